This is an optimization exercise on Yosys and OpenROAD, whose aim is small area, not a production implementation. At most, simulation tests tie the RTL to the original design; equivalence was not proved. Order is by start time. A run may have started before the one above it ended, and the first run may already hold edits. The series may have gaps, and a smaller design here may also do less where the tests do not look. Only the layout flow was run in run 5; the RTL was not checked for function there.

--- design/flow/config.mk ---
export PLATFORM = sky130hd
export DESIGN_NAME = sht1x_engine
export DESIGN_NICKNAME = sht1x_engine
export VERILOG_FILES = /design/flow/design.v
export SDC_FILE = /design/flow/constraint.sdc
export NUM_CORES = 4
export LEC_CHECK = 0
export CAP_MARGIN = 20
export CORE_MARGIN = 2
export CORE_UTILIZATION = 40
export PLACE_DENSITY = 0.6
export SLEW_MARGIN = 20
--- design/flow/run.sh ---
#!/bin/bash
# synth_recipe.tcl (not shown) runs the flow's synth.tcl, then flattens the netlist and writes it again
# the make line also repeats each setting of config.mk as NAME=value (left out here)
make -C /OpenROAD-flow-scripts/flow DESIGN_CONFIG=/design/flow/config.mk WORK_HOME=/design/flow/orfs CLKGATE_MAP_FILE= SYNTH_SCRIPT=/design/flow/synth_recipe.tcl finish
--- design/flow/constraint.sdc ---
create_clock -name core_clock -period 10.0 [get_ports {clk}]
set_input_delay 2.0000 -clock core_clock [delete_from_list [all_inputs] [get_ports {clk}]]
set_output_delay 2.0000 -clock core_clock [all_outputs]
set_load 0.01 [all_outputs]
--- design/flow/design.v ---
module sht1x_crc_table (
    input  wire [7:0] index,
    output reg  [7:0] value
);
    always @(*) begin
      case (index)
      8'h00: value = 8'h00;
      8'h01: value = 8'h31;
      8'h02: value = 8'h62;
      8'h03: value = 8'h53;
      8'h04: value = 8'hC4;
      8'h05: value = 8'hF5;
      8'h06: value = 8'hA6;
      8'h07: value = 8'h97;
      8'h08: value = 8'hB9;
      8'h09: value = 8'h88;
      8'h0A: value = 8'hDB;
      8'h0B: value = 8'hEA;
      8'h0C: value = 8'h7D;
      8'h0D: value = 8'h4C;
      8'h0E: value = 8'h1F;
      8'h0F: value = 8'h2E;
      8'h10: value = 8'h43;
      8'h11: value = 8'h72;
      8'h12: value = 8'h21;
      8'h13: value = 8'h10;
      8'h14: value = 8'h87;
      8'h15: value = 8'hB6;
      8'h16: value = 8'hE5;
      8'h17: value = 8'hD4;
      8'h18: value = 8'hFA;
      8'h19: value = 8'hCB;
      8'h1A: value = 8'h98;
      8'h1B: value = 8'hA9;
      8'h1C: value = 8'h3E;
      8'h1D: value = 8'h0F;
      8'h1E: value = 8'h5C;
      8'h1F: value = 8'h6D;
      8'h20: value = 8'h86;
      8'h21: value = 8'hB7;
      8'h22: value = 8'hE4;
      8'h23: value = 8'hD5;
      8'h24: value = 8'h42;
      8'h25: value = 8'h73;
      8'h26: value = 8'h20;
      8'h27: value = 8'h11;
      8'h28: value = 8'h3F;
      8'h29: value = 8'h0E;
      8'h2A: value = 8'h5D;
      8'h2B: value = 8'h6C;
      8'h2C: value = 8'hFB;
      8'h2D: value = 8'hCA;
      8'h2E: value = 8'h99;
      8'h2F: value = 8'hA8;
      8'h30: value = 8'hC5;
      8'h31: value = 8'hF4;
      8'h32: value = 8'hA7;
      8'h33: value = 8'h96;
      8'h34: value = 8'h01;
      8'h35: value = 8'h30;
      8'h36: value = 8'h63;
      8'h37: value = 8'h52;
      8'h38: value = 8'h7C;
      8'h39: value = 8'h4D;
      8'h3A: value = 8'h1E;
      8'h3B: value = 8'h2F;
      8'h3C: value = 8'hB8;
      8'h3D: value = 8'h89;
      8'h3E: value = 8'hDA;
      8'h3F: value = 8'hEB;
      8'h40: value = 8'h3D;
      8'h41: value = 8'h0C;
      8'h42: value = 8'h5F;
      8'h43: value = 8'h6E;
      8'h44: value = 8'hF9;
      8'h45: value = 8'hC8;
      8'h46: value = 8'h9B;
      8'h47: value = 8'hAA;
      8'h48: value = 8'h84;
      8'h49: value = 8'hB5;
      8'h4A: value = 8'hE6;
      8'h4B: value = 8'hD7;
      8'h4C: value = 8'h40;
      8'h4D: value = 8'h71;
      8'h4E: value = 8'h22;
      8'h4F: value = 8'h13;
      8'h50: value = 8'h7E;
      8'h51: value = 8'h4F;
      8'h52: value = 8'h1C;
      8'h53: value = 8'h2D;
      8'h54: value = 8'hBA;
      8'h55: value = 8'h8B;
      8'h56: value = 8'hD8;
      8'h57: value = 8'hE9;
      8'h58: value = 8'hC7;
      8'h59: value = 8'hF6;
      8'h5A: value = 8'hA5;
      8'h5B: value = 8'h94;
      8'h5C: value = 8'h03;
      8'h5D: value = 8'h32;
      8'h5E: value = 8'h61;
      8'h5F: value = 8'h50;
      8'h60: value = 8'hBB;
      8'h61: value = 8'h8A;
      8'h62: value = 8'hD9;
      8'h63: value = 8'hE8;
      8'h64: value = 8'h7F;
      8'h65: value = 8'h4E;
      8'h66: value = 8'h1D;
      8'h67: value = 8'h2C;
      8'h68: value = 8'h02;
      8'h69: value = 8'h33;
      8'h6A: value = 8'h60;
      8'h6B: value = 8'h51;
      8'h6C: value = 8'hC6;
      8'h6D: value = 8'hF7;
      8'h6E: value = 8'hA4;
      8'h6F: value = 8'h95;
      8'h70: value = 8'hF8;
      8'h71: value = 8'hC9;
      8'h72: value = 8'h9A;
      8'h73: value = 8'hAB;
      8'h74: value = 8'h3C;
      8'h75: value = 8'h0D;
      8'h76: value = 8'h5E;
      8'h77: value = 8'h6F;
      8'h78: value = 8'h41;
      8'h79: value = 8'h70;
      8'h7A: value = 8'h23;
      8'h7B: value = 8'h12;
      8'h7C: value = 8'h85;
      8'h7D: value = 8'hB4;
      8'h7E: value = 8'hE7;
      8'h7F: value = 8'hD6;
      8'h80: value = 8'h7A;
      8'h81: value = 8'h4B;
      8'h82: value = 8'h18;
      8'h83: value = 8'h29;
      8'h84: value = 8'hBE;
      8'h85: value = 8'h8F;
      8'h86: value = 8'hDC;
      8'h87: value = 8'hED;
      8'h88: value = 8'hC3;
      8'h89: value = 8'hF2;
      8'h8A: value = 8'hA1;
      8'h8B: value = 8'h90;
      8'h8C: value = 8'h07;
      8'h8D: value = 8'h36;
      8'h8E: value = 8'h65;
      8'h8F: value = 8'h54;
      8'h90: value = 8'h39;
      8'h91: value = 8'h08;
      8'h92: value = 8'h5B;
      8'h93: value = 8'h6A;
      8'h94: value = 8'hFD;
      8'h95: value = 8'hCC;
      8'h96: value = 8'h9F;
      8'h97: value = 8'hAE;
      8'h98: value = 8'h80;
      8'h99: value = 8'hB1;
      8'h9A: value = 8'hE2;
      8'h9B: value = 8'hD3;
      8'h9C: value = 8'h44;
      8'h9D: value = 8'h75;
      8'h9E: value = 8'h26;
      8'h9F: value = 8'h17;
      8'hA0: value = 8'hFC;
      8'hA1: value = 8'hCD;
      8'hA2: value = 8'h9E;
      8'hA3: value = 8'hAF;
      8'hA4: value = 8'h38;
      8'hA5: value = 8'h09;
      8'hA6: value = 8'h5A;
      8'hA7: value = 8'h6B;
      8'hA8: value = 8'h45;
      8'hA9: value = 8'h74;
      8'hAA: value = 8'h27;
      8'hAB: value = 8'h16;
      8'hAC: value = 8'h81;
      8'hAD: value = 8'hB0;
      8'hAE: value = 8'hE3;
      8'hAF: value = 8'hD2;
      8'hB0: value = 8'hBF;
      8'hB1: value = 8'h8E;
      8'hB2: value = 8'hDD;
      8'hB3: value = 8'hEC;
      8'hB4: value = 8'h7B;
      8'hB5: value = 8'h4A;
      8'hB6: value = 8'h19;
      8'hB7: value = 8'h28;
      8'hB8: value = 8'h06;
      8'hB9: value = 8'h37;
      8'hBA: value = 8'h64;
      8'hBB: value = 8'h55;
      8'hBC: value = 8'hC2;
      8'hBD: value = 8'hF3;
      8'hBE: value = 8'hA0;
      8'hBF: value = 8'h91;
      8'hC0: value = 8'h47;
      8'hC1: value = 8'h76;
      8'hC2: value = 8'h25;
      8'hC3: value = 8'h14;
      8'hC4: value = 8'h83;
      8'hC5: value = 8'hB2;
      8'hC6: value = 8'hE1;
      8'hC7: value = 8'hD0;
      8'hC8: value = 8'hFE;
      8'hC9: value = 8'hCF;
      8'hCA: value = 8'h9C;
      8'hCB: value = 8'hAD;
      8'hCC: value = 8'h3A;
      8'hCD: value = 8'h0B;
      8'hCE: value = 8'h58;
      8'hCF: value = 8'h69;
      8'hD0: value = 8'h04;
      8'hD1: value = 8'h35;
      8'hD2: value = 8'h66;
      8'hD3: value = 8'h57;
      8'hD4: value = 8'hC0;
      8'hD5: value = 8'hF1;
      8'hD6: value = 8'hA2;
      8'hD7: value = 8'h93;
      8'hD8: value = 8'hBD;
      8'hD9: value = 8'h8C;
      8'hDA: value = 8'hDF;
      8'hDB: value = 8'hEE;
      8'hDC: value = 8'h79;
      8'hDD: value = 8'h48;
      8'hDE: value = 8'h1B;
      8'hDF: value = 8'h2A;
      8'hE0: value = 8'hC1;
      8'hE1: value = 8'hF0;
      8'hE2: value = 8'hA3;
      8'hE3: value = 8'h92;
      8'hE4: value = 8'h05;
      8'hE5: value = 8'h34;
      8'hE6: value = 8'h67;
      8'hE7: value = 8'h56;
      8'hE8: value = 8'h78;
      8'hE9: value = 8'h49;
      8'hEA: value = 8'h1A;
      8'hEB: value = 8'h2B;
      8'hEC: value = 8'hBC;
      8'hED: value = 8'h8D;
      8'hEE: value = 8'hDE;
      8'hEF: value = 8'hEF;
      8'hF0: value = 8'h82;
      8'hF1: value = 8'hB3;
      8'hF2: value = 8'hE0;
      8'hF3: value = 8'hD1;
      8'hF4: value = 8'h46;
      8'hF5: value = 8'h77;
      8'hF6: value = 8'h24;
      8'hF7: value = 8'h15;
      8'hF8: value = 8'h3B;
      8'hF9: value = 8'h0A;
      8'hFA: value = 8'h59;
      8'hFB: value = 8'h68;
      8'hFC: value = 8'hFF;
      8'hFD: value = 8'hCE;
      8'hFE: value = 8'h9D;
      8'hFF: value = 8'hAC;
      default: value = 8'h00;
      endcase
    end
endmodule
module sht1x_link (
    input  wire       clk,
    input  wire       rst,
    input  wire       start,
    input  wire [3:0] proc,
    input  wire [7:0] byte_in,
    output wire       done,
    output wire [7:0] rx_now,     
    output wire       ev_valid,
    output reg  [1:0] ev_kind,
    output reg        ev_pin,
    output reg        ev_val,
    output reg  [1:0] ev_sleep,
    input  wire       ev_ready,
    input  wire       data_in
);
    localparam P_TSTART  = 4'd0;
    localparam P_TRESET  = 4'd1;
    localparam P_SENDB   = 4'd2;
    localparam P_GETB    = 4'd3;
    localparam P_SACK    = 4'd4;
    localparam P_SKIPACK = 4'd5;
    localparam P_RD      = 4'd6;    
    localparam P_DIN     = 4'd7;    
    localparam P_POLL    = 4'd8;    
    localparam P_SETTLE  = 4'd9;    
    localparam P_RELEASE = 4'd10;   
    localparam K_DIR = 2'd0, K_WR = 2'd1, K_RD = 2'd2, K_SLEEP = 2'd3;
    localparam PIN_SCK = 1'b0, PIN_DATA = 1'b1;
    localparam SL_SCK = 2'd0, SL_POLL = 2'd1, SL_SETTLE = 2'd2;
    localparam L_IDLE   = 5'd0;
    localparam L_DIRD   = 5'd1;    
    localparam L_DIRS   = 5'd2;    
    localparam L_DH     = 5'd3;    
    localparam L_TS     = 5'd4;    
    localparam L_DL     = 5'd5;    
    localparam L_DB     = 5'd6;    
    localparam L_CKH    = 5'd7;    
    localparam L_SLH    = 5'd8;    
    localparam L_SAMP   = 5'd9;    
    localparam L_CKL    = 5'd10;   
    localparam L_SLL    = 5'd11;   
    localparam L_DIN    = 5'd12;   
    localparam L_RD     = 5'd13;   
    localparam L_POLL   = 5'd14;   
    localparam L_SETTLE = 5'd15;   
    reg [4:0] state;
    reg [3:0] cur_proc;
    reg [7:0] data_byte;
    reg [3:0] cnt;        
    reg       ack_phase;  
    reg [7:0] rx;         
    assign ev_valid = (state != L_IDLE);
    wire fire = ev_valid && ev_ready;
    wire sampling = (cur_proc == P_GETB) || (cur_proc == P_SENDB && ack_phase);
    reg last;
    always @(*) begin
        last = 1'b0;
        case (state)
            L_DIRD:   last = (cur_proc == P_DIN);
            L_DIRS:   last = (cur_proc == P_RELEASE);
            L_TS:     last = (cnt == 4'd9);
            L_SLL: begin
                case (cur_proc)
                    P_TRESET: last = (cnt == 4'd8);
                    P_GETB:   last = (cnt == 4'd7);
                    P_SENDB:  last = ack_phase;
                    default:  last = 1'b1;    
                endcase
            end
            L_RD, L_POLL, L_SETTLE: last = 1'b1;
            default:  last = 1'b0;
        endcase
    end
    assign done = fire && last;
    assign rx_now = (fire && ev_kind == K_RD) ? {rx[6:0], data_in} : rx;
    always @(*) begin
        ev_kind  = K_DIR;
        ev_pin   = PIN_DATA;
        ev_val   = 1'b0;
        ev_sleep = SL_SCK;
        case (state)
            L_DIRD: begin
                ev_kind = K_DIR; ev_pin = PIN_DATA;
                ev_val  = !(cur_proc == P_GETB || cur_proc == P_DIN || cur_proc == P_RELEASE);
            end
            L_DIRS: begin
                ev_kind = K_DIR; ev_pin = PIN_SCK;
                ev_val  = (cur_proc != P_RELEASE);
            end
            L_DH:  begin ev_kind = K_WR; ev_pin = PIN_DATA; ev_val = 1'b1; end
            L_DL:  begin ev_kind = K_WR; ev_pin = PIN_DATA; ev_val = 1'b0; end
            L_DB:  begin ev_kind = K_WR; ev_pin = PIN_DATA; ev_val = data_byte[3'd7 - cnt[2:0]]; end
            L_TS: begin
                case (cnt)
                    4'd0: begin ev_kind = K_WR; ev_pin = PIN_SCK;  ev_val = 1'b1; end
                    4'd1: begin ev_kind = K_SLEEP; end
                    4'd2: begin ev_kind = K_WR; ev_pin = PIN_DATA; ev_val = 1'b0; end
                    4'd3: begin ev_kind = K_WR; ev_pin = PIN_SCK;  ev_val = 1'b0; end
                    4'd4: begin ev_kind = K_SLEEP; end
                    4'd5: begin ev_kind = K_WR; ev_pin = PIN_SCK;  ev_val = 1'b1; end
                    4'd6: begin ev_kind = K_SLEEP; end
                    4'd7: begin ev_kind = K_WR; ev_pin = PIN_DATA; ev_val = 1'b1; end
                    4'd8: begin ev_kind = K_WR; ev_pin = PIN_SCK;  ev_val = 1'b0; end
                    default: begin ev_kind = K_SLEEP; end
                endcase
            end
            L_CKH:    begin ev_kind = K_WR; ev_pin = PIN_SCK; ev_val = 1'b1; end
            L_CKL:    begin ev_kind = K_WR; ev_pin = PIN_SCK; ev_val = 1'b0; end
            L_SLH, L_SLL: begin ev_kind = K_SLEEP; ev_sleep = SL_SCK; end
            L_SAMP, L_RD: begin ev_kind = K_RD; ev_pin = PIN_DATA; end
            L_DIN:    begin ev_kind = K_DIR; ev_pin = PIN_DATA; ev_val = 1'b0; end
            L_POLL:   begin ev_kind = K_SLEEP; ev_sleep = SL_POLL; end
            L_SETTLE: begin ev_kind = K_SLEEP; ev_sleep = SL_SETTLE; end
            default: ;
        endcase
    end
    always @(posedge clk) begin
        if (rst) begin
            state     <= L_IDLE;
            cur_proc  <= 4'd0;
            data_byte <= 8'd0;
            cnt       <= 4'd0;
            ack_phase <= 1'b0;
            rx        <= 8'd0;
        end else if (state == L_IDLE) begin
            if (start) begin
                cur_proc  <= proc;
                data_byte <= byte_in;
                cnt       <= 4'd0;
                ack_phase <= 1'b0;
                case (proc)
                    P_RD:     state <= L_RD;
                    P_POLL:   state <= L_POLL;
                    P_SETTLE: state <= L_SETTLE;
                    default:  state <= L_DIRD;
                endcase
            end
        end else if (fire) begin
            if (ev_kind == K_RD)
                rx <= {rx[6:0], data_in};
            case (state)
                L_DIRD: state <= last ? L_IDLE : L_DIRS;
                L_DIRS: begin
                    case (cur_proc)
                        P_RELEASE: state <= L_IDLE;
                        P_SENDB:   state <= L_DB;
                        P_GETB:    state <= L_CKH;
                        default:   state <= L_DH;     
                    endcase
                end
                L_DH: begin
                    case (cur_proc)
                        P_TSTART: state <= L_TS;
                        P_SACK:   state <= L_DL;
                        default:  state <= L_CKH;     
                    endcase
                end
                L_TS: begin
                    if (last) state <= L_IDLE;
                    else      cnt   <= cnt + 4'd1;
                end
                L_DL:   state <= L_CKH;
                L_DB:   state <= L_CKH;
                L_CKH:  state <= L_SLH;
                L_SLH:  state <= sampling ? L_SAMP : L_CKL;
                L_SAMP: state <= L_CKL;
                L_CKL:  state <= L_SLL;
                L_SLL: begin
                    if (last) begin
                        state <= L_IDLE;
                    end else if (cur_proc == P_SENDB) begin
                        if (cnt == 4'd7) begin
                            state <= L_DIN;
                        end else begin
                            cnt   <= cnt + 4'd1;
                            state <= L_DB;
                        end
                    end else begin
                        cnt   <= cnt + 4'd1;      
                        state <= L_CKH;
                    end
                end
                L_DIN: begin
                    ack_phase <= 1'b1;
                    state     <= L_CKH;
                end
                default: state <= L_IDLE;         
            endcase
        end
    end
endmodule
module sht1x_engine (
    input  wire        clk,
    input  wire        rst,           
    input  wire        req_valid,
    input  wire [15:0] req_word,
    output wire        busy,
    output reg         done,
    output reg  [2:0]  rsp_err,
    output reg  [15:0] rsp_val,
    output wire        ev_valid,
    output wire [1:0]  ev_kind,
    output wire        ev_pin,
    output wire        ev_val,
    output wire [1:0]  ev_sleep,
    input  wire        ev_ready,
    input  wire        data_in
);
    localparam OP_REVB    = 8'h01, OP_CRCLUT = 8'h02, OP_CRCINIT = 8'h03,
               OP_CRCUPD  = 8'h04, OP_CRCOUT = 8'h05;
    localparam OP_TSTART  = 8'h10, OP_TRESET = 8'h11, OP_SENDB   = 8'h12,
               OP_GETB    = 8'h13, OP_SACK   = 8'h14, OP_SKIPACK = 8'h15;
    localparam OP_SRREAD  = 8'h20, OP_SRWRITE = 8'h21, OP_SRRESET = 8'h22,
               OP_INIT    = 8'h23, OP_SETHTR  = 8'h24, OP_SETOTP  = 8'h25,
               OP_SETRES  = 8'h26, OP_RELEASE = 8'h27, OP_RDREG   = 8'h28;
    localparam OP_SENDCMD = 8'h30, OP_SENDCMDM = 8'h31, OP_AWAIT  = 8'h32,
               OP_RDMEAS  = 8'h33, OP_SOFTRST  = 8'h34, OP_MEAST  = 8'h35,
               OP_MEASRH  = 8'h36;
    localparam W_TEMP = 8'h03, W_HUMI = 8'h05, W_RDSR = 8'h07,
               W_WRSR = 8'h06, W_SRST = 8'h1E, W_NOP  = 8'h00;
    localparam E_NONE = 3'd0, E_ACK = 3'd1, E_FRAME = 3'd2, E_TIMEOUT = 3'd3,
               E_CRC  = 3'd4, E_UNKNOWN = 3'd5, E_NOSESSION = 3'd6,
               E_ILLEGAL = 3'd7;
    localparam F_IDLE = 4'd0, F_CMDSENT = 4'd1, F_ACKOK = 4'd2, F_ACKFAIL = 4'd3,
               F_MEASPEND = 4'd4, F_DATAREADY = 4'd5, F_TIMEOUT = 4'd6,
               F_DATAREAD = 4'd7, F_CRCOK = 4'd8, F_CRCFAIL = 4'd9;
    localparam P_TSTART = 4'd0, P_TRESET = 4'd1, P_SENDB = 4'd2, P_GETB = 4'd3,
               P_SACK = 4'd4, P_SKIPACK = 4'd5, P_RD = 4'd6, P_DIN = 4'd7,
               P_POLL = 4'd8, P_SETTLE = 4'd9, P_RELEASE = 4'd10;
    localparam N_POLL = 6'd35;
    localparam S_IDLE     = 5'd0;
    localparam S_LINKOP   = 5'd1;    
    localparam S_SC_TS    = 5'd2;    
    localparam S_SC_SB    = 5'd3;    
    localparam S_SC_FR    = 5'd4;    
    localparam S_AW_DIR   = 5'd5;    
    localparam S_AW_SLP   = 5'd6;    
    localparam S_AW_RD    = 5'd7;    
    localparam S_RM_HI    = 5'd8;    
    localparam S_RM_SACK  = 5'd9;    
    localparam S_RM_LO    = 5'd10;   
    localparam S_SR_GET   = 5'd11;   
    localparam S_END_SKIP = 5'd12;   
    localparam S_VC_SACK  = 5'd13;   
    localparam S_VC_GET   = 5'd14;   
    localparam S_VC_SKIP  = 5'd15;   
    localparam S_VC_C0    = 5'd16;   
    localparam S_VC_C1    = 5'd17;   
    localparam S_VC_C2    = 5'd18;   
    localparam S_VC_CMP   = 5'd19;   
    localparam S_SETTLE   = 5'd20;   
    localparam S_TRESET   = 5'd21;   
    localparam S_WMASK    = 5'd22;   
    localparam S_INITREL  = 5'd23;   
    localparam S_RELEASE  = 5'd24;   
    reg [7:0]  sr;         
    reg [7:0]  acc;        
    reg [7:0]  cmd;        
    reg [15:0] dat;        
    reg [7:0]  crx;        
    reg [3:0]  cfg;        
    reg        own;        
    reg        stale;      
    reg [2:0]  err;        
    reg [7:0]  einfo;      
    reg [3:0]  fsm;        
    reg [3:0]  pins;       
    reg [4:0]  state;
    reg [7:0]  opc;
    reg [7:0]  imm;
    reg [7:0]  cmd_byte;   
    reg        recov;      
    reg        wide;       
    reg [7:0]  fail_op;    
    reg [5:0]  polls;      
    reg        lk_start;
    reg [3:0]  lk_proc;
    reg [7:0]  lk_byte;
    wire       lk_done;
    wire [7:0] lk_rx;      
    sht1x_link u_link (
        .clk      (clk),
        .rst      (rst),
        .start    (lk_start),
        .proc     (lk_proc),
        .byte_in  (lk_byte),
        .done     (lk_done),
        .rx_now   (lk_rx),
        .ev_valid (ev_valid),
        .ev_kind  (ev_kind),
        .ev_pin   (ev_pin),
        .ev_val   (ev_val),
        .ev_sleep (ev_sleep),
        .ev_ready (ev_ready),
        .data_in  (data_in)
    );
    assign busy = (state != S_IDLE);
    function [7:0] rev8(input [7:0] b);
        rev8 = {b[0], b[1], b[2], b[3], b[4], b[5], b[6], b[7]};
    endfunction
    wire [7:0] seed    = rev8(sr) & 8'hF0;
    wire [7:0] cfgmask = {5'b0, cfg[2:0]};
    wire       sample  = lk_rx[0];            
    wire [7:0] req_opc = req_word[15:8];
    wire [7:0] req_imm = req_word[7:0];
    reg  [7:0] tbl_index;
    wire [7:0] tbl_value;
    sht1x_crc_table u_table (.index(tbl_index), .value(tbl_value));
    always @(*) begin
        case (state)
            S_VC_C0: tbl_index = seed ^ cmd;
            S_VC_C1: tbl_index = acc ^ dat[15:8];
            S_VC_C2: tbl_index = acc ^ dat[7:0];
            default: begin
                case (req_opc)
                    OP_CRCINIT: tbl_index = seed ^ req_imm;
                    OP_CRCUPD:  tbl_index = acc ^ req_imm;
                    default:    tbl_index = req_imm;           
                endcase
            end
        endcase
    end
    reg legal, needs_own;
    always @(*) begin
        legal     = 1'b0;
        needs_own = 1'b1;
        case (req_opc)
            OP_REVB, OP_CRCLUT, OP_CRCINIT, OP_CRCUPD:
                begin legal = 1'b1;                 needs_own = 1'b0; end
            OP_CRCOUT:
                begin legal = (req_imm == 8'h00);   needs_own = 1'b0; end
            OP_TSTART, OP_TRESET, OP_GETB, OP_SACK, OP_SKIPACK:
                legal = (req_imm == 8'h00);
            OP_SENDB, OP_SRWRITE, OP_SENDCMD, OP_SENDCMDM:
                legal = 1'b1;
            OP_SRREAD, OP_SRRESET, OP_RELEASE:
                legal = (req_imm == 8'h00);
            OP_INIT:
                begin legal = (req_imm[7:4] == 4'h0); needs_own = 1'b0; end
            OP_SETHTR, OP_SETOTP, OP_SETRES:
                legal = (req_imm[7:1] == 7'h00);
            OP_RDREG:
                begin legal = (req_imm <= 8'd8);    needs_own = 1'b0; end
            OP_AWAIT, OP_RDMEAS, OP_SOFTRST, OP_MEAST, OP_MEASRH:
                legal = (req_imm == 8'h00);
            default:
                legal = 1'b0;
        endcase
    end
    wire known_wire = (req_imm == W_TEMP) || (req_imm == W_HUMI) ||
                      (req_imm == W_RDSR) || (req_imm == W_WRSR) ||
                      (req_imm == W_SRST) || (req_imm == W_NOP);
    reg [15:0] reg_view;
    always @(*) begin
        case (req_imm[3:0])
            4'd0:    reg_view = {8'h00, sr};
            4'd1:    reg_view = {8'h00, acc};
            4'd2:    reg_view = {8'h00, cmd};
            4'd3:    reg_view = dat;
            4'd4:    reg_view = {8'h00, crx};
            4'd5:    reg_view = {12'h000, cfg};
            4'd6:    reg_view = {einfo, 1'b0, err, 2'b00, stale, own};
            4'd7:    reg_view = {12'h000, fsm};
            default: reg_view = {12'h000, pins};
        endcase
    end
    task complete(input [15:0] v);
        begin
            err     <= E_NONE;
            einfo   <= 8'h00;
            rsp_err <= E_NONE;
            rsp_val <= v;
            done    <= 1'b1;
            state   <= S_IDLE;
        end
    endtask
    task fail(input [2:0] code, input [7:0] info);
        begin
            if (code <= E_CRC)
                fsm <= F_IDLE;
            err     <= code;
            einfo   <= info;
            rsp_err <= code;
            rsp_val <= {8'h00, info};
            done    <= 1'b1;
            state   <= S_IDLE;
        end
    endtask
    task link(input [3:0] p, input [7:0] b, input [4:0] next);
        begin
            lk_start <= 1'b1;
            lk_proc  <= p;
            lk_byte  <= b;
            state    <= next;
        end
    endtask
    task after_command;
        begin
            fsm <= F_ACKOK;
            if (recov) begin
                link(P_SETTLE, 8'h00, S_SETTLE);
            end else begin
                case (opc)
                    OP_SENDCMD:  complete(16'h0000);
                    OP_SENDCMDM, OP_MEAST, OP_MEASRH:
                                 link(P_RD, 8'h00, S_SC_FR);
                    OP_SRREAD:   link(P_GETB, 8'h00, S_SR_GET);
                    OP_SRWRITE:  link(P_SENDB, imm, S_WMASK);
                    OP_SRRESET:  link(P_SENDB, 8'h00, S_WMASK);
                    OP_SOFTRST:  link(P_SETTLE, 8'h00, S_SETTLE);
                    default:     link(P_SENDB, cfgmask, S_WMASK);    
                endcase
            end
        end
    endtask
    task command(input [7:0] b);
        begin
            cmd_byte <= b;
            link(P_TSTART, 8'h00, S_SC_TS);
        end
    endtask
    always @(posedge clk) begin
        if (rst) begin
            sr       <= 8'h00;
            acc      <= 8'h00;
            cmd      <= 8'h00;
            dat      <= 16'h0000;
            crx      <= 8'h00;
            cfg      <= 4'h0;
            own      <= 1'b0;
            stale    <= 1'b0;
            err      <= E_NONE;
            einfo    <= 8'h00;
            fsm      <= F_IDLE;
            pins     <= 4'h0;
            state    <= S_IDLE;
            opc      <= 8'h00;
            imm      <= 8'h00;
            cmd_byte <= 8'h00;
            recov    <= 1'b0;
            wide     <= 1'b0;
            fail_op  <= 8'h00;
            polls    <= 6'd0;
            lk_start <= 1'b0;
            lk_proc  <= 4'd0;
            lk_byte  <= 8'h00;
            done     <= 1'b0;
            rsp_err  <= E_NONE;
            rsp_val  <= 16'h0000;
        end else begin
            done     <= 1'b0;
            lk_start <= 1'b0;
            if (ev_valid && ev_ready) begin
                if (ev_kind == 2'd0) begin
                    if (ev_pin) pins[3] <= ev_val; else pins[1] <= ev_val;
                end else if (ev_kind == 2'd1) begin
                    if (ev_pin) pins[2] <= ev_val; else pins[0] <= ev_val;
                end
            end
            case (state)
            S_IDLE: begin
                if (req_valid) begin
                    opc   <= req_opc;
                    imm   <= req_imm;
                    recov <= 1'b0;
                    if (!legal) begin
                        fail(E_ILLEGAL, req_opc);
                    end else if (needs_own && !own) begin
                        fail(E_NOSESSION, req_opc);
                    end else if ((req_opc == OP_SENDCMD || req_opc == OP_SENDCMDM) && !known_wire) begin
                        fail(E_UNKNOWN, req_imm);
                    end else begin
                        case (req_opc)
                            OP_REVB:    complete({8'h00, rev8(req_imm)});
                            OP_CRCLUT:  complete({8'h00, tbl_value});
                            OP_CRCINIT, OP_CRCUPD: begin
                                acc <= tbl_value;
                                complete({8'h00, tbl_value});
                            end
                            OP_CRCOUT:  complete({8'h00, rev8(acc)});
                            OP_RDREG: begin
                                rsp_err <= E_NONE;
                                rsp_val <= reg_view;
                                done    <= 1'b1;
                            end
                            OP_TSTART:  link(P_TSTART,  8'h00, S_LINKOP);
                            OP_TRESET:  link(P_TRESET,  8'h00, S_LINKOP);
                            OP_SENDB:   link(P_SENDB,   req_imm, S_LINKOP);
                            OP_GETB:    link(P_GETB,    8'h00, S_LINKOP);
                            OP_SACK:    link(P_SACK,    8'h00, S_LINKOP);
                            OP_SKIPACK: link(P_SKIPACK, 8'h00, S_LINKOP);
                            OP_SRREAD:  command(W_RDSR);
                            OP_SRWRITE, OP_SRRESET: command(W_WRSR);
                            OP_INIT: begin
                                cfg <= req_imm[3:0];
                                own <= 1'b1;
                                link(P_TRESET, 8'h00, S_TRESET);
                            end
                            OP_SETHTR: begin
                                cfg[2] <= req_imm[0];
                                link(P_TRESET, 8'h00, S_TRESET);
                            end
                            OP_SETOTP: begin
                                cfg[1] <= req_imm[0];
                                link(P_TRESET, 8'h00, S_TRESET);
                            end
                            OP_SETRES: begin
                                cfg[0] <= req_imm[0];
                                link(P_TRESET, 8'h00, S_TRESET);
                            end
                            OP_RELEASE: link(P_RELEASE, 8'h00, S_RELEASE);
                            OP_SENDCMD, OP_SENDCMDM: command(req_imm);
                            OP_AWAIT:   link(P_DIN, 8'h00, S_AW_DIR);
                            OP_RDMEAS:  link(P_GETB, 8'h00, S_RM_HI);
                            OP_SOFTRST: command(W_SRST);
                            OP_MEAST:   command(W_TEMP);
                            default:    command(W_HUMI);           
                        endcase
                    end
                end
            end
            S_LINKOP: if (lk_done) begin
                case (opc)
                    OP_SENDB: complete({15'h0000, !sample});
                    OP_GETB:  complete({8'h00, lk_rx});
                    default:  complete(16'h0000);
                endcase
            end
            S_SC_TS: if (lk_done) begin
                cmd <= cmd_byte;
                link(P_SENDB, cmd_byte, S_SC_SB);
            end
            S_SC_SB: if (lk_done) begin
                fsm <= F_CMDSENT;
                if (sample) begin
                    fsm <= F_ACKFAIL;
                    if (opc == OP_INIT && !recov) begin
                        link(P_RELEASE, 8'h00, S_INITREL);
                    end else begin
                        fail(E_ACK, cmd_byte);
                    end
                end else begin
                    after_command;
                end
            end
            S_SC_FR: if (lk_done) begin
                if (sample) begin
                    fail(E_FRAME, cmd);
                end else begin
                    fsm <= F_MEASPEND;
                    if (opc == OP_SENDCMDM)
                        complete(16'h0000);
                    else
                        link(P_DIN, 8'h00, S_AW_DIR);
                end
            end
            S_AW_DIR: if (lk_done) begin
                polls <= 6'd0;
                link(P_POLL, 8'h00, S_AW_SLP);
            end
            S_AW_SLP: if (lk_done) begin
                polls <= polls + 6'd1;
                link(P_RD, 8'h00, S_AW_RD);
            end
            S_AW_RD: if (lk_done) begin
                if (!sample) begin
                    fsm <= F_DATAREADY;
                    if (opc == OP_AWAIT)
                        complete({10'h000, polls});
                    else
                        link(P_GETB, 8'h00, S_RM_HI);
                end else if (polls == N_POLL) begin
                    fsm <= F_TIMEOUT;
                    fail(E_TIMEOUT, cmd);
                end else begin
                    link(P_POLL, 8'h00, S_AW_SLP);
                end
            end
            S_RM_HI: if (lk_done) begin
                dat[15:8] <= lk_rx;
                link(P_SACK, 8'h00, S_RM_SACK);
            end
            S_RM_SACK: if (lk_done) begin
                link(P_GETB, 8'h00, S_RM_LO);
            end
            S_RM_LO: if (lk_done) begin
                dat[7:0] <= lk_rx;
                fsm  <= F_DATAREAD;
                wide <= 1'b1;
                if (cfg[3]) link(P_SACK, 8'h00, S_VC_SACK);
                else        link(P_SKIPACK, 8'h00, S_END_SKIP);
            end
            S_SR_GET: if (lk_done) begin
                dat  <= {8'h00, lk_rx};
                fsm  <= F_DATAREAD;
                wide <= 1'b0;
                if (cfg[3]) link(P_SACK, 8'h00, S_VC_SACK);
                else        link(P_SKIPACK, 8'h00, S_END_SKIP);
            end
            S_END_SKIP: if (lk_done) begin
                if (opc == OP_SRREAD)
                    sr <= dat[7:0];
                fsm <= F_IDLE;
                complete(dat);
            end
            S_VC_SACK: if (lk_done) begin
                link(P_GETB, 8'h00, S_VC_GET);
            end
            S_VC_GET: if (lk_done) begin
                crx <= lk_rx;
                link(P_SKIPACK, 8'h00, S_VC_SKIP);
            end
            S_VC_SKIP: if (lk_done) begin
                state <= S_VC_C0;
            end
            S_VC_C0: begin
                acc   <= tbl_value;
                state <= wide ? S_VC_C1 : S_VC_C2;
            end
            S_VC_C1: begin
                acc   <= tbl_value;
                state <= S_VC_C2;
            end
            S_VC_C2: begin
                acc   <= tbl_value;
                state <= S_VC_CMP;
            end
            S_VC_CMP: begin
                if (rev8(acc) == crx) begin
                    fsm <= F_CRCOK;
                    if (opc == OP_SRREAD)
                        sr <= dat[7:0];
                    fsm <= F_IDLE;
                    complete(dat);
                end else begin
                    fsm     <= F_CRCFAIL;
                    fail_op <= cmd;
                    stale   <= 1'b1;
                    recov   <= 1'b1;
                    command(W_SRST);
                end
            end
            S_SETTLE: if (lk_done) begin
                sr  <= 8'h00;
                fsm <= F_IDLE;
                if (recov) fail(E_CRC, fail_op);
                else       complete(16'h0000);
            end
            S_TRESET: if (lk_done) begin
                command(W_WRSR);
            end
            S_WMASK: if (lk_done) begin
                if (!sample) begin
                    case (opc)
                        OP_SRWRITE: sr <= imm;
                        OP_SRRESET: sr <= 8'h00;
                        default:    sr <= cfgmask;
                    endcase
                    stale <= 1'b0;
                    fsm   <= F_IDLE;
                    complete(16'h0000);
                end else begin
                    fsm <= F_ACKFAIL;
                    if (opc == OP_INIT)
                        link(P_RELEASE, 8'h00, S_INITREL);
                    else
                        fail(E_ACK, W_WRSR);
                end
            end
            S_INITREL: if (lk_done) begin
                sr    <= 8'h00;
                acc   <= 8'h00;
                cmd   <= 8'h00;
                dat   <= 16'h0000;
                crx   <= 8'h00;
                cfg   <= 4'h0;
                own   <= 1'b0;
                stale <= 1'b0;
                fsm   <= F_IDLE;
                fail(E_ACK, W_WRSR);
            end
            S_RELEASE: if (lk_done) begin
                own   <= 1'b0;
                stale <= 1'b0;
                fsm   <= F_IDLE;
                complete(16'h0000);
            end
            default: state <= S_IDLE;
            endcase
        end
    end
endmodule
==> results.json, run 1 <==
{
  "status": "timing/DRC/antenna clean",
  "antenna_found_initial": 1,
  "maxCapViolCount": 0,
  "finalCritPeriodShare": 0.637,
  "synth_edf_count": 0,
  "most-common-layout-cells": "nor2_1 (225), dfxtp_1 (183), nand2_1 (173)",
  "die_h_um": 177,
  "cp-endpoint": "lk_byte[5]",
  "critical_path_arrival_ns": 6.75,
  "synth_cell_types": 89,
  "synth_area_um2": 12000,
  "r2r_end": "rsp_val[1]",
  "grt_usage": 0.312,
  "area_growth_pct": 10.4,
  "synth_ff_type": "dfxtp_1",
  "cts_buffer_depth": 2,
  "avgSynthCellArea_um2": 7.45,
  "start_util": 0.406,
  "path_clk_slew_ns": 0.07,
  "wl_um": 49400,
  "grt_overflow": 0,
  "hold-path-cell-count": 2,
  "cts_buffers": 17,
  "setup_tns_ns": 0,
  "ctsResizeCount": 0,
  "vias": 12902,
  "drc": 0,
  "wl_per_cell_um": 24.9,
  "worstReg2RegStart": "u_link.state[3]",
  "ys_seq_elements": 183,
  "postRouteAntennaNets": 0,
  "n_antenna_cell": 0,
  "syn-num-nets": 1646,
  "tritoncts": "done",
  "syn_inst": 1617,
  "grt_max_degree": 127,
  "root_buffer": "clkbuf_16",
  "slew_violations": 0,
  "num_rows": 63,
  "ff2ff_path_depth": 10,
  "clk_latency_ns": 0.47,
  "fin_crit_ns": 6.37,
  "grt_setup_unrepaired": "no",
  "startpoint": "req_word[11]",
  "die_w_um": 177,
  "skew_ns": 0.0130,
  "final_nets": 1608,
  "cts_sinks": 183,
  "drtPass1Iterations": 8,
  "final_common_cell": "nor2_1",
  "dp_hpwl_um": 36000,
  "fp.coreArea_um2": 29600,
  "gp_congestion": 1.02,
  "top_regs": "dat x16, rsp_val x16",
  "max_freq_mhz": 157,
  "post_cts_buffers": 0,
  "io_buffers": 48,
  "yosysSeqAreaShare": 0.304,
  "first_global_vias": 11814,
  "grt_pass1_wl_um": 74000,
  "hold_path.class": "flop to flop",
  "final-setup-viol-count": 0,
  "post_cts_hold_buffer_count": 0,
  "critPathLaunchType": "primary input",
  "layout-drive-gt1-share": 0.0628,
  "ys_async_sr_fraction": 0,
  "ys_warn_count": 3,
  "hold_start": "u_link.data_byte[1]",
  "path_max_fanout": 27,
  "hold_viol_final": 0,
  "drt_iter0_drc": 1918,
  "slew_headroom": 0.194,
  "viasPerCell": 6.51,
  "dieArea_um2": 31500,
  "required_ns": 10.38,
  "ios": 49,
  "r2r_slack_ns": 5.20,
  "cts.htree.levels": 4,
  "crit_type": "primary input to flop",
  "cp-end-kind": "flop",
  "worstMarginPinSlew_ns": 1.20
}
how the worst min path moves through the flow:
stage,to
global placement,u_link.data_byte[5]
detailed placement,rsp_val[5]
global route,lk_byte[4]
floorplan,u_link.data_byte[0]
CTS,u_link.data_byte[1]
finish,u_link.data_byte[1]
area by class of cell:
cell class | count | area [µm²]
clock buffers | 19 | 443
clock inverters | 13 | 148
fillers | 3035 | 16300
inverters | 25 | 93.8
multi-input cells | 1277 | 7770
flip-flops and latches | 183 | 3660
well taps | 390 | 488
repair buffers | 75 | 684
worst max-delay path, stage by stage:
cell	delay [ns]
clkdlybuf4s50_1	1.17
or3b_2	0.55
nor3_2	0.47
or2_2	0.29
or3_2	0.17
o211ai_2	0.33
o21a_4	0.38
or4_1	0.90
or2_0	0.36
a21oi_1	0.13
synth_stat cells (10+ instances only):
cell type	instances	share of area
a211oi_1	29	0.018
a21oi_1	137	0.057
a221oi_1	14	0.010
a222oi_1	16	0.013
a22o_1	10	0.0073
a22oi_1	51	0.032
a31oi_1	16	0.0083
and3_1	11	0.0057
buf_1	18	0.0056
clkbuf_1	105	0.033
dfxtp_1	183	0.30
inv_1	23	0.0072
mux2i_1	56	0.047
nand2_1	173	0.054
nand2b_1	16	0.0083
nand3_1	45	0.019
nor2_1	226	0.070
nor2b_1	23	0.012
nor3_1	64	0.027
nor3b_1	13	0.0081
nor4_1	12	0.0062
o21ai_0	77	0.032
or3_1	15	0.0078
xnor2_1	32	0.023
xor2_1	19	0.014
kinds of logic after synthesis:
| kind of cell | synth area share |
|---|---|
| compound gates | 0.266 |
| xor+xnor | 0.0390 |
| fa+ha+maj | 0.00831 |
| buf+inv | 0.0516 |
| flops | 0.304 |
| mux | 0.0634 |
| simple gates | 0.267 |
through the flow:
stage | hold WS (ns) | cell area (µm²) | setup slack, ns | utilization | cells
2_1_floorplan | 0.432 | 12000 | 5.02 | - | 1617
3_3_place_gp | 0.442 | 12700 | 3.28 | 0.428 | 1950
3_5_place_dp | 0.445 | 12700 | 3.25 | 0.428 | 1950
4_1_cts | 0.456 | 13300 | 3.72 | 0.448 | 1982
5_1_grt | 0.483 | 13300 | 3.44 | 0.448 | 1982
6_report | 0.455 | 13300 | 3.63 | 0.448 | 1982
per-layer routing:
| layer | global-route usage | share of wire | routed length (µm) | vias up |
|---|---|---|---|---|
| met5 | 0 | 0 | 0 | - |
| met4 | 0.139 | 0.050 | 2460 | 0 |
| met3 | 0.0536 | 0.091 | 4520 | 127 |
| met2 | 0.489 | 0.45 | 22000 | 720 |
| met1 | 0.420 | 0.41 | 20400 | 6207 |
| li1 | - | - | - | 5848 |
Power of run 1 is not shown: the default activity estimate is doubtful for this run.
==> run 2: changes to the inputs <==
==> design/flow/design.v (replaced) <==
module sht1x_crc_table (
    input  wire [7:0] index,
    output wire [7:0] value
);
    wire [7:0] i = index;
    assign value[0] = i[0] ^ i[3] ^ i[4] ^ i[6];
    assign value[1] = i[1] ^ i[4] ^ i[5] ^ i[7];
    assign value[2] = i[2] ^ i[5] ^ i[6];
    assign value[3] = i[3] ^ i[6] ^ i[7];
    assign value[4] = i[0] ^ i[3] ^ i[6] ^ i[7];
    assign value[5] = i[0] ^ i[1] ^ i[3] ^ i[6] ^ i[7];
    assign value[6] = i[1] ^ i[2] ^ i[4] ^ i[7];
    assign value[7] = i[2] ^ i[3] ^ i[5];
endmodule
module sht1x_link (
    input  wire       clk,
    input  wire       rst,
    input  wire [3:0] proc,
    input  wire       bit_in,     
    input  wire       cnt_ld,     
    input  wire [3:0] cnt_val,
    output reg  [3:0] cnt,        
    output wire       done,
    output wire       rd_fire,    
    output wire       ev_valid,
    output reg  [1:0] ev_kind,
    output reg        ev_pin,
    output reg        ev_val,
    output wire [1:0] ev_sleep,
    input  wire       ev_ready
);
    localparam P_TSTART  = 4'd0, P_TRESET = 4'd1, P_SENDB = 4'd2, P_GETB = 4'd3,
               P_SACK    = 4'd4, P_SKIPACK = 4'd5, P_RELEASE = 4'd6, P_DIN = 4'd7,
               P_RD      = 4'd8, P_POLL = 4'd9, P_SETTLE = 4'd10;
    localparam K_DIR = 2'd0, K_WR = 2'd1, K_RD = 2'd2, K_SLEEP = 2'd3;
    localparam L_IDLE = 4'd0, L_HDR1 = 4'd1, L_HDR2 = 4'd2, L_HDR3 = 4'd3,
               L_PRE  = 4'd4, L_CKH  = 4'd5, L_SLH  = 4'd6, L_MID  = 4'd7,
               L_CKL  = 4'd8, L_SLL  = 4'd9, L_ONE  = 4'd10;
    reg [3:0] ls;
    wire p_tstart = (proc == P_TSTART);
    wire p_treset = (proc == P_TRESET);
    wire p_sendb  = (proc == P_SENDB);
    wire p_getb   = (proc == P_GETB);
    wire p_sack   = (proc == P_SACK);
    wire p_skip   = (proc == P_SKIPACK);
    wire p_rel    = (proc == P_RELEASE);
    wire p_din    = (proc == P_DIN);
    wire p_one    = (proc == P_RD) || (proc == P_POLL) || (proc == P_SETTLE);
    wire p_any    = !proc[3] || p_one;
    assign ev_valid = (ls != L_IDLE);
    wire fire = ev_valid && ev_ready;
    assign ev_sleep = {proc == P_SETTLE, proc == P_POLL};
    wire last_pulse = (p_tstart && cnt[0]) || ((p_treset || p_sendb) && cnt[3]) ||
                      (p_getb && cnt[2:0] == 3'd7) || p_sack || p_skip;
    reg last;
    always @(*) begin
        ev_kind = K_WR;
        ev_pin  = 1'b1;
        ev_val  = 1'b0;
        last    = 1'b0;
        case (ls)
            L_HDR1: begin
                ev_kind = K_DIR;
                ev_val  = !(p_getb || p_rel || p_din);
                last    = p_din;
            end
            L_HDR2: begin
                ev_kind = K_DIR; ev_pin = 1'b0;
                ev_val  = !p_rel;
                last    = p_rel;
            end
            L_HDR3: ev_val = 1'b1;
            L_PRE: begin
                ev_kind = (p_sendb && cnt[3]) ? K_DIR : K_WR;
                ev_val  = p_sendb && !cnt[3] && bit_in;
            end
            L_CKH: begin ev_pin = 1'b0; ev_val = 1'b1; end
            L_SLH, L_SLL: begin
                ev_kind = K_SLEEP;
                last    = (ls == L_SLL) && last_pulse;
            end
            L_MID: begin
                ev_kind = p_tstart ? K_WR : K_RD;
                ev_val  = cnt[0];
            end
            L_CKL: ev_pin = 1'b0;
            L_ONE: begin
                ev_kind = (proc == P_RD) ? K_RD : K_SLEEP;
                last    = 1'b1;
            end
            default: ;
        endcase
    end
    assign done    = fire && last;
    assign rd_fire = fire && (ev_kind == K_RD);
    always @(posedge clk) begin
        if (rst) begin
            ls <= L_IDLE;
        end else if (ls == L_IDLE) begin
            if (p_any)
                ls <= p_one ? L_ONE : L_HDR1;
        end else if (fire) begin
            if (last) begin
                ls <= L_IDLE;
            end else begin
                case (ls)
                    L_HDR1: ls <= L_HDR2;
                    L_HDR2: ls <= p_sendb ? L_PRE : p_getb ? L_CKH : L_HDR3;
                    L_HDR3: ls <= p_sack ? L_PRE : L_CKH;
                    L_PRE:  ls <= L_CKH;
                    L_CKH:  ls <= L_SLH;
                    L_SLH:  ls <= (p_getb || p_tstart || (p_sendb && cnt[3])) ? L_MID : L_CKL;
                    L_MID:  ls <= L_CKL;
                    L_CKL:  ls <= L_SLL;
                    default: ls <= p_sendb ? L_PRE : L_CKH;    
                endcase
            end
        end
    end
    always @(posedge clk) begin
        if (cnt_ld)
            cnt <= cnt_val;
        else if (ls == L_IDLE && p_any)
            cnt <= 4'd0;
        else if (fire && ls == L_SLL)
            cnt <= cnt + 4'd1;
    end
endmodule
module sht1x_engine (
    input  wire        clk,
    input  wire        rst,           
    input  wire        req_valid,
    input  wire [15:0] req_word,
    output wire        busy,
    output reg         done,
    output wire [2:0]  rsp_err,
    output wire [15:0] rsp_val,
    output wire        ev_valid,
    output wire [1:0]  ev_kind,
    output wire        ev_pin,
    output wire        ev_val,
    output wire [1:0]  ev_sleep,
    input  wire        ev_ready,
    input  wire        data_in
);
    localparam OP_REVB    = 8'h01, OP_CRCLUT = 8'h02, OP_CRCINIT = 8'h03,
               OP_CRCUPD  = 8'h04, OP_CRCOUT = 8'h05;
    localparam OP_TSTART  = 8'h10, OP_TRESET = 8'h11, OP_SENDB   = 8'h12,
               OP_GETB    = 8'h13, OP_SACK   = 8'h14, OP_SKIPACK = 8'h15;
    localparam OP_SRREAD  = 8'h20, OP_SRWRITE = 8'h21, OP_SRRESET = 8'h22,
               OP_INIT    = 8'h23, OP_SETHTR  = 8'h24, OP_SETOTP  = 8'h25,
               OP_SETRES  = 8'h26, OP_RELEASE = 8'h27, OP_RDREG   = 8'h28;
    localparam OP_SENDCMD = 8'h30, OP_SENDCMDM = 8'h31, OP_AWAIT  = 8'h32,
               OP_RDMEAS  = 8'h33, OP_SOFTRST  = 8'h34, OP_MEAST  = 8'h35,
               OP_MEASRH  = 8'h36;
    localparam W_TEMP = 8'h03, W_HUMI = 8'h05, W_RDSR = 8'h07,
               W_WRSR = 8'h06, W_SRST = 8'h1E, W_NOP  = 8'h00;
    localparam E_NONE = 3'd0, E_ACK = 3'd1, E_FRAME = 3'd2, E_TIMEOUT = 3'd3,
               E_CRC  = 3'd4, E_UNKNOWN = 3'd5, E_NOSESSION = 3'd6,
               E_ILLEGAL = 3'd7;
    localparam C_TSTART = 4'd0,    
               C_TRESET = 4'd1, C_SENDB = 4'd2, C_GETB = 4'd3, C_SACK = 4'd4,
               C_SKIP = 4'd5, C_RELEASE = 4'd6, C_SRREAD = 4'd7,
               C_SW = 4'd8,        
               C_INIT = 4'd9, C_SENDCMD = 4'd10, C_SENDCMDM = 4'd11,
               C_AWAIT = 4'd12,
               C_MEAS = 4'd13,     
               C_SOFTRST = 4'd14, C_RDREG = 4'd15;
    localparam R_IDLE = 5'd0, R_CST = 5'd1, R_TRES = 5'd2, R_CSB = 5'd3,
               R_MASK = 5'd4, R_REL = 5'd5, R_FR = 5'd6, R_DIN = 5'd7,
               R_POLL = 5'd8, R_ARD = 5'd9, R_GHI = 5'd10, R_SACK1 = 5'd11,
               R_GLO = 5'd12, R_VSACK = 5'd13, R_VGET = 5'd14, R_SKIP = 5'd15,
               R_SETTLE = 5'd16, R_C0 = 5'd17, R_C1 = 5'd18, R_C2 = 5'd19;
    localparam P_TSTART = 4'd0, P_TRESET = 4'd1, P_SENDB = 4'd2, P_GETB = 4'd3,
               P_SACK = 4'd4, P_SKIPACK = 4'd5, P_RELEASE = 4'd6, P_DIN = 4'd7,
               P_RD = 4'd8, P_POLL = 4'd9, P_SETTLE = 4'd10, P_NONE = 4'd15;
    reg [7:0]  sr;
    reg [7:0]  acc;
    reg [3:0]  cmd;        
    reg [15:0] dat;
    reg [7:0]  crx;
    reg [3:0]  cfg;        
    reg        own;
    reg        stale;
    reg [2:0]  err;
    reg [7:0]  einfo;
    reg [1:0]  fsm;        
    reg [3:0]  pins;       
    reg [4:0]  rs;
    reg [3:0]  cls;
    reg        smp;        
    wire [7:0] cmd_dec = {3'b000, cmd[3], cmd[3], cmd[2], cmd[1], cmd[0]};
    wire [3:0] fsm_dec = {1'b0, fsm[1], fsm[0] & !fsm[1], fsm[0] & fsm[1]};
    function [7:0] rev8(input [7:0] b);
        rev8 = {b[0], b[1], b[2], b[3], b[4], b[5], b[6], b[7]};
    endfunction
    wire [7:0] seed    = {sr[0], sr[1], sr[2], sr[3], 4'b0000};
    wire [7:0] req_opc = req_word[15:8];
    wire [7:0] req_imm = req_word[7:0];
    reg  [3:0] proc;
    always @(*) begin
        case (rs)
            R_CST:                  proc = P_TSTART;
            R_TRES:                 proc = P_TRESET;
            R_CSB, R_MASK:          proc = P_SENDB;
            R_GHI, R_GLO, R_VGET:   proc = P_GETB;
            R_SACK1, R_VSACK:       proc = P_SACK;
            R_SKIP:                 proc = P_SKIPACK;
            R_REL:                  proc = P_RELEASE;
            R_DIN:                  proc = P_DIN;
            R_FR, R_ARD:            proc = P_RD;
            R_POLL:                 proc = P_POLL;
            R_SETTLE:               proc = P_SETTLE;
            default:                proc = P_NONE;
        endcase
    end
    wire [3:0] cnt;
    wire       ldone, rd_fire;
    wire [7:0] tx_byte = (rs == R_CSB) ? cmd_dec : einfo;
    wire       tx_bit  = tx_byte[3'd7 - cnt[2:0]];
    wire       idle_req = (rs == R_IDLE) && req_valid;
    sht1x_link u_link (
        .clk      (clk),
        .rst      (rst),
        .proc     (proc),
        .bit_in   (tx_bit),
        .cnt_ld   (idle_req),
        .cnt_val  (req_imm[3:0]),
        .cnt      (cnt),
        .done     (ldone),
        .rd_fire  (rd_fire),
        .ev_valid (ev_valid),
        .ev_kind  (ev_kind),
        .ev_pin   (ev_pin),
        .ev_val   (ev_val),
        .ev_sleep (ev_sleep),
        .ev_ready (ev_ready)
    );
    assign busy = (rs != R_IDLE);
    reg  [7:0] tbl_a, tbl_b;
    always @(*) begin
        case (rs)
            R_C0:    begin tbl_a = seed; tbl_b = cmd_dec;   end
            R_C1:    begin tbl_a = acc;  tbl_b = dat[15:8]; end
            R_C2:    begin tbl_a = acc;  tbl_b = dat[7:0];  end
            default: begin
                tbl_b = req_imm;
                case (req_opc)
                    OP_CRCINIT:            tbl_a = seed;
                    OP_CRCUPD, OP_CRCOUT:  tbl_a = acc;
                    default:               tbl_a = 8'h00;
                endcase
            end
        endcase
    end
    wire [7:0] tbl_index = tbl_a ^ tbl_b;
    wire [7:0] tbl_value;
    sht1x_crc_table u_table (.index(tbl_index), .value(tbl_value));
    reg legal, needs_own;
    always @(*) begin
        legal     = 1'b0;
        needs_own = 1'b1;
        case (req_opc)
            OP_REVB, OP_CRCLUT, OP_CRCINIT, OP_CRCUPD:
                begin legal = 1'b1;                 needs_own = 1'b0; end
            OP_CRCOUT:
                begin legal = (req_imm == 8'h00);   needs_own = 1'b0; end
            OP_TSTART, OP_TRESET, OP_GETB, OP_SACK, OP_SKIPACK:
                legal = (req_imm == 8'h00);
            OP_SENDB, OP_SRWRITE, OP_SENDCMD, OP_SENDCMDM:
                legal = 1'b1;
            OP_SRREAD, OP_SRRESET, OP_RELEASE:
                legal = (req_imm == 8'h00);
            OP_INIT:
                begin legal = (req_imm[7:4] == 4'h0); needs_own = 1'b0; end
            OP_SETHTR, OP_SETOTP, OP_SETRES:
                legal = (req_imm[7:1] == 7'h00);
            OP_RDREG:
                begin legal = (req_imm <= 8'd8);    needs_own = 1'b0; end
            OP_AWAIT, OP_RDMEAS, OP_SOFTRST, OP_MEAST, OP_MEASRH:
                legal = (req_imm == 8'h00);
            default:
                legal = 1'b0;
        endcase
    end
    wire known_wire = (req_imm == W_TEMP) || (req_imm == W_HUMI) ||
                      (req_imm == W_RDSR) || (req_imm == W_WRSR) ||
                      (req_imm == W_SRST) || (req_imm == W_NOP);
    reg [3:0] cfg_new;
    always @(*) begin
        cfg_new = cfg;
        case (req_opc)
            OP_SETHTR: cfg_new[2] = req_imm[0];
            OP_SETOTP: cfg_new[1] = req_imm[0];
            OP_SETRES: cfg_new[0] = req_imm[0];
            default:   cfg_new = req_imm[3:0];      
        endcase
    end
    reg [15:0] reg_view;
    always @(*) begin
        case (cnt)
            4'd0:    reg_view = {8'h00, sr};
            4'd1:    reg_view = {8'h00, acc};
            4'd2:    reg_view = {8'h00, cmd_dec};
            4'd3:    reg_view = dat;
            4'd4:    reg_view = {8'h00, crx};
            4'd5:    reg_view = {12'h000, cfg};
            4'd6:    reg_view = {einfo, 1'b0, err, 2'b00, stale, own};
            4'd7:    reg_view = {12'h000, fsm_dec};
            default: reg_view = {12'h000, pins};
        endcase
    end
    wire is_rdreg = (cls == C_RDREG);
    wire err_none = (err == E_NONE);
    assign rsp_err = is_rdreg ? E_NONE : err;
    assign rsp_val = is_rdreg ? reg_view :
                     (err_none && (cls == C_SRREAD || cls == C_MEAS)) ? dat :
                     {8'h00, einfo};
    task ok0;         
        begin
            err   <= E_NONE;
            einfo <= 8'h00;
            done  <= 1'b1;
            rs    <= R_IDLE;
        end
    endtask
    task okx;         
        begin
            err   <= E_NONE;
            done  <= 1'b1;
            rs    <= R_IDLE;
        end
    endtask
    task fail(input [2:0] code);    
        begin
            err   <= code;
            einfo <= cmd_dec;
            fsm   <= 2'd0;
            done  <= 1'b1;
            rs    <= R_IDLE;
        end
    endtask
    task finish_read;
        begin
            if (cls == C_SRREAD)
                sr <= dat[7:0];
            fsm <= 2'd0;
            okx;
        end
    endtask
    wire crc_match = (rev8(tbl_value) == crx);
    always @(posedge clk) begin
        if (rst) begin
            sr    <= 8'h00;
            acc   <= 8'h00;
            cmd   <= 4'h0;
            dat   <= 16'h0000;
            crx   <= 8'h00;
            cfg   <= 4'h0;
            own   <= 1'b0;
            stale <= 1'b0;
            err   <= E_NONE;
            einfo <= 8'h00;
            fsm   <= 2'd0;
            pins  <= 4'h0;
            rs    <= R_IDLE;
            done  <= 1'b0;
        end else begin
            done <= 1'b0;
            if (ev_valid && ev_ready) begin
                if (ev_kind == 2'd0) begin
                    if (ev_pin) pins[3] <= ev_val; else pins[1] <= ev_val;
                end else if (ev_kind == 2'd1) begin
                    if (ev_pin) pins[2] <= ev_val; else pins[0] <= ev_val;
                end
            end
            if (done && err_none && !is_rdreg)
                einfo <= 8'h00;
            if (rd_fire) begin
                smp <= data_in;
                if (rs == R_VGET)
                    crx <= {crx[6:0], data_in};
                else if (rs == R_GHI || rs == R_GLO) begin
                    if (cls == C_GETB)
                        einfo <= {einfo[6:0], data_in};
                    else
                        dat <= {dat[14:8], dat[7] & (cls != C_SRREAD), dat[6:0], data_in};
                end
            end
            case (rs)
            R_IDLE: if (req_valid) begin
                cls <= C_TSTART;
                if (!legal) begin
                    err <= E_ILLEGAL; einfo <= req_opc; done <= 1'b1;
                end else if (needs_own && !own) begin
                    err <= E_NOSESSION; einfo <= req_opc; done <= 1'b1;
                end else if ((req_opc == OP_SENDCMD || req_opc == OP_SENDCMDM) && !known_wire) begin
                    err <= E_UNKNOWN; einfo <= req_imm; done <= 1'b1;
                end else begin
                    einfo <= req_imm;
                    case (req_opc)
                        OP_REVB, OP_CRCLUT, OP_CRCINIT, OP_CRCUPD, OP_CRCOUT: begin
                            if (req_opc == OP_CRCINIT || req_opc == OP_CRCUPD)
                                acc <= tbl_value;
                            einfo <= (req_opc == OP_REVB || req_opc == OP_CRCOUT) ?
                                     rev8(tbl_index) : tbl_value;
                            err  <= E_NONE;
                            done <= 1'b1;
                        end
                        OP_RDREG: begin
                            cls   <= C_RDREG;
                            einfo <= einfo;
                            if (done && err_none && !is_rdreg)
                                einfo <= 8'h00;
                            done  <= 1'b1;
                        end
                        OP_TSTART:  begin cls <= C_TSTART;  rs <= R_CST;   end
                        OP_TRESET:  begin cls <= C_TRESET;  rs <= R_TRES;  end
                        OP_SENDB:   begin cls <= C_SENDB;   rs <= R_MASK;  end
                        OP_GETB:    begin cls <= C_GETB;    rs <= R_GHI;   end
                        OP_SACK:    begin cls <= C_SACK;    rs <= R_SACK1; end
                        OP_SKIPACK: begin cls <= C_SKIP;    rs <= R_SKIP;  end
                        OP_RELEASE: begin cls <= C_RELEASE; rs <= R_REL;   end
                        OP_SRREAD: begin
                            cls <= C_SRREAD; rs <= R_CST; cmd <= 4'b0111;
                        end
                        OP_SRWRITE, OP_SRRESET: begin
                            cls <= C_SW; rs <= R_CST; cmd <= 4'b0110;
                        end
                        OP_INIT, OP_SETHTR, OP_SETOTP, OP_SETRES: begin
                            cls   <= (req_opc == OP_INIT) ? C_INIT : C_SW;
                            rs    <= R_TRES;
                            cmd   <= 4'b0110;
                            cfg   <= cfg_new;
                            einfo <= {5'b00000, cfg_new[2:0]};
                            if (req_opc == OP_INIT) own <= 1'b1;
                        end
                        OP_SENDCMD: begin
                            cls <= C_SENDCMD; rs <= R_CST; cmd <= req_imm[3:0];
                        end
                        OP_SENDCMDM: begin
                            cls <= C_SENDCMDM; rs <= R_CST; cmd <= req_imm[3:0];
                        end
                        OP_AWAIT:   begin cls <= C_AWAIT; rs <= R_DIN; end
                        OP_RDMEAS:  begin cls <= C_MEAS;  rs <= R_GHI; end
                        OP_SOFTRST: begin
                            cls <= C_SOFTRST; rs <= R_CST; cmd <= 4'b1110;
                        end
                        OP_MEAST: begin
                            cls <= C_MEAS; rs <= R_CST; cmd <= 4'b0011;
                        end
                        default: begin       
                            cls <= C_MEAS; rs <= R_CST; cmd <= 4'b0101;
                        end
                    endcase
                end
            end
            R_CST: if (ldone) begin
                if (cls == C_TSTART) ok0;
                else                 rs <= R_CSB;
            end
            R_TRES: if (ldone) begin
                if (cls == C_TRESET) ok0;
                else                 rs <= R_CST;
            end
            R_CSB: if (ldone) begin
                if (smp) begin
                    if (cls == C_INIT) rs <= R_REL;
                    else               fail(E_ACK);
                end else if (cls == C_SENDCMD) begin
                    fsm <= 2'd1;
                    ok0;
                end else if (cls == C_SENDCMDM) begin
                    rs <= R_FR;
                end else if (cmd[3]) begin
                    rs <= R_SETTLE;           
                end else if (cls == C_MEAS) begin
                    rs <= R_FR;
                end else if (cls == C_SRREAD) begin
                    rs <= R_GLO;
                end else begin
                    rs <= R_MASK;             
                end
            end
            R_MASK: if (ldone) begin
                if (cls == C_SENDB) begin
                    einfo <= {7'b0000000, !smp};
                    okx;
                end else if (!smp) begin
                    sr    <= einfo;
                    stale <= 1'b0;
                    fsm   <= 2'd0;
                    ok0;
                end else if (cls == C_INIT) begin
                    rs <= R_REL;
                end else begin
                    fail(E_ACK);
                end
            end
            R_REL: if (ldone) begin
                own   <= 1'b0;
                stale <= 1'b0;
                fsm   <= 2'd0;
                if (cls == C_RELEASE) begin
                    ok0;
                end else begin
                    sr  <= 8'h00;
                    acc <= 8'h00;
                    cmd <= 4'h0;
                    dat <= 16'h0000;
                    crx <= 8'h00;
                    cfg <= 4'h0;
                    fail(E_ACK);
                end
            end
            R_FR: if (ldone) begin
                if (data_in)                fail(E_FRAME);
                else if (cls == C_SENDCMDM) begin fsm <= 2'd2; ok0; end
                else                        rs <= R_DIN;
            end
            R_DIN: if (ldone) rs <= R_POLL;
            R_POLL: if (ldone) begin
                einfo <= einfo + 8'd1;
                rs    <= R_ARD;
            end
            R_ARD: if (ldone) begin
                if (!data_in) begin
                    if (cls == C_AWAIT) begin fsm <= 2'd3; okx; end
                    else                rs <= R_GHI;
                end else if (einfo[5] && einfo[1] && einfo[0]) begin    
                    fail(E_TIMEOUT);
                end else begin
                    rs <= R_POLL;
                end
            end
            R_GHI: if (ldone) begin
                if (cls == C_GETB) okx;
                else               rs <= R_SACK1;
            end
            R_SACK1: if (ldone) begin
                if (cls == C_SACK) ok0;
                else               rs <= R_GLO;
            end
            R_GLO:   if (ldone) rs <= cfg[3] ? R_VSACK : R_SKIP;
            R_VSACK: if (ldone) rs <= R_VGET;
            R_VGET:  if (ldone) rs <= R_SKIP;
            R_SKIP: if (ldone) begin
                if (cls == C_SKIP)  ok0;
                else if (cfg[3])    rs <= R_C0;
                else                finish_read;
            end
            R_C0: begin
                acc <= tbl_value;
                rs  <= (cls == C_SRREAD) ? R_C2 : R_C1;
            end
            R_C1: begin
                acc <= tbl_value;
                rs  <= R_C2;
            end
            R_C2: begin
                acc <= tbl_value;
                if (crc_match) begin
                    finish_read;
                end else begin
                    stale <= 1'b1;
                    einfo <= cmd_dec;
                    cmd   <= 4'b1110;
                    rs    <= R_CST;
                end
            end
            R_SETTLE: if (ldone) begin
                sr  <= 8'h00;
                fsm <= 2'd0;
                if (cls == C_SOFTRST) begin
                    ok0;
                end else begin
                    err  <= E_CRC;
                    done <= 1'b1;
                    rs   <= R_IDLE;
                end
            end
            default: rs <= R_IDLE;
            endcase
        end
    end
endmodule
==> results.json, run 2 <==
{
  "status": "timing/DRC/antenna clean",
  "ff2ff_path_depth": 16,
  "synth_area_um2": 9480,
  "die_w_um": 158,
  "synth_ff_type": "dfxtp_1",
  "tritoncts": "done",
  "synth_compound_area_frac": 0.330,
  "slew_headroom": 0.269,
  "drt_iter0_drc": 1717,
  "yosysTopAreaCell": "dfxtp_1",
  "dieArea_um2": 24900,
  "startpoint": "req_word[9]",
  "root_buffer": "clkbuf_16",
  "grt_pass1_wl_um": 60800,
  "dp.cells": 1600,
  "path_cells": "clkdlybuf4s50_1, buf_4, or4bb_1, or3_4, a21boi_2, a21oi_2, xnor3_1, or2_1, o22ai_1, o2111ai_4, a21oi_1, nor2_1, ha_1, nand2_1, o21ai_0, mux2_2, a21o_1",
  "synth_edf_count": 9,
  "hold_path.class": "flop to flop",
  "max_stage_delay_ns": 0.95,
  "final-setup-viol-count": 0,
  "syn-num-nets": 1352,
  "fin_crit_ns": 7.09,
  "synth_cell_types": 104,
  "drtPass1Iterations": 8,
  "crit_type": "primary input to flop",
  "cp-endpoint": "u_link.proc[0]",
  "synth_comb_area_leader": "compound AO/OA/AOI/OAI gates",
  "wl_um": 40200,
  "hold_viol_final": 0,
  "maxCapViolCount": 0,
  "num_rows": 56,
  "gp_congestion": 1.07,
  "required_ns": 10.25,
  "post_cts_buffers": 0,
  "io_buffers": 48,
  "final_nets": 1323,
  "die_h_um": 158,
  "whs_ns": 0.506,
  "skew_ns": 0.00804,
  "largest_register": "dat",
  "path_clk_slew_ns": 0.07,
  "fillers": 2431,
  "synth_most_common_cell": "nor2_1",
  "yosys-top-cells-count": "nor2_1 (173), nand2_1 (129), a21oi_1 (96)",
  "ys_seq_elements": 90,
  "r2r_slack_ns": 4.27,
  "grt_setup_unrepaired": "no",
  "antenna_found_initial": 0,
  "vias": 10806,
  "placed_area_um2": 10100,
  "design_area_um2": 10400,
  "grt_max_degree": 56,
  "finalCritPeriodShare": 0.709,
  "yosys.area_share.adder": 0.0132,
  "avgSynthCellArea_um2": 7.17,
  "largest_reg_flops": 16,
  "grt_overflow": 0,
  "wl_per_cell_um": 24.9,
  "slew_violations": 0,
  "synth_xor_area_frac": 0.0550,
  "ys_warn_count": 2,
  "max_freq_mhz": 141,
  "first_global_vias": 9783,
  "yosysTopAreaCellShare": 0.171,
  "most-common-layout-cells": "nor2_1 (173), nand2_1 (129), a21oi_1 (96)",
  "yosys-mux-area-fraction": 0.0742,
  "cts_buffer_depth": 2,
  "post_cts_hold_buffer_count": 0,
  "path_max_fanout": 22,
  "cp-end-kind": "flop",
  "area_growth_pct": 9.37,
  "yosysSeqAreaShare": 0.200,
  "fp.coreArea_um2": 23300,
  "grt_usage": 0.320,
  "final_common_cell": "nor2_1",
  "critical_path_arrival_ns": 7.34,
  "worstReg2RegStart": "rs[4]",
  "start_util": 0.406,
  "n_antenna_cell": 0,
  "cts_buffers": 9,
  "clk_latency_ns": 0.35,
  "layout-drive-gt1-share": 0.0732,
  "worstMarginPinSlew_ns": 1.08,
  "critPathLaunchType": "primary input",
  "setup_tns_ns": 0,
  "yosys-top-cells-area": "dfxtp_1 (17%), nor2_1 (6.9%), mux2i_1 (5.5%)",
  "r2r_end": "u_link.proc[0]",
  "cts_sinks": 90,
  "ys_async_sr_fraction": 0,
  "viasPerCell": 6.69,
  "cts.htree.levels": 3,
  "critical_path.slowest_cell": "clkdlybuf4s50_1",
  "syn_inst": 1321,
  "postRouteAntennaNets": 0,
  "dp_hpwl_um": 30100,
  "ios": 49,
  "yosys.area_share.simple": 0.267,
  "ctsResizeCount": 0,
  "drc": 0,
  "instances_no_fill": 1616
}
run 2: cell count changes after synthesis, moves of 12 or more:
cell / previous run / this run
a22oi_1: 51 / 18
a31oi_1: 16 / 29
nand2_1: 173 / 129
inv_1: 23 / 35
nor2_1: 226 / 173
clkbuf_1: 105 / 88
a21oi_1: 137 / 96
o211ai_1: 7 / 19
a211oi_1: 29 / 16
xnor2_1: 32 / 20
dfxtp_1: 183 / 81
nor3_1: 64 / 31
run 2: final cells by class:
type / count / area, µm² / share of cell area
clock buffer: 9 / 225 / 0.0217
clock inverter: 7 / 66.3 / 0.00640
inverter: 36 / 135 / 0.0130
multi-input combinational: 1087 / 7020 / 0.677
sequential: 90 / 1890 / 0.182
tap: 319 / 399 / 0.0385
timing repair buffer: 68 / 626 / 0.0603
run 2: cells by family after synthesis:
| group | after synthesis |
|---|---|
| fa+ha+maj | 10 |
| simple gates | 523 |
| mux | 65 |
| buf+inv | 144 |
| flops | 90 |
| xor+xnor | 45 |
| compound gates | 444 |
run 2: metrics by stage:
stage                     worst slack (ns)  utilization
final                                 2.91        0.444
after global routing                  2.62        0.444
after CTS                             3.04        0.444
after detailed placement              2.69        0.432
after global placement                2.80        0.432
after floorplan                       4.27            -
run 2: worst max-delay path: cells and delay by family:
kind	cells	cell delay [ns]
XOR/XNOR	1	0.36
adder cells (fa/ha/maj)	1	0.26
AND/OR/NAND/NOR	5	1.41
AO/OA/AOI/OAI	7	1.73
multiplexers	1	0.28
buffers and inverters	2	1.28
run 2: how the worst min path moves through the flow:
stage,cells past startpoint,startpoint,endpoint,slack (ns)
finish,2,pins[2],pins[2],0.51
global route,2,cfg[1],cfg[1],0.56
CTS,2,sr[4],sr[4],0.50
detailed placement,2,pins[2],pins[2],0.49
global placement,2,sr[5],sr[5],0.49
floorplan,2,cfg[1],cfg[1],0.44
run 2: per-layer routing:
metal | track usage | up-vias | routed length, µm
li1 | - | 4867 | -
met1 | 0.444 | 5110 | 16900
met2 | 0.489 | 724 | 17200
met3 | 0.0673 | 105 | 4560
met4 | 0.113 | 0 | 1580
met5 | 0 | - | 0
Power of run 2 is not shown: the default activity estimate is doubtful for this run.
==> run 3: changes to the inputs <==
--- a/design/flow/design.v
+++ b/design/flow/design.v
@@ -175,4 +175,8 @@
                P_SACK = 4'd4, P_SKIPACK = 4'd5, P_RELEASE = 4'd6, P_DIN = 4'd7,
                P_RD = 4'd8, P_POLL = 4'd9, P_SETTLE = 4'd10, P_NONE = 4'd15;
+    localparam X_HOLD = 4'd0, X_ZERO = 4'd1, X_OPC = 4'd2, X_IMM = 4'd3,
+               X_MASK = 4'd4, X_TBL = 4'd5, X_REV = 4'd6, X_SHIFT = 4'd7,
+               X_ACK = 4'd8, X_INC = 4'd9, X_CMD = 4'd10;
+    localparam S_HOLD = 2'd0, S_ZERO = 2'd1, S_DAT = 2'd2, S_MASK = 2'd3;
     reg [7:0]  sr;
     reg [7:0]  acc;
@@ -257,4 +261,5 @@
     wire [7:0] tbl_value;
     sht1x_crc_table u_table (.index(tbl_index), .value(tbl_value));
+    wire crc_match = (rev8(tbl_value) == crx);
     reg legal, needs_own;
     always @(*) begin
@@ -317,55 +322,265 @@
                      (err_none && (cls == C_SRREAD || cls == C_MEAS)) ? dat :
                      {8'h00, einfo};
-    task ok0;         
-        begin
-            err   <= E_NONE;
-            einfo <= 8'h00;
-            done  <= 1'b1;
-            rs    <= R_IDLE;
+    reg [4:0] n_rs;
+    reg [3:0] n_cls;
+    reg       fin;         
+    reg       set_err;     
+    reg [2:0] f_err;
+    reg [3:0] xsel;        
+    reg [1:0] ssel;        
+    reg       fsm_we;
+    reg [1:0] fsm_v;
+    reg       cmd_we;
+    reg [3:0] cmd_v;
+    reg       acc_we, cfg_we, own_set, own_clr, stale_set, stale_clr, clr_all;
+    always @(*) begin
+        n_rs      = rs;
+        n_cls     = cls;
+        fin       = 1'b0;
+        set_err   = 1'b0;
+        f_err     = E_NONE;
+        xsel      = (done && err_none && !is_rdreg) ? X_ZERO : X_HOLD;
+        ssel      = S_HOLD;
+        fsm_we    = 1'b0;
+        fsm_v     = 2'd0;
+        cmd_we    = 1'b0;
+        cmd_v     = 4'h0;
+        acc_we    = 1'b0;
+        cfg_we    = 1'b0;
+        own_set   = 1'b0;
+        own_clr   = 1'b0;
+        stale_set = 1'b0;
+        stale_clr = 1'b0;
+        clr_all   = 1'b0;
+        if (rd_fire && rs == R_GHI && cls == C_GETB)
+            xsel = X_SHIFT;
+        case (rs)
+        R_IDLE: if (req_valid) begin
+            n_cls = C_TSTART;
+            if (!legal) begin
+                fin = 1'b1; set_err = 1'b1; f_err = E_ILLEGAL; xsel = X_OPC;
+            end else if (needs_own && !own) begin
+                fin = 1'b1; set_err = 1'b1; f_err = E_NOSESSION; xsel = X_OPC;
+            end else if ((req_opc == OP_SENDCMD || req_opc == OP_SENDCMDM) && !known_wire) begin
+                fin = 1'b1; set_err = 1'b1; f_err = E_UNKNOWN; xsel = X_IMM;
+            end else begin
+                xsel = X_IMM;
+                case (req_opc)
+                    OP_REVB, OP_CRCLUT, OP_CRCINIT, OP_CRCUPD, OP_CRCOUT: begin
+                        acc_we  = (req_opc == OP_CRCINIT || req_opc == OP_CRCUPD);
+                        xsel    = (req_opc == OP_REVB || req_opc == OP_CRCOUT) ? X_REV : X_TBL;
+                        fin     = 1'b1;
+                        set_err = 1'b1;
+                    end
+                    OP_RDREG: begin
+                        n_cls = C_RDREG;
+                        xsel  = (done && err_none && !is_rdreg) ? X_ZERO : X_HOLD;
+                        fin   = 1'b1;
+                    end
+                    OP_TSTART:  begin n_cls = C_TSTART;  n_rs = R_CST;   end
+                    OP_TRESET:  begin n_cls = C_TRESET;  n_rs = R_TRES;  end
+                    OP_SENDB:   begin n_cls = C_SENDB;   n_rs = R_MASK;  end
+                    OP_GETB:    begin n_cls = C_GETB;    n_rs = R_GHI;   end
+                    OP_SACK:    begin n_cls = C_SACK;    n_rs = R_SACK1; end
+                    OP_SKIPACK: begin n_cls = C_SKIP;    n_rs = R_SKIP;  end
+                    OP_RELEASE: begin n_cls = C_RELEASE; n_rs = R_REL;   end
+                    OP_SRREAD: begin
+                        n_cls = C_SRREAD; n_rs = R_CST; cmd_we = 1'b1; cmd_v = 4'b0111;
+                    end
+                    OP_SRWRITE, OP_SRRESET: begin
+                        n_cls = C_SW; n_rs = R_CST; cmd_we = 1'b1; cmd_v = 4'b0110;
+                    end
+                    OP_INIT, OP_SETHTR, OP_SETOTP, OP_SETRES: begin
+                        n_cls   = (req_opc == OP_INIT) ? C_INIT : C_SW;
+                        n_rs    = R_TRES;
+                        cmd_we  = 1'b1; cmd_v = 4'b0110;
+                        cfg_we  = 1'b1;
+                        xsel    = X_MASK;
+                        own_set = (req_opc == OP_INIT);
+                    end
+                    OP_SENDCMD: begin
+                        n_cls = C_SENDCMD; n_rs = R_CST; cmd_we = 1'b1; cmd_v = req_imm[3:0];
+                    end
+                    OP_SENDCMDM: begin
+                        n_cls = C_SENDCMDM; n_rs = R_CST; cmd_we = 1'b1; cmd_v = req_imm[3:0];
+                    end
+                    OP_AWAIT:   begin n_cls = C_AWAIT; n_rs = R_DIN; end
+                    OP_RDMEAS:  begin n_cls = C_MEAS;  n_rs = R_GHI; end
+                    OP_SOFTRST: begin
+                        n_cls = C_SOFTRST; n_rs = R_CST; cmd_we = 1'b1; cmd_v = 4'b1110;
+                    end
+                    OP_MEAST: begin
+                        n_cls = C_MEAS; n_rs = R_CST; cmd_we = 1'b1; cmd_v = 4'b0011;
+                    end
+                    default: begin       
+                        n_cls = C_MEAS; n_rs = R_CST; cmd_we = 1'b1; cmd_v = 4'b0101;
+                    end
+                endcase
+            end
         end
-    endtask
-    task okx;         
-        begin
-            err   <= E_NONE;
-            done  <= 1'b1;
-            rs    <= R_IDLE;
+        R_CST: if (ldone) begin
+            if (cls == C_TSTART) begin fin = 1'b1; set_err = 1'b1; xsel = X_ZERO; end
+            else                 n_rs = R_CSB;
         end
-    endtask
-    task fail(input [2:0] code);    
-        begin
-            err   <= code;
-            einfo <= cmd_dec;
-            fsm   <= 2'd0;
-            done  <= 1'b1;
-            rs    <= R_IDLE;
+        R_TRES: if (ldone) begin
+            if (cls == C_TRESET) begin fin = 1'b1; set_err = 1'b1; xsel = X_ZERO; end
+            else                 n_rs = R_CST;
+        end
+        R_CSB: if (ldone) begin
+            if (smp) begin
+                if (cls == C_INIT) n_rs = R_REL;
+                else begin
+                    fin = 1'b1; set_err = 1'b1; f_err = E_ACK; xsel = X_CMD; fsm_we = 1'b1;
+                end
+            end else if (cls == C_SENDCMD) begin
+                fin = 1'b1; set_err = 1'b1; xsel = X_ZERO; fsm_we = 1'b1; fsm_v = 2'd1;
+            end else if (cls == C_SENDCMDM) begin
+                n_rs = R_FR;
+            end else if (cmd[3]) begin
+                n_rs = R_SETTLE;          
+            end else if (cls == C_MEAS) begin
+                n_rs = R_FR;
+            end else if (cls == C_SRREAD) begin
+                n_rs = R_GLO;
+            end else begin
+                n_rs = R_MASK;            
+            end
         end
-    endtask
-    task finish_read;
-        begin
-            if (cls == C_SRREAD)
-                sr <= dat[7:0];
-            fsm <= 2'd0;
-            okx;
+        R_MASK: if (ldone) begin
+            if (cls == C_SENDB) begin
+                fin = 1'b1; set_err = 1'b1; xsel = X_ACK;
+            end else if (!smp) begin
+                fin = 1'b1; set_err = 1'b1; xsel = X_ZERO; fsm_we = 1'b1;
+                ssel = S_MASK; stale_clr = 1'b1;
+            end else if (cls == C_INIT) begin
+                n_rs = R_REL;
+            end else begin
+                fin = 1'b1; set_err = 1'b1; f_err = E_ACK; xsel = X_CMD; fsm_we = 1'b1;
+            end
         end
-    endtask
-    wire crc_match = (rev8(tbl_value) == crx);
+        R_REL: if (ldone) begin
+            own_clr = 1'b1; stale_clr = 1'b1; fsm_we = 1'b1;
+            fin = 1'b1; set_err = 1'b1;
+            if (cls == C_RELEASE) begin
+                xsel = X_ZERO;
+            end else begin
+                clr_all = 1'b1; f_err = E_ACK; xsel = X_CMD;    
+            end
+        end
+        R_FR: if (ldone) begin
+            if (data_in) begin
+                fin = 1'b1; set_err = 1'b1; f_err = E_FRAME; xsel = X_CMD; fsm_we = 1'b1;
+            end else if (cls == C_SENDCMDM) begin
+                fin = 1'b1; set_err = 1'b1; xsel = X_ZERO; fsm_we = 1'b1; fsm_v = 2'd2;
+            end else begin
+                n_rs = R_DIN;
+            end
+        end
+        R_DIN: if (ldone) n_rs = R_POLL;
+        R_POLL: if (ldone) begin
+            xsel = X_INC;
+            n_rs = R_ARD;
+        end
+        R_ARD: if (ldone) begin
+            if (!data_in) begin
+                if (cls == C_AWAIT) begin
+                    fin = 1'b1; set_err = 1'b1; fsm_we = 1'b1; fsm_v = 2'd3;
+                end else begin
+                    n_rs = R_GHI;
+                end
+            end else if (einfo[5] && einfo[1] && einfo[0]) begin    
+                fin = 1'b1; set_err = 1'b1; f_err = E_TIMEOUT; xsel = X_CMD; fsm_we = 1'b1;
+            end else begin
+                n_rs = R_POLL;
+            end
+        end
+        R_GHI: if (ldone) begin
+            if (cls == C_GETB) begin fin = 1'b1; set_err = 1'b1; end
+            else               n_rs = R_SACK1;
+        end
+        R_SACK1: if (ldone) begin
+            if (cls == C_SACK) begin fin = 1'b1; set_err = 1'b1; xsel = X_ZERO; end
+            else               n_rs = R_GLO;
+        end
+        R_GLO:   if (ldone) n_rs = cfg[3] ? R_VSACK : R_SKIP;
+        R_VSACK: if (ldone) n_rs = R_VGET;
+        R_VGET:  if (ldone) n_rs = R_SKIP;
+        R_SKIP: if (ldone) begin
+            if (cls == C_SKIP) begin
+                fin = 1'b1; set_err = 1'b1; xsel = X_ZERO;
+            end else if (cfg[3]) begin
+                n_rs = R_C0;
+            end else begin
+                fin = 1'b1; set_err = 1'b1; fsm_we = 1'b1;
+                if (cls == C_SRREAD) ssel = S_DAT;
+            end
+        end
+        R_C0: begin
+            acc_we = 1'b1;
+            n_rs   = (cls == C_SRREAD) ? R_C2 : R_C1;
+        end
+        R_C1: begin
+            acc_we = 1'b1;
+            n_rs   = R_C2;
+        end
+        R_C2: begin
+            acc_we = 1'b1;
+            if (crc_match) begin
+                fin = 1'b1; set_err = 1'b1; fsm_we = 1'b1;
+                if (cls == C_SRREAD) ssel = S_DAT;
+            end else begin
+                stale_set = 1'b1;
+                xsel      = X_CMD;
+                cmd_we    = 1'b1; cmd_v = 4'b1110;
+                n_rs      = R_CST;
+            end
+        end
+        R_SETTLE: if (ldone) begin
+            ssel = S_ZERO; fsm_we = 1'b1;
+            fin = 1'b1; set_err = 1'b1;
+            if (cls == C_SOFTRST) xsel = X_ZERO;
+            else                  f_err = E_CRC;
+        end
+        default: n_rs = R_IDLE;
+        endcase
+        if (fin)
+            n_rs = R_IDLE;
+    end
+    reg [7:0] einfo_n;
+    always @(*) begin
+        case (xsel)
+            X_HOLD:  einfo_n = einfo;
+            X_OPC:   einfo_n = req_opc;
+            X_IMM:   einfo_n = req_imm;
+            X_MASK:  einfo_n = {5'b00000, cfg_new[2:0]};
+            X_TBL:   einfo_n = tbl_value;
+            X_REV:   einfo_n = rev8(tbl_index);
+            X_SHIFT: einfo_n = {einfo[6:0], data_in};
+            X_ACK:   einfo_n = {7'b0000000, !smp};
+            X_INC:   einfo_n = {2'b00, einfo[5:0] + 6'd1};
+            X_CMD:   einfo_n = cmd_dec;
+            default: einfo_n = 8'h00;
+        endcase
+    end
     always @(posedge clk) begin
         if (rst) begin
-            sr    <= 8'h00;
-            acc   <= 8'h00;
-            cmd   <= 4'h0;
-            dat   <= 16'h0000;
-            crx   <= 8'h00;
-            cfg   <= 4'h0;
-            own   <= 1'b0;
-            stale <= 1'b0;
+            rs    <= R_IDLE;
+            done  <= 1'b0;
             err   <= E_NONE;
             einfo <= 8'h00;
             fsm   <= 2'd0;
+            own   <= 1'b0;
+            stale <= 1'b0;
             pins  <= 4'h0;
-            rs    <= R_IDLE;
-            done  <= 1'b0;
         end else begin
-            done <= 1'b0;
+            rs    <= n_rs;
+            done  <= fin;
+            einfo <= einfo_n;
+            if (set_err) err <= f_err;
+            if (fsm_we)  fsm <= fsm_v;
+            if (own_set) own <= 1'b1;
+            else if (own_clr) own <= 1'b0;
+            if (stale_set) stale <= 1'b1;
+            else if (stale_clr) stale <= 1'b0;
             if (ev_valid && ev_ready) begin
                 if (ev_kind == 2'd0) begin
@@ -375,212 +590,36 @@
                 end
             end
-            if (done && err_none && !is_rdreg)
-                einfo <= 8'h00;
+        end
+    end
+    always @(posedge clk) begin
+        if (rst || clr_all) begin
+            sr  <= 8'h00;
+            acc <= 8'h00;
+            cmd <= 4'h0;
+            dat <= 16'h0000;
+            crx <= 8'h00;
+            cfg <= 4'h0;
+        end else begin
+            case (ssel)
+                S_ZERO:  sr <= 8'h00;
+                S_DAT:   sr <= dat[7:0];
+                S_MASK:  sr <= einfo;
+                default: ;
+            endcase
+            if (acc_we) acc <= tbl_value;
+            if (cmd_we) cmd <= cmd_v;
+            if (cfg_we) cfg <= cfg_new;
             if (rd_fire) begin
-                smp <= data_in;
                 if (rs == R_VGET)
                     crx <= {crx[6:0], data_in};
-                else if (rs == R_GHI || rs == R_GLO) begin
-                    if (cls == C_GETB)
-                        einfo <= {einfo[6:0], data_in};
-                    else
-                        dat <= {dat[14:8], dat[7] & (cls != C_SRREAD), dat[6:0], data_in};
-                end
+                else if ((rs == R_GHI || rs == R_GLO) && cls != C_GETB)
+                    dat <= {dat[14:8], dat[7] & (cls != C_SRREAD), dat[6:0], data_in};
             end
-            case (rs)
-            R_IDLE: if (req_valid) begin
-                cls <= C_TSTART;
-                if (!legal) begin
-                    err <= E_ILLEGAL; einfo <= req_opc; done <= 1'b1;
-                end else if (needs_own && !own) begin
-                    err <= E_NOSESSION; einfo <= req_opc; done <= 1'b1;
-                end else if ((req_opc == OP_SENDCMD || req_opc == OP_SENDCMDM) && !known_wire) begin
-                    err <= E_UNKNOWN; einfo <= req_imm; done <= 1'b1;
-                end else begin
-                    einfo <= req_imm;
-                    case (req_opc)
-                        OP_REVB, OP_CRCLUT, OP_CRCINIT, OP_CRCUPD, OP_CRCOUT: begin
-                            if (req_opc == OP_CRCINIT || req_opc == OP_CRCUPD)
-                                acc <= tbl_value;
-                            einfo <= (req_opc == OP_REVB || req_opc == OP_CRCOUT) ?
-                                     rev8(tbl_index) : tbl_value;
-                            err  <= E_NONE;
-                            done <= 1'b1;
-                        end
-                        OP_RDREG: begin
-                            cls   <= C_RDREG;
-                            einfo <= einfo;
-                            if (done && err_none && !is_rdreg)
-                                einfo <= 8'h00;
-                            done  <= 1'b1;
-                        end
-                        OP_TSTART:  begin cls <= C_TSTART;  rs <= R_CST;   end
-                        OP_TRESET:  begin cls <= C_TRESET;  rs <= R_TRES;  end
-                        OP_SENDB:   begin cls <= C_SENDB;   rs <= R_MASK;  end
-                        OP_GETB:    begin cls <= C_GETB;    rs <= R_GHI;   end
-                        OP_SACK:    begin cls <= C_SACK;    rs <= R_SACK1; end
-                        OP_SKIPACK: begin cls <= C_SKIP;    rs <= R_SKIP;  end
-                        OP_RELEASE: begin cls <= C_RELEASE; rs <= R_REL;   end
-                        OP_SRREAD: begin
-                            cls <= C_SRREAD; rs <= R_CST; cmd <= 4'b0111;
-                        end
-                        OP_SRWRITE, OP_SRRESET: begin
-                            cls <= C_SW; rs <= R_CST; cmd <= 4'b0110;
-                        end
-                        OP_INIT, OP_SETHTR, OP_SETOTP, OP_SETRES: begin
-                            cls   <= (req_opc == OP_INIT) ? C_INIT : C_SW;
-                            rs    <= R_TRES;
-                            cmd   <= 4'b0110;
-                            cfg   <= cfg_new;
-                            einfo <= {5'b00000, cfg_new[2:0]};
-                            if (req_opc == OP_INIT) own <= 1'b1;
-                        end
-                        OP_SENDCMD: begin
-                            cls <= C_SENDCMD; rs <= R_CST; cmd <= req_imm[3:0];
-                        end
-                        OP_SENDCMDM: begin
-                            cls <= C_SENDCMDM; rs <= R_CST; cmd <= req_imm[3:0];
-                        end
-                        OP_AWAIT:   begin cls <= C_AWAIT; rs <= R_DIN; end
-                        OP_RDMEAS:  begin cls <= C_MEAS;  rs <= R_GHI; end
-                        OP_SOFTRST: begin
-                            cls <= C_SOFTRST; rs <= R_CST; cmd <= 4'b1110;
-                        end
-                        OP_MEAST: begin
-                            cls <= C_MEAS; rs <= R_CST; cmd <= 4'b0011;
-                        end
-                        default: begin       
-                            cls <= C_MEAS; rs <= R_CST; cmd <= 4'b0101;
-                        end
-                    endcase
-                end
-            end
-            R_CST: if (ldone) begin
-                if (cls == C_TSTART) ok0;
-                else                 rs <= R_CSB;
-            end
-            R_TRES: if (ldone) begin
-                if (cls == C_TRESET) ok0;
-                else                 rs <= R_CST;
-            end
-            R_CSB: if (ldone) begin
-                if (smp) begin
-                    if (cls == C_INIT) rs <= R_REL;
-                    else               fail(E_ACK);
-                end else if (cls == C_SENDCMD) begin
-                    fsm <= 2'd1;
-                    ok0;
-                end else if (cls == C_SENDCMDM) begin
-                    rs <= R_FR;
-                end else if (cmd[3]) begin
-                    rs <= R_SETTLE;           
-                end else if (cls == C_MEAS) begin
-                    rs <= R_FR;
-                end else if (cls == C_SRREAD) begin
-                    rs <= R_GLO;
-                end else begin
-                    rs <= R_MASK;             
-                end
-            end
-            R_MASK: if (ldone) begin
-                if (cls == C_SENDB) begin
-                    einfo <= {7'b0000000, !smp};
-                    okx;
-                end else if (!smp) begin
-                    sr    <= einfo;
-                    stale <= 1'b0;
-                    fsm   <= 2'd0;
-                    ok0;
-                end else if (cls == C_INIT) begin
-                    rs <= R_REL;
-                end else begin
-                    fail(E_ACK);
-                end
-            end
-            R_REL: if (ldone) begin
-                own   <= 1'b0;
-                stale <= 1'b0;
-                fsm   <= 2'd0;
-                if (cls == C_RELEASE) begin
-                    ok0;
-                end else begin
-                    sr  <= 8'h00;
-                    acc <= 8'h00;
-                    cmd <= 4'h0;
-                    dat <= 16'h0000;
-                    crx <= 8'h00;
-                    cfg <= 4'h0;
-                    fail(E_ACK);
-                end
-            end
-            R_FR: if (ldone) begin
-                if (data_in)                fail(E_FRAME);
-                else if (cls == C_SENDCMDM) begin fsm <= 2'd2; ok0; end
-                else                        rs <= R_DIN;
-            end
-            R_DIN: if (ldone) rs <= R_POLL;
-            R_POLL: if (ldone) begin
-                einfo <= einfo + 8'd1;
-                rs    <= R_ARD;
-            end
-            R_ARD: if (ldone) begin
-                if (!data_in) begin
-                    if (cls == C_AWAIT) begin fsm <= 2'd3; okx; end
-                    else                rs <= R_GHI;
-                end else if (einfo[5] && einfo[1] && einfo[0]) begin    
-                    fail(E_TIMEOUT);
-                end else begin
-                    rs <= R_POLL;
-                end
-            end
-            R_GHI: if (ldone) begin
-                if (cls == C_GETB) okx;
-                else               rs <= R_SACK1;
-            end
-            R_SACK1: if (ldone) begin
-                if (cls == C_SACK) ok0;
-                else               rs <= R_GLO;
-            end
-            R_GLO:   if (ldone) rs <= cfg[3] ? R_VSACK : R_SKIP;
-            R_VSACK: if (ldone) rs <= R_VGET;
-            R_VGET:  if (ldone) rs <= R_SKIP;
-            R_SKIP: if (ldone) begin
-                if (cls == C_SKIP)  ok0;
-                else if (cfg[3])    rs <= R_C0;
-                else                finish_read;
-            end
-            R_C0: begin
-                acc <= tbl_value;
-                rs  <= (cls == C_SRREAD) ? R_C2 : R_C1;
-            end
-            R_C1: begin
-                acc <= tbl_value;
-                rs  <= R_C2;
-            end
-            R_C2: begin
-                acc <= tbl_value;
-                if (crc_match) begin
-                    finish_read;
-                end else begin
-                    stale <= 1'b1;
-                    einfo <= cmd_dec;
-                    cmd   <= 4'b1110;
-                    rs    <= R_CST;
-                end
-            end
-            R_SETTLE: if (ldone) begin
-                sr  <= 8'h00;
-                fsm <= 2'd0;
-                if (cls == C_SOFTRST) begin
-                    ok0;
-                end else begin
-                    err  <= E_CRC;
-                    done <= 1'b1;
-                    rs   <= R_IDLE;
-                end
-            end
-            default: rs <= R_IDLE;
-            endcase
         end
     end
+    always @(posedge clk) begin
+        cls <= n_cls;
+        if (rd_fire)
+            smp <= data_in;
+    end
 endmodule
==> results.json, run 3 <==
{
  "syn-num-nets": 1207,
  "drc": 0,
  "layout-drive-gt1-share": 0.0790,
  "ys_warn_count": 2,
  "grt_setup_unrepaired": "no",
  "cts_buffers": 9,
  "root_buffer": "clkbuf_16",
  "hold_path.class": "flop to flop",
  "yosys-top-cells-count": "nor2_1 (132), nand2_1 (106), a21oi_1 (85)",
  "grt_usage": 0.288,
  "maxCapViolCount": 0,
  "area_growth_pct": 10.7,
  "synth_cell_types": 98,
  "final_common_cell": "nor2_1",
  "post_cts_buffers": 0,
  "finalCritPeriodShare": 0.737,
  "wl_met3_um": 3270,
  "synth_edf_count": 9,
  "final_nets": 1191,
  "viasPerCell": 6.68,
  "num_rows": 54,
  "gp_congestion": 0.983,
  "skew_ns": 0.0145,
  "cts_buffer_depth": 2,
  "holdPathEnd": "fsm[1]",
  "drtPass1Iterations": 6,
  "yosysTopAreaCell": "dfxtp_1",
  "syn_inst": 1175,
  "status": "timing/DRC/antenna clean",
  "start_util": 0.404,
  "setup_tns_ns": 0,
  "avgSynthCellArea_um2": 7.46,
  "io_buffers": 48,
  "n_antenna_cell": 0,
  "ff2ff_path_depth": 18,
  "die_w_um": 152,
  "dp_hpwl_um": 25900,
  "grt_max_degree": 41,
  "most-common-layout-cells": "nor2_1 (132), nand2_1 (106), a21oi_1 (85)",
  "worstReg2RegStart": "rs[4]",
  "grt_pass1_wl_um": 52900,
  "synth_ff_type": "dfxtp_1",
  "cts.htree.levels": 3,
  "r2r_slack_ns": 4.60,
  "final-setup-viol-count": 0,
  "yosysTopAreaCellShare": 0.185,
  "wl_per_cell_um": 23.6,
  "wl_met2_um": 15000,
  "largest_reg_flops": 16,
  "cts_sinks": 90,
  "synth_most_common_cell": "nor2_1",
  "postRouteAntennaNets": 0,
  "wl_met1_um": 14600,
  "hold_start": "fsm[1]",
  "path_max_fanout": 26,
  "max_freq_mhz": 136,
  "hold-path-cell-count": 2,
  "drt_iter0_drc": 1294,
  "ios": 49,
  "worstMarginPinSlew_ns": 1.02,
  "dieArea_um2": 23100,
  "slew_violations": 0,
  "post_cts_hold_buffer_count": 0,
  "cp-end-kind": "flop",
  "fp.coreArea_um2": 21700,
  "grt_overflow": 0,
  "fin_crit_ns": 7.37,
  "critPathLaunchType": "primary input",
  "yosys-top-cells-area": "dfxtp_1 (19%), mux2i_1 (6.3%), nor2_1 (5.7%)",
  "top_layer": "met4",
  "ys_seq_elements": 90,
  "ctsResizeCount": 0,
  "largest_register": "dat",
  "hold_viol_final": 0,
  "tritoncts": "done",
  "startpoint": "req_word[13]",
  "path_clk_slew_ns": 0.06,
  "antenna_found_initial": 0,
  "ys_async_sr_fraction": 0,
  "crit_type": "primary input to flop",
  "critical_path_arrival_ns": 7.59,
  "die_h_um": 152,
  "vias": 9644,
  "required_ns": 10.23,
  "wl_um": 34100,
  "clk_latency_ns": 0.36,
  "yosysSeqAreaShare": 0.216,
  "slew_headroom": 0.310,
  "r2r_end": "u_link.proc[0]",
  "synth_area_um2": 8760,
  "first_global_vias": 8757,
  "fillers": 2225
}
==> run 3: cell types whose count changed in the layout (fill, tap and decap cells not counted), sizes merged, moves of 11 or more <==
cell | before | now
a21oi | 98 | 85
nand2 | 130 | 106
o21ai | 89 | 69
nor2b | 25 | 13
a31oi | 29 | 18
nor2 | 176 | 136
a22oi | 18 | 29
==> run 3: area by class of cell <==
cell class	instances	area, µm²	share of cell area
repair buffers	66	616	0.0635
inverters	34	128	0.0132
flip-flops and latches	90	1890	0.195
clock buffers	10	250	0.0258
multi-input cells	958	6390	0.659
clock inverters	6	68.8	0.00710
well taps	280	350	0.0361
==> run 3: routing by layer <==
layer	track usage	vias to the layer above
met2	0.442	600
met5	0	-
met1	0.411	4572
met4	0.106	0
li1	-	4390
met3	0.0405	82
==> run 3: metrics by stage <==
step | hold slack, ns | utilization | setup WS (ns) | cells | instance area (µm²)
global placement | 0.507 | 0.432 | 2.39 | 1428 | 9370
floorplan | 0.450 | - | 3.67 | 1175 | 8760
CTS | 0.524 | 0.447 | 2.67 | 1444 | 9690
detailed placement | 0.515 | 0.432 | 2.30 | 1428 | 9370
global route | 0.548 | 0.447 | 2.19 | 1444 | 9700
finish | 0.530 | 0.447 | 2.63 | 1444 | 9700
==> run 3: kinds of logic after synthesis <==
group / count (synthesis) / share of synthesized area
AOI/OAI and AO/OA: 373 / 0.300
muxes: 68 / 0.0847
buffers and inverters: 127 / 0.0571
and+or+nand+nor: 462 / 0.271
DFF: 90 / 0.216
xor gates and xnor gates: 44 / 0.0556
adders and majority gates: 11 / 0.0157
==> run 3: critical path, cell delays in order <==
cell and delay (ns):
clkdlybuf4s50_1 0.84, or4_4 0.75, o31a_4 0.34, nor3b_2 0.20, xnor2_1 0.22, xnor3_1 0.50, xor2_1 0.20, or4_4 0.56
a2111oi_2 0.70, nor2_1 0.23, nand3_1 0.16, or2_1 0.17, inv_1 0.09, ha_1 0.19, nand2_1 0.06, o21ai_0 0.08
o31ai_1 0.21, mux2i_1 0.09
==> run 3: how the worst max path moves through the flow <==
| stage | to | slack (ns) | cells after the start |
|---|---|---|---|
| floorplan | u_link.proc[2] | 3.67 | 16 |
| global placement | u_link.proc[0] | 2.39 | 18 |
| detailed placement | u_link.proc[0] | 2.30 | 18 |
| CTS | u_link.proc[0] | 2.67 | 18 |
| global route | u_link.proc[2] | 2.19 | 17 |
| finish | u_link.proc[0] | 2.63 | 18 |
Power of run 3 is not shown: the default activity estimate is doubtful for this run.
==> run 4: changes to the inputs <==
==> design/flow/flow/run.sh (new file) <==
#!/bin/bash
# Layout flow: the standard ORFS flow, with one change: the ABC script
# used to map the combinational logic in synthesis is an area-oriented one
# (flow/abc_area_map.script) instead of ORFS's delay-oriented abc_speed.script.
# Registers are mapped before ABC runs, so they are exactly the standard
# synthesis's registers.
set -euo pipefail
here=$(pwd)
rm -rf "$here/scripts"
cp -r "$FLOW_HOME/scripts" "$here/scripts"
cp "$here/flow/abc_area_map.script" "$here/scripts/abc_speed.script"
bash standard.sh "SCRIPTS_DIR=$here/scripts" finish > "$here/flow_make.log" 2>&1
==> design/flow/flow/abc_area_map.script (new file) <==
strash
ifraig
scorr
dc2
dc2
strash
&get -n
&dch -f
&nf -R 1000 -p
&put
==> design/flow/standard.sh (new file) <==
#!/bin/bash
# synth_recipe.tcl (not shown) runs the flow's synth.tcl, then flattens the netlist and writes it again
# the make line also repeats each setting of config.mk as NAME=value (left out here)
make -C /OpenROAD-flow-scripts/flow DESIGN_CONFIG=/design/flow/config.mk WORK_HOME=/design/flow/orfs CLKGATE_MAP_FILE= SYNTH_SCRIPT=/design/flow/synth_recipe.tcl "${@:-finish}"
removed: design/flow/run.sh
==> results.json, run 4 <==
{
  "startpoint": "req_word[12]",
  "worstMarginPinSlew_ns": 1.08,
  "clk_latency_ns": 0.37,
  "wl_met2_um": 12300,
  "top_layer": "met4",
  "drt_iter0_drc": 1155,
  "yosys-top-cells-area": "dfxtp_1 (24%), nor2_1 (9.5%), nand2_1 (6.9%)",
  "drtPass1Iterations": 8,
  "maxCapViolCount": 0,
  "yosysTopAreaCell": "dfxtp_1",
  "synth_ff_type": "dfxtp_1",
  "max_stage_delay_ns": 0.48,
  "root_buffer": "clkbuf_16",
  "critPathLaunchType": "primary input",
  "cp-end-kind": "flop",
  "hold_viol_final": 0,
  "cts_buffers": 9,
  "post_cts_hold_buffer_count": 0,
  "n_antenna_cell": 0,
  "grt_usage": 0.313,
  "fin_crit_ns": 8.30,
  "final_nets": 1069,
  "layout-drive-gt1-share": 0.0250,
  "slew_headroom": 0.273,
  "synth_area_um2": 6890,
  "slew_violations": 0,
  "ctsResizeCount": 0,
  "grt_max_degree": 49,
  "final-setup-viol-count": 0,
  "hold_path.class": "flop to flop",
  "max_freq_mhz": 121,
  "postRouteAntennaNets": 0,
  "die_w_um": 135,
  "syn-num-nets": 1002,
  "finalCritPeriodShare": 0.830,
  "utilization": 0.481,
  "dp_hpwl_um": 21700,
  "hold-path-cell-count": 2,
  "worst_slack_ns": 1.70,
  "cts_sinks": 90,
  "avgSynthCellArea_um2": 7.10,
  "largest_register": "dat",
  "cts_buffer_depth": 2,
  "syn_inst": 970,
  "pre_cts_ws_ns": 1.38,
  "path_max_fanout": 8,
  "cp_num_buf_inv": 2,
  "wl_per_cell_um": 22.6,
  "hold_start": "sr[7]",
  "antenna_found_initial": 0,
  "synth_cell_types": 60,
  "gp_congestion": 1.04,
  "r2r_end": "u_link.proc[2]",
  "tritoncts": "done",
  "drc": 0,
  "yosys-top-cells-count": "nor2_1 (175), nand2_1 (126), dfxtp_1 (81)",
  "start_util": 0.413,
  "grt_overflow": 0,
  "worstReg2RegStart": "rs[2]",
  "io_buffers": 48,
  "yosysTopAreaCellShare": 0.235,
  "ys_async_sr_fraction": 0,
  "dieArea_um2": 18300,
  "fp.coreArea_um2": 16700,
  "ios": 49,
  "grt_pass1_wl_um": 44100,
  "ys_warn_count": 2,
  "wl_um": 28600,
  "r2r_slack_ns": 3.07,
  "holdPathEnd": "sr[7]",
  "vias": 8372,
  "required_ns": 10.24,
  "setup_tns_ns": 0,
  "yosysSeqAreaShare": 0.275,
  "critical_path.slowest_cell": "clkdlybuf4s50_1",
  "ff2ff_path_depth": 23,
  "path_clk_slew_ns": 0.08,
  "critical_path_arrival_ns": 8.53,
  "wl_met3_um": 3320,
  "post_cts_buffers": 0,
  "final_common_cell": "nor2_1",
  "first_global_vias": 7627,
  "crit_type": "primary input to flop",
  "ys_seq_elements": 90,
  "viasPerCell": 6.63,
  "skew_ns": 0.0129,
  "synth_most_common_cell": "nor2_1",
  "die_h_um": 135,
  "most-common-layout-cells": "nor2_1 (175), nand2_1 (126), dfxtp_1 (81)",
  "status": "timing/DRC/antenna clean",
  "wl_met1_um": 11900,
  "num_rows": 47,
  "cts.htree.levels": 3,
  "area_growth_pct": 16.6,
  "synth_edf_count": 9,
  "largest_reg_flops": 16,
  "grt_setup_unrepaired": "no",
  "path_delay_family": "simple AND/OR/NAND/NOR gates"
}
-- run 4: changes by cell type in the layout (fill, tap and decap cells not counted), moves of 9 or more --
cell / previous run / this run
a21oi_1: 85 / 64
and2_0: 0 / 12
and2_1: 9 / 0
buf_4: 18 / 8
clkinv_1: 0 / 17
inv_1: 34 / 0
mux2_2: 9 / 0
mux2i_1: 55 / 18
nand2_1: 106 / 126
nor2_1: 132 / 175
nor3_1: 31 / 65
or2_0: 0 / 11
-- run 4: per-stage QoR --
stage                     hold WS (ns)  instances  cell area [µm²]
final                            0.465       1262             8040
after floorplan                  0.432        970             6890
after global placement           0.449       1246             7730
after CTS                        0.466       1262             8040
after global routing             0.508       1262             8040
after detailed placement         0.451       1246             7730
-- run 4: worst max path at each step --
stage,cells past startpoint,slack (ns),endpoint
after floorplan,22,3.08,u_link.proc[1]
after global placement,20,1.67,einfo[4]
after detailed placement,25,1.38,u_link.proc[2]
after CTS,25,1.75,u_link.proc[2]
after global routing,25,1.02,u_link.proc[2]
final,25,1.70,u_link.proc[2]
-- run 4: cells by family after synthesis --
group                      synth area share
AOI/OAI and AO/OA                     0.285
DFF                                   0.275
and+or+nand+nor                       0.341
xor gates and xnor gates             0.0407
muxes                                0.0294
buffers and inverters               0.00926
adders and majority gates            0.0200
-- run 4: layer usage --
layer  vias up  global-route usage
li1       3814                   -
met3       104              0.0688
met4         0               0.117
met1      3884               0.431
met5         -                   0
met2       570               0.479
-- run 4: final cells by class --
cell class / instances / area (µm²)
clock buffer: 9 / 225
clock inverter: 7 / 86.3
fill: 1750 / 8660
inverter: 17 / 63.8
multi-input combinational: 863 / 4960
sequential: 90 / 1890
tap: 220 / 275
timing repair buffer: 56 / 541
-- run 4: worst min-delay path, delay by kind of cell, from the launching register on --
kind | cells | cell delay [ns]
AOI/OAI and AO/OA | 1 | 0.05
DFF | 1 | 0.32
and+or+nand+nor | 1 | 0.05
Power of run 4 is not shown: the default activity estimate is doubtful for this run.
==> run 5: changes to the inputs <==
--- a/design/flow/design.v
+++ b/design/flow/design.v
@@ -28,9 +28,10 @@
     output reg        ev_val,
     output wire [1:0] ev_sleep,
-    input  wire       ev_ready
+    input  wire       ev_ready,
+    input  wire       data_in
 );
     localparam P_TSTART  = 4'd0, P_TRESET = 4'd1, P_SENDB = 4'd2, P_GETB = 4'd3,
                P_SACK    = 4'd4, P_SKIPACK = 4'd5, P_RELEASE = 4'd6, P_DIN = 4'd7,
-               P_RD      = 4'd8, P_POLL = 4'd9, P_SETTLE = 4'd10;
+               P_RD      = 4'd8, P_POLL = 4'd9, P_SETTLE = 4'd10, P_GETB2 = 4'd11;
     localparam K_DIR = 2'd0, K_WR = 2'd1, K_RD = 2'd2, K_SLEEP = 2'd3;
     localparam L_IDLE = 4'd0, L_HDR1 = 4'd1, L_HDR2 = 4'd2, L_HDR3 = 4'd3,
@@ -41,5 +42,5 @@
     wire p_treset = (proc == P_TRESET);
     wire p_sendb  = (proc == P_SENDB);
-    wire p_getb   = (proc == P_GETB);
+    wire p_getb   = (proc == P_GETB) || (proc == P_GETB2);
     wire p_sack   = (proc == P_SACK);
     wire p_skip   = (proc == P_SKIPACK);
@@ -47,5 +48,5 @@
     wire p_din    = (proc == P_DIN);
     wire p_one    = (proc == P_RD) || (proc == P_POLL) || (proc == P_SETTLE);
-    wire p_any    = !proc[3] || p_one;
+    wire p_any    = !proc[3] || p_one || (proc == P_GETB2);
     assign ev_valid = (ls != L_IDLE);
     wire fire = ev_valid && ev_ready;
@@ -125,4 +126,6 @@
         else if (fire && ls == L_SLL)
             cnt <= cnt + 4'd1;
+        else if (rd_fire && cnt[3])
+            cnt[0] <= data_in;      
     end
 endmodule
@@ -159,20 +162,22 @@
                E_CRC  = 3'd4, E_UNKNOWN = 3'd5, E_NOSESSION = 3'd6,
                E_ILLEGAL = 3'd7;
-    localparam C_TSTART = 4'd0,    
-               C_TRESET = 4'd1, C_SENDB = 4'd2, C_GETB = 4'd3, C_SACK = 4'd4,
-               C_SKIP = 4'd5, C_RELEASE = 4'd6, C_SRREAD = 4'd7,
-               C_SW = 4'd8,        
-               C_INIT = 4'd9, C_SENDCMD = 4'd10, C_SENDCMDM = 4'd11,
-               C_AWAIT = 4'd12,
-               C_MEAS = 4'd13,     
-               C_SOFTRST = 4'd14, C_RDREG = 4'd15;
-    localparam R_IDLE = 5'd0, R_CST = 5'd1, R_TRES = 5'd2, R_CSB = 5'd3,
-               R_MASK = 5'd4, R_REL = 5'd5, R_FR = 5'd6, R_DIN = 5'd7,
-               R_POLL = 5'd8, R_ARD = 5'd9, R_GHI = 5'd10, R_SACK1 = 5'd11,
-               R_GLO = 5'd12, R_VSACK = 5'd13, R_VGET = 5'd14, R_SKIP = 5'd15,
-               R_SETTLE = 5'd16, R_C0 = 5'd17, R_C1 = 5'd18, R_C2 = 5'd19;
-    localparam P_TSTART = 4'd0, P_TRESET = 4'd1, P_SENDB = 4'd2, P_GETB = 4'd3,
-               P_SACK = 4'd4, P_SKIPACK = 4'd5, P_RELEASE = 4'd6, P_DIN = 4'd7,
-               P_RD = 4'd8, P_POLL = 4'd9, P_SETTLE = 4'd10, P_NONE = 4'd15;
+    localparam C_TSTART = 4'b1000,    
+               C_TRESET = 4'b1001, C_SENDB = 4'b1010, C_GETB = 4'b1011,
+               C_SACK = 4'b1100, C_SKIP = 4'b1101, C_RELEASE = 4'b1110,
+               C_RDREG = 4'b1111,
+               C_SRREAD = 4'b0000,
+               C_MEAS = 4'b0001,      
+               C_SENDCMD = 4'b0010, C_SENDCMDM = 4'b0011,
+               C_INIT = 4'b0100,
+               C_SW = 4'b0101,        
+               C_AWAIT = 4'b0110, C_SOFTRST = 4'b0111;
+    wire host;
+    localparam R_IDLE = 5'b01111, R_CST = 5'b00000, R_TRES = 5'b00001,
+               R_CSB  = 5'b00010, R_MASK = 5'b10010, R_GHI = 5'b00011,
+               R_GLO  = 5'b10011, R_VGET = 5'b01011, R_SACK1 = 5'b00100,
+               R_VSACK = 5'b10100, R_SKIP = 5'b00101, R_REL = 5'b00110,
+               R_DIN  = 5'b00111, R_FR = 5'b01000, R_ARD = 5'b11000,
+               R_POLL = 5'b01001, R_SETTLE = 5'b01010, R_C0 = 5'b01100,
+               R_C1   = 5'b01101, R_C2 = 5'b01110;
     localparam X_HOLD = 4'd0, X_ZERO = 4'd1, X_OPC = 4'd2, X_IMM = 4'd3,
                X_MASK = 4'd4, X_TBL = 4'd5, X_REV = 4'd6, X_SHIFT = 4'd7,
@@ -193,5 +198,5 @@
     reg [4:0]  rs;
     reg [3:0]  cls;
-    reg        smp;        
+    wire       smp;        
     wire [7:0] cmd_dec = {3'b000, cmd[3], cmd[3], cmd[2], cmd[1], cmd[0]};
     wire [3:0] fsm_dec = {1'b0, fsm[1], fsm[0] & !fsm[1], fsm[0] & fsm[1]};
@@ -202,22 +207,7 @@
     wire [7:0] req_opc = req_word[15:8];
     wire [7:0] req_imm = req_word[7:0];
-    reg  [3:0] proc;
-    always @(*) begin
-        case (rs)
-            R_CST:                  proc = P_TSTART;
-            R_TRES:                 proc = P_TRESET;
-            R_CSB, R_MASK:          proc = P_SENDB;
-            R_GHI, R_GLO, R_VGET:   proc = P_GETB;
-            R_SACK1, R_VSACK:       proc = P_SACK;
-            R_SKIP:                 proc = P_SKIPACK;
-            R_REL:                  proc = P_RELEASE;
-            R_DIN:                  proc = P_DIN;
-            R_FR, R_ARD:            proc = P_RD;
-            R_POLL:                 proc = P_POLL;
-            R_SETTLE:               proc = P_SETTLE;
-            default:                proc = P_NONE;
-        endcase
-    end
+    wire [3:0] proc = rs[3:0];
     wire [3:0] cnt;
+    assign smp = cnt[0];
     wire       ldone, rd_fire;
     wire [7:0] tx_byte = (rs == R_CSB) ? cmd_dec : einfo;
@@ -230,5 +220,5 @@
         .bit_in   (tx_bit),
         .cnt_ld   (idle_req),
-        .cnt_val  (req_imm[3:0]),
+        .cnt_val  (req_imm[3:0] ^ 4'd2),
         .cnt      (cnt),
         .done     (ldone),
@@ -239,5 +229,6 @@
         .ev_val   (ev_val),
         .ev_sleep (ev_sleep),
-        .ev_ready (ev_ready)
+        .ev_ready (ev_ready),
+        .data_in  (data_in)
     );
     assign busy = (rs != R_IDLE);
@@ -304,5 +295,5 @@
     reg [15:0] reg_view;
     always @(*) begin
-        case (cnt)
+        case (cnt ^ 4'd2)
             4'd0:    reg_view = {8'h00, sr};
             4'd1:    reg_view = {8'h00, acc};
@@ -316,10 +307,10 @@
         endcase
     end
+    assign host = cls[3];
     wire is_rdreg = (cls == C_RDREG);
     wire err_none = (err == E_NONE);
     assign rsp_err = is_rdreg ? E_NONE : err;
-    assign rsp_val = is_rdreg ? reg_view :
-                     (err_none && (cls == C_SRREAD || cls == C_MEAS)) ? dat :
-                     {8'h00, einfo};
+    assign rsp_val = (is_rdreg || (err_none && cls[3:1] == 3'b000)) ?
+                     reg_view : {8'h00, einfo};
     reg [4:0] n_rs;
     reg [3:0] n_cls;
@@ -353,5 +344,5 @@
         stale_clr = 1'b0;
         clr_all   = 1'b0;
-        if (rd_fire && rs == R_GHI && cls == C_GETB)
+        if (rd_fire && rs == R_GHI && host)
             xsel = X_SHIFT;
         case (rs)
@@ -396,5 +387,4 @@
                         cmd_we  = 1'b1; cmd_v = 4'b0110;
                         cfg_we  = 1'b1;
-                        xsel    = X_MASK;
                         own_set = (req_opc == OP_INIT);
                     end
@@ -420,27 +410,27 @@
         end
         R_CST: if (ldone) begin
-            if (cls == C_TSTART) begin fin = 1'b1; set_err = 1'b1; xsel = X_ZERO; end
+            if (host) begin fin = 1'b1; set_err = 1'b1; xsel = X_ZERO; end
             else                 n_rs = R_CSB;
         end
         R_TRES: if (ldone) begin
-            if (cls == C_TRESET) begin fin = 1'b1; set_err = 1'b1; xsel = X_ZERO; end
-            else                 n_rs = R_CST;
+            if (host) begin fin = 1'b1; set_err = 1'b1; xsel = X_ZERO; end
+            else begin           n_rs = R_CST; xsel = X_MASK; end
         end
         R_CSB: if (ldone) begin
             if (smp) begin
-                if (cls == C_INIT) n_rs = R_REL;
+                if (cls[2] && !cls[0]) n_rs = R_REL;           
                 else begin
                     fin = 1'b1; set_err = 1'b1; f_err = E_ACK; xsel = X_CMD; fsm_we = 1'b1;
                 end
-            end else if (cls == C_SENDCMD) begin
-                fin = 1'b1; set_err = 1'b1; xsel = X_ZERO; fsm_we = 1'b1; fsm_v = 2'd1;
-            end else if (cls == C_SENDCMDM) begin
-                n_rs = R_FR;
+            end else if (!cls[2] && cls[1]) begin            
+                if (cls[0]) begin
+                    n_rs = R_FR;
+                end else begin
+                    fin = 1'b1; set_err = 1'b1; xsel = X_ZERO; fsm_we = 1'b1; fsm_v = 2'd1;
+                end
             end else if (cmd[3]) begin
                 n_rs = R_SETTLE;          
-            end else if (cls == C_MEAS) begin
-                n_rs = R_FR;
-            end else if (cls == C_SRREAD) begin
-                n_rs = R_GLO;
+            end else if (!cls[2]) begin
+                n_rs = cls[0] ? R_FR : R_GLO;                    
             end else begin
                 n_rs = R_MASK;            
@@ -448,10 +438,10 @@
         end
         R_MASK: if (ldone) begin
-            if (cls == C_SENDB) begin
+            if (host) begin
                 fin = 1'b1; set_err = 1'b1; xsel = X_ACK;
             end else if (!smp) begin
                 fin = 1'b1; set_err = 1'b1; xsel = X_ZERO; fsm_we = 1'b1;
                 ssel = S_MASK; stale_clr = 1'b1;
-            end else if (cls == C_INIT) begin
+            end else if (!cls[0]) begin                        
                 n_rs = R_REL;
             end else begin
@@ -462,5 +452,5 @@
             own_clr = 1'b1; stale_clr = 1'b1; fsm_we = 1'b1;
             fin = 1'b1; set_err = 1'b1;
-            if (cls == C_RELEASE) begin
+            if (host) begin
                 xsel = X_ZERO;
             end else begin
@@ -471,5 +461,5 @@
             if (data_in) begin
                 fin = 1'b1; set_err = 1'b1; f_err = E_FRAME; xsel = X_CMD; fsm_we = 1'b1;
-            end else if (cls == C_SENDCMDM) begin
+            end else if (cls[1]) begin                         
                 fin = 1'b1; set_err = 1'b1; xsel = X_ZERO; fsm_we = 1'b1; fsm_v = 2'd2;
             end else begin
@@ -484,5 +474,5 @@
         R_ARD: if (ldone) begin
             if (!data_in) begin
-                if (cls == C_AWAIT) begin
+                if (cls[2]) begin                              
                     fin = 1'b1; set_err = 1'b1; fsm_we = 1'b1; fsm_v = 2'd3;
                 end else begin
@@ -496,9 +486,9 @@
         end
         R_GHI: if (ldone) begin
-            if (cls == C_GETB) begin fin = 1'b1; set_err = 1'b1; end
+            if (host) begin fin = 1'b1; set_err = 1'b1; end
             else               n_rs = R_SACK1;
         end
         R_SACK1: if (ldone) begin
-            if (cls == C_SACK) begin fin = 1'b1; set_err = 1'b1; xsel = X_ZERO; end
+            if (host) begin fin = 1'b1; set_err = 1'b1; xsel = X_ZERO; end
             else               n_rs = R_GLO;
         end
@@ -507,5 +497,5 @@
         R_VGET:  if (ldone) n_rs = R_SKIP;
         R_SKIP: if (ldone) begin
-            if (cls == C_SKIP) begin
+            if (host) begin
                 fin = 1'b1; set_err = 1'b1; xsel = X_ZERO;
             end else if (cfg[3]) begin
@@ -513,10 +503,10 @@
             end else begin
                 fin = 1'b1; set_err = 1'b1; fsm_we = 1'b1;
-                if (cls == C_SRREAD) ssel = S_DAT;
+                if (!cls[0]) ssel = S_DAT;                     
             end
         end
         R_C0: begin
             acc_we = 1'b1;
-            n_rs   = (cls == C_SRREAD) ? R_C2 : R_C1;
+            n_rs   = cls[0] ? R_C1 : R_C2;                       
         end
         R_C1: begin
@@ -528,5 +518,5 @@
             if (crc_match) begin
                 fin = 1'b1; set_err = 1'b1; fsm_we = 1'b1;
-                if (cls == C_SRREAD) ssel = S_DAT;
+                if (!cls[0]) ssel = S_DAT;                     
             end else begin
                 stale_set = 1'b1;
@@ -539,5 +529,5 @@
             ssel = S_ZERO; fsm_we = 1'b1;
             fin = 1'b1; set_err = 1'b1;
-            if (cls == C_SOFTRST) xsel = X_ZERO;
+            if (cls[2]) xsel = X_ZERO;                         
             else                  f_err = E_CRC;
         end
@@ -553,5 +543,5 @@
             X_OPC:   einfo_n = req_opc;
             X_IMM:   einfo_n = req_imm;
-            X_MASK:  einfo_n = {5'b00000, cfg_new[2:0]};
+            X_MASK:  einfo_n = {5'b00000, cfg[2:0]};
             X_TBL:   einfo_n = tbl_value;
             X_REV:   einfo_n = rev8(tbl_index);
@@ -613,13 +603,10 @@
                 if (rs == R_VGET)
                     crx <= {crx[6:0], data_in};
-                else if ((rs == R_GHI || rs == R_GLO) && cls != C_GETB)
-                    dat <= {dat[14:8], dat[7] & (cls != C_SRREAD), dat[6:0], data_in};
+                else if ((rs == R_GHI || rs == R_GLO) && !host)
+                    dat <= {dat[14:8], dat[7] & cls[0], dat[6:0], data_in};
             end
         end
     end
-    always @(posedge clk) begin
+    always @(posedge clk)
         cls <= n_cls;
-        if (rd_fire)
-            smp <= data_in;
-    end
 endmodule
==> design/flow/flow/run.sh (replaced) <==
#!/bin/bash
# Layout flow: the standard ORFS flow (standard.sh) with these changes:
#  - the ABC script that maps the combinational logic in synthesis is an
#    area-oriented one (flow/abc_area_map.script) instead of ORFS's
#    delay-oriented abc_speed.script. Registers are mapped before ABC runs,
#    so they are exactly the standard synthesis's registers.
#  - every input and output port still gets its own buffer, but a small one
#    (buf_1) instead of the clkdlybuf4s50_1 buffer_ports picks by default.
#  - clock tree: small clock buffers, sinks clustered in groups of at most
#    8, and no dummy loads (the clock still reaches every register through
#    the buffered tree; no register's clock is delayed on purpose).
set -euo pipefail
here=$(pwd)
rm -rf "$here/scripts"
cp -r "$FLOW_HOME/scripts" "$here/scripts"
cp "$here/flow/abc_area_map.script" "$here/scripts/abc_speed.script"
bash standard.sh "SCRIPTS_DIR=$here/scripts" \
    "BUFFER_PORTS_ARGS=-buffer_cell sky130_fd_sc_hd__buf_1" \
    "CTS_ARGS=-sink_clustering_enable -repair_clock_nets -dont_use_dummy_load -buf_list {sky130_fd_sc_hd__clkbuf_4 sky130_fd_sc_hd__clkbuf_8} -sink_clustering_size 8" \
    finish > "$here/flow_make.log" 2>&1
==> design/flow/flow/abc_area_map.script (replaced) <==
strash
ifraig
scorr
dc2
dc2
strash
&get -n
&deepsyn -T 60
&dch -f
&nf -R 1000 -p
&put
--- a/design/flow/config.mk
+++ b/design/flow/config.mk
@@ -9,4 +9,5 @@
 export CORE_MARGIN = 2
 export CORE_UTILIZATION = 40
+export GPL_TIMING_DRIVEN = 0
 export PLACE_DENSITY = 0.6
 export SLEW_MARGIN = 20
==> results.json, run 5 <==
{
  "yosys-top-cells-area": "dfxtp_1 (26%), nand2_1 (6.5%), a22o_1 (5.8%)",
  "final_common_cell": "nand2_1",
  "post_cts_hold_buffer_count": 0,
  "drc": 0,
  "grt_pass1_wl_um": 38100,
  "ys_async_sr_fraction": 0,
  "antenna_found_initial": 0,
  "largest_reg_flops": 16,
  "ff2ff_path_depth": 17,
  "worstMarginPinSlew_ns": 1.11,
  "drt_iter0_drc": 1065,
  "tritoncts": "done",
  "regArea_um2": 1780,
  "cts_buffers": 9,
  "synth_area_um2": 5860,
  "gp_congestion": 0.999,
  "fp.coreArea_um2": 14400,
  "most-common-layout-cells": "nand2_1 (101), nor2_1 (85), dfxtp_1 (77)",
  "r2r_end": "einfo[1]",
  "max_stage_delay_ns": 0.70,
  "finalCritPeriodShare": 0.843,
  "cts_sinks": 85,
  "clk_latency_ns": 0.38,
  "num_rows": 44,
  "wl_per_cell_um": 24.7,
  "drtPass1Iterations": 8,
  "viasPerCell": 6.87,
  "skew_ns": 0.0273,
  "worstReg2RegStart": "rs[0]",
  "fillers": 1535,
  "final-setup-viol-count": 0,
  "grt_util_met2": 0.483,
  "io_buffers": 48,
  "synth_cell_types": 58,
  "postRouteAntennaNets": 0,
  "cts.htree.levels": 3,
  "fin_crit_ns": 8.43,
  "met1_usage": 0.447,
  "wl_um": 25000,
  "path_max_fanout": 13,
  "dieArea_um2": 15600,
  "startpoint": "req_word[9]",
  "hold_path.class": "flop to flop",
  "largest_register": "dat",
  "grt_usage": 0.313,
  "syn-num-nets": 797,
  "yosysTopAreaCellShare": 0.263,
  "critical_path_arrival_ns": 8.72,
  "grt_setup_unrepaired": "no",
  "crit_type": "primary input to flop",
  "layout-drive-gt1-share": 0.0181,
  "multi_input_area_um2": 4030,
  "synth_ff_type": "dfxtp_1",
  "slew_violations": 0,
  "status": "timing/DRC/antenna clean",
  "n_antenna_cell": 0,
  "maxCapViolCount": 0,
  "area_growth_pct": 9.59,
  "met3_usage": 0.0535,
  "hold_viol_final": 0,
  "top_usage_layer": "met2",
  "first_global_vias": 6384,
  "synth_most_common_cell": "nand2_1",
  "r2r_slack_ns": 2.39,
  "root_buffer": "clkbuf_8",
  "cp-end-kind": "flop",
  "synth_edf_count": 8,
  "critPathLaunchType": "primary input",
  "ys_warn_count": 2,
  "die_w_um": 125,
  "syn_inst": 770,
  "die_h_um": 125,
  "cts_buffer_depth": 2,
  "hold-path-cell-count": 2,
  "post_cts_buffers": 0,
  "holdPathEnd": "sr[6]",
  "avgSynthCellArea_um2": 7.61,
  "hold_start": "sr[6]",
  "yosysTopAreaCell": "dfxtp_1",
  "path_cells": "buf_1, nand2_1, o21ai_0, a22oi_1, xor2_1, xor2_1, xor2_1, xnor2_1, xnor2_1, xnor2_1, nor4_1, nor2b_1, or4_1, nor2b_1, and2_0, a22oi_1, a31oi_1",
  "grt_max_degree": 27,
  "ys_seq_elements": 85,
  "setup_tns_ns": 0,
  "required_ns": 10.28,
  "ctsResizeCount": 0,
  "path_clk_slew_ns": 0.09,
  "final_nets": 858,
  "start_util": 0.406,
  "grt_overflow": 0,
  "yosys-top-cells-count": "nand2_1 (101), nor2_1 (85), dfxtp_1 (77)",
  "vias": 6956,
  "ios": 49,
  "slew_headroom": 0.256,
  "critical_path.slowest_cell": "xor2_1",
  "dp_hpwl_um": 18900,
  "max_freq_mhz": 119,
  "yosysSeqAreaShare": 0.304
}
run 5: metrics by stage:
stage / setup slack (ns) / hold slack, ns / instances / instance area [µm²] / utilization
after floorplan: 4.28 / 0.416 / 770 / 5860 / -
after global placement: 1.55 / 0.425 / 1002 / 6270 / 0.435
after detailed placement: 1.57 / 0.432 / 1004 / 6300 / 0.437
after CTS: 1.94 / 0.444 / 1013 / 6420 / 0.445
after global routing: 1.48 / 0.481 / 1013 / 6420 / 0.445
final: 1.57 / 0.445 / 1013 / 6420 / 0.445
run 5: metal layers:
layer / wire length, µm / part of all wire / vias to the layer above
met1: 10800 / 0.43 / 3378
li1: - / - / 3097
met3: 2510 / 0.10 / 50
met2: 11100 / 0.44 / 431
met5: 0 / 0 / -
met4: 615 / 0.025 / 0
run 5: worst max-delay path by stage:
stage | endpoint | slack (ns) | cells after the start
2_1_floorplan | einfo[4] | 4.28 | 17
5_1_grt | einfo[3] | 1.48 | 18
4_1_cts | einfo[1] | 1.94 | 18
3_3_place_gp | einfo[3] | 1.55 | 17
3_5_place_dp | einfo[1] | 1.57 | 18
6_report | einfo[1] | 1.57 | 17
run 5: area by class of cell:
cell class	instances	share of cell area
multi-input cells	668	0.627
flip-flops and latches	85	0.277
well taps	184	0.0358
repair buffers	50	0.0308
clock buffers	9	0.0193
inverters	17	0.00994
run 5: cell families after synthesis:
logic type	after synthesis	share of synthesized area
flip-flops	85	0.304
buffers and inverters	17	0.0109
AND/OR/NAND/NOR	353	0.287
adder cells (fa/ha/maj)	6	0.0128
multiplexers	4	0.00897
AO/OA/AOI/OAI	270	0.324
XOR/XNOR	35	0.0523
run 5: worst max-delay path, delay by kind of cell:
kind | cells | cell delay [ns]
XOR/XNOR | 6 | 2.49
AND/OR/NAND/NOR | 6 | 2.44
AO/OA/AOI/OAI | 4 | 1.30
buffers and inverters | 1 | 0.46
Power of run 5 is not shown: the default activity estimate is doubtful for this run.
==> run 6: changes to the inputs <==
--- a/design/flow/design.v
+++ b/design/flow/design.v
@@ -312,5 +312,5 @@
     assign rsp_err = is_rdreg ? E_NONE : err;
     assign rsp_val = (is_rdreg || (err_none && cls[3:1] == 3'b000)) ?
-                     reg_view : {8'h00, einfo};
+                     reg_view : {8'h00, einfo[7:1], einfo[0] | (cls == C_SENDB && cnt[0])};
     reg [4:0] n_rs;
     reg [3:0] n_cls;
@@ -439,5 +439,5 @@
         R_MASK: if (ldone) begin
             if (host) begin
-                fin = 1'b1; set_err = 1'b1; xsel = X_ACK;
+                fin = 1'b1; set_err = 1'b1; xsel = X_ZERO;    
             end else if (!smp) begin
                 fin = 1'b1; set_err = 1'b1; xsel = X_ZERO; fsm_we = 1'b1;
@@ -547,5 +547,4 @@
             X_REV:   einfo_n = rev8(tbl_index);
             X_SHIFT: einfo_n = {einfo[6:0], data_in};
-            X_ACK:   einfo_n = {7'b0000000, !smp};
             X_INC:   einfo_n = {2'b00, einfo[5:0] + 6'd1};
             X_CMD:   einfo_n = cmd_dec;
==> design/flow/flow/abc_area_map.script (replaced) <==
strash
ifraig
scorr
dc2
dc2
strash
&get -n
&deepsyn -T 60
&dch -f
&nf -R 1000 -p -C 32
&put
==> results.json, run 6 <==
{
  "synth_ff_type": "dfxtp_1",
  "avgSynthCellArea_um2": 7.82,
  "dp_hpwl_um": 17100,
  "final-setup-viol-count": 0,
  "fillers": 1440,
  "path_delay_family": "simple AND/OR/NAND/NOR gates",
  "synth_most_common_cell": "nand2_1",
  "critical_path_arrival_ns": 7.91,
  "wl_um": 22400,
  "hold_start": "sr[5]",
  "ios": 49,
  "status": "timing/DRC/antenna clean",
  "path_cells": "buf_1, clkinv_1, a21oi_1, a22oi_1, xor2_1, xnor2_1, xor2_1, xnor2_1, a22oi_1, nand4_1, nor4_1, nand2_1, nand2_1, nand3b_1, or4b_1, nor3b_1, nand2_1, o21ai_0, a221o_1",
  "yosysSeqAreaShare": 0.313,
  "syn-num-nets": 755,
  "synth_edf_count": 8,
  "cts_buffer_depth": 2,
  "ctsResizeCount": 0,
  "required_ns": 10.32,
  "hold-path-cell-count": 2,
  "max_freq_mhz": 132,
  "grt_usage": 0.299,
  "multi_input_area_um2": 3830,
  "largest_register": "dat",
  "drtPass1Iterations": 8,
  "crit_type": "primary input to flop",
  "cts_sinks": 85,
  "cts_buffers": 9,
  "holdPathEnd": "sr[5]",
  "final_nets": 818,
  "cp_num_buf_inv": 2,
  "worstReg2RegStart": "rs[0]",
  "regArea_um2": 1780,
  "syn_inst": 728,
  "grt_pass1_wl_um": 34200,
  "die_w_um": 123,
  "synth_area_um2": 5690,
  "gp_congestion": 0.977,
  "fin_crit_ns": 7.59,
  "clk_latency_ns": 0.38,
  "layout-drive-gt1-share": 0.0266,
  "skew_ns": 0.0207,
  "slew_headroom": 0.228,
  "hold_path.class": "flop to flop",
  "cts.htree.levels": 3,
  "yosys-top-cells-count": "nand2_1 (90), nor2_1 (82), dfxtp_1 (77)",
  "ys_seq_elements": 85,
  "grt_overflow": 0,
  "critPathLaunchType": "primary input",
  "worstMarginPinSlew_ns": 1.15,
  "yosysTopAreaCellShare": 0.271,
  "cpMostUsedCell": "nand2_1",
  "critical_path.slowest_cell": "nor3b_1",
  "grt_max_degree": 27,
  "first_global_vias": 6008,
  "yosysTopAreaCell": "dfxtp_1",
  "path_max_fanout": 10,
  "drc": 0,
  "max_stage_delay_ns": 0.80,
  "num_rows": 43,
  "tritoncts": "done",
  "root_buffer": "clkbuf_8",
  "die_h_um": 123,
  "slew_violations": 0,
  "wl_per_cell_um": 23.2,
  "synth_cell_types": 56,
  "fp.coreArea_um2": 13900,
  "postRouteAntennaNets": 0,
  "largest_reg_flops": 16,
  "r2r_end": "einfo[7]",
  "post_cts_hold_buffer_count": 0,
  "r2r_slack_ns": 3.57,
  "area_growth_pct": 10.2,
  "start_util": 0.410,
  "yosys-top-cells-area": "dfxtp_1 (27%), nand2_1 (5.9%), a22o_1 (5.7%)",
  "most-common-layout-cells": "nand2_1 (90), nor2_1 (82), dfxtp_1 (77)",
  "setup_tns_ns": 0,
  "viasPerCell": 6.73,
  "finalCritPeriodShare": 0.759,
  "ys_async_sr_fraction": 0,
  "grt_setup_unrepaired": "no",
  "n_antenna_cell": 0,
  "hold_viol_final": 0,
  "cp-end-kind": "flop",
  "final_common_cell": "nand2_1",
  "dieArea_um2": 15200,
  "maxCapViolCount": 0,
  "path_clk_slew_ns": 0.08,
  "antenna_found_initial": 0,
  "drt_iter0_drc": 1071,
  "vias": 6518,
  "ff2ff_path_depth": 18,
  "io_buffers": 48,
  "post_cts_buffers": 0,
  "ys_warn_count": 2
}
run 6: cell count changes in the layout (fill, tap and decap cells not counted), moves of 7 or more:
| cell | previous run | this run |
|---|---|---|
| a21oi_1 | 67 | 49 |
| a22oi_1 | 25 | 13 |
| clkinv_1 | 17 | 28 |
| nand2_1 | 101 | 90 |
| nor3_1 | 39 | 28 |
| and3_1 | 14 | 4 |
| a222oi_1 | 12 | 20 |
| nor4_1 | 13 | 5 |
| o22ai_1 | 3 | 10 |
run 6: worst max-delay path by stage:
| stage | startpoint | endpoint | slack (ns) | cells after the start |
|---|---|---|---|---|
| 2_1_floorplan | req_word[10] | einfo[1] | 4.11 | 18 |
| 3_3_place_gp | req_word[10] | einfo[6] | 2.21 | 19 |
| 3_5_place_dp | req_word[10] | einfo[7] | 2.23 | 19 |
| 4_1_cts | req_word[10] | einfo[7] | 2.60 | 19 |
| 5_1_grt | req_word[10] | einfo[7] | 2.00 | 19 |
| 6_report | req_word[10] | einfo[7] | 2.41 | 19 |
run 6: cell type report:
class,instances,area share
inverters,28,0.0168
repair buffers,52,0.0321
multi-input cells,615,0.611
flip-flops and latches,85,0.284
well taps,180,0.0359
clock buffers,9,0.0198
run 6: layer usage:
layer | vias to the layer above | global-route usage | share of wire
li1 | 2955 | - | -
met1 | 3050 | 0.421 | 0.42
met2 | 453 | 0.453 | 0.44
met3 | 60 | 0.0646 | 0.11
met4 | 0 | 0.102 | 0.027
met5 | - | 0 | 0
run 6: per-stage QoR:
step                      worst slack [ns]  hold slack (ns)   util  std cells  area [µm²]
after detailed placement              2.23            0.450  0.443        960        6150
after global placement                2.21            0.451  0.439        956        6100
after global routing                  2.00            0.498  0.452        969        6270
after floorplan                       4.11            0.432      -        728        5690
after CTS                             2.60            0.471  0.452        969        6270
final                                 2.41            0.469  0.452        969        6270
run 6: cells by family (layout without fill, tap and decap cells):
family                     count (synthesis)  in the layout  synth area share
DFF                                       85             85             0.313
adders and majority gates                  6              6            0.0132
muxes                                      7              7            0.0169
buffers and inverters                     28             89            0.0185
xor gates and xnor gates                  31             31            0.0477
AOI/OAI and AO/OA                        261            261             0.332
and+or+nand+nor                          310            310             0.258
run 6: worst register-to-register path: stages, from the launching register on:
cell and delay [ns]:
dfxtp_1 0.65, and2_0 0.69, a21oi_1 0.42, a22oi_1 0.27
xor2_1 0.40, xnor2_1 0.24, xor2_1 0.41, xnor2_1 0.25
a22oi_1 0.24, nand4_1 0.11, nor4_1 0.48, nand2_1 0.10
nand2_1 0.17, nand3b_1 0.20, or4b_1 0.57, nor3b_1 0.80
nand2_1 0.11, o21ai_0 0.12, a221o_1 0.14
Power of run 6 is not shown: the default activity estimate is doubtful for this run.
==> run 7: changes to the inputs <==
==> design/flow/flow/abc_area_map.script (replaced) <==
strash
ifraig
scorr
dc2
dc2
strash
&get -n
&deepsyn -T 240
&dch -f
&nf -R 1000 -p -C 32
&put
==> results.json, run 7 <==
{
  "path_delay_family": "simple AND/OR/NAND/NOR gates",
  "io_buffers": 48,
  "yosysSeqAreaShare": 0.315,
  "hold-path-cell-count": 2,
  "slew_headroom": 0.274,
  "tritoncts": "done",
  "gp_congestion": 0.982,
  "ys_async_sr_fraction": 0,
  "cts_buffer_depth": 2,
  "required_ns": 10.31,
  "whs_ns": 0.486,
  "yosys-top-cells-count": "nand2_1 (81), dfxtp_1 (77), nor2_1 (75)",
  "max_freq_mhz": 132,
  "largest_reg_flops": 16,
  "most-common-layout-cells": "nand2_1 (81), dfxtp_1 (77), nor2_1 (75)",
  "antenna_found_initial": 0,
  "post_cts_hold_buffer_count": 0,
  "n_antenna_cell": 0,
  "instances_no_fill": 952,
  "fin_crit_ns": 7.58,
  "grt_setup_unrepaired": "no",
  "cts_sinks": 85,
  "drtPass1Iterations": 7,
  "hold_viol_final": 0,
  "clk_latency_ns": 0.39,
  "die_h_um": 123,
  "status": "timing/DRC/antenna clean",
  "critPathLaunchType": "primary input",
  "ff2ff_path_depth": 17,
  "start_util": 0.409,
  "final_nets": 801,
  "path_max_fanout": 17,
  "synth_edf_count": 8,
  "ys_seq_elements": 85,
  "grt_max_degree": 29,
  "synth_ff_type": "dfxtp_1",
  "yosys-top-cells-area": "dfxtp_1 (27%), nand2_1 (5.4%), a22o_1 (5.3%)",
  "yosysTopAreaCell": "dfxtp_1",
  "cp-end-kind": "flop",
  "critical_path.slowest_cell": "xnor2_1",
  "finalCritPeriodShare": 0.758,
  "dieArea_um2": 15100,
  "worstMarginPinSlew_ns": 1.08,
  "dp.cells": 943,
  "slew_violations": 0,
  "cpMostUsedCell": "nand2_1",
  "largest_register": "dat",
  "ctsResizeCount": 0,
  "synth_area_um2": 5660,
  "drt_iter0_drc": 1007,
  "cts_buffers": 9,
  "syn-num-nets": 740,
  "cp_num_buf_inv": 1,
  "worst-path-stages": 18,
  "avgSynthCellArea_um2": 7.94,
  "skew_ns": 0.0269,
  "maxCapViolCount": 0,
  "fp.coreArea_um2": 13800,
  "dp_hpwl_um": 17100,
  "yosysTopAreaCellShare": 0.272,
  "synth_most_common_cell": "nand2_1",
  "path_cells": "buf_1, nand2_1, o21ai_0, a22oi_1, xor2_1, xnor2_1, xor2_1, xnor2_1, xnor2_1, nor4_1, nand2_1, nand2_1, nand2b_1, nor4b_1, nand2_1, nor2_1, a22oi_1, o2111ai_1",
  "ys_warn_count": 2,
  "wl_per_cell_um": 24.3,
  "final_common_cell": "nand2_1",
  "grt_overflow": 0,
  "ios": 49,
  "hold_path.class": "flop to flop",
  "setup_tns_ns": 0,
  "max_stage_delay_ns": 0.67,
  "synth_cell_types": 56,
  "post_cts_buffers": 0,
  "num_rows": 43,
  "grt_usage": 0.310,
  "wl_um": 23100,
  "vias": 6543,
  "worst_slack_ns": 2.42,
  "first_global_vias": 5972,
  "viasPerCell": 6.87,
  "final-setup-viol-count": 0,
  "crit_type": "primary input to flop",
  "drc": 0,
  "layout-drive-gt1-share": 0.0233,
  "grt_pass1_wl_um": 35000,
  "postRouteAntennaNets": 0,
  "root_buffer": "clkbuf_8",
  "critical_path_arrival_ns": 7.88,
  "pre_cts_ws_ns": 2.39,
  "area_growth_pct": 9.97,
  "path_clk_slew_ns": 0.10,
  "cts.htree.levels": 3,
  "syn_inst": 713,
  "die_w_um": 123
}
[run 7: changes by cell type in the layout (fill, tap and decap cells not counted), moves of 5 or more]
cell | before | now
a211oi_1 | 10 | 3
a221oi_1 | 13 | 7
a31oi_1 | 16 | 11
and2_0 | 14 | 6
nand2_1 | 90 | 81
nand2b_1 | 13 | 20
nand4_1 | 5 | 10
nor2_1 | 82 | 75
nor3_1 | 28 | 19
o21ai_0 | 33 | 49
o221ai_1 | 1 | 7
[run 7: layout make-up]
cell class                 instances  area [µm²]
inverter                          27         101
fill                            1419        7600
multi-input combinational        601        3790
tap                              180         225
timing repair buffer              50         200
sequential                        85        1780
clock buffer                       9         124
[run 7: metal layers]
layer,global-route usage,wire length (µm),vias to the layer above
li1,-,-,2910
met1,0.441,9800,3130
met2,0.459,9830,428
met3,0.0660,2660,75
met4,0.116,846,0
met5,0,0,-
[run 7: worst register-to-register path, delay by kind of cell, from the launching register on]
kind	cells	cell delay, ns
flops	1	0.65
compound gates	4	1.08
simple gates	8	2.66
xor+xnor	5	1.65
[run 7: logic make-up (layout without fill, tap and decap cells)]
logic type / after synthesis / in the layout / synth area share
AOI/OAI and AO/OA: 258 / 258 / 0.330
xor gates and xnor gates: 31 / 31 / 0.0480
adders and majority gates: 6 / 6 / 0.0133
buffers and inverters: 27 / 86 / 0.0179
DFF: 85 / 85 / 0.315
muxes: 9 / 9 / 0.0226
and+or+nand+nor: 297 / 297 / 0.254
[run 7: stage by stage]
step / instance area (µm²) / utilization
final: 6220 / 0.450
after global routing: 6220 / 0.450
after CTS: 6220 / 0.450
after detailed placement: 6090 / 0.441
after global placement: 6060 / 0.439
after floorplan: 5660 / -
[run 7: path summary, 6_finish.rpt]
path,from,end,slack (ns)
max,req_word[9],einfo[3],2.42
min,stale,stale,0.49
max reg2reg,rs[0],einfo[3],3.89
min reg2reg,stale,stale,0.49
Power of run 7 is not shown: the default activity estimate is doubtful for this run.
==> run 8: changes to the inputs <==
--- a/design/flow/flow/run.sh
+++ b/design/flow/flow/run.sh
@@ -17,4 +17,4 @@
 bash standard.sh "SCRIPTS_DIR=$here/scripts" \
     "BUFFER_PORTS_ARGS=-buffer_cell sky130_fd_sc_hd__buf_1" \
-    "CTS_ARGS=-sink_clustering_enable -repair_clock_nets -dont_use_dummy_load -buf_list {sky130_fd_sc_hd__clkbuf_4 sky130_fd_sc_hd__clkbuf_8} -sink_clustering_size 8" \
+    "CTS_ARGS=-sink_clustering_enable -repair_clock_nets -dont_use_dummy_load -buf_list {sky130_fd_sc_hd__clkbuf_8 sky130_fd_sc_hd__clkbuf_16} -sink_clustering_size 30 -sink_clustering_max_diameter 200" \
     finish > "$here/flow_make.log" 2>&1
==> design/flow/flow/abc_area_map.script (replaced) <==
strash
ifraig
scorr
dc2
dc2
strash
&get -n
&deepsyn -T 60
&dch -f
&nf -R 1000 -p -C 32
&put
==> results.json, run 8 <==
{
  "path_max_fanout": 10,
  "dp_hpwl_um": 17100,
  "postRouteAntennaNets": 0,
  "die_h_um": 123,
  "hold_start": "sr[5]",
  "dieArea_um2": 15200,
  "root_buffer": "clkbuf_16",
  "holdPathEnd": "sr[5]",
  "synth_edf_count": 8,
  "synth_area_um2": 5690,
  "synth_cell_types": 56,
  "syn_inst": 728,
  "drt_iter0_drc": 1069,
  "status": "timing/DRC/antenna clean",
  "ys_warn_count": 2,
  "required_ns": 10.29,
  "grt_setup_unrepaired": "no",
  "crit_type": "primary input to flop",
  "tritoncts": "done",
  "setup_tns_ns": 0,
  "layout-drive-gt1-share": 0.0266,
  "fp.coreArea_um2": 13900,
  "post_cts_hold_buffer_count": 0,
  "area_growth_pct": 12.0,
  "avgSynthCellArea_um2": 7.82,
  "placed_area_um2": 6150,
  "cp-end-kind": "flop",
  "ff2ff_path_depth": 18,
  "grt_usage": 0.300,
  "ys_async_sr_fraction": 0,
  "n_antenna_cell": 0,
  "drc": 0,
  "ctsResizeCount": 0,
  "largest_reg_flops": 16,
  "most-common-layout-cells": "nand2_1 (90), nor2_1 (82), dfxtp_1 (77)",
  "post_cts_buffers": 0,
  "path_clk_slew_ns": 0.06,
  "worstReg2RegStart": "rs[0]",
  "whs_ns": 0.467,
  "grt_overflow": 0,
  "yosysTopAreaCellShare": 0.271,
  "fin_crit_ns": 7.62,
  "syn-num-nets": 755,
  "ios": 49,
  "max_freq_mhz": 131,
  "drtPass1Iterations": 7,
  "ys_seq_elements": 85,
  "design_area_um2": 6370,
  "yosys-top-cells-area": "dfxtp_1 (27%), nand2_1 (5.9%), a22o_1 (5.7%)",
  "r2r_end": "einfo[7]",
  "antenna_found_initial": 0,
  "skew_ns": 0.0115,
  "num_rows": 43,
  "gp_congestion": 0.977,
  "hold_viol_final": 0,
  "fillers": 1434,
  "largest_register": "dat",
  "yosysSeqAreaShare": 0.313,
  "wl_met3_um": 2370,
  "maxCapViolCount": 0,
  "grt_max_degree": 27,
  "critPathLaunchType": "primary input",
  "synth_ff_type": "dfxtp_1",
  "yosys-top-cells-count": "nand2_1 (90), nor2_1 (82), dfxtp_1 (77)",
  "vias": 6435,
  "worstMarginPinSlew_ns": 1.12,
  "die_w_um": 123,
  "wl_met2_um": 9790,
  "yosysTopAreaCell": "dfxtp_1",
  "r2r_slack_ns": 3.61,
  "viasPerCell": 6.64,
  "final_common_cell": "nand2_1",
  "top_layer": "met4",
  "wl_um": 22500,
  "wl_met1_um": 9690,
  "hold-path-cell-count": 2,
  "cts_buffers": 9,
  "first_global_vias": 6030,
  "final_nets": 818,
  "io_buffers": 48,
  "cts.htree.levels": 3,
  "start_util": 0.410,
  "slew_headroom": 0.251,
  "final-setup-viol-count": 0,
  "critical_path_arrival_ns": 7.91,
  "cts_buffer_depth": 2,
  "cts_sinks": 85,
  "grt_pass1_wl_um": 34200,
  "wl_per_cell_um": 23.2,
  "synth_most_common_cell": "nand2_1",
  "clk_latency_ns": 0.36,
  "slew_violations": 0,
  "finalCritPeriodShare": 0.762,
  "hold_path.class": "flop to flop"
}
==> run 8: changes by cell type after synthesis, sizes merged, moves of 5 or more <==
cell | before | now
o21ai | 49 | 33
o221ai | 7 | 1
a211oi | 3 | 10
a221oi | 7 | 13
nor2 | 75 | 82
nand2 | 81 | 90
a31oi | 11 | 16
nand2b | 20 | 13
nor3 | 20 | 28
nand4 | 10 | 5
and2 | 6 | 14
==> run 8: area by class of cell <==
class                   count  area (µm²)  share of cell area
multi-input cells         615        3830               0.602
repair buffers             52         201              0.0316
inverters                  28         105              0.0165
flip-flops and latches     85        1780               0.280
well taps                 180         225              0.0353
clock buffers               9         225              0.0353
==> run 8: per-layer routing <==
metal  GRT usage  vias to the layer above
met1       0.420                     3017
li1            -                     2963
met4       0.102                        0
met2       0.454                      397
met5           0                        -
met3      0.0678                       58
==> run 8: how the worst max path moves through the flow <==
stage | start | to | slack, ns | cells past startpoint
6_report | req_word[10] | einfo[7] | 2.38 | 19
5_1_grt | req_word[10] | einfo[7] | 1.95 | 19
4_1_cts | req_word[10] | einfo[7] | 2.56 | 19
3_5_place_dp | req_word[10] | einfo[7] | 2.23 | 19
3_3_place_gp | req_word[10] | einfo[6] | 2.21 | 19
2_1_floorplan | req_word[10] | einfo[1] | 4.11 | 18
==> run 8: through the flow <==
stage | cells | worst slack [ns] | util
floorplan | 728 | 4.11 | -
global placement | 956 | 2.21 | 0.439
detailed placement | 960 | 2.23 | 0.443
CTS | 969 | 2.56 | 0.459
global route | 969 | 1.95 | 0.459
finish | 969 | 2.38 | 0.459
==> run 8: worst max-delay path, cell delays in order <==
cell and delay [ns]:
buf_1 0.38, clkinv_1 0.34, a21oi_1 0.67, a22oi_1 0.16, xor2_1 0.44, xnor2_1 0.24, xor2_1 0.40, xnor2_1 0.26
a22oi_1 0.24, nand4_1 0.12, nor4_1 0.47, nand2_1 0.10, nand2_1 0.17, nand3b_1 0.20, or4b_1 0.57, nor3b_1 0.79
nand2_1 0.11, o21ai_0 0.12, a221o_1 0.14
==> run 8: logic make-up (layout without fill, tap and decap cells) <==
group / after synthesis / in the layout / share of synthesized area
AO/OA/AOI/OAI: 261 / 261 / 0.332
adder cells (fa/ha/maj): 6 / 6 / 0.0132
XOR/XNOR: 31 / 31 / 0.0477
multiplexers: 7 / 7 / 0.0169
flip-flops: 85 / 85 / 0.313
AND/OR/NAND/NOR: 310 / 310 / 0.258
buffers and inverters: 28 / 89 / 0.0185
Power of run 8 is not shown: the default activity estimate is doubtful for this run.
==> run 9: changes to the inputs <==
--- a/design/flow/flow/run.sh
+++ b/design/flow/flow/run.sh
@@ -17,4 +17,4 @@
 bash standard.sh "SCRIPTS_DIR=$here/scripts" \
     "BUFFER_PORTS_ARGS=-buffer_cell sky130_fd_sc_hd__buf_1" \
-    "CTS_ARGS=-sink_clustering_enable -repair_clock_nets -dont_use_dummy_load -buf_list {sky130_fd_sc_hd__clkbuf_8 sky130_fd_sc_hd__clkbuf_16} -sink_clustering_size 30 -sink_clustering_max_diameter 200" \
+    "CTS_ARGS=-sink_clustering_enable -repair_clock_nets -dont_use_dummy_load -buf_list {sky130_fd_sc_hd__clkbuf_16} -sink_clustering_size 100 -sink_clustering_max_diameter 500" \
     finish > "$here/flow_make.log" 2>&1
==> results.json, run 9 <==
{
  "grt_util_met2": 0.454,
  "hold-path-cell-count": 2,
  "skew_ns": 0.0115,
  "ys_warn_count": 2,
  "hold_path.class": "flop to flop",
  "largest_reg_flops": 16,
  "wl_um": 22500,
  "viasPerCell": 6.64,
  "drtPass1Iterations": 7,
  "setup_tns_ns": 0,
  "fin_crit_ns": 7.62,
  "worstReg2RegStart": "rs[0]",
  "cts_buffer_depth": 2,
  "post_cts_hold_buffer_count": 0,
  "maxCapViolCount": 0,
  "dp_hpwl_um": 17100,
  "synth_cell_types": 56,
  "max_freq_mhz": 131,
  "ys_async_sr_fraction": 0,
  "vias": 6435,
  "num_rows": 43,
  "yosys-top-cells-count": "nand2_1 (90), nor2_1 (82), dfxtp_1 (77)",
  "drc": 0,
  "avgSynthCellArea_um2": 7.82,
  "ff2ff_path_depth": 18,
  "hold_viol_final": 0,
  "drt_iter0_drc": 1069,
  "slew_violations": 0,
  "post_cts_buffers": 0,
  "die_h_um": 123,
  "required_ns": 10.29,
  "met3_usage": 0.0678,
  "n_antenna_cell": 0,
  "largest_register": "dat",
  "yosysTopAreaCell": "dfxtp_1",
  "antenna_found_initial": 0,
  "first_global_vias": 6030,
  "start_util": 0.410,
  "syn_inst": 728,
  "clk_latency_ns": 0.36,
  "path_clk_slew_ns": 0.06,
  "yosysTopAreaCellShare": 0.271,
  "synth_edf_count": 8,
  "hold_start": "sr[5]",
  "final-setup-viol-count": 0,
  "most-common-layout-cells": "nand2_1 (90), nor2_1 (82), dfxtp_1 (77)",
  "wl_per_cell_um": 23.2,
  "holdPathEnd": "sr[5]",
  "yosysSeqAreaShare": 0.313,
  "die_w_um": 123,
  "met1_usage": 0.420,
  "postRouteAntennaNets": 0,
  "synth_ff_type": "dfxtp_1",
  "tritoncts": "done",
  "status": "timing/DRC/antenna clean",
  "dieArea_um2": 15200,
  "syn-num-nets": 755,
  "grt_pass1_wl_um": 34200,
  "io_buffers": 48,
  "slew_headroom": 0.251,
  "synth_most_common_cell": "nand2_1",
  "r2r_end": "einfo[7]",
  "yosys-top-cells-area": "dfxtp_1 (27%), nand2_1 (5.9%), a22o_1 (5.7%)",
  "grt_max_degree": 27,
  "final_common_cell": "nand2_1",
  "top_usage_layer": "met2",
  "startpoint": "req_word[10]",
  "worstMarginPinSlew_ns": 1.12,
  "synth_area_um2": 5690,
  "cts_sinks": 85,
  "crit_type": "primary input to flop",
  "fp.coreArea_um2": 13900,
  "r2r_slack_ns": 3.61,
  "final_nets": 818,
  "grt_setup_unrepaired": "no",
  "cp-end-kind": "flop",
  "area_growth_pct": 12.0,
  "ys_seq_elements": 85,
  "cts_buffers": 9,
  "layout-drive-gt1-share": 0.0266,
  "grt_overflow": 0,
  "grt_usage": 0.300,
  "root_buffer": "clkbuf_16",
  "cts.htree.levels": 3,
  "gp_congestion": 0.977,
  "ios": 49,
  "finalCritPeriodShare": 0.762,
  "ctsResizeCount": 0,
  "path_max_fanout": 10,
  "critical_path_arrival_ns": 7.91,
  "critPathLaunchType": "primary input"
}
## run 9: cell counts after synthesis
Identical to the previous run, type by type.
## run 9: how the worst max path moves through the flow
| stage | slack, ns | to |
|---|---|---|
| after global routing | 1.95 | einfo[7] |
| final | 2.38 | einfo[7] |
| after floorplan | 4.11 | einfo[1] |
| after detailed placement | 2.23 | einfo[7] |
| after global placement | 2.21 | einfo[6] |
| after CTS | 2.56 | einfo[7] |
## run 9: cells by family (layout without fill, tap and decap cells)
| family | after synthesis | after routing | synth area share |
|---|---|---|---|
| buf+inv | 28 | 89 | 0.0185 |
| flops | 85 | 85 | 0.313 |
| xor+xnor | 31 | 31 | 0.0477 |
| compound gates | 261 | 261 | 0.332 |
| fa+ha+maj | 6 | 6 | 0.0132 |
| mux | 7 | 7 | 0.0169 |
| simple gates | 310 | 310 | 0.258 |
## run 9: through the flow
step           instance area, µm²  cells  utilization  hold slack [ns]  setup WS, ns
3_5_place_dp                 6150    960        0.443            0.450          2.23
3_3_place_gp                 6100    956        0.439            0.451          2.21
6_report                     6370    969        0.459            0.467          2.38
5_1_grt                      6370    969        0.459            0.492          1.95
2_1_floorplan                5690    728            -            0.432          4.11
4_1_cts                      6370    969        0.459            0.466          2.56
## run 9: cell type report
cell class	count	area, µm²
Fill cell	1434	7510
Multi-Input combinational cell	615	3830
Sequential cell	85	1780
Clock buffer	9	225
Tap cell	180	225
Timing Repair Buffer	52	201
Inverter	28	105
## run 9: routing by layer
layer / up-vias / routed length, µm
met2: 397 / 9790
met3: 58 / 2370
met5: - / 0
li1: 2963 / -
met1: 3017 / 9690
met4: 0 / 608
## run 9: critical path, cell delays in order
cell      delay (ns)
buf_1           0.38
clkinv_1        0.34
a21oi_1         0.67
a22oi_1         0.16
xor2_1          0.44
xnor2_1         0.24
xor2_1          0.40
xnor2_1         0.26
a22oi_1         0.24
nand4_1         0.12
nor4_1          0.47
nand2_1         0.10
nand2_1         0.17
nand3b_1        0.20
or4b_1          0.57
nor3b_1         0.79
nand2_1         0.11
o21ai_0         0.12
a221o_1         0.14
Power of run 9 is not shown: the default activity estimate is doubtful for this run.
==> run 10: changes to the inputs <==
--- a/design/flow/flow/run.sh
+++ b/design/flow/flow/run.sh
@@ -17,4 +17,4 @@
 bash standard.sh "SCRIPTS_DIR=$here/scripts" \
     "BUFFER_PORTS_ARGS=-buffer_cell sky130_fd_sc_hd__buf_1" \
-    "CTS_ARGS=-sink_clustering_enable -repair_clock_nets -dont_use_dummy_load -buf_list {sky130_fd_sc_hd__clkbuf_16} -sink_clustering_size 100 -sink_clustering_max_diameter 500" \
+    "CTS_ARGS=-sink_clustering_enable -repair_clock_nets -dont_use_dummy_load -buf_list {sky130_fd_sc_hd__clkbuf_4 sky130_fd_sc_hd__clkbuf_8} -sink_clustering_size 8" \
     finish > "$here/flow_make.log" 2>&1
==> design/flow/flow/abc_area_map.script (replaced) <==
strash
ifraig
scorr
dc2
dc2
strash
&get -n
&deepsyn -T 240
&dch -f
&nf -R 1000 -p -C 32
&put
--- a/design/flow/config.mk
+++ b/design/flow/config.mk
@@ -8,6 +8,6 @@
 export CAP_MARGIN = 20
 export CORE_MARGIN = 2
-export CORE_UTILIZATION = 40
+export CORE_UTILIZATION = 60
 export GPL_TIMING_DRIVEN = 0
-export PLACE_DENSITY = 0.6
+export PLACE_DENSITY = 0.75
 export SLEW_MARGIN = 20
==> results.json, run 10 <==
{
  "final_common_cell": "nand2_1",
  "clk_latency_ns": 0.37,
  "fin_crit_ns": 7.30,
  "root_buffer": "clkbuf_8",
  "most-common-layout-cells": "nand2_1 (81), dfxtp_1 (77), nor2_1 (75)",
  "die_w_um": 101,
  "worstMarginPinSlew_ns": 1.18,
  "required_ns": 10.24,
  "cts_sinks": 85,
  "io_buffers": 48,
  "skew_ns": 0.0314,
  "final-setup-viol-count": 0,
  "ys_warn_count": 2,
  "final_nets": 802,
  "max_freq_mhz": 137,
  "dp_hpwl_um": 15800,
  "fillers": 839,
  "worstReg2RegStart": "rs[1]",
  "slew_headroom": 0.209,
  "path_clk_slew_ns": 0.06,
  "yosysTopAreaCell": "dfxtp_1",
  "slew_violations": 0,
  "r2r_end": "einfo[7]",
  "regArea_um2": 1780,
  "drc": 0,
  "die_h_um": 101,
  "finalCritPeriodShare": 0.730,
  "cp-endpoint": "rs[0]",
  "cts_buffers": 9,
  "multi_input_area_um2": 3790,
  "area_growth_pct": 8.49,
  "avgSynthCellArea_um2": 7.94,
  "grt_usage": 0.425,
  "status": "timing/DRC/antenna clean",
  "maxCapViolCount": 0,
  "dieArea_um2": 10200,
  "cts.htree.levels": 3,
  "tritoncts": "done",
  "syn_inst": 713,
  "path_max_fanout": 17,
  "yosys-top-cells-area": "dfxtp_1 (27%), nand2_1 (5.4%), a22o_1 (5.3%)",
  "ios": 49,
  "hold_path.class": "flop to flop",
  "antenna_found_initial": 0,
  "yosys-top-cells-count": "nand2_1 (81), dfxtp_1 (77), nor2_1 (75)",
  "postRouteAntennaNets": 0,
  "synth_most_common_cell": "nand2_1",
  "ys_async_sr_fraction": 0,
  "ctsResizeCount": 0,
  "num_rows": 35,
  "vias": 6751,
  "hold_viol_final": 0,
  "fp.coreArea_um2": 9200,
  "synth_area_um2": 5660,
  "wl_per_cell_um": 24.4,
  "grt_overflow": 0,
  "post_cts_hold_buffer_count": 0,
  "syn-num-nets": 740,
  "critPathLaunchType": "primary input",
  "yosysTopAreaCellShare": 0.272,
  "grt_pass1_wl_um": 33500,
  "synth_cell_types": 56,
  "ff2ff_path_depth": 18,
  "largest_register": "dat",
  "grt_max_degree": 29,
  "yosysSeqAreaShare": 0.315,
  "cp-end-kind": "flop",
  "viasPerCell": 7.64,
  "grt_setup_unrepaired": "no",
  "startpoint": "req_word[9]",
  "setup_tns_ns": 0,
  "r2r_slack_ns": 3.93,
  "first_global_vias": 5951,
  "drt_iter0_drc": 1217,
  "post_cts_buffers": 0,
  "largest_reg_flops": 16,
  "critical_path_arrival_ns": 7.54,
  "synth_edf_count": 8,
  "gp_congestion": 1.03,
  "crit_type": "primary input to flop",
  "cts_buffer_depth": 2,
  "layout-drive-gt1-share": 0.0246,
  "drtPass1Iterations": 9,
  "ys_seq_elements": 85,
  "start_util": 0.615,
  "n_antenna_cell": 0,
  "wl_um": 21600,
  "synth_ff_type": "dfxtp_1"
}
-- run 10: metrics by stage --
step           std cells  hold WS (ns)  cell area (µm²)  setup slack [ns]   util
6_report             884         0.495             6140              2.70  0.668
4_1_cts              883         0.485             6130              2.96  0.666
5_1_grt              884         0.512             6140              2.44  0.668
2_1_floorplan        713         0.432             5660              4.63      -
3_5_place_dp         874         0.460             6000              2.59  0.653
3_3_place_gp         872         0.458             5980              2.62  0.650
-- run 10: layout make-up --
type	instances	area share
clock buffers	9	0.0202
inverters	27	0.0165
multi-input cells	601	0.617
flip-flops and latches	85	0.290
well taps	111	0.0226
repair buffers	51	0.0332
-- run 10: worst min-delay path by stage --
stage	start	end	slack [ns]	cells after the start
after floorplan	sr[4]	sr[4]	0.43	2
after global placement	sr[4]	sr[4]	0.46	2
after detailed placement	sr[6]	sr[6]	0.46	2
after CTS	sr[6]	sr[6]	0.49	2
after global routing	sr[4]	sr[4]	0.51	2
final	stale	stale	0.50	2
-- run 10: critical path, cell delays in order --
cell and delay (ns):
buf_1 0.55, nand2_1 0.40, o21ai_0 0.55, a22oi_1 0.20, xor2_1 0.40, xnor2_1 0.22
xor2_1 0.42, xnor2_1 0.37, xor2_1 0.44, xor2_1 0.18, and3_1 0.25, nor3_1 0.23
o21ai_0 0.21, a21oi_1 0.31, nand2b_1 0.15, nand3b_1 0.28, o32a_1 0.39
-- run 10: metal layers --
layer	up-vias	global-route usage	routed length [µm]
li1	2911	-	-
met1	3090	0.601	8210
met2	632	0.624	9050
met3	118	0.0922	3150
met4	0	0.185	1150
met5	-	0	0
-- run 10: cells by family after synthesis --
group                      synth area share
and+or+nand+nor                       0.254
AOI/OAI and AO/OA                     0.330
xor gates and xnor gates             0.0480
DFF                                   0.315
adders and majority gates            0.0133
buffers and inverters                0.0179
muxes                                0.0226
Power of run 10 is not shown: the default activity estimate is doubtful for this run.

separate check: timing with driven ports:
The flow's constraints put no driver on any port. The routed layouts listed below were extracted and timed again, unchanged, in two steps. Step 1 sets driving cells, clkbuf_16 on the clock port and buf_2 on the other inputs (assumed; they add their load-dependent delay and slew). Step 2 also shifts input and output timing later by t, the mid clock arrival at the registers, as if the neighbouring blocks saw the same clock. Three values: no drivers, after step 1, after step 2; two values: the first two.
| run | t, ns | setup slack, ns | hold WS [ns] | worst setup path at the end | worst slew at a driven data input, ns |
|---|---|---|---|---|---|
| run 1 | 0.519 | 3.632 / 3.664 / 3.145 | 0.455 / 0.455 / 0.455 | input to register | 0.05 |
| run 2 | 0.397 | 2.908 / 2.934 / 2.537 | 0.506 / 0.506 / 0.506 | input to register | 0.05 |
| run 3 | 0.402 | 2.633 / 2.659 / 2.256 | 0.530 / 0.530 / 0.530 | input to register | 0.03 |
| run 4 | 0.410 | 1.702 / 1.731 / 1.321 | 0.465 / 0.465 / 0.465 | input to register | 0.04 |
| run 5 | 0.408 | 1.568 / 1.583 / 1.175 | 0.445 / 0.445 / 0.445 | input to register | 0.03 |
| run 6 | 0.411 | 2.407 / 2.423 / 2.012 | 0.469 / 0.469 / 0.469 | input to register | 0.03 |
| run 7 | 0.412 | 2.421 / 2.434 / 2.022 | 0.486 / 0.486 / 0.486 | input to register | 0.03 |
| run 8 | 0.389 | 2.380 / 2.397 / 2.008 | 0.467 / 0.467 / 0.467 | input to register | 0.03 |
| run 9 | 0.389 | 2.380 / 2.397 / 2.008 | 0.467 / 0.467 / 0.467 | input to register | 0.03 |
| run 10 | 0.396 | 2.695 / 2.706 / 2.310 | 0.495 / 0.495 / 0.495 | input to register | 0.03 |
After both steps every run listed still meets setup and hold. For run 1, which loses most, drivers alone change the setup slack by +0.032 ns; drivers and shift together by -0.487 ns.
